What follows belongs to an exercise in optimizing a design on an open flow for small area, a short achievable clock period and few clock cycles per item; a production flow would make more cautious choices. Where RTL was checked, it was by simulation tests only, not by an equivalence proof against the original. The runs stand in the order in which they began. Some may have run side by side, so a run need not build on the results above it, and the first need not be the original design. Some runs may be left out. An edit can pass the tests and still lose a function that they never use. Only the layout flow was run in runs 4 and 5; the RTL was not checked for function there. Power is estimated from default activity; no workload was simulated.

**flow/run.sh**
```bash
#!/bin/bash
# synth_recipe.tcl (not shown) runs the flow's synth.tcl, then flattens the netlist and writes it again
# the make line also repeats each setting of config.mk as NAME=value (left out here)
make -C /OpenROAD-flow-scripts/flow DESIGN_CONFIG=/design/flow/config.mk WORK_HOME=/design/flow/orfs CLKGATE_MAP_FILE= SYNTH_SCRIPT=/design/flow/synth_recipe.tcl finish
```
**flow/config.mk**
```make
export PLATFORM = sky130hd
export DESIGN_NAME = hdcorr_engine
export DESIGN_NICKNAME = hdcorr_engine
export VERILOG_FILES = /design/flow/design.v
export SDC_FILE = /design/flow/constraint.sdc
export NUM_CORES = 4
export LEC_CHECK = 0
export CAP_MARGIN = 20
export CORE_MARGIN = 2
export CORE_UTILIZATION = 40
export SLEW_MARGIN = 50
```
**flow/constraint.sdc**
```tcl
create_clock -name core_clock -period 14.0 [get_ports {clk}]
set_input_delay 2.8000 -clock core_clock [delete_from_list [all_inputs] [get_ports {clk}]]
set_output_delay 2.8000 -clock core_clock [all_outputs]
set_load 0.01 [all_outputs]
```
**flow/design.v**
```verilog
module hdcorr_engine (
    input  wire        clk,
    input  wire        rst,
    input  wire        in_valid,
    output wire        in_ready,
    input  wire [31:0] in_data,
    output wire        rsp_valid,
    input  wire        rsp_ready,
    output wire [3:0]  rsp_status,
    output wire [31:0] rsp_val_i,
    output wire [31:0] rsp_val_q
);
    localparam integer NMAX = 255;
    localparam [7:0] OP_PSEQ     = 8'h01;
    localparam [7:0] OP_PGEN     = 8'h02;
    localparam [7:0] OP_BIND     = 8'h03;
    localparam [7:0] OP_RESET    = 8'h04;
    localparam [7:0] OP_PUSH     = 8'h05;
    localparam [7:0] OP_DESTROY  = 8'h06;
    localparam [7:0] OP_INFO     = 8'h07;
    localparam [7:0] OP_RDLAST   = 8'h08;
    localparam [7:0] OP_PDESTROY = 8'h09;
    localparam [3:0] ST_OK       = 4'd0;
    localparam [3:0] E_OPCODE    = 4'd1;
    localparam [3:0] E_STATE     = 4'd2;
    localparam [3:0] E_SEL       = 4'd3;
    localparam [3:0] E_LEN0      = 4'd4;
    localparam [3:0] E_LENMAX    = 4'd5;
    localparam [1:0] LC_EMPTY = 2'd0;
    localparam [1:0] LC_READY = 2'd1;
    localparam [1:0] LC_BOUND = 2'd2;
    localparam [1:0] CLASS_CC = 2'd2;
    localparam [2:0] S_CMD  = 3'd0;    
    localparam [2:0] S_OPND = 3'd1;    
    localparam [2:0] S_GEN  = 3'd2;    
    localparam [2:0] S_CALC = 3'd3;    
    localparam [2:0] S_RSP  = 3'd4;    
    reg [2:0]   state;
    reg [1:0]   lc;
    reg [7:0]   pn;
    reg         path;
    reg [4:0]   errlog;
    reg         last_v;
    reg [9:0]   last_i;
    reg [9:0]   last_q;
    reg [NMAX-1:0] ref_i;
    reg [NMAX-1:0] ref_q;
    reg [NMAX-1:0] rx_i;
    reg [NMAX-1:0] rx_q;
    reg         is_pseq;       
    reg [3:0]   pend_err;      
    reg [23:0]  opcnt;         
    reg [7:0]   new_pn;        
    reg [3:0]   sg_m;
    reg [7:0]   sg_v;
    reg [7:0]   gencnt;
    reg [3:0]   r_status;
    reg [31:0]  r_val_i;
    reg [31:0]  r_val_q;
    assign in_ready   = (state == S_CMD) || (state == S_OPND);
    assign rsp_valid  = (state == S_RSP);
    assign rsp_status = r_status;
    assign rsp_val_i  = r_val_i;
    assign rsp_val_q  = r_val_q;
    function hd;
        input [15:0] x;
        begin
            hd = (x[15] == 1'b0) && (x != 16'd0);
        end
    endfunction
    function [7:0] sg_g;
        input [3:0] m;
        begin
            case (m)
                4'd2:    sg_g = 8'h03;
                4'd3:    sg_g = 8'h05;
                4'd4:    sg_g = 8'h09;
                4'd5:    sg_g = 8'h12;
                4'd6:    sg_g = 8'h21;
                4'd7:    sg_g = 8'h44;
                default: sg_g = 8'h8E;
            endcase
        end
    endfunction
    wire [7:0]  cmd_opc = in_data[31:24];
    wire [23:0] cmd_arg = in_data[23:0];
    reg [NMAX-1:0] mask;
    integer j;
    always @(*) begin
        for (j = 0; j < NMAX; j = j + 1)
            mask[j] = (j < pn);
    end
    wire [NMAX-1:0] x_a = (ref_i ^ rx_i) & mask;    
    wire [NMAX-1:0] x_b = (ref_i ^ rx_q) & mask;    
    wire [NMAX-1:0] x_c = (ref_q ^ rx_i) & mask;    
    wire [NMAX-1:0] x_d = (ref_q ^ rx_q) & mask;    
    reg [7:0] pc_a, pc_b, pc_c, pc_d;
    integer k;
    always @(*) begin
        pc_a = 8'd0;
        pc_b = 8'd0;
        pc_c = 8'd0;
        pc_d = 8'd0;
        for (k = 0; k < NMAX; k = k + 1) begin
            pc_a = pc_a + {7'd0, x_a[k]};
            pc_b = pc_b + {7'd0, x_b[k]};
            pc_c = pc_c + {7'd0, x_c[k]};
            pc_d = pc_d + {7'd0, x_d[k]};
        end
    end
    wire signed [9:0] corr_a = $signed({2'b00, pn}) - $signed({1'b0, pc_a, 1'b0});
    wire signed [9:0] corr_b = $signed({2'b00, pn}) - $signed({1'b0, pc_b, 1'b0});
    wire signed [9:0] corr_c = $signed({2'b00, pn}) - $signed({1'b0, pc_c, 1'b0});
    wire signed [9:0] corr_d = $signed({2'b00, pn}) - $signed({1'b0, pc_d, 1'b0});
    wire signed [9:0] num_i = corr_a - corr_d;
    wire signed [9:0] num_q = corr_b + corr_c;
    wire       in_fire  = in_valid && in_ready;
    wire       sg_fb    = ^(sg_v & sg_g(sg_m));
    wire [7:0] sg_lmask = (8'd1 << sg_m) - 8'd1;
    wire [15:0] op_i    = in_data[15:0];
    wire [15:0] op_q    = in_data[31:16];
    task respond;
        input [3:0]  st;
        input [31:0] vi;
        input [31:0] vq;
        begin
            r_status <= st;
            r_val_i  <= (st == ST_OK) ? vi : 32'd0;
            r_val_q  <= (st == ST_OK) ? vq : 32'd0;
            case (st)
                E_OPCODE: errlog[0] <= 1'b1;
                E_STATE:  errlog[1] <= 1'b1;
                E_SEL:    errlog[2] <= 1'b1;
                E_LEN0:   errlog[3] <= 1'b1;
                E_LENMAX: errlog[4] <= 1'b1;
                default:  ;
            endcase
            state <= S_RSP;
        end
    endtask
    always @(posedge clk) begin
        if (rst) begin
            state    <= S_CMD;
            lc       <= LC_EMPTY;
            pn       <= 8'd0;
            path     <= 1'b0;
            errlog   <= 5'd0;
            last_v   <= 1'b0;
            r_status <= ST_OK;
            r_val_i  <= 32'd0;
            r_val_q  <= 32'd0;
        end else begin
            case (state)
            S_CMD: if (in_fire) begin
                case (cmd_opc)
                OP_PSEQ: begin
                    is_pseq <= 1'b1;
                    new_pn  <= cmd_arg[7:0];
                    opcnt   <= cmd_arg;
                    if (lc != LC_EMPTY)
                        pend_err <= E_STATE;
                    else if (cmd_arg == 24'd0)
                        pend_err <= E_LEN0;
                    else if (cmd_arg > 24'd255)
                        pend_err <= E_LENMAX;
                    else
                        pend_err <= ST_OK;
                    if (cmd_arg == 24'd0)
                        respond((lc != LC_EMPTY) ? E_STATE : E_LEN0, 32'd0, 32'd0);
                    else
                        state <= S_OPND;
                end
                OP_PGEN: begin
                    if (cmd_arg[23:4] != 20'd0)
                        respond(E_OPCODE, 32'd0, 32'd0);
                    else if (lc != LC_EMPTY)
                        respond(E_STATE, 32'd0, 32'd0);
                    else if (cmd_arg[3:0] > 4'd10)
                        respond(E_SEL, 32'd0, 32'd0);
                    else if (cmd_arg[3:0] > 4'd6)
                        respond(E_LENMAX, 32'd0, 32'd0);
                    else begin
                        sg_m   <= cmd_arg[3:0] + 4'd2;
                        sg_v   <= 8'd1 << (cmd_arg[3:0] + 4'd1);
                        gencnt <= (8'd1 << (cmd_arg[3:0] + 4'd2)) - 8'd1;
                        new_pn <= (8'd1 << (cmd_arg[3:0] + 4'd2)) - 8'd1;
                        state  <= S_GEN;
                    end
                end
                OP_BIND: begin
                    if (cmd_arg != 24'd0)
                        respond(E_OPCODE, 32'd0, 32'd0);
                    else if (lc != LC_READY)
                        respond(E_STATE, 32'd0, 32'd0);
                    else begin
                        rx_i   <= {NMAX{1'b0}};
                        rx_q   <= {NMAX{1'b0}};
                        last_v <= 1'b0;
                        lc     <= LC_BOUND;
                        respond(ST_OK, 32'd0, 32'd0);
                    end
                end
                OP_RESET: begin
                    if (cmd_arg != 24'd0)
                        respond(E_OPCODE, 32'd0, 32'd0);
                    else if (lc != LC_BOUND)
                        respond(E_STATE, 32'd0, 32'd0);
                    else begin
                        rx_i   <= {NMAX{1'b0}};
                        rx_q   <= {NMAX{1'b0}};
                        last_v <= 1'b0;
                        respond(ST_OK, 32'd0, 32'd0);
                    end
                end
                OP_PUSH: begin
                    if (cmd_arg != 24'd0)
                        respond(E_OPCODE, 32'd0, 32'd0);
                    else begin
                        is_pseq  <= 1'b0;
                        opcnt    <= 24'd1;
                        pend_err <= (lc != LC_BOUND) ? E_STATE : ST_OK;
                        state    <= S_OPND;
                    end
                end
                OP_DESTROY: begin
                    if (cmd_arg != 24'd0)
                        respond(E_OPCODE, 32'd0, 32'd0);
                    else if (lc != LC_BOUND)
                        respond(E_STATE, 32'd0, 32'd0);
                    else begin
                        last_v <= 1'b0;
                        if (path) begin
                            pn   <= 8'd0;
                            path <= 1'b0;
                            lc   <= LC_EMPTY;
                        end else begin
                            lc   <= LC_READY;
                        end
                        respond(ST_OK, 32'd0, 32'd0);
                    end
                end
                OP_INFO: begin
                    if (cmd_arg != 24'd0)
                        respond(E_OPCODE, 32'd0, 32'd0);
                    else
                        respond(ST_OK, {24'd0, pn},
                                {19'd0, errlog, 2'b00, last_v, path, CLASS_CC, lc});
                end
                OP_RDLAST: begin
                    if (cmd_arg != 24'd0)
                        respond(E_OPCODE, 32'd0, 32'd0);
                    else if (lc != LC_BOUND || !last_v)
                        respond(E_STATE, 32'd0, 32'd0);
                    else
                        respond(ST_OK, {{22{last_i[9]}}, last_i},
                                {{22{last_q[9]}}, last_q});
                end
                OP_PDESTROY: begin
                    if (cmd_arg != 24'd0)
                        respond(E_OPCODE, 32'd0, 32'd0);
                    else if (lc != LC_READY)
                        respond(E_STATE, 32'd0, 32'd0);
                    else begin
                        pn   <= 8'd0;
                        path <= 1'b0;
                        lc   <= LC_EMPTY;
                        respond(ST_OK, 32'd0, 32'd0);
                    end
                end
                default:
                    respond(E_OPCODE, 32'd0, 32'd0);
                endcase
            end
            S_OPND: if (in_fire) begin
                opcnt <= opcnt - 24'd1;
                if (is_pseq) begin
                    if (pend_err == ST_OK) begin
                        ref_i <= {ref_i[NMAX-2:0], hd(op_i)};
                        ref_q <= {ref_q[NMAX-2:0], hd(op_q)};
                    end
                    if (opcnt == 24'd1) begin
                        if (pend_err == ST_OK) begin
                            pn   <= new_pn;
                            path <= 1'b0;
                            lc   <= LC_READY;
                        end
                        respond(pend_err, 32'd0, 32'd0);
                    end
                end else begin
                    if (pend_err == ST_OK) begin
                        rx_i  <= {rx_i[NMAX-2:0], hd(op_i)};
                        rx_q  <= {rx_q[NMAX-2:0], hd(op_q)};
                        state <= S_CALC;
                    end else begin
                        respond(pend_err, 32'd0, 32'd0);
                    end
                end
            end
            S_GEN: begin
                sg_v   <= ((sg_v << 1) | {7'd0, sg_fb}) & sg_lmask;
                ref_i  <= {ref_i[NMAX-2:0], sg_fb};
                ref_q  <= {ref_q[NMAX-2:0], sg_fb};
                gencnt <= gencnt - 8'd1;
                if (gencnt == 8'd1) begin
                    pn   <= new_pn;
                    path <= 1'b1;
                    lc   <= LC_READY;
                    respond(ST_OK, 32'd0, 32'd0);
                end
            end
            S_CALC: begin
                last_i <= num_i;
                last_q <= num_q;
                last_v <= 1'b1;
                respond(ST_OK, {{22{num_i[9]}}, num_i}, {{22{num_q[9]}}, num_q});
            end
            S_RSP: if (rsp_ready) begin
                state <= S_CMD;
            end
            default: state <= S_CMD;
            endcase
        end
    end
endmodule
```
==> qor_table.md, run 1 <==
| Step | Result | Value |
|:---|:---|:---|
| clock tree | Post-cts hold buffer count | 0 |
| sta | Fin Clk Skew | 0.04565 ns |
| power and ir drop | Largest voltage drop on the vdd net | 0.0001355 V |
| yosys | Synth Flop Type | edfxtp_1 |
| die | Area of the core region | 206900 um2 |
| setup path | R2R Path Start | pn[3]$_SDFFE_PP0P_ |
| sta | Worst Tran Pin Value | 0.7823 ns |
| yosys | Adder-cell share of the synthesized area | 0.2642 |
| drt | Remaining antenna violation count | 0 |
| yosys | Dominant combinational cell family by area after synthesis | adder cells |
| run status | Outcome | finished clean |
| clock tree | Clock-pin slew reported for the worst setup and hold paths after clock tree synthesis | 0.06 ns |
| global route | Number of global-route vias before repair | 57130 |
| yosys | Synthesized cell area | 83130 um2 |
| clock tree | Clock latency of the later-clocked register in the worst-skew pair | 0.85 ns |
| sta | Setup-failing EPs final | 0 |
| drt | Vias | 56540 |
| yosys | Area fraction in and, or, nand and nor cells after synthesis | 0.1154 |
| run | Max capacitance violation total | 0 |
| power and ir drop | Power share of the clock group | 0.472 |
| clock tree | CTS tree | built |
| drt | Starting DRT DRC Count | 7525 |
| clock tree | Number of clock sinks | 1141 |
| die | Die height | 459.9 um |
| finish | Core Util, Final | 0.4467 |
| yosys | Leading area contributor after synthesis | edfxtp_1 |
| min path | Kind of path behind the tightest hold check | flop to flop |
| power and ir drop | P_int | 5833 uW |
| setup path | Arrival time worst endpoint | 13.82 ns |
| setup path | Reg-to-Reg End | r_val_i[30]$_SDFFE_PP0P_ |
| die | Top-Level Pins | 106 |
| yosys | Number of standard cells after synthesis | 7287 |
| yosys | Proportion of synthesized chip area in sequential cells | 0.4065 |
| place | Routability congestion estimate | 1.121 |
| clock tree | Number of buffers inserted by post-CTS setup repair | 0 |
| power and ir drop | Net switching power | 1722 uW |
| global route | GRT Overall Usage | 0.3016 |
| yosys | Number of distinct library cells after synthesis | 72 |
| finish | Footprint of the multi-input gates | 44520 um2 |
| setup path | Cell occurring most often along the worst timing path | fa_1 |
| sta | Post-route fraction of the period consumed by the critical path | 0.9352 |
| sta | Fmax | 76.37 MHz |
| finish | Layout fillers | 19190 |
| yosys | Synthesized-area fraction occupied by ao, oa, aoi and oai cells | 0.03600 |
| sta | Sum of negative setup slack | 0 ns |
| yosys | Proportion of register bits with asynchronous set or reset after synthesis | 0 |
| power and ir drop | Switching share of power | 0.2280 |
| finish | Fraction of final layout cells sized beyond drive strength 1 | 0.05530 |
| setup path | Critical path required time | 14.73 ns |
| global route | Number of antenna violations at the first check in global routing | 12 |
| setup path | Worst setup endpoint | r_val_i[30]$_SDFFE_PP0P_ |
| sta | RSZ-0062 raised after global routing | no |
| place | Detailed Place HPWL | 258.8 mm |
| setup path | Slowest-stage cell, CP | nand2_1 |
| setup path | Maximum net fanout on the critical path | 18 |
| setup path | Delay contributed by the slowest stage of the critical path | 0.63 ns |
| global route | Pin count of the biggest net entering global routing | 133 |
| yosys | Synthesized net count | 8492 |
| clock tree | Clock buffer depth | 3 |
| yosys | Seq cells post-synth | 1141 |
| finish | Total Nets Final | 8606 |
| yosys | Yosys warns | 1 |
| sta | Final number of hold-violating endpoints | 0 |
| drt | Drt wl/cell | 31.11 um |
| yosys | Area share of the largest cell type after synthesis | 0.3952 |
| setup path | FF-to-FF setup slack | 0.91 ns |
| place | Count of buffers from port buffering | 104 |
| drt | Pre-antenna DRT Iters | 6 |
| drt | Via/cell ratio | 5.532 |
| clock tree | Root buffer cell | clkbuf_16 |
| drt | Post-detailed-route DRC marker count | 0 |
| die | Die width | 459.9 um |
| power and ir drop | Leakage power summed over all cells | 0.03642 uW |
| setup path | Setup Crit Path Kind | flop to flop |
| die | Initial Util | 0.4019 |
| sta | Final min period | 13.09 ns |
| power and ir drop | Pwr per Cell Area | 81.76 nW/um2 |
| yosys | Biggest area contributors in the synthesized netlist | edfxtp_1, fa_1, xor2_1, inv_1, xnor2_1 |
| yosys | Xor-xnor portion of the synthesized cell area | 0.1164 |
| setup path | Startpoint types | flop |
| finish | Sequential standard cell area | 33800 um2 |
| setup path | Endpoint type of the worst setup path | flop |
| clock tree | Number of gates resized after CTS | 0 |
| die | Area of the die | 211500 um2 |
| clock tree | CTS Buf Count | 135 |
| yosys | Average instance area after synthesis | 11.41 um2 |
| yosys | Most frequent cells after synthesis | edfxtp_1, inv_1, fa_1 |
| setup path | Source of the critical timing path | pn[3]$_SDFFE_PP0P_ |
| power and ir drop | Portion of total power attributed to sequential cells | 0.499 |
| global route | Sum of overflow across all layers after global routing | 0 |
| die | Placement row count | 167 |
| power and ir drop | Combinational power share | 0.029 |
| yosys | Fraction of synthesized area in multiplexers | 0.0004816 |
| clock tree | Depth of the CTS H-tree | 4 |
| setup path | Reg2reg path depth | 39 |
| yosys | Number of synthesized flops with an enable pin | 1094 |
| finish | Synthesis-to-layout area growth | 11.15% |
| sta | Max-slew violation count | 0 |
| sta | Max-slew headroom | 0.4766 |
| yosys | Cell with the most instances after synthesis | edfxtp_1 |
| global route | Wire length of the first global-routing pass | 442.6 mm |
| drt | Total detailed-routing wirelength | 318.0 mm |
metrics by stage:
step / setup WS (ns) / power [uW] / hold slack (ns) / instance area (um2) / instances
CTS: 1.103 / 7611 / 0.4588 / 92260 / 10210
global route: 0.6931 / 7752 / 0.4858 / 92380 / 10210
finish: 0.9066 / 7555 / 0.4575 / 92400 / 10220
global placement: 0.5170 / 4052 / 0.4467 / 87560 / 9957
floorplan: -3.538 / 3971 / 0.4358 / 83220 / 7287
detailed placement: 1.074 / 4057 / 0.4509 / 87900 / 9966
registers in the layout (all words and copies together) (netlist names), 9 cells and up:
signal   count
r_val_q     14
ref_i      255
opcnt       24
r_val_i     10
rx_i       255
last_i       9
ref_q      255
last_q       9
rx_q       255
routing by layer:
layer,vias to the layer above,track usage,routed length [um]
met5,-,0,56
met4,8,0.1374,16880
met3,587,0.08120,34990
met2,3131,0.4373,135900
met1,29140,0.4212,130100
li1,23670,-,-
how the worst min path moves through the flow:
stage | startpoint | cells past startpoint | slack [ns] | end
final | r_val_q[0]$_SDFFE_PP0P_ | 2 | 0.46 | r_val_q[0]$_SDFFE_PP0P_
after global routing | r_val_i[0]$_SDFFE_PP0P_ | 2 | 0.49 | r_val_i[0]$_SDFFE_PP0P_
after CTS | r_val_q[0]$_SDFFE_PP0P_ | 2 | 0.46 | r_val_q[0]$_SDFFE_PP0P_
after detailed placement | r_val_q[0]$_SDFFE_PP0P_ | 2 | 0.45 | r_val_q[0]$_SDFFE_PP0P_
after global placement | r_val_i[0]$_SDFFE_PP0P_ | 2 | 0.45 | r_val_i[0]$_SDFFE_PP0P_
after floorplan | new_pn[0]$_DFFE_PP_ | 1 | 0.44 | pn[0]$_SDFFE_PP0P_
power by group through the flow:
stage                     sequential [uW]  clock, uW  combinational, uW
after detailed placement             3840          0                220
after CTS                            3770       3620                221
after global placement               3840          0                215
after floorplan                      3840          0                130
after global routing                 3770       3750                238
final                                3770       3570                223
worst max-delay path: cells and delay by family (launching register included):
kind                     cells  cell delay, ns
AO/OA/AOI/OAI                6            0.72
XOR/XNOR                     3            0.51
adder cells (fa/ha/maj)     16            7.68
buffers and inverters        5            0.74
flip-flops                   1            0.62
AND/OR/NAND/NOR              9            2.69
placed cells by master, fill, tap and decap left out, types with 11 or more instances in the layout:
| cell type | Yosys | layout |
|---|---|---|
| a21o_1 | 24 | 24 |
| and2_1 | 42 | 41 |
| clkbuf_16 | 0 | 139 |
| nor2_2 | 1 | 13 |
| xor2_1 | 700 | 700 |
| and3_1 | 511 | 511 |
| diode_2 | 0 | 11 |
| nor3_1 | 46 | 44 |
| a21oi_1 | 182 | 173 |
| buf_4 | 42 | 108 |
| edfxtp_1 | 1094 | 1094 |
| nand2b_1 | 40 | 40 |
| dfxtp_1 | 47 | 41 |
| o21ai_1 | 2 | 30 |
| ha_1 | 192 | 192 |
| a31oi_1 | 21 | 17 |
| a22oi_1 | 14 | 14 |
| o21ai_0 | 189 | 159 |
| fa_1 | 977 | 977 |
| xnor2_1 | 405 | 405 |
| clkinv_2 | 0 | 22 |
| clkinv_1 | 3 | 26 |
| clkdlybuf4s50_1 | 0 | 102 |
| nand3_1 | 57 | 57 |
| inv_1 | 1037 | 1036 |
| clkbuf_1 | 199 | 23 |
| nand2_1 | 756 | 750 |
| nor2_1 | 506 | 490 |
| nor2b_1 | 11 | 11 |
cell type report:
class                           count  area share
Clock inverter                     78    0.008449
Inverter                         1040     0.04225
Sequential cell                  1141      0.3658
Multi-Input combinational cell   4839      0.4818
Antenna cell                       11   0.0002979
Timing Repair Buffer              244     0.02609
Tap cell                         2704     0.03661
Clock buffer                      163     0.03873
cells by family after synthesis:
logic type	Yosys count
AOI/OAI and AO/OA	515
xor gates and xnor gates	1105
adders and majority gates	1169
buffers and inverters	1307
DFF	1141
muxes	4
other	1
and+or+nand+nor	2045
Testbench counts, summed over its fixed seeds: cycles 42,858, items 9,600.
==> run 2: changes to the inputs <==
==> flow/design.v (replaced) <==
module hdcorr_engine (
    input  wire        clk,
    input  wire        rst,
    input  wire        in_valid,
    output wire        in_ready,
    input  wire [31:0] in_data,
    output wire        rsp_valid,
    input  wire        rsp_ready,
    output wire [3:0]  rsp_status,
    output wire [31:0] rsp_val_i,
    output wire [31:0] rsp_val_q
);
    localparam integer NMAX = 255;
    localparam [7:0] OP_PSEQ     = 8'h01;
    localparam [7:0] OP_PGEN     = 8'h02;
    localparam [7:0] OP_BIND     = 8'h03;
    localparam [7:0] OP_RESET    = 8'h04;
    localparam [7:0] OP_PUSH     = 8'h05;
    localparam [7:0] OP_DESTROY  = 8'h06;
    localparam [7:0] OP_INFO     = 8'h07;
    localparam [7:0] OP_RDLAST   = 8'h08;
    localparam [7:0] OP_PDESTROY = 8'h09;
    localparam [2:0] ST_OK    = 3'd0;
    localparam [2:0] E_OPCODE = 3'd1;
    localparam [2:0] E_STATE  = 3'd2;
    localparam [2:0] E_SEL    = 3'd3;
    localparam [2:0] E_LEN0   = 3'd4;
    localparam [2:0] E_LENMAX = 3'd5;
    localparam [1:0] LC_EMPTY = 2'd0;
    localparam [1:0] LC_READY = 2'd1;
    localparam [1:0] LC_BOUND = 2'd2;
    localparam [1:0] K_ZERO = 2'd0;
    localparam [1:0] K_CORR = 2'd1;    
    localparam [1:0] K_INFO = 2'd2;
    localparam [1:0] P_CMD  = 2'd0;
    localparam [1:0] P_PSEQ = 2'd1;
    localparam [1:0] P_PUSH = 2'd2;
    reg [1:0]  lc;
    reg        path;
    reg [7:0]  pn;         
    reg [4:0]  errlog;
    reg        last_v;
    reg [NMAX-1:0] ref_p, ref_e, rx_i, rx_q;
    reg [1:0]  pst;
    reg [23:0] opcnt;
    reg [2:0]  pend;       
    reg        gen;
    reg [2:0]  gsel;       
    reg [7:0]  gv;
    reg        clr_pend;   
    reg        rdy;
    reg        tv1, tv2, tv3;
    reg [2:0]  ts1, ts2, ts3;
    reg [1:0]  tk1, tk2, tk3;
    reg        ph1, ph2;   
    reg        qv0, qv1, qv2;
    reg [2:0]  qs0, qs1, qs2;
    reg [9:0]  qi0, qi1, qi2;
    reg [13:0] qq0, qq1, qq2;
    reg [1:0]  outst;      
    assign in_ready   = rdy;
    assign rsp_valid  = qv0;
    assign rsp_status = {1'b0, qs0};
    assign rsp_val_i  = {{22{qi0[9]}}, qi0};
    assign rsp_val_q  = {{18{qq0[13]}}, qq0};
    wire        fire    = in_valid & rdy;
    wire [7:0]  opc     = in_data[31:24];
    wire [23:0] arg     = in_data[23:0];
    wire        arg_z   = (arg == 24'd0);
    wire        argh_z  = (arg[23:4] == 20'd0);
    wire        arg_big = (arg[23:8] != 16'd0);
    wire [3:0]  sel     = arg[3:0];
    wire        hd_i    = ~in_data[15] & (in_data[14:0] != 15'd0);
    wire        hd_q    = ~in_data[31] & (in_data[30:16] != 15'd0);
    wire is_empty = (lc == LC_EMPTY);
    wire is_ready = (lc == LC_READY);
    wire is_bound = (lc == LC_BOUND);
    reg        c_done;     
    reg [2:0]  c_st;
    reg [1:0]  c_kind;
    always @(*) begin
        c_done = 1'b1;
        c_st   = ST_OK;
        c_kind = K_ZERO;
        case (opc)
        OP_PSEQ: begin
            c_done = arg_z;
            c_st   = is_empty ? E_LEN0 : E_STATE;
        end
        OP_PGEN:
            if (!argh_z)            c_st = E_OPCODE;
            else if (!is_empty)     c_st = E_STATE;
            else if (sel > 4'd10)   c_st = E_SEL;
            else if (sel > 4'd6)    c_st = E_LENMAX;
        OP_BIND:
            if (!arg_z)             c_st = E_OPCODE;
            else if (!is_ready)     c_st = E_STATE;
        OP_RESET, OP_DESTROY:
            if (!arg_z)             c_st = E_OPCODE;
            else if (!is_bound)     c_st = E_STATE;
        OP_PUSH: begin
            c_done = !arg_z;
            c_st   = E_OPCODE;
        end
        OP_INFO:
            if (!arg_z)             c_st = E_OPCODE;
            else                    c_kind = K_INFO;
        OP_RDLAST:
            if (!arg_z)             c_st = E_OPCODE;
            else if (!is_bound || !last_v) c_st = E_STATE;
            else                    c_kind = K_CORR;
        OP_PDESTROY:
            if (!arg_z)             c_st = E_OPCODE;
            else if (!is_ready)     c_st = E_STATE;
        default:                    c_st = E_OPCODE;
        endcase
    end
    wire cmd_fire  = fire & (pst == P_CMD);
    wire pseq_fire = fire & (pst == P_PSEQ);
    wire push_fire = fire & (pst == P_PUSH);
    wire pseq_last = (opcnt == 24'd1);
    wire push_ok   = push_fire & (pend == ST_OK);
    wire ref_ld    = pseq_fire & (pend == ST_OK);
    reg        n_tv;
    reg [2:0]  n_ts;
    reg [1:0]  n_tk;
    always @(*) begin
        n_tv = 1'b0;
        n_ts = ST_OK;
        n_tk = K_ZERO;
        if (cmd_fire && c_done) begin
            n_tv = 1'b1;
            n_ts = c_st;
            n_tk = (c_st == ST_OK) ? c_kind : K_ZERO;
        end else if (pseq_fire && pseq_last) begin
            n_tv = 1'b1;
            n_ts = pend;
        end else if (push_fire) begin
            n_tv = 1'b1;
            n_ts = pend;
            n_tk = (pend == ST_OK) ? K_CORR : K_ZERO;
        end
    end
    reg [7:0] gmask, glmask, ginit;
    always @(*) begin
        case (gsel)
        3'd0:    begin gmask = 8'h03; glmask = 8'h03; ginit = 8'h02; end
        3'd1:    begin gmask = 8'h05; glmask = 8'h07; ginit = 8'h04; end
        3'd2:    begin gmask = 8'h09; glmask = 8'h0F; ginit = 8'h08; end
        3'd3:    begin gmask = 8'h12; glmask = 8'h1F; ginit = 8'h10; end
        3'd4:    begin gmask = 8'h21; glmask = 8'h3F; ginit = 8'h20; end
        3'd5:    begin gmask = 8'h44; glmask = 8'h7F; ginit = 8'h40; end
        default: begin gmask = 8'h8E; glmask = 8'hFF; ginit = 8'h80; end
        endcase
    end
    wire       gfb   = ^(gv & gmask);
    wire [7:0] gnext = ((gv << 1) | {7'd0, gfb}) & glmask;
    wire       gdone = (gnext == ginit);
    wire ref_sh = ref_ld | gen;
    wire new_p  = gen ? gfb  : hd_q;
    wire new_e  = gen ? 1'b0 : (hd_i ^ hd_q);
    always @(posedge clk) begin
        if (ref_sh) begin
            ref_p <= {ref_p[NMAX-2:0], new_p};
            ref_e <= {ref_e[NMAX-2:0], new_e};
        end
    end
    always @(posedge clk) begin
        if (clr_pend) begin
            rx_i <= {NMAX{1'b0}};
            rx_q <= {NMAX{1'b0}};
        end else if (push_ok) begin
            rx_i <= {rx_i[NMAX-2:0], hd_i};
            rx_q <= {rx_q[NMAX-2:0], hd_q};
        end
    end
    wire s = ~ph1;
    wire [NMAX-1:0] w;
    genvar gj;
    generate
        for (gj = 0; gj < NMAX; gj = gj + 1) begin : g_el
            wire m = (pn > gj);
            wire t = s ? (ref_e[gj] ? rx_i[gj] : rx_q[gj])
                       : (ref_e[gj] ? ~rx_q[gj] : rx_i[gj]);
            assign w[gj] = m & (ref_p[gj] ^ t);
        end
    endgenerate
    wire pca1 = w[0] ^ w[100] ^ w[101];
    wire pca2 = (w[0] & w[100]) | (w[0] & w[101]) | (w[100] & w[101]);
    wire pca3 = w[102] ^ w[103] ^ w[104];
    wire pca4 = (w[102] & w[103]) | (w[102] & w[104]) | (w[103] & w[104]);
    wire pca5 = w[105] ^ w[106] ^ w[107];
    wire pca6 = (w[105] & w[106]) | (w[105] & w[107]) | (w[106] & w[107]);
    wire pca7 = w[108] ^ w[109] ^ w[10];
    wire pca8 = (w[108] & w[109]) | (w[108] & w[10]) | (w[109] & w[10]);
    wire pca9 = w[110] ^ w[111] ^ w[112];
    wire pca10 = (w[110] & w[111]) | (w[110] & w[112]) | (w[111] & w[112]);
    wire pca11 = w[113] ^ w[114] ^ w[115];
    wire pca12 = (w[113] & w[114]) | (w[113] & w[115]) | (w[114] & w[115]);
    wire pca13 = w[116] ^ w[117] ^ w[118];
    wire pca14 = (w[116] & w[117]) | (w[116] & w[118]) | (w[117] & w[118]);
    wire pca15 = w[119] ^ w[11] ^ w[120];
    wire pca16 = (w[119] & w[11]) | (w[119] & w[120]) | (w[11] & w[120]);
    wire pca17 = w[121] ^ w[122] ^ w[123];
    wire pca18 = (w[121] & w[122]) | (w[121] & w[123]) | (w[122] & w[123]);
    wire pca19 = w[124] ^ w[125] ^ w[126];
    wire pca20 = (w[124] & w[125]) | (w[124] & w[126]) | (w[125] & w[126]);
    wire pca21 = w[127] ^ w[128] ^ w[129];
    wire pca22 = (w[127] & w[128]) | (w[127] & w[129]) | (w[128] & w[129]);
    wire pca23 = w[12] ^ w[130] ^ w[131];
    wire pca24 = (w[12] & w[130]) | (w[12] & w[131]) | (w[130] & w[131]);
    wire pca25 = w[132] ^ w[133] ^ w[134];
    wire pca26 = (w[132] & w[133]) | (w[132] & w[134]) | (w[133] & w[134]);
    wire pca27 = w[135] ^ w[136] ^ w[137];
    wire pca28 = (w[135] & w[136]) | (w[135] & w[137]) | (w[136] & w[137]);
    wire pca29 = w[138] ^ w[139] ^ w[13];
    wire pca30 = (w[138] & w[139]) | (w[138] & w[13]) | (w[139] & w[13]);
    wire pca31 = w[140] ^ w[141] ^ w[142];
    wire pca32 = (w[140] & w[141]) | (w[140] & w[142]) | (w[141] & w[142]);
    wire pca33 = w[143] ^ w[144] ^ w[145];
    wire pca34 = (w[143] & w[144]) | (w[143] & w[145]) | (w[144] & w[145]);
    wire pca35 = w[146] ^ w[147] ^ w[148];
    wire pca36 = (w[146] & w[147]) | (w[146] & w[148]) | (w[147] & w[148]);
    wire pca37 = w[149] ^ w[14] ^ w[150];
    wire pca38 = (w[149] & w[14]) | (w[149] & w[150]) | (w[14] & w[150]);
    wire pca39 = w[151] ^ w[152] ^ w[153];
    wire pca40 = (w[151] & w[152]) | (w[151] & w[153]) | (w[152] & w[153]);
    wire pca41 = w[154] ^ w[155] ^ w[156];
    wire pca42 = (w[154] & w[155]) | (w[154] & w[156]) | (w[155] & w[156]);
    wire pca43 = w[157] ^ w[158] ^ w[159];
    wire pca44 = (w[157] & w[158]) | (w[157] & w[159]) | (w[158] & w[159]);
    wire pca45 = w[15] ^ w[160] ^ w[161];
    wire pca46 = (w[15] & w[160]) | (w[15] & w[161]) | (w[160] & w[161]);
    wire pca47 = w[162] ^ w[163] ^ w[164];
    wire pca48 = (w[162] & w[163]) | (w[162] & w[164]) | (w[163] & w[164]);
    wire pca49 = w[165] ^ w[166] ^ w[167];
    wire pca50 = (w[165] & w[166]) | (w[165] & w[167]) | (w[166] & w[167]);
    wire pca51 = w[168] ^ w[169] ^ w[16];
    wire pca52 = (w[168] & w[169]) | (w[168] & w[16]) | (w[169] & w[16]);
    wire pca53 = w[170] ^ w[171] ^ w[172];
    wire pca54 = (w[170] & w[171]) | (w[170] & w[172]) | (w[171] & w[172]);
    wire pca55 = w[173] ^ w[174] ^ w[175];
    wire pca56 = (w[173] & w[174]) | (w[173] & w[175]) | (w[174] & w[175]);
    wire pca57 = w[176] ^ w[177] ^ w[178];
    wire pca58 = (w[176] & w[177]) | (w[176] & w[178]) | (w[177] & w[178]);
    wire pca59 = w[179] ^ w[17] ^ w[180];
    wire pca60 = (w[179] & w[17]) | (w[179] & w[180]) | (w[17] & w[180]);
    wire pca61 = w[181] ^ w[182] ^ w[183];
    wire pca62 = (w[181] & w[182]) | (w[181] & w[183]) | (w[182] & w[183]);
    wire pca63 = w[184] ^ w[185] ^ w[186];
    wire pca64 = (w[184] & w[185]) | (w[184] & w[186]) | (w[185] & w[186]);
    wire pca65 = w[187] ^ w[188] ^ w[189];
    wire pca66 = (w[187] & w[188]) | (w[187] & w[189]) | (w[188] & w[189]);
    wire pca67 = w[18] ^ w[190] ^ w[191];
    wire pca68 = (w[18] & w[190]) | (w[18] & w[191]) | (w[190] & w[191]);
    wire pca69 = w[192] ^ w[193] ^ w[194];
    wire pca70 = (w[192] & w[193]) | (w[192] & w[194]) | (w[193] & w[194]);
    wire pca71 = w[195] ^ w[196] ^ w[197];
    wire pca72 = (w[195] & w[196]) | (w[195] & w[197]) | (w[196] & w[197]);
    wire pca73 = w[198] ^ w[199] ^ w[19];
    wire pca74 = (w[198] & w[199]) | (w[198] & w[19]) | (w[199] & w[19]);
    wire pca75 = w[1] ^ w[200] ^ w[201];
    wire pca76 = (w[1] & w[200]) | (w[1] & w[201]) | (w[200] & w[201]);
    wire pca77 = w[202] ^ w[203] ^ w[204];
    wire pca78 = (w[202] & w[203]) | (w[202] & w[204]) | (w[203] & w[204]);
    wire pca79 = w[205] ^ w[206] ^ w[207];
    wire pca80 = (w[205] & w[206]) | (w[205] & w[207]) | (w[206] & w[207]);
    wire pca81 = w[208] ^ w[209] ^ w[20];
    wire pca82 = (w[208] & w[209]) | (w[208] & w[20]) | (w[209] & w[20]);
    wire pca83 = w[210] ^ w[211] ^ w[212];
    wire pca84 = (w[210] & w[211]) | (w[210] & w[212]) | (w[211] & w[212]);
    wire pca85 = w[213] ^ w[214] ^ w[215];
    wire pca86 = (w[213] & w[214]) | (w[213] & w[215]) | (w[214] & w[215]);
    wire pca87 = w[216] ^ w[217] ^ w[218];
    wire pca88 = (w[216] & w[217]) | (w[216] & w[218]) | (w[217] & w[218]);
    wire pca89 = w[219] ^ w[21] ^ w[220];
    wire pca90 = (w[219] & w[21]) | (w[219] & w[220]) | (w[21] & w[220]);
    wire pca91 = w[221] ^ w[222] ^ w[223];
    wire pca92 = (w[221] & w[222]) | (w[221] & w[223]) | (w[222] & w[223]);
    wire pca93 = w[224] ^ w[225] ^ w[226];
    wire pca94 = (w[224] & w[225]) | (w[224] & w[226]) | (w[225] & w[226]);
    wire pca95 = w[227] ^ w[228] ^ w[229];
    wire pca96 = (w[227] & w[228]) | (w[227] & w[229]) | (w[228] & w[229]);
    wire pca97 = w[22] ^ w[230] ^ w[231];
    wire pca98 = (w[22] & w[230]) | (w[22] & w[231]) | (w[230] & w[231]);
    wire pca99 = w[232] ^ w[233] ^ w[234];
    wire pca100 = (w[232] & w[233]) | (w[232] & w[234]) | (w[233] & w[234]);
    wire pca101 = w[235] ^ w[236] ^ w[237];
    wire pca102 = (w[235] & w[236]) | (w[235] & w[237]) | (w[236] & w[237]);
    wire pca103 = w[238] ^ w[239] ^ w[23];
    wire pca104 = (w[238] & w[239]) | (w[238] & w[23]) | (w[239] & w[23]);
    wire pca105 = w[240] ^ w[241] ^ w[242];
    wire pca106 = (w[240] & w[241]) | (w[240] & w[242]) | (w[241] & w[242]);
    wire pca107 = w[243] ^ w[244] ^ w[245];
    wire pca108 = (w[243] & w[244]) | (w[243] & w[245]) | (w[244] & w[245]);
    wire pca109 = w[246] ^ w[247] ^ w[248];
    wire pca110 = (w[246] & w[247]) | (w[246] & w[248]) | (w[247] & w[248]);
    wire pca111 = w[249] ^ w[24] ^ w[250];
    wire pca112 = (w[249] & w[24]) | (w[249] & w[250]) | (w[24] & w[250]);
    wire pca113 = w[251] ^ w[252] ^ w[253];
    wire pca114 = (w[251] & w[252]) | (w[251] & w[253]) | (w[252] & w[253]);
    wire pca115 = w[254] ^ w[25] ^ w[26];
    wire pca116 = (w[254] & w[25]) | (w[254] & w[26]) | (w[25] & w[26]);
    wire pca117 = w[27] ^ w[28] ^ w[29];
    wire pca118 = (w[27] & w[28]) | (w[27] & w[29]) | (w[28] & w[29]);
    wire pca119 = w[2] ^ w[30] ^ w[31];
    wire pca120 = (w[2] & w[30]) | (w[2] & w[31]) | (w[30] & w[31]);
    wire pca121 = w[32] ^ w[33] ^ w[34];
    wire pca122 = (w[32] & w[33]) | (w[32] & w[34]) | (w[33] & w[34]);
    wire pca123 = w[35] ^ w[36] ^ w[37];
    wire pca124 = (w[35] & w[36]) | (w[35] & w[37]) | (w[36] & w[37]);
    wire pca125 = w[38] ^ w[39] ^ w[3];
    wire pca126 = (w[38] & w[39]) | (w[38] & w[3]) | (w[39] & w[3]);
    wire pca127 = w[40] ^ w[41] ^ w[42];
    wire pca128 = (w[40] & w[41]) | (w[40] & w[42]) | (w[41] & w[42]);
    wire pca129 = w[43] ^ w[44] ^ w[45];
    wire pca130 = (w[43] & w[44]) | (w[43] & w[45]) | (w[44] & w[45]);
    wire pca131 = w[46] ^ w[47] ^ w[48];
    wire pca132 = (w[46] & w[47]) | (w[46] & w[48]) | (w[47] & w[48]);
    wire pca133 = w[49] ^ w[4] ^ w[50];
    wire pca134 = (w[49] & w[4]) | (w[49] & w[50]) | (w[4] & w[50]);
    wire pca135 = w[51] ^ w[52] ^ w[53];
    wire pca136 = (w[51] & w[52]) | (w[51] & w[53]) | (w[52] & w[53]);
    wire pca137 = w[54] ^ w[55] ^ w[56];
    wire pca138 = (w[54] & w[55]) | (w[54] & w[56]) | (w[55] & w[56]);
    wire pca139 = w[57] ^ w[58] ^ w[59];
    wire pca140 = (w[57] & w[58]) | (w[57] & w[59]) | (w[58] & w[59]);
    wire pca141 = w[5] ^ w[60] ^ w[61];
    wire pca142 = (w[5] & w[60]) | (w[5] & w[61]) | (w[60] & w[61]);
    wire pca143 = w[62] ^ w[63] ^ w[64];
    wire pca144 = (w[62] & w[63]) | (w[62] & w[64]) | (w[63] & w[64]);
    wire pca145 = w[65] ^ w[66] ^ w[67];
    wire pca146 = (w[65] & w[66]) | (w[65] & w[67]) | (w[66] & w[67]);
    wire pca147 = w[68] ^ w[69] ^ w[6];
    wire pca148 = (w[68] & w[69]) | (w[68] & w[6]) | (w[69] & w[6]);
    wire pca149 = w[70] ^ w[71] ^ w[72];
    wire pca150 = (w[70] & w[71]) | (w[70] & w[72]) | (w[71] & w[72]);
    wire pca151 = w[73] ^ w[74] ^ w[75];
    wire pca152 = (w[73] & w[74]) | (w[73] & w[75]) | (w[74] & w[75]);
    wire pca153 = w[76] ^ w[77] ^ w[78];
    wire pca154 = (w[76] & w[77]) | (w[76] & w[78]) | (w[77] & w[78]);
    wire pca155 = w[79] ^ w[7] ^ w[80];
    wire pca156 = (w[79] & w[7]) | (w[79] & w[80]) | (w[7] & w[80]);
    wire pca157 = w[81] ^ w[82] ^ w[83];
    wire pca158 = (w[81] & w[82]) | (w[81] & w[83]) | (w[82] & w[83]);
    wire pca159 = w[84] ^ w[85] ^ w[86];
    wire pca160 = (w[84] & w[85]) | (w[84] & w[86]) | (w[85] & w[86]);
    wire pca161 = w[87] ^ w[88] ^ w[89];
    wire pca162 = (w[87] & w[88]) | (w[87] & w[89]) | (w[88] & w[89]);
    wire pca163 = w[8] ^ w[90] ^ w[91];
    wire pca164 = (w[8] & w[90]) | (w[8] & w[91]) | (w[90] & w[91]);
    wire pca165 = w[92] ^ w[93] ^ w[94];
    wire pca166 = (w[92] & w[93]) | (w[92] & w[94]) | (w[93] & w[94]);
    wire pca167 = w[95] ^ w[96] ^ w[97];
    wire pca168 = (w[95] & w[96]) | (w[95] & w[97]) | (w[96] & w[97]);
    wire pca169 = w[98] ^ w[99] ^ w[9];
    wire pca170 = (w[98] & w[99]) | (w[98] & w[9]) | (w[99] & w[9]);
    wire pca171 = pca1 ^ pca101 ^ pca103;
    wire pca172 = (pca1 & pca101) | (pca1 & pca103) | (pca101 & pca103);
    wire pca173 = pca105 ^ pca107 ^ pca109;
    wire pca174 = (pca105 & pca107) | (pca105 & pca109) | (pca107 & pca109);
    wire pca175 = pca11 ^ pca111 ^ pca113;
    wire pca176 = (pca11 & pca111) | (pca11 & pca113) | (pca111 & pca113);
    wire pca177 = pca115 ^ pca117 ^ pca119;
    wire pca178 = (pca115 & pca117) | (pca115 & pca119) | (pca117 & pca119);
    wire pca179 = pca121 ^ pca123 ^ pca125;
    wire pca180 = (pca121 & pca123) | (pca121 & pca125) | (pca123 & pca125);
    wire pca181 = pca127 ^ pca129 ^ pca13;
    wire pca182 = (pca127 & pca129) | (pca127 & pca13) | (pca129 & pca13);
    wire pca183 = pca131 ^ pca133 ^ pca135;
    wire pca184 = (pca131 & pca133) | (pca131 & pca135) | (pca133 & pca135);
    wire pca185 = pca137 ^ pca139 ^ pca141;
    wire pca186 = (pca137 & pca139) | (pca137 & pca141) | (pca139 & pca141);
    wire pca187 = pca143 ^ pca145 ^ pca147;
    wire pca188 = (pca143 & pca145) | (pca143 & pca147) | (pca145 & pca147);
    wire pca189 = pca149 ^ pca15 ^ pca151;
    wire pca190 = (pca149 & pca15) | (pca149 & pca151) | (pca15 & pca151);
    wire pca191 = pca153 ^ pca155 ^ pca157;
    wire pca192 = (pca153 & pca155) | (pca153 & pca157) | (pca155 & pca157);
    wire pca193 = pca159 ^ pca161 ^ pca163;
    wire pca194 = (pca159 & pca161) | (pca159 & pca163) | (pca161 & pca163);
    wire pca195 = pca165 ^ pca167 ^ pca169;
    wire pca196 = (pca165 & pca167) | (pca165 & pca169) | (pca167 & pca169);
    wire pca197 = pca17 ^ pca19 ^ pca21;
    wire pca198 = (pca17 & pca19) | (pca17 & pca21) | (pca19 & pca21);
    wire pca199 = pca23 ^ pca25 ^ pca27;
    wire pca200 = (pca23 & pca25) | (pca23 & pca27) | (pca25 & pca27);
    wire pca201 = pca29 ^ pca3 ^ pca31;
    wire pca202 = (pca29 & pca3) | (pca29 & pca31) | (pca3 & pca31);
    wire pca203 = pca33 ^ pca35 ^ pca37;
    wire pca204 = (pca33 & pca35) | (pca33 & pca37) | (pca35 & pca37);
    wire pca205 = pca39 ^ pca41 ^ pca43;
    wire pca206 = (pca39 & pca41) | (pca39 & pca43) | (pca41 & pca43);
    wire pca207 = pca45 ^ pca47 ^ pca49;
    wire pca208 = (pca45 & pca47) | (pca45 & pca49) | (pca47 & pca49);
    wire pca209 = pca5 ^ pca51 ^ pca53;
    wire pca210 = (pca5 & pca51) | (pca5 & pca53) | (pca51 & pca53);
    wire pca211 = pca55 ^ pca57 ^ pca59;
    wire pca212 = (pca55 & pca57) | (pca55 & pca59) | (pca57 & pca59);
    wire pca213 = pca61 ^ pca63 ^ pca65;
    wire pca214 = (pca61 & pca63) | (pca61 & pca65) | (pca63 & pca65);
    wire pca215 = pca67 ^ pca69 ^ pca7;
    wire pca216 = (pca67 & pca69) | (pca67 & pca7) | (pca69 & pca7);
    wire pca217 = pca71 ^ pca73 ^ pca75;
    wire pca218 = (pca71 & pca73) | (pca71 & pca75) | (pca73 & pca75);
    wire pca219 = pca77 ^ pca79 ^ pca81;
    wire pca220 = (pca77 & pca79) | (pca77 & pca81) | (pca79 & pca81);
    wire pca221 = pca83 ^ pca85 ^ pca87;
    wire pca222 = (pca83 & pca85) | (pca83 & pca87) | (pca85 & pca87);
    wire pca223 = pca89 ^ pca9 ^ pca91;
    wire pca224 = (pca89 & pca9) | (pca89 & pca91) | (pca9 & pca91);
    wire pca225 = pca93 ^ pca95 ^ pca97;
    wire pca226 = (pca93 & pca95) | (pca93 & pca97) | (pca95 & pca97);
    wire pca227 = pca99 ^ pca171 ^ pca173;
    wire pca228 = (pca99 & pca171) | (pca99 & pca173) | (pca171 & pca173);
    wire pca229 = pca175 ^ pca177 ^ pca179;
    wire pca230 = (pca175 & pca177) | (pca175 & pca179) | (pca177 & pca179);
    wire pca231 = pca181 ^ pca183 ^ pca185;
    wire pca232 = (pca181 & pca183) | (pca181 & pca185) | (pca183 & pca185);
    wire pca233 = pca187 ^ pca189 ^ pca191;
    wire pca234 = (pca187 & pca189) | (pca187 & pca191) | (pca189 & pca191);
    wire pca235 = pca193 ^ pca195 ^ pca197;
    wire pca236 = (pca193 & pca195) | (pca193 & pca197) | (pca195 & pca197);
    wire pca237 = pca199 ^ pca201 ^ pca203;
    wire pca238 = (pca199 & pca201) | (pca199 & pca203) | (pca201 & pca203);
    wire pca239 = pca205 ^ pca207 ^ pca209;
    wire pca240 = (pca205 & pca207) | (pca205 & pca209) | (pca207 & pca209);
    wire pca241 = pca211 ^ pca213 ^ pca215;
    wire pca242 = (pca211 & pca213) | (pca211 & pca215) | (pca213 & pca215);
    wire pca243 = pca217 ^ pca219 ^ pca221;
    wire pca244 = (pca217 & pca219) | (pca217 & pca221) | (pca219 & pca221);
    wire pca245 = pca223 ^ pca225 ^ pca227;
    wire pca246 = (pca223 & pca225) | (pca223 & pca227) | (pca225 & pca227);
    wire pca247 = pca229 ^ pca231 ^ pca233;
    wire pca248 = (pca229 & pca231) | (pca229 & pca233) | (pca231 & pca233);
    wire pca249 = pca235 ^ pca237 ^ pca239;
    wire pca250 = (pca235 & pca237) | (pca235 & pca239) | (pca237 & pca239);
    wire pca251 = pca241 ^ pca243 ^ pca245;
    wire pca252 = (pca241 & pca243) | (pca241 & pca245) | (pca243 & pca245);
    wire pca253 = pca247 ^ pca249 ^ pca251;
    wire pca254 = (pca247 & pca249) | (pca247 & pca251) | (pca249 & pca251);
    wire pca255 = pca10 ^ pca100 ^ pca102;
    wire pca256 = (pca10 & pca100) | (pca10 & pca102) | (pca100 & pca102);
    wire pca257 = pca104 ^ pca106 ^ pca108;
    wire pca258 = (pca104 & pca106) | (pca104 & pca108) | (pca106 & pca108);
    wire pca259 = pca110 ^ pca112 ^ pca114;
    wire pca260 = (pca110 & pca112) | (pca110 & pca114) | (pca112 & pca114);
    wire pca261 = pca116 ^ pca118 ^ pca12;
    wire pca262 = (pca116 & pca118) | (pca116 & pca12) | (pca118 & pca12);
    wire pca263 = pca120 ^ pca122 ^ pca124;
    wire pca264 = (pca120 & pca122) | (pca120 & pca124) | (pca122 & pca124);
    wire pca265 = pca126 ^ pca128 ^ pca130;
    wire pca266 = (pca126 & pca128) | (pca126 & pca130) | (pca128 & pca130);
    wire pca267 = pca132 ^ pca134 ^ pca136;
    wire pca268 = (pca132 & pca134) | (pca132 & pca136) | (pca134 & pca136);
    wire pca269 = pca138 ^ pca14 ^ pca140;
    wire pca270 = (pca138 & pca14) | (pca138 & pca140) | (pca14 & pca140);
    wire pca271 = pca142 ^ pca144 ^ pca146;
    wire pca272 = (pca142 & pca144) | (pca142 & pca146) | (pca144 & pca146);
    wire pca273 = pca148 ^ pca150 ^ pca152;
    wire pca274 = (pca148 & pca150) | (pca148 & pca152) | (pca150 & pca152);
    wire pca275 = pca154 ^ pca156 ^ pca158;
    wire pca276 = (pca154 & pca156) | (pca154 & pca158) | (pca156 & pca158);
    wire pca277 = pca16 ^ pca160 ^ pca162;
    wire pca278 = (pca16 & pca160) | (pca16 & pca162) | (pca160 & pca162);
    wire pca279 = pca164 ^ pca166 ^ pca168;
    wire pca280 = (pca164 & pca166) | (pca164 & pca168) | (pca166 & pca168);
    wire pca281 = pca170 ^ pca18 ^ pca2;
    wire pca282 = (pca170 & pca18) | (pca170 & pca2) | (pca18 & pca2);
    wire pca283 = pca20 ^ pca22 ^ pca24;
    wire pca284 = (pca20 & pca22) | (pca20 & pca24) | (pca22 & pca24);
    wire pca285 = pca26 ^ pca28 ^ pca30;
    wire pca286 = (pca26 & pca28) | (pca26 & pca30) | (pca28 & pca30);
    wire pca287 = pca32 ^ pca34 ^ pca36;
    wire pca288 = (pca32 & pca34) | (pca32 & pca36) | (pca34 & pca36);
    wire pca289 = pca38 ^ pca4 ^ pca40;
    wire pca290 = (pca38 & pca4) | (pca38 & pca40) | (pca4 & pca40);
    wire pca291 = pca42 ^ pca44 ^ pca46;
    wire pca292 = (pca42 & pca44) | (pca42 & pca46) | (pca44 & pca46);
    wire pca293 = pca48 ^ pca50 ^ pca52;
    wire pca294 = (pca48 & pca50) | (pca48 & pca52) | (pca50 & pca52);
    wire pca295 = pca54 ^ pca56 ^ pca58;
    wire pca296 = (pca54 & pca56) | (pca54 & pca58) | (pca56 & pca58);
    wire pca297 = pca6 ^ pca60 ^ pca62;
    wire pca298 = (pca6 & pca60) | (pca6 & pca62) | (pca60 & pca62);
    wire pca299 = pca64 ^ pca66 ^ pca68;
    wire pca300 = (pca64 & pca66) | (pca64 & pca68) | (pca66 & pca68);
    wire pca301 = pca70 ^ pca72 ^ pca74;
    wire pca302 = (pca70 & pca72) | (pca70 & pca74) | (pca72 & pca74);
    wire pca303 = pca76 ^ pca78 ^ pca8;
    wire pca304 = (pca76 & pca78) | (pca76 & pca8) | (pca78 & pca8);
    wire pca305 = pca80 ^ pca82 ^ pca84;
    wire pca306 = (pca80 & pca82) | (pca80 & pca84) | (pca82 & pca84);
    wire pca307 = pca86 ^ pca88 ^ pca90;
    wire pca308 = (pca86 & pca88) | (pca86 & pca90) | (pca88 & pca90);
    wire pca309 = pca92 ^ pca94 ^ pca96;
    wire pca310 = (pca92 & pca94) | (pca92 & pca96) | (pca94 & pca96);
    wire pca311 = pca98 ^ pca172 ^ pca174;
    wire pca312 = (pca98 & pca172) | (pca98 & pca174) | (pca172 & pca174);
    wire pca313 = pca176 ^ pca178 ^ pca180;
    wire pca314 = (pca176 & pca178) | (pca176 & pca180) | (pca178 & pca180);
    wire pca315 = pca182 ^ pca184 ^ pca186;
    wire pca316 = (pca182 & pca184) | (pca182 & pca186) | (pca184 & pca186);
    wire pca317 = pca188 ^ pca190 ^ pca192;
    wire pca318 = (pca188 & pca190) | (pca188 & pca192) | (pca190 & pca192);
    wire pca319 = pca194 ^ pca196 ^ pca198;
    wire pca320 = (pca194 & pca196) | (pca194 & pca198) | (pca196 & pca198);
    wire pca321 = pca200 ^ pca202 ^ pca204;
    wire pca322 = (pca200 & pca202) | (pca200 & pca204) | (pca202 & pca204);
    wire pca323 = pca206 ^ pca208 ^ pca210;
    wire pca324 = (pca206 & pca208) | (pca206 & pca210) | (pca208 & pca210);
    wire pca325 = pca212 ^ pca214 ^ pca216;
    wire pca326 = (pca212 & pca214) | (pca212 & pca216) | (pca214 & pca216);
    wire pca327 = pca218 ^ pca220 ^ pca222;
    wire pca328 = (pca218 & pca220) | (pca218 & pca222) | (pca220 & pca222);
    wire pca329 = pca224 ^ pca226 ^ pca255;
    wire pca330 = (pca224 & pca226) | (pca224 & pca255) | (pca226 & pca255);
    wire pca331 = pca257 ^ pca259 ^ pca261;
    wire pca332 = (pca257 & pca259) | (pca257 & pca261) | (pca259 & pca261);
    wire pca333 = pca263 ^ pca265 ^ pca267;
    wire pca334 = (pca263 & pca265) | (pca263 & pca267) | (pca265 & pca267);
    wire pca335 = pca269 ^ pca271 ^ pca273;
    wire pca336 = (pca269 & pca271) | (pca269 & pca273) | (pca271 & pca273);
    wire pca337 = pca275 ^ pca277 ^ pca279;
    wire pca338 = (pca275 & pca277) | (pca275 & pca279) | (pca277 & pca279);
    wire pca339 = pca281 ^ pca283 ^ pca285;
    wire pca340 = (pca281 & pca283) | (pca281 & pca285) | (pca283 & pca285);
    wire pca341 = pca287 ^ pca289 ^ pca291;
    wire pca342 = (pca287 & pca289) | (pca287 & pca291) | (pca289 & pca291);
    wire pca343 = pca293 ^ pca295 ^ pca297;
    wire pca344 = (pca293 & pca295) | (pca293 & pca297) | (pca295 & pca297);
    wire pca345 = pca299 ^ pca301 ^ pca303;
    wire pca346 = (pca299 & pca301) | (pca299 & pca303) | (pca301 & pca303);
    wire pca347 = pca305 ^ pca307 ^ pca309;
    wire pca348 = (pca305 & pca307) | (pca305 & pca309) | (pca307 & pca309);
    wire pca349 = pca228 ^ pca230 ^ pca232;
    wire pca350 = (pca228 & pca230) | (pca228 & pca232) | (pca230 & pca232);
    wire pca351 = pca234 ^ pca236 ^ pca238;
    wire pca352 = (pca234 & pca236) | (pca234 & pca238) | (pca236 & pca238);
    wire pca353 = pca240 ^ pca242 ^ pca244;
    wire pca354 = (pca240 & pca242) | (pca240 & pca244) | (pca242 & pca244);
    wire pca355 = pca311 ^ pca313 ^ pca315;
    wire pca356 = (pca311 & pca313) | (pca311 & pca315) | (pca313 & pca315);
    wire pca357 = pca317 ^ pca319 ^ pca321;
    wire pca358 = (pca317 & pca319) | (pca317 & pca321) | (pca319 & pca321);
    wire pca359 = pca323 ^ pca325 ^ pca327;
    wire pca360 = (pca323 & pca325) | (pca323 & pca327) | (pca325 & pca327);
    wire pca361 = pca329 ^ pca331 ^ pca333;
    wire pca362 = (pca329 & pca331) | (pca329 & pca333) | (pca331 & pca333);
    wire pca363 = pca335 ^ pca337 ^ pca339;
    wire pca364 = (pca335 & pca337) | (pca335 & pca339) | (pca337 & pca339);
    wire pca365 = pca341 ^ pca343 ^ pca345;
    wire pca366 = (pca341 & pca343) | (pca341 & pca345) | (pca343 & pca345);
    wire pca367 = pca347 ^ pca246 ^ pca248;
    wire pca368 = (pca347 & pca246) | (pca347 & pca248) | (pca246 & pca248);
    wire pca369 = pca250 ^ pca349 ^ pca351;
    wire pca370 = (pca250 & pca349) | (pca250 & pca351) | (pca349 & pca351);
    wire pca371 = pca353 ^ pca355 ^ pca357;
    wire pca372 = (pca353 & pca355) | (pca353 & pca357) | (pca355 & pca357);
    wire pca373 = pca359 ^ pca361 ^ pca363;
    wire pca374 = (pca359 & pca361) | (pca359 & pca363) | (pca361 & pca363);
    wire pca375 = pca365 ^ pca252 ^ pca367;
    wire pca376 = (pca365 & pca252) | (pca365 & pca367) | (pca252 & pca367);
    wire pca377 = pca369 ^ pca371 ^ pca373;
    wire pca378 = (pca369 & pca371) | (pca369 & pca373) | (pca371 & pca373);
    wire pca379 = pca254 ^ pca375 ^ pca377;
    wire pca380 = (pca254 & pca375) | (pca254 & pca377) | (pca375 & pca377);
    wire pca381 = pca256 ^ pca258 ^ pca260;
    wire pca382 = (pca256 & pca258) | (pca256 & pca260) | (pca258 & pca260);
    wire pca383 = pca262 ^ pca264 ^ pca266;
    wire pca384 = (pca262 & pca264) | (pca262 & pca266) | (pca264 & pca266);
    wire pca385 = pca268 ^ pca270 ^ pca272;
    wire pca386 = (pca268 & pca270) | (pca268 & pca272) | (pca270 & pca272);
    wire pca387 = pca274 ^ pca276 ^ pca278;
    wire pca388 = (pca274 & pca276) | (pca274 & pca278) | (pca276 & pca278);
    wire pca389 = pca280 ^ pca282 ^ pca284;
    wire pca390 = (pca280 & pca282) | (pca280 & pca284) | (pca282 & pca284);
    wire pca391 = pca286 ^ pca288 ^ pca290;
    wire pca392 = (pca286 & pca288) | (pca286 & pca290) | (pca288 & pca290);
    wire pca393 = pca292 ^ pca294 ^ pca296;
    wire pca394 = (pca292 & pca294) | (pca292 & pca296) | (pca294 & pca296);
    wire pca395 = pca298 ^ pca300 ^ pca302;
    wire pca396 = (pca298 & pca300) | (pca298 & pca302) | (pca300 & pca302);
    wire pca397 = pca304 ^ pca306 ^ pca308;
    wire pca398 = (pca304 & pca306) | (pca304 & pca308) | (pca306 & pca308);
    wire pca399 = pca310 ^ pca312 ^ pca314;
    wire pca400 = (pca310 & pca312) | (pca310 & pca314) | (pca312 & pca314);
    wire pca401 = pca316 ^ pca318 ^ pca320;
    wire pca402 = (pca316 & pca318) | (pca316 & pca320) | (pca318 & pca320);
    wire pca403 = pca322 ^ pca324 ^ pca326;
    wire pca404 = (pca322 & pca324) | (pca322 & pca326) | (pca324 & pca326);
    wire pca405 = pca328 ^ pca330 ^ pca332;
    wire pca406 = (pca328 & pca330) | (pca328 & pca332) | (pca330 & pca332);
    wire pca407 = pca334 ^ pca336 ^ pca338;
    wire pca408 = (pca334 & pca336) | (pca334 & pca338) | (pca336 & pca338);
    wire pca409 = pca340 ^ pca342 ^ pca344;
    wire pca410 = (pca340 & pca342) | (pca340 & pca344) | (pca342 & pca344);
    wire pca411 = pca346 ^ pca348 ^ pca381;
    wire pca412 = (pca346 & pca348) | (pca346 & pca381) | (pca348 & pca381);
    wire pca413 = pca383 ^ pca385 ^ pca387;
    wire pca414 = (pca383 & pca385) | (pca383 & pca387) | (pca385 & pca387);
    wire pca415 = pca389 ^ pca391 ^ pca393;
    wire pca416 = (pca389 & pca391) | (pca389 & pca393) | (pca391 & pca393);
    wire pca417 = pca395 ^ pca397 ^ pca350;
    wire pca418 = (pca395 & pca397) | (pca395 & pca350) | (pca397 & pca350);
    wire pca419 = pca352 ^ pca354 ^ pca356;
    wire pca420 = (pca352 & pca354) | (pca352 & pca356) | (pca354 & pca356);
    wire pca421 = pca358 ^ pca360 ^ pca362;
    wire pca422 = (pca358 & pca360) | (pca358 & pca362) | (pca360 & pca362);
    wire pca423 = pca364 ^ pca366 ^ pca399;
    wire pca424 = (pca364 & pca366) | (pca364 & pca399) | (pca366 & pca399);
    wire pca425 = pca401 ^ pca403 ^ pca405;
    wire pca426 = (pca401 & pca403) | (pca401 & pca405) | (pca403 & pca405);
    wire pca427 = pca407 ^ pca409 ^ pca411;
    wire pca428 = (pca407 & pca409) | (pca407 & pca411) | (pca409 & pca411);
    wire pca429 = pca413 ^ pca415 ^ pca368;
    wire pca430 = (pca413 & pca415) | (pca413 & pca368) | (pca415 & pca368);
    wire pca431 = pca370 ^ pca372 ^ pca374;
    wire pca432 = (pca370 & pca372) | (pca370 & pca374) | (pca372 & pca374);
    wire pca433 = pca417 ^ pca419 ^ pca421;
    wire pca434 = (pca417 & pca419) | (pca417 & pca421) | (pca419 & pca421);
    wire pca435 = pca423 ^ pca425 ^ pca427;
    wire pca436 = (pca423 & pca425) | (pca423 & pca427) | (pca425 & pca427);
    wire pca437 = pca429 ^ pca431 ^ pca433;
    wire pca438 = (pca429 & pca431) | (pca429 & pca433) | (pca431 & pca433);
    wire pca439 = pca435 ^ pca376 ^ pca378;
    wire pca440 = (pca435 & pca376) | (pca435 & pca378) | (pca376 & pca378);
    wire pca441 = pca382 ^ pca384 ^ pca386;
    wire pca442 = (pca382 & pca384) | (pca382 & pca386) | (pca384 & pca386);
    wire pca443 = pca388 ^ pca390 ^ pca392;
    wire pca444 = (pca388 & pca390) | (pca388 & pca392) | (pca390 & pca392);
    wire pca445 = pca394 ^ pca396 ^ pca398;
    wire pca446 = (pca394 & pca396) | (pca394 & pca398) | (pca396 & pca398);
    wire pca447 = pca400 ^ pca402 ^ pca404;
    wire pca448 = (pca400 & pca402) | (pca400 & pca404) | (pca402 & pca404);
    wire pca449 = pca406 ^ pca408 ^ pca410;
    wire pca450 = (pca406 & pca408) | (pca406 & pca410) | (pca408 & pca410);
    wire pca451 = pca412 ^ pca414 ^ pca416;
    wire pca452 = (pca412 & pca414) | (pca412 & pca416) | (pca414 & pca416);
    wire pca453 = pca441 ^ pca443 ^ pca445;
    wire pca454 = (pca441 & pca443) | (pca441 & pca445) | (pca443 & pca445);
    wire pca455 = pca447 ^ pca449 ^ pca451;
    wire pca456 = (pca447 & pca449) | (pca447 & pca451) | (pca449 & pca451);
    wire pca457 = pca418 ^ pca420 ^ pca422;
    wire pca458 = (pca418 & pca420) | (pca418 & pca422) | (pca420 & pca422);
    wire pca459 = pca424 ^ pca426 ^ pca428;
    wire pca460 = (pca424 & pca426) | (pca424 & pca428) | (pca426 & pca428);
    wire pca461 = pca453 ^ pca455 ^ pca430;
    wire pca462 = (pca453 & pca455) | (pca453 & pca430) | (pca455 & pca430);
    wire pca463 = pca432 ^ pca434 ^ pca436;
    wire pca464 = (pca432 & pca434) | (pca432 & pca436) | (pca434 & pca436);
    wire pca465 = pca442 ^ pca444 ^ pca446;
    wire pca466 = (pca442 & pca444) | (pca442 & pca446) | (pca444 & pca446);
    wire pca467 = pca448 ^ pca450 ^ pca452;
    wire pca468 = (pca448 & pca450) | (pca448 & pca452) | (pca450 & pca452);
    wire pca469 = pca465 ^ pca454 ^ pca456;
    wire pca470 = (pca465 & pca454) | (pca465 & pca456) | (pca454 & pca456);
    wire pca471 = pca467 ^ pca458 ^ pca460;
    wire pca472 = (pca467 & pca458) | (pca467 & pca460) | (pca458 & pca460);
    wire pca473 = pca466 ^ pca468 ^ pca470;
    wire pca474 = (pca466 & pca468) | (pca466 & pca470) | (pca468 & pca470);
    reg [17:0] ra;
    always @(posedge clk) begin
        ra <= {pca474, pca473, pca472, pca471, pca464, pca462, pca469, pca440, pca463, pca461, pca438, pca459, pca457, pca439, pca380, pca437, pca379, pca253};
    end
    wire pcb1 = ra[2] ^ ra[3] ^ ra[4];
    wire pcb2 = (ra[2] & ra[3]) | (ra[2] & ra[4]) | (ra[3] & ra[4]);
    wire pcb3 = ra[10] ^ ra[5] ^ ra[6];
    wire pcb4 = (ra[10] & ra[5]) | (ra[10] & ra[6]) | (ra[5] & ra[6]);
    wire pcb5 = ra[7] ^ ra[8] ^ ra[9];
    wire pcb6 = (ra[7] & ra[8]) | (ra[7] & ra[9]) | (ra[8] & ra[9]);
    wire pcb7 = pcb2 ^ pcb3 ^ pcb5;
    wire pcb8 = (pcb2 & pcb3) | (pcb2 & pcb5) | (pcb3 & pcb5);
    wire pcb9 = ra[11] ^ ra[12] ^ ra[13];
    wire pcb10 = (ra[11] & ra[12]) | (ra[11] & ra[13]) | (ra[12] & ra[13]);
    wire pcb11 = ra[14] ^ pcb4 ^ pcb6;
    wire pcb12 = (ra[14] & pcb4) | (ra[14] & pcb6) | (pcb4 & pcb6);
    wire pcb13 = pcb9 ^ pcb11 ^ pcb8;
    wire pcb14 = (pcb9 & pcb11) | (pcb9 & pcb8) | (pcb11 & pcb8);
    wire pcb15 = ra[15] ^ ra[16] ^ pcb10;
    wire pcb16 = (ra[15] & ra[16]) | (ra[15] & pcb10) | (ra[16] & pcb10);
    wire pcb17 = pcb12 ^ pcb15 ^ pcb14;
    wire pcb18 = (pcb12 & pcb15) | (pcb12 & pcb14) | (pcb15 & pcb14);
    wire pcb19 = ra[17] ^ pcb16 ^ pcb18;
    wire pcb20 = (ra[17] & pcb16) | (ra[17] & pcb18) | (pcb16 & pcb18);
    wire [7:0] pc_ra = {pcb20, pcb19, pcb17, pcb13, pcb7, pcb1, ra[1], ra[0]};
    wire [7:0] pc_rb = {1'b0, 1'b0, 1'b0, 1'b0, 1'b0, 1'b0, 1'b0, 1'b0};
    wire [7:0] pcnt = pc_ra + pc_rb;
    reg [7:0] pu, npu;
    always @(posedge clk) begin
        if (ph2) begin
            pu  <= pcnt;
            npu <= pn - pcnt;
        end
    end
    wire [8:0] dif_i = {1'b0, pcnt} - {1'b0, pu};
    wire [8:0] dif_q = {1'b0, npu} - {1'b0, pcnt};
    reg [9:0]  r_i;
    reg [13:0] r_q;
    always @(*) begin
        case (tk3)
        K_CORR:  begin r_i = {dif_i, 1'b0}; r_q = {{4{dif_q[8]}}, dif_q, 1'b0}; end
        K_INFO:  begin r_i = {2'b00, is_empty ? 8'd0 : pn};
                       r_q = {1'b0, errlog, 2'b00, last_v, path, 2'b10, lc}; end
        default: begin r_i = 10'd0; r_q = 14'd0; end
        endcase
    end
    wire take = qv0 & rsp_ready;
    wire [1:0] qcnt   = qv2 ? 2'd3 : qv1 ? 2'd2 : {1'b0, qv0};
    wire [1:0] qpos   = qcnt - {1'b0, take};
    wire [1:0] qcnt_n = qpos + {1'b0, tv3};
    reg [1:0] outst_n;
    always @(*) begin
        outst_n = outst + {1'b0, n_tv} - {1'b0, take};
    end
    always @(posedge clk) begin
        if (rst) begin
            lc       <= LC_EMPTY;
            path     <= 1'b0;
            pn       <= 8'd0;
            errlog   <= 5'd0;
            last_v   <= 1'b0;
            pst      <= P_CMD;
            gen      <= 1'b0;
            clr_pend <= 1'b0;
            rdy      <= 1'b0;
            tv1 <= 1'b0; tv2 <= 1'b0; tv3 <= 1'b0;
            ph1 <= 1'b0; ph2 <= 1'b0;
            qv0 <= 1'b0; qv1 <= 1'b0; qv2 <= 1'b0;
            outst    <= 2'd0;
        end else begin
            clr_pend <= 1'b0;
            ph1 <= push_ok;
            ph2 <= ph1;
            if (cmd_fire) begin
                case (opc)
                OP_PSEQ: if (!arg_z) begin
                    pst   <= P_PSEQ;
                    opcnt <= arg;
                    pend  <= !is_empty ? E_STATE : (arg_big ? E_LENMAX : ST_OK);
                    if (is_empty && !arg_big) pn <= arg[7:0];
                end
                OP_PUSH: if (arg_z) begin
                    pst  <= P_PUSH;
                    pend <= is_bound ? ST_OK : E_STATE;
                end
                default: ;
                endcase
                if (c_done && c_st == ST_OK) begin
                    case (opc)
                    OP_PGEN: begin
                        gen  <= 1'b1;
                        gsel <= sel[2:0];
                        gv   <= 8'd1 << (sel[2:0] + 3'd1);
                        pn   <= (8'd1 << ({1'b0, sel[2:0]} + 4'd2)) - 8'd1;
                        path <= 1'b1;
                        lc   <= LC_READY;
                    end
                    OP_BIND: begin
                        clr_pend <= 1'b1;
                        last_v   <= 1'b0;
                        lc       <= LC_BOUND;
                    end
                    OP_RESET: begin
                        clr_pend <= 1'b1;
                        last_v   <= 1'b0;
                    end
                    OP_DESTROY: begin
                        last_v <= 1'b0;
                        path   <= 1'b0;
                        lc     <= path ? LC_EMPTY : LC_READY;
                    end
                    OP_PDESTROY: begin
                        path <= 1'b0;
                        lc   <= LC_EMPTY;
                    end
                    default: ;
                    endcase
                end
            end
            if (pseq_fire) begin
                opcnt <= opcnt - 24'd1;
                if (pseq_last) begin
                    pst <= P_CMD;
                    if (pend == ST_OK) begin
                        path <= 1'b0;
                        lc   <= LC_READY;
                    end
                end
            end
            if (push_fire) begin
                pst <= P_CMD;
                if (pend == ST_OK) last_v <= 1'b1;
            end
            if (gen) begin
                gv <= gnext;
                if (gdone) gen <= 1'b0;
            end
            if (n_tv) begin
                case (n_ts)
                E_OPCODE: errlog[0] <= 1'b1;
                E_STATE:  errlog[1] <= 1'b1;
                E_SEL:    errlog[2] <= 1'b1;
                E_LEN0:   errlog[3] <= 1'b1;
                E_LENMAX: errlog[4] <= 1'b1;
                default:  ;
                endcase
            end
            tv1 <= n_tv;
            tv2 <= tv1;
            tv3 <= tv2;
            qv0 <= (qcnt_n != 2'd0);
            qv1 <= qcnt_n[1];
            qv2 <= (qcnt_n == 2'd3);
            outst <= outst_n;
            rdy <= (outst_n != 2'd3)
                 & ~(gen & ~gdone)
                 & ~(cmd_fire & (opc == OP_PGEN || opc == OP_INFO))
                 & ~(tv1 & (tk1 == K_INFO));
        end
    end
    always @(posedge clk) begin
        ts1 <= n_ts; tk1 <= n_tk;
        ts2 <= ts1;  tk2 <= tk1;
        ts3 <= ts2;  tk3 <= tk2;
        if (take) begin
            qs0 <= qs1; qi0 <= qi1; qq0 <= qq1;
            qs1 <= qs2; qi1 <= qi2; qq1 <= qq2;
        end
        if (tv3) begin
            case (qpos)
            2'd0:    begin qs0 <= ts3; qi0 <= r_i; qq0 <= r_q; end
            2'd1:    begin qs1 <= ts3; qi1 <= r_i; qq1 <= r_q; end
            default: begin qs2 <= ts3; qi2 <= r_i; qq2 <= r_q; end
            endcase
        end
    end
endmodule
==> qor_table.md, run 2 <==
| Step | Result | Value | Delta |
|:---|:---|:---|:---|
| clock tree | Clock-pin slew reported for the worst setup and hold paths after clock tree synthesis | 0.06 ns | about the same |
| min path | Number of cells on the worst hold path | 0 | -2 |
| clock tree | CTS tree | built |  |
| sta | Post-route fraction of the period consumed by the critical path | 0.4906 | -0.4446 |
| setup path | Slowest-stage cell, CP | dfxtp_4 |  |
| run status | Outcome | finished clean |  |
| global route | Number of global-route vias before repair | 45690 | -20% |
| setup path | Maximum net fanout on the critical path | 69 | +51 |
| setup path | Critical path required time | 14.66 ns | -0.07 ns |
| yosys | Most frequent cells after synthesis | nand2_1, a21oi_1, dfxtp_1 |  |
| drt | Pre-antenna DRT Iters | 6 | unchanged |
| die | Area of the core region | 151500 um2 | -27% |
| die | Placement row count | 143 | -14% |
| drt | Post-detailed-route DRC marker count | 0 | unchanged |
| die | Area of the die | 155200 um2 | -27% |
| place | Count of buffers from port buffering | 104 | unchanged |
| clock tree | Number of buffers inserted by post-CTS setup repair | 0 | unchanged |
| die | Die height | 394.0 um | -14% |
| drt | Remaining antenna violation count | 0 | unchanged |
| global route | GRT Overall Usage | 0.2245 | -0.07710 |
| place | Detailed Place HPWL | 122.1 mm | -53% |
| setup path | Cell occurring most often along the worst timing path | fa_1 |  |
| sta | Sum of negative setup slack | 0 ns | unchanged |
| clock tree | Depth of the CTS H-tree | 4 | unchanged |
| yosys | Proportion of synthesized chip area in sequential cells | 0.4983 | +0.09177 |
| finish | Most used cells in the layout excluding fill and tap cells | nand2_1, a21oi_1, dfxtp_1 |  |
| die | Die width | 394.0 um | -14% |
| drt | Via/cell ratio | 5.473 | -1.1% |
| finish | Synthesis-to-layout area growth | 12.62% |  |
| yosys | Cell with the most instances after synthesis | nand2_1 |  |
| place | Instance area at placement | 64030 um2 | -27% |
| min path | Hold path startpoint | tk2[1]$_DFF_P_ |  |
| drt | Drt wl/cell | 20.19 um | -35% |
| min path | Destination of the worst hold path | tk3[1]$_DFF_P_ |  |
| drt | Total detailed-routing wirelength | 177.2 mm | -44% |
| clock tree | CTS Buf Count | 138 | +2.2% |
| yosys | Biggest area contributors in the synthesized netlist | edfxtp_1, dfxtp_1, a21oi_1, nand2_1, fa_1 |  |
| yosys | Synth Flop Type | dfxtp_1 |  |
| finish | Layout fillers | 14410 | -25% |
| setup path | Arrival time worst endpoint | 7.53 ns | -6.29 ns |
| global route | Routing usage on met1 | 0.2971 | -0.1241 |
| drt | Vias | 48030 | -15% |
| yosys | Synthesized net count | 7025 | -17% |
| power and ir drop | Largest voltage drop on the vdd net | 0.0001255 V | -7.4% |
| yosys | Number of synthesized flops with an enable pin | 590 | -46% |
| global route | M2 GR Usage | 0.3599 | -0.07732 |
| sta | Fin Clk Skew | 0.03742 ns | -0.008231 ns |
| yosys | Number of standard cells after synthesis | 6702 | -8.0% |
| finish | Total Nets Final | 6955 | -19% |
| setup path | R2R Path Start | ph1$_SDFF_PP0_ |  |
| yosys | Average instance area after synthesis | 9.077 um2 | -20% |
| global route | M3 GR Usage | 0.04493 | -0.03627 |
| run | Max capacitance violation total | 0 | unchanged |
| yosys | Number of distinct library cells after synthesis | 72 | unchanged |
| sta | Hold slack | 0.3233 ns | -0.1343 ns |
| clock tree | Number of clock sinks | 1219 | +6.8% |
| setup path | Critical path cell sequence | buf_12 > buf_6 > buf_4 > nor2_1 > nor3_1 > a21oi_1 > xnor2_1 > o211ai_1 > fa_1 > inv_1 > fa_1 > fa_1 > inv_1 > fa_1 > inv_1 > fa_1 > inv_1 > fa_1 > inv_1 > fa_1 |  |
| power and ir drop | Pwr per Cell Area | 114.5 nW/um2 | +40% |
| sta | Max-slew violation count | 0 | unchanged |
| yosys | Area share of the largest cell type after synthesis | 0.2913 | -0.1039 |
| setup path | FF-to-FF setup slack | 7.13 ns | +6.22 ns |
| yosys | Proportion of register bits with asynchronous set or reset after synthesis | 0 | unchanged |
| drt | Starting DRT DRC Count | 4255 | -43% |
| setup path | Reg2reg path depth | 20 | -49% |
| clock tree | Number of gates resized after CTS | 0 | unchanged |
| setup path | Delay contributed by the slowest stage of the critical path | 0.66 ns | +0.03 ns |
| yosys | Seq cells post-synth | 1219 | +6.8% |
| sta | Worst Tran Pin Value | 0.8033 ns | +0.02102 ns |
| setup path | Setup Crit Path Kind | flop to flop |  |
| clock tree | Clock latency of the later-clocked register in the worst-skew pair | 0.80 ns | -0.05 ns |
| sta | Final min period | 6.869 ns | -6.224 ns |
| global route | Pin count of the biggest net entering global routing | 95 | -29% |
| yosys | Yosys warns | 1 | unchanged |
| clock tree | Clock buffer depth | 3 | unchanged |
| setup path | Endpoint type of the worst setup path | flop |  |
| global route | Peak-usage layer in the global routing report | met2 |  |
| sta | RSZ-0062 raised after global routing | no |  |
| setup path | Reg-to-Reg End | ra[1]$_DFF_P_ |  |
| finish | Fraction of final layout cells sized beyond drive strength 1 | 0.05219 | -0.003102 |
| finish | Post-route design area | 68510 um2 | -26% |
| yosys | Leading area contributor after synthesis | edfxtp_1 |  |
| sta | Max-slew headroom | 0.4630 | -0.01359 |
| clock tree | Root buffer cell | clkbuf_16 |  |
| global route | Number of antenna violations at the first check in global routing | 5 | -7 |
| die | Top-Level Pins | 106 | unchanged |
| sta | Setup-failing EPs final | 0 | unchanged |
| finish | Leading cell type in the layout, fill and taps excluded | nand2_1 |  |
| yosys | Synthesized cell area | 60830 um2 | -27% |
| setup path | Source of the critical timing path | ph1$_SDFF_PP0_ |  |
| power and ir drop | Leakage power summed over all cells | 0.02340 uW | -36% |
| setup path | Startpoint types | flop |  |
| clock tree | Post-cts hold buffer count | 0 | unchanged |
| sta | Fmax | 145.6 MHz | +91% |
| global route | Wire length of the first global-routing pass | 273.3 mm | -38% |
| global route | Sum of overflow across all layers after global routing | 0 | unchanged |
| die | Initial Util | 0.4014 | -0.0004869 |
| sta | Final number of hold-violating endpoints | 0 | unchanged |
| min path | Kind of path behind the tightest hold check | flop to flop |  |
| place | Routability congestion estimate | 1.008 | -10% |
## run 2: worst max path at each step
stage                             end  depth (start not counted)
4_1_cts                 ra[1]$_DFF_P_                         20
2_1_floorplan  ref_e[0]$_SDFFCE_PP0P_                          3
3_3_place_gp            ra[1]$_DFF_P_                         19
6_report                ra[1]$_DFF_P_                         20
3_5_place_dp            ra[1]$_DFF_P_                         20
5_1_grt                 ra[1]$_DFF_P_                         20
## run 2: final cells by class
type | count | area (um2) | area share
Tap cell | 2030 | 2540 | 0.03707
Inverter | 298 | 1119 | 0.01633
Clock inverter | 60 | 550.5 | 0.008036
Antenna cell | 1 | 2.502 | 0.00003653
Timing Repair Buffer | 188 | 2203 | 0.03216
Sequential cell | 1219 | 30320 | 0.4426
Clock buffer | 192 | 3849 | 0.05618
Multi-Input combinational cell | 4787 | 27920 | 0.4076
## run 2: through the flow
stage | utilization | std cells | setup slack [ns] | power [uW]
after floorplan | - | 6702 | -2.317 | 4209
after CTS | 0.4515 | 8772 | 6.944 | 7931
after global routing | 0.4521 | 8774 | 6.742 | 8110
after detailed placement | 0.4225 | 8520 | 6.995 | 4391
after global placement | 0.4183 | 8499 | 6.757 | 4376
final | 0.4521 | 8775 | 7.131 | 7841
## run 2: cell families (layout without fill, tap and decap cells)
family / after synthesis / after routing / synth area share
multiplexers: 47 / 47 / 0.008166
adder cells (fa/ha/maj): 287 / 287 / 0.08988
other: 1 / 2 / 0.00006165
AO/OA/AOI/OAI: 1801 / 1801 / 0.1570
flip-flops: 1219 / 1219 / 0.4983
AND/OR/NAND/NOR: 2351 / 2351 / 0.1579
XOR/XNOR: 300 / 300 / 0.04319
buffers and inverters: 696 / 738 / 0.04552
## run 2: critical path, delay by kind of cell, from the launching register on
kind | cells | cell delay (ns)
AOI/OAI and AO/OA | 2 | 0.28
xor gates and xnor gates | 1 | 0.36
adders and majority gates | 7 | 3.52
buffers and inverters | 8 | 1.52
DFF | 1 | 0.66
and+or+nand+nor | 2 | 0.29
## run 2: power breakdown
| group | total, uW | leakage, uW | internal [uW] | switching, uW |
|---|---|---|---|---|
| logic | 471 | 0.0109 | 263 | 208 |
| registers | 3840 | 0.0104 | 3780 | 53.6 |
| clock network | 3530 | 0.00214 | 2010 | 1520 |
## run 2: metal layers
layer	wire length, um	vias to the layer above
li1	-	22710
met1	75680	23390
met2	82250	1571
met3	12210	344
met4	7002	6
met5	25	-
Testbench counts for the RTL of run 2, summed over its fixed seeds: cycles 23,650, items 9,600.
==> run 3: changes to the inputs <==
==> flow/flow/run.sh (new file) <==
#!/bin/bash
# Standard ORFS layout (standard.sh, unchanged synthesis), with the
# timing repair asked to leave extra setup slack so that it works towards a
# shorter achieved period. Constraints and clock period are the design's.
set -euo pipefail
MARGIN=$(cat flow/setup_margin.txt)
bash standard.sh SETUP_SLACK_MARGIN=$MARGIN finish > standard.log 2>&1
==> flow/flow/setup_margin.txt (new file) <==
9
==> flow/standard.sh (new file) <==
#!/bin/bash
# synth_recipe.tcl (not shown) runs the flow's synth.tcl, then flattens the netlist and writes it again
# the make line also repeats each setting of config.mk as NAME=value (left out here)
make -C /OpenROAD-flow-scripts/flow DESIGN_CONFIG=/design/flow/config.mk WORK_HOME=/design/flow/orfs CLKGATE_MAP_FILE= SYNTH_SCRIPT=/design/flow/synth_recipe.tcl "${@:-finish}"
removed: flow/run.sh
==> qor_table.md, run 3 <==
| Step | Result | Value | Delta |
|:---|:---|:---|:---|
| setup path | Setup Crit Path Kind | flop to flop |  |
| yosys | Yosys warns | 1 | unchanged |
| clock tree | CTS Buf Count | 137 | -0.72% |
| global route | GRT Overall Usage | 0.2421 | +0.01761 |
| yosys | Synthesized net count | 7025 | unchanged |
| sta | Fin Clk Skew | 0.05348 ns | +0.01606 ns |
| yosys | Number of distinct library cells after synthesis | 72 | unchanged |
| drt | Metal1 wirelength | 82.22 mm | +8.6% |
| finish | Footprint of the multi-input gates | 30220 um2 | +8.2% |
| run | Max capacitance violation total | 0 | unchanged |
| power and ir drop | Combinational power share | 0.060 | about the same |
| power and ir drop | Pwr per Cell Area | 109.3 nW/um2 | -4.5% |
| finish | Synthesis-to-layout area growth | 20.64% |  |
| sta | Sum of negative setup slack | 0 ns | unchanged |
| drt | Starting DRT DRC Count | 4834 | +14% |
| yosys | Dominant combinational cell family by area after synthesis | simple AND/OR/NAND/NOR gates |  |
| sta | Worst Tran Pin Value | 0.7203 ns | -0.08304 ns |
| die | Area of the core region | 151500 um2 | unchanged |
| die | Placement row count | 143 | unchanged |
| run status | Outcome | finished clean |  |
| min path | Kind of path behind the tightest hold check | flop to flop |  |
| power and ir drop | Portion of total power attributed to sequential cells | 0.479 | -0.010 |
| die | Area of the die | 155200 um2 | unchanged |
| power and ir drop | Largest voltage drop on the vdd net | 0.0001196 V | -4.7% |
| global route | Sum of overflow across all layers after global routing | 0 | unchanged |
| finish | Most used cells in the layout excluding fill and tap cells | nand2_1, a21oi_1, dfxtp_1 |  |
| clock tree | CTS tree | built |  |
| yosys | Adder-cell share of the synthesized area | 0.08988 | unchanged |
| yosys | Area share of the largest cell type after synthesis | 0.2913 | unchanged |
| power and ir drop | P_int | 6173 uW | +1.8% |
| die | Die height | 394.0 um | unchanged |
| sta | Post-route fraction of the period consumed by the critical path | 0.4080 | -0.08266 |
| global route | Pin count of the biggest net entering global routing | 98 | +3.2% |
| place | Instance area at placement | 64140 um2 | +0.17% |
| drt | Vias | 49590 | +3.3% |
| place | Number of cells in the design after placement | 8511 | -0.11% |
| place | Count of buffers from port buffering | 104 | unchanged |
| drt | Drt wl/cell | 21.64 um | +7.2% |
| yosys | Number of synthesized flops with an enable pin | 590 | unchanged |
| yosys | Most frequent cells after synthesis | nand2_1, a21oi_1, dfxtp_1 |  |
| finish | Leading cell type in the layout, fill and taps excluded | nand2_1 |  |
| yosys | Synthesized-area fraction occupied by ao, oa, aoi and oai cells | 0.1570 | unchanged |
| yosys | Proportion of register bits with asynchronous set or reset after synthesis | 0 | unchanged |
| drt | Met3 WL post-DR | 13.48 mm | +10% |
| setup path | Maximum net fanout on the critical path | 7 | -90% |
| power and ir drop | Switching share of power | 0.2301 | +0.003140 |
| clock tree | Number of clock sinks | 1219 | unchanged |
| sta | Final number of hold-violating endpoints | 0 | unchanged |
| sta | Fmax | 175.1 MHz | +20% |
| setup path | Startpoint types | flop |  |
| power and ir drop | Power share of the clock group | 0.461 | +0.010 |
| sta | Setup-failing EPs final | 0 | unchanged |
| yosys | Average instance area after synthesis | 9.077 um2 | unchanged |
| yosys | Proportion of synthesized chip area in sequential cells | 0.4983 | unchanged |
| drt | Total detailed-routing wirelength | 192.5 mm | +8.7% |
| yosys | Leading area contributor after synthesis | edfxtp_1 |  |
| yosys | Cell with the most instances after synthesis | nand2_1 |  |
| clock tree | Root buffer cell | clkbuf_16 |  |
| setup path | Endpoint type of the worst setup path | flop |  |
| yosys | Seq cells post-synth | 1219 | unchanged |
| place | Detailed Place HPWL | 120.1 mm | -1.6% |
| clock tree | Clock-pin slew reported for the worst setup and hold paths after clock tree synthesis | 0.06 ns | about the same |
| global route | Wire length of the first global-routing pass | 291.2 mm | +6.6% |
| die | Top-Level Pins | 106 | unchanged |
| sta | RSZ-0062 raised after global routing | yes |  |
| drt | Remaining antenna violation count | 0 | unchanged |
| die | Die width | 394.0 um | unchanged |
| finish | Sequential standard cell area | 30330 um2 | about the same |
| finish | Total Nets Final | 7073 | +1.7% |
| setup path | Critical path required time | 14.68 ns | +0.02 ns |
| finish | Post-route design area | 73380 um2 | +7.1% |
| clock tree | Depth of the CTS H-tree | 4 | unchanged |
| power and ir drop | Net switching power | 1845 uW | +3.7% |
| die | Initial Util | 0.4014 | unchanged |
| yosys | Biggest area contributors in the synthesized netlist | edfxtp_1, dfxtp_1, a21oi_1, nand2_1, fa_1 |  |
| global route | Number of global-route vias before repair | 46810 | +2.5% |
| setup path | FF-to-FF setup slack | 8.29 ns | +1.16 ns |
| setup path | Arrival time worst endpoint | 6.39 ns | -1.14 ns |
| drt | Uppermost signal routing layer after detailed routing | met5 |  |
| sta | Final min period | 5.712 ns | -1.157 ns |
| yosys | Number of standard cells after synthesis | 6702 | unchanged |
| drt | Routed length on met2 | 89.34 mm | +8.6% |
| sta | Max-slew headroom | 0.5147 | +0.05179 |
| yosys | Synth Flop Type | dfxtp_1 |  |
| global route | Number of antenna violations at the first check in global routing | 2 | -3 |
| power and ir drop | Leakage power summed over all cells | 0.02552 uW | +9.1% |
| clock tree | Clock latency of the later-clocked register in the worst-skew pair | 0.82 ns | +0.02 ns |
| sta | Max-slew violation count | 0 | unchanged |
| finish | Non-filler instance count after layout | 8897 | +1.4% |
| yosys | Area fraction in and, or, nand and nor cells after synthesis | 0.1579 | unchanged |
| finish | Fraction of final layout cells sized beyond drive strength 1 | 0.1410 | +0.08879 |
| clock tree | Post-cts hold buffer count | 0 | unchanged |
| drt | Post-detailed-route DRC marker count | 0 | unchanged |
| yosys | Xor-xnor portion of the synthesized cell area | 0.04319 | unchanged |
| clock tree | Clock buffer depth | 3 | unchanged |
| yosys | Fraction of synthesized area in multiplexers | 0.008166 | unchanged |
| yosys | Synthesized cell area | 60830 um2 | unchanged |
| finish | Layout fillers | 14050 | -2.5% |
| drt | Pre-antenna DRT Iters | 6 | unchanged |
| place | Routability congestion estimate | 0.9663 | -4.1% |
| drt | Via/cell ratio | 5.574 | +1.8% |
[run 3: cell counts after synthesis]
Identical to the previous run, type by type.
[run 3: metrics by stage]
| stage | utilization | setup slack, ns | power [uW] | hold WS (ns) |
|---|---|---|---|---|
| 2_1_floorplan | - | -2.317 | 4211 | 0.3096 |
| 3_3_place_gp | 0.4192 | 7.002 | 4374 | 0.3110 |
| 3_5_place_dp | 0.4232 | 7.036 | 4389 | 0.3135 |
| 4_1_cts | 0.4797 | 8.332 | 8078 | 0.3271 |
| 5_1_grt | 0.4842 | 8.195 | 8279 | 0.3314 |
| 6_report | 0.4842 | 8.288 | 8018 | 0.3264 |
[run 3: kinds of logic after synthesis]
group / Yosys count
and+or+nand+nor: 2351
AOI/OAI and AO/OA: 1801
DFF: 1219
buffers and inverters: 696
xor gates and xnor gates: 300
adders and majority gates: 287
muxes: 47
other: 1
[run 3: layout make-up]
class	instances	area share
antenna	1	0.00003410
tap	2030	0.03461
multi-input combinational	4788	0.4118
clock inverter	68	0.01047
sequential	1219	0.4133
inverter	298	0.01563
clock buffer	187	0.05275
timing repair buffer	306	0.06135
[run 3: timing repair]
item	CTS	global route
endpoints found under the setup margin	397	218
cloned	44	6
setup buffers	66	13
gates resized for setup	540	138
pin swaps	115	70
[run 3: power by group through the flow]
stage,Sequential [uW],Combinational [uW],Clock [uW]
CTS,3840,478,3760
finish,3840,484,3700
global route,3850,522,3910
global placement,3910,463,0
detailed placement,3920,473,0
floorplan,3920,292,0
[run 3: worst max-delay path, cell delays in order (launching register included)]
cell	delay, ns
dfxtp_4	0.37
buf_12	0.13
buf_16	0.15
buf_16	0.16
nor2_4	0.12
nor2_1	0.05
a21oi_1	0.15
a21oi_2	0.10
xnor2_2	0.37
o311ai_4	0.20
fa_1	0.55
inv_2	0.05
fa_2	0.40
fa_2	0.56
inv_2	0.05
fa_2	0.55
inv_1	0.05
fa_2	0.52
inv_1	0.05
fa_1	0.48
inv_1	0.05
fa_1	0.45
[run 3: final timing paths]
check / start / endpoint / cells after the start
worst min-delay path: ts2[2]$_DFF_P_ / ts3[2]$_DFF_P_ / 0
worst max register to register: ph1$_SDFF_PP0_ / ra[1]$_DFF_P_ / 21
worst max-delay path: ph1$_SDFF_PP0_ / ra[1]$_DFF_P_ / 21
worst min register to register: ts2[2]$_DFF_P_ / ts3[2]$_DFF_P_ / 0
[run 3: layer usage]
| layer | vias to the layer above | track usage |
|---|---|---|
| met5 | - | 0 |
| met1 | 24510 | 0.3306 |
| met4 | 2 | 0.08723 |
| li1 | 22930 | - |
| met3 | 353 | 0.04344 |
| met2 | 1798 | 0.3852 |
==> run 4: changes to the inputs <==
==> flow/design.v (replaced) <==
module hdcorr_engine (
    input  wire        clk,
    input  wire        rst,
    input  wire        in_valid,
    output wire        in_ready,
    input  wire [31:0] in_data,
    output wire        rsp_valid,
    input  wire        rsp_ready,
    output wire [3:0]  rsp_status,
    output wire [31:0] rsp_val_i,
    output wire [31:0] rsp_val_q
);
    localparam integer NMAX = 255;
    localparam [7:0] OP_PSEQ     = 8'h01;
    localparam [7:0] OP_PGEN     = 8'h02;
    localparam [7:0] OP_BIND     = 8'h03;
    localparam [7:0] OP_RESET    = 8'h04;
    localparam [7:0] OP_PUSH     = 8'h05;
    localparam [7:0] OP_DESTROY  = 8'h06;
    localparam [7:0] OP_INFO     = 8'h07;
    localparam [7:0] OP_RDLAST   = 8'h08;
    localparam [7:0] OP_PDESTROY = 8'h09;
    localparam [2:0] ST_OK    = 3'd0;
    localparam [2:0] E_OPCODE = 3'd1;
    localparam [2:0] E_STATE  = 3'd2;
    localparam [2:0] E_SEL    = 3'd3;
    localparam [2:0] E_LEN0   = 3'd4;
    localparam [2:0] E_LENMAX = 3'd5;
    localparam [1:0] LC_EMPTY = 2'd0;
    localparam [1:0] LC_READY = 2'd1;
    localparam [1:0] LC_BOUND = 2'd2;
    localparam [1:0] K_ZERO = 2'd0;
    localparam [1:0] K_CORR = 2'd1;    
    localparam [1:0] K_INFO = 2'd2;
    localparam [1:0] P_CMD  = 2'd0;
    localparam [1:0] P_PSEQ = 2'd1;
    localparam [1:0] P_PUSH = 2'd2;
    reg [1:0]  lc;
    reg        path;
    reg [7:0]  pn;         
    reg [4:0]  errlog;
    reg        last_v;
    reg [NMAX-1:0] ref_p, ref_e, rx_i, rx_q;
    reg [1:0]  pst;
    reg [23:0] opcnt;
    reg [2:0]  pend;       
    reg        gen;
    reg [2:0]  gsel;       
    reg [7:0]  gv;
    reg        clr_pend;   
    reg        rdy;
    reg        tv1;
    reg [2:0]  ts1;
    reg [1:0]  tk1;
    reg        tv2;
    reg [2:0]  ts2;
    reg [1:0]  tk2;
    reg        tv3;
    reg [2:0]  ts3;
    reg [1:0]  tk3;
    reg        tv4;
    reg [2:0]  ts4;
    reg [1:0]  tk4;
    reg        ph1;
    reg        ph2;
    reg        ph3;
    reg        qv0;
    reg [2:0]  qs0;
    reg [9:0]  qi0;
    reg [13:0] qq0;
    reg        qv1;
    reg [2:0]  qs1;
    reg [9:0]  qi1;
    reg [13:0] qq1;
    reg        qv2;
    reg [2:0]  qs2;
    reg [9:0]  qi2;
    reg [13:0] qq2;
    reg        qv3;
    reg [2:0]  qs3;
    reg [9:0]  qi3;
    reg [13:0] qq3;
    reg [2:0]  outst;      
    assign in_ready   = rdy;
    assign rsp_valid  = qv0;
    assign rsp_status = {1'b0, qs0};
    assign rsp_val_i  = {{22{qi0[9]}}, qi0};
    assign rsp_val_q  = {{18{qq0[13]}}, qq0};
    wire        fire    = in_valid & rdy;
    wire [7:0]  opc     = in_data[31:24];
    wire [23:0] arg     = in_data[23:0];
    wire        arg_z   = (arg == 24'd0);
    wire        argh_z  = (arg[23:4] == 20'd0);
    wire        arg_big = (arg[23:8] != 16'd0);
    wire [3:0]  sel     = arg[3:0];
    wire        hd_i    = ~in_data[15] & (in_data[14:0] != 15'd0);
    wire        hd_q    = ~in_data[31] & (in_data[30:16] != 15'd0);
    wire is_empty = (lc == LC_EMPTY);
    wire is_ready = (lc == LC_READY);
    wire is_bound = (lc == LC_BOUND);
    reg        c_done;     
    reg [2:0]  c_st;
    reg [1:0]  c_kind;
    always @(*) begin
        c_done = 1'b1;
        c_st   = ST_OK;
        c_kind = K_ZERO;
        case (opc)
        OP_PSEQ: begin
            c_done = arg_z;
            c_st   = is_empty ? E_LEN0 : E_STATE;
        end
        OP_PGEN:
            if (!argh_z)            c_st = E_OPCODE;
            else if (!is_empty)     c_st = E_STATE;
            else if (sel > 4'd10)   c_st = E_SEL;
            else if (sel > 4'd6)    c_st = E_LENMAX;
        OP_BIND:
            if (!arg_z)             c_st = E_OPCODE;
            else if (!is_ready)     c_st = E_STATE;
        OP_RESET, OP_DESTROY:
            if (!arg_z)             c_st = E_OPCODE;
            else if (!is_bound)     c_st = E_STATE;
        OP_PUSH: begin
            c_done = !arg_z;
            c_st   = E_OPCODE;
        end
        OP_INFO:
            if (!arg_z)             c_st = E_OPCODE;
            else                    c_kind = K_INFO;
        OP_RDLAST:
            if (!arg_z)             c_st = E_OPCODE;
            else if (!is_bound || !last_v) c_st = E_STATE;
            else                    c_kind = K_CORR;
        OP_PDESTROY:
            if (!arg_z)             c_st = E_OPCODE;
            else if (!is_ready)     c_st = E_STATE;
        default:                    c_st = E_OPCODE;
        endcase
    end
    wire cmd_fire  = fire & (pst == P_CMD);
    wire pseq_fire = fire & (pst == P_PSEQ);
    wire push_fire = fire & (pst == P_PUSH);
    wire pseq_last = (opcnt == 24'd1);
    wire push_ok   = push_fire & (pend == ST_OK);
    wire ref_ld    = pseq_fire & (pend == ST_OK);
    reg        n_tv;
    reg [2:0]  n_ts;
    reg [1:0]  n_tk;
    always @(*) begin
        n_tv = 1'b0;
        n_ts = ST_OK;
        n_tk = K_ZERO;
        if (cmd_fire && c_done) begin
            n_tv = 1'b1;
            n_ts = c_st;
            n_tk = (c_st == ST_OK) ? c_kind : K_ZERO;
        end else if (pseq_fire && pseq_last) begin
            n_tv = 1'b1;
            n_ts = pend;
        end else if (push_fire) begin
            n_tv = 1'b1;
            n_ts = pend;
            n_tk = (pend == ST_OK) ? K_CORR : K_ZERO;
        end
    end
    reg [7:0] gmask, glmask, ginit;
    always @(*) begin
        case (gsel)
        3'd0:    begin gmask = 8'h03; glmask = 8'h03; ginit = 8'h02; end
        3'd1:    begin gmask = 8'h05; glmask = 8'h07; ginit = 8'h04; end
        3'd2:    begin gmask = 8'h09; glmask = 8'h0F; ginit = 8'h08; end
        3'd3:    begin gmask = 8'h12; glmask = 8'h1F; ginit = 8'h10; end
        3'd4:    begin gmask = 8'h21; glmask = 8'h3F; ginit = 8'h20; end
        3'd5:    begin gmask = 8'h44; glmask = 8'h7F; ginit = 8'h40; end
        default: begin gmask = 8'h8E; glmask = 8'hFF; ginit = 8'h80; end
        endcase
    end
    wire       gfb   = ^(gv & gmask);
    wire [7:0] gnext = ((gv << 1) | {7'd0, gfb}) & glmask;
    wire       gdone = (gnext == ginit);
    wire ref_sh = ref_ld | gen;
    wire new_p  = gen ? gfb  : hd_q;
    wire new_e  = gen ? 1'b0 : (hd_i ^ hd_q);
    always @(posedge clk) begin
        if (ref_sh) begin
            ref_p <= {ref_p[NMAX-2:0], new_p};
            ref_e <= {ref_e[NMAX-2:0], new_e};
        end
    end
    always @(posedge clk) begin
        if (clr_pend) begin
            rx_i <= {NMAX{1'b0}};
            rx_q <= {NMAX{1'b0}};
        end else if (push_ok) begin
            rx_i <= {rx_i[NMAX-2:0], hd_i};
            rx_q <= {rx_q[NMAX-2:0], hd_q};
        end
    end
    wire s = ~ph1;
    wire [NMAX-1:0] w;
    genvar gj;
    generate
        for (gj = 0; gj < NMAX; gj = gj + 1) begin : g_el
            wire m = (pn > gj);
            wire t = s ? (ref_e[gj] ? rx_i[gj] : rx_q[gj])
                       : (ref_e[gj] ? ~rx_q[gj] : rx_i[gj]);
            assign w[gj] = m & (ref_p[gj] ^ t);
        end
    endgenerate
    wire pc0_1 = w[0] ^ w[100] ^ w[101];
    wire pc0_2 = (w[0] & w[100]) | (w[0] & w[101]) | (w[100] & w[101]);
    wire pc0_3 = w[102] ^ w[103] ^ w[104];
    wire pc0_4 = (w[102] & w[103]) | (w[102] & w[104]) | (w[103] & w[104]);
    wire pc0_5 = w[105] ^ w[106] ^ w[107];
    wire pc0_6 = (w[105] & w[106]) | (w[105] & w[107]) | (w[106] & w[107]);
    wire pc0_7 = w[108] ^ w[109] ^ w[10];
    wire pc0_8 = (w[108] & w[109]) | (w[108] & w[10]) | (w[109] & w[10]);
    wire pc0_9 = w[110] ^ w[111] ^ w[112];
    wire pc0_10 = (w[110] & w[111]) | (w[110] & w[112]) | (w[111] & w[112]);
    wire pc0_11 = w[113] ^ w[114] ^ w[115];
    wire pc0_12 = (w[113] & w[114]) | (w[113] & w[115]) | (w[114] & w[115]);
    wire pc0_13 = w[116] ^ w[117] ^ w[118];
    wire pc0_14 = (w[116] & w[117]) | (w[116] & w[118]) | (w[117] & w[118]);
    wire pc0_15 = w[119] ^ w[11] ^ w[120];
    wire pc0_16 = (w[119] & w[11]) | (w[119] & w[120]) | (w[11] & w[120]);
    wire pc0_17 = w[121] ^ w[122] ^ w[123];
    wire pc0_18 = (w[121] & w[122]) | (w[121] & w[123]) | (w[122] & w[123]);
    wire pc0_19 = w[124] ^ w[125] ^ w[126];
    wire pc0_20 = (w[124] & w[125]) | (w[124] & w[126]) | (w[125] & w[126]);
    wire pc0_21 = w[127] ^ w[128] ^ w[129];
    wire pc0_22 = (w[127] & w[128]) | (w[127] & w[129]) | (w[128] & w[129]);
    wire pc0_23 = w[12] ^ w[130] ^ w[131];
    wire pc0_24 = (w[12] & w[130]) | (w[12] & w[131]) | (w[130] & w[131]);
    wire pc0_25 = w[132] ^ w[133] ^ w[134];
    wire pc0_26 = (w[132] & w[133]) | (w[132] & w[134]) | (w[133] & w[134]);
    wire pc0_27 = w[135] ^ w[136] ^ w[137];
    wire pc0_28 = (w[135] & w[136]) | (w[135] & w[137]) | (w[136] & w[137]);
    wire pc0_29 = w[138] ^ w[139] ^ w[13];
    wire pc0_30 = (w[138] & w[139]) | (w[138] & w[13]) | (w[139] & w[13]);
    wire pc0_31 = w[140] ^ w[141] ^ w[142];
    wire pc0_32 = (w[140] & w[141]) | (w[140] & w[142]) | (w[141] & w[142]);
    wire pc0_33 = w[143] ^ w[144] ^ w[145];
    wire pc0_34 = (w[143] & w[144]) | (w[143] & w[145]) | (w[144] & w[145]);
    wire pc0_35 = w[146] ^ w[147] ^ w[148];
    wire pc0_36 = (w[146] & w[147]) | (w[146] & w[148]) | (w[147] & w[148]);
    wire pc0_37 = w[149] ^ w[14] ^ w[150];
    wire pc0_38 = (w[149] & w[14]) | (w[149] & w[150]) | (w[14] & w[150]);
    wire pc0_39 = w[151] ^ w[152] ^ w[153];
    wire pc0_40 = (w[151] & w[152]) | (w[151] & w[153]) | (w[152] & w[153]);
    wire pc0_41 = w[154] ^ w[155] ^ w[156];
    wire pc0_42 = (w[154] & w[155]) | (w[154] & w[156]) | (w[155] & w[156]);
    wire pc0_43 = w[157] ^ w[158] ^ w[159];
    wire pc0_44 = (w[157] & w[158]) | (w[157] & w[159]) | (w[158] & w[159]);
    wire pc0_45 = w[15] ^ w[160] ^ w[161];
    wire pc0_46 = (w[15] & w[160]) | (w[15] & w[161]) | (w[160] & w[161]);
    wire pc0_47 = w[162] ^ w[163] ^ w[164];
    wire pc0_48 = (w[162] & w[163]) | (w[162] & w[164]) | (w[163] & w[164]);
    wire pc0_49 = w[165] ^ w[166] ^ w[167];
    wire pc0_50 = (w[165] & w[166]) | (w[165] & w[167]) | (w[166] & w[167]);
    wire pc0_51 = w[168] ^ w[169] ^ w[16];
    wire pc0_52 = (w[168] & w[169]) | (w[168] & w[16]) | (w[169] & w[16]);
    wire pc0_53 = w[170] ^ w[171] ^ w[172];
    wire pc0_54 = (w[170] & w[171]) | (w[170] & w[172]) | (w[171] & w[172]);
    wire pc0_55 = w[173] ^ w[174] ^ w[175];
    wire pc0_56 = (w[173] & w[174]) | (w[173] & w[175]) | (w[174] & w[175]);
    wire pc0_57 = w[176] ^ w[177] ^ w[178];
    wire pc0_58 = (w[176] & w[177]) | (w[176] & w[178]) | (w[177] & w[178]);
    wire pc0_59 = w[179] ^ w[17] ^ w[180];
    wire pc0_60 = (w[179] & w[17]) | (w[179] & w[180]) | (w[17] & w[180]);
    wire pc0_61 = w[181] ^ w[182] ^ w[183];
    wire pc0_62 = (w[181] & w[182]) | (w[181] & w[183]) | (w[182] & w[183]);
    wire pc0_63 = w[184] ^ w[185] ^ w[186];
    wire pc0_64 = (w[184] & w[185]) | (w[184] & w[186]) | (w[185] & w[186]);
    wire pc0_65 = w[187] ^ w[188] ^ w[189];
    wire pc0_66 = (w[187] & w[188]) | (w[187] & w[189]) | (w[188] & w[189]);
    wire pc0_67 = w[18] ^ w[190] ^ w[191];
    wire pc0_68 = (w[18] & w[190]) | (w[18] & w[191]) | (w[190] & w[191]);
    wire pc0_69 = w[192] ^ w[193] ^ w[194];
    wire pc0_70 = (w[192] & w[193]) | (w[192] & w[194]) | (w[193] & w[194]);
    wire pc0_71 = w[195] ^ w[196] ^ w[197];
    wire pc0_72 = (w[195] & w[196]) | (w[195] & w[197]) | (w[196] & w[197]);
    wire pc0_73 = w[198] ^ w[199] ^ w[19];
    wire pc0_74 = (w[198] & w[199]) | (w[198] & w[19]) | (w[199] & w[19]);
    wire pc0_75 = w[1] ^ w[200] ^ w[201];
    wire pc0_76 = (w[1] & w[200]) | (w[1] & w[201]) | (w[200] & w[201]);
    wire pc0_77 = w[202] ^ w[203] ^ w[204];
    wire pc0_78 = (w[202] & w[203]) | (w[202] & w[204]) | (w[203] & w[204]);
    wire pc0_79 = w[205] ^ w[206] ^ w[207];
    wire pc0_80 = (w[205] & w[206]) | (w[205] & w[207]) | (w[206] & w[207]);
    wire pc0_81 = w[208] ^ w[209] ^ w[20];
    wire pc0_82 = (w[208] & w[209]) | (w[208] & w[20]) | (w[209] & w[20]);
    wire pc0_83 = w[210] ^ w[211] ^ w[212];
    wire pc0_84 = (w[210] & w[211]) | (w[210] & w[212]) | (w[211] & w[212]);
    wire pc0_85 = w[213] ^ w[214] ^ w[215];
    wire pc0_86 = (w[213] & w[214]) | (w[213] & w[215]) | (w[214] & w[215]);
    wire pc0_87 = w[216] ^ w[217] ^ w[218];
    wire pc0_88 = (w[216] & w[217]) | (w[216] & w[218]) | (w[217] & w[218]);
    wire pc0_89 = w[219] ^ w[21] ^ w[220];
    wire pc0_90 = (w[219] & w[21]) | (w[219] & w[220]) | (w[21] & w[220]);
    wire pc0_91 = w[221] ^ w[222] ^ w[223];
    wire pc0_92 = (w[221] & w[222]) | (w[221] & w[223]) | (w[222] & w[223]);
    wire pc0_93 = w[224] ^ w[225] ^ w[226];
    wire pc0_94 = (w[224] & w[225]) | (w[224] & w[226]) | (w[225] & w[226]);
    wire pc0_95 = w[227] ^ w[228] ^ w[229];
    wire pc0_96 = (w[227] & w[228]) | (w[227] & w[229]) | (w[228] & w[229]);
    wire pc0_97 = w[22] ^ w[230] ^ w[231];
    wire pc0_98 = (w[22] & w[230]) | (w[22] & w[231]) | (w[230] & w[231]);
    wire pc0_99 = w[232] ^ w[233] ^ w[234];
    wire pc0_100 = (w[232] & w[233]) | (w[232] & w[234]) | (w[233] & w[234]);
    wire pc0_101 = w[235] ^ w[236] ^ w[237];
    wire pc0_102 = (w[235] & w[236]) | (w[235] & w[237]) | (w[236] & w[237]);
    wire pc0_103 = w[238] ^ w[239] ^ w[23];
    wire pc0_104 = (w[238] & w[239]) | (w[238] & w[23]) | (w[239] & w[23]);
    wire pc0_105 = w[240] ^ w[241] ^ w[242];
    wire pc0_106 = (w[240] & w[241]) | (w[240] & w[242]) | (w[241] & w[242]);
    wire pc0_107 = w[243] ^ w[244] ^ w[245];
    wire pc0_108 = (w[243] & w[244]) | (w[243] & w[245]) | (w[244] & w[245]);
    wire pc0_109 = w[246] ^ w[247] ^ w[248];
    wire pc0_110 = (w[246] & w[247]) | (w[246] & w[248]) | (w[247] & w[248]);
    wire pc0_111 = w[249] ^ w[24] ^ w[250];
    wire pc0_112 = (w[249] & w[24]) | (w[249] & w[250]) | (w[24] & w[250]);
    wire pc0_113 = w[251] ^ w[252] ^ w[253];
    wire pc0_114 = (w[251] & w[252]) | (w[251] & w[253]) | (w[252] & w[253]);
    wire pc0_115 = w[254] ^ w[25] ^ w[26];
    wire pc0_116 = (w[254] & w[25]) | (w[254] & w[26]) | (w[25] & w[26]);
    wire pc0_117 = w[27] ^ w[28] ^ w[29];
    wire pc0_118 = (w[27] & w[28]) | (w[27] & w[29]) | (w[28] & w[29]);
    wire pc0_119 = w[2] ^ w[30] ^ w[31];
    wire pc0_120 = (w[2] & w[30]) | (w[2] & w[31]) | (w[30] & w[31]);
    wire pc0_121 = w[32] ^ w[33] ^ w[34];
    wire pc0_122 = (w[32] & w[33]) | (w[32] & w[34]) | (w[33] & w[34]);
    wire pc0_123 = w[35] ^ w[36] ^ w[37];
    wire pc0_124 = (w[35] & w[36]) | (w[35] & w[37]) | (w[36] & w[37]);
    wire pc0_125 = w[38] ^ w[39] ^ w[3];
    wire pc0_126 = (w[38] & w[39]) | (w[38] & w[3]) | (w[39] & w[3]);
    wire pc0_127 = w[40] ^ w[41] ^ w[42];
    wire pc0_128 = (w[40] & w[41]) | (w[40] & w[42]) | (w[41] & w[42]);
    wire pc0_129 = w[43] ^ w[44] ^ w[45];
    wire pc0_130 = (w[43] & w[44]) | (w[43] & w[45]) | (w[44] & w[45]);
    wire pc0_131 = w[46] ^ w[47] ^ w[48];
    wire pc0_132 = (w[46] & w[47]) | (w[46] & w[48]) | (w[47] & w[48]);
    wire pc0_133 = w[49] ^ w[4] ^ w[50];
    wire pc0_134 = (w[49] & w[4]) | (w[49] & w[50]) | (w[4] & w[50]);
    wire pc0_135 = w[51] ^ w[52] ^ w[53];
    wire pc0_136 = (w[51] & w[52]) | (w[51] & w[53]) | (w[52] & w[53]);
    wire pc0_137 = w[54] ^ w[55] ^ w[56];
    wire pc0_138 = (w[54] & w[55]) | (w[54] & w[56]) | (w[55] & w[56]);
    wire pc0_139 = w[57] ^ w[58] ^ w[59];
    wire pc0_140 = (w[57] & w[58]) | (w[57] & w[59]) | (w[58] & w[59]);
    wire pc0_141 = w[5] ^ w[60] ^ w[61];
    wire pc0_142 = (w[5] & w[60]) | (w[5] & w[61]) | (w[60] & w[61]);
    wire pc0_143 = w[62] ^ w[63] ^ w[64];
    wire pc0_144 = (w[62] & w[63]) | (w[62] & w[64]) | (w[63] & w[64]);
    wire pc0_145 = w[65] ^ w[66] ^ w[67];
    wire pc0_146 = (w[65] & w[66]) | (w[65] & w[67]) | (w[66] & w[67]);
    wire pc0_147 = w[68] ^ w[69] ^ w[6];
    wire pc0_148 = (w[68] & w[69]) | (w[68] & w[6]) | (w[69] & w[6]);
    wire pc0_149 = w[70] ^ w[71] ^ w[72];
    wire pc0_150 = (w[70] & w[71]) | (w[70] & w[72]) | (w[71] & w[72]);
    wire pc0_151 = w[73] ^ w[74] ^ w[75];
    wire pc0_152 = (w[73] & w[74]) | (w[73] & w[75]) | (w[74] & w[75]);
    wire pc0_153 = w[76] ^ w[77] ^ w[78];
    wire pc0_154 = (w[76] & w[77]) | (w[76] & w[78]) | (w[77] & w[78]);
    wire pc0_155 = w[79] ^ w[7] ^ w[80];
    wire pc0_156 = (w[79] & w[7]) | (w[79] & w[80]) | (w[7] & w[80]);
    wire pc0_157 = w[81] ^ w[82] ^ w[83];
    wire pc0_158 = (w[81] & w[82]) | (w[81] & w[83]) | (w[82] & w[83]);
    wire pc0_159 = w[84] ^ w[85] ^ w[86];
    wire pc0_160 = (w[84] & w[85]) | (w[84] & w[86]) | (w[85] & w[86]);
    wire pc0_161 = w[87] ^ w[88] ^ w[89];
    wire pc0_162 = (w[87] & w[88]) | (w[87] & w[89]) | (w[88] & w[89]);
    wire pc0_163 = w[8] ^ w[90] ^ w[91];
    wire pc0_164 = (w[8] & w[90]) | (w[8] & w[91]) | (w[90] & w[91]);
    wire pc0_165 = w[92] ^ w[93] ^ w[94];
    wire pc0_166 = (w[92] & w[93]) | (w[92] & w[94]) | (w[93] & w[94]);
    wire pc0_167 = w[95] ^ w[96] ^ w[97];
    wire pc0_168 = (w[95] & w[96]) | (w[95] & w[97]) | (w[96] & w[97]);
    wire pc0_169 = w[98] ^ w[99] ^ w[9];
    wire pc0_170 = (w[98] & w[99]) | (w[98] & w[9]) | (w[99] & w[9]);
    wire pc0_171 = pc0_1 ^ pc0_101 ^ pc0_103;
    wire pc0_172 = (pc0_1 & pc0_101) | (pc0_1 & pc0_103) | (pc0_101 & pc0_103);
    wire pc0_173 = pc0_105 ^ pc0_107 ^ pc0_109;
    wire pc0_174 = (pc0_105 & pc0_107) | (pc0_105 & pc0_109) | (pc0_107 & pc0_109);
    wire pc0_175 = pc0_11 ^ pc0_111 ^ pc0_113;
    wire pc0_176 = (pc0_11 & pc0_111) | (pc0_11 & pc0_113) | (pc0_111 & pc0_113);
    wire pc0_177 = pc0_115 ^ pc0_117 ^ pc0_119;
    wire pc0_178 = (pc0_115 & pc0_117) | (pc0_115 & pc0_119) | (pc0_117 & pc0_119);
    wire pc0_179 = pc0_121 ^ pc0_123 ^ pc0_125;
    wire pc0_180 = (pc0_121 & pc0_123) | (pc0_121 & pc0_125) | (pc0_123 & pc0_125);
    wire pc0_181 = pc0_127 ^ pc0_129 ^ pc0_13;
    wire pc0_182 = (pc0_127 & pc0_129) | (pc0_127 & pc0_13) | (pc0_129 & pc0_13);
    wire pc0_183 = pc0_131 ^ pc0_133 ^ pc0_135;
    wire pc0_184 = (pc0_131 & pc0_133) | (pc0_131 & pc0_135) | (pc0_133 & pc0_135);
    wire pc0_185 = pc0_137 ^ pc0_139 ^ pc0_141;
    wire pc0_186 = (pc0_137 & pc0_139) | (pc0_137 & pc0_141) | (pc0_139 & pc0_141);
    wire pc0_187 = pc0_143 ^ pc0_145 ^ pc0_147;
    wire pc0_188 = (pc0_143 & pc0_145) | (pc0_143 & pc0_147) | (pc0_145 & pc0_147);
    wire pc0_189 = pc0_149 ^ pc0_15 ^ pc0_151;
    wire pc0_190 = (pc0_149 & pc0_15) | (pc0_149 & pc0_151) | (pc0_15 & pc0_151);
    wire pc0_191 = pc0_153 ^ pc0_155 ^ pc0_157;
    wire pc0_192 = (pc0_153 & pc0_155) | (pc0_153 & pc0_157) | (pc0_155 & pc0_157);
    wire pc0_193 = pc0_159 ^ pc0_161 ^ pc0_163;
    wire pc0_194 = (pc0_159 & pc0_161) | (pc0_159 & pc0_163) | (pc0_161 & pc0_163);
    wire pc0_195 = pc0_165 ^ pc0_167 ^ pc0_169;
    wire pc0_196 = (pc0_165 & pc0_167) | (pc0_165 & pc0_169) | (pc0_167 & pc0_169);
    wire pc0_197 = pc0_17 ^ pc0_19 ^ pc0_21;
    wire pc0_198 = (pc0_17 & pc0_19) | (pc0_17 & pc0_21) | (pc0_19 & pc0_21);
    wire pc0_199 = pc0_23 ^ pc0_25 ^ pc0_27;
    wire pc0_200 = (pc0_23 & pc0_25) | (pc0_23 & pc0_27) | (pc0_25 & pc0_27);
    wire pc0_201 = pc0_29 ^ pc0_3 ^ pc0_31;
    wire pc0_202 = (pc0_29 & pc0_3) | (pc0_29 & pc0_31) | (pc0_3 & pc0_31);
    wire pc0_203 = pc0_33 ^ pc0_35 ^ pc0_37;
    wire pc0_204 = (pc0_33 & pc0_35) | (pc0_33 & pc0_37) | (pc0_35 & pc0_37);
    wire pc0_205 = pc0_39 ^ pc0_41 ^ pc0_43;
    wire pc0_206 = (pc0_39 & pc0_41) | (pc0_39 & pc0_43) | (pc0_41 & pc0_43);
    wire pc0_207 = pc0_45 ^ pc0_47 ^ pc0_49;
    wire pc0_208 = (pc0_45 & pc0_47) | (pc0_45 & pc0_49) | (pc0_47 & pc0_49);
    wire pc0_209 = pc0_5 ^ pc0_51 ^ pc0_53;
    wire pc0_210 = (pc0_5 & pc0_51) | (pc0_5 & pc0_53) | (pc0_51 & pc0_53);
    wire pc0_211 = pc0_55 ^ pc0_57 ^ pc0_59;
    wire pc0_212 = (pc0_55 & pc0_57) | (pc0_55 & pc0_59) | (pc0_57 & pc0_59);
    wire pc0_213 = pc0_61 ^ pc0_63 ^ pc0_65;
    wire pc0_214 = (pc0_61 & pc0_63) | (pc0_61 & pc0_65) | (pc0_63 & pc0_65);
    wire pc0_215 = pc0_67 ^ pc0_69 ^ pc0_7;
    wire pc0_216 = (pc0_67 & pc0_69) | (pc0_67 & pc0_7) | (pc0_69 & pc0_7);
    wire pc0_217 = pc0_71 ^ pc0_73 ^ pc0_75;
    wire pc0_218 = (pc0_71 & pc0_73) | (pc0_71 & pc0_75) | (pc0_73 & pc0_75);
    wire pc0_219 = pc0_77 ^ pc0_79 ^ pc0_81;
    wire pc0_220 = (pc0_77 & pc0_79) | (pc0_77 & pc0_81) | (pc0_79 & pc0_81);
    wire pc0_221 = pc0_83 ^ pc0_85 ^ pc0_87;
    wire pc0_222 = (pc0_83 & pc0_85) | (pc0_83 & pc0_87) | (pc0_85 & pc0_87);
    wire pc0_223 = pc0_89 ^ pc0_9 ^ pc0_91;
    wire pc0_224 = (pc0_89 & pc0_9) | (pc0_89 & pc0_91) | (pc0_9 & pc0_91);
    wire pc0_225 = pc0_93 ^ pc0_95 ^ pc0_97;
    wire pc0_226 = (pc0_93 & pc0_95) | (pc0_93 & pc0_97) | (pc0_95 & pc0_97);
    wire pc0_227 = pc0_99 ^ pc0_171 ^ pc0_173;
    wire pc0_228 = (pc0_99 & pc0_171) | (pc0_99 & pc0_173) | (pc0_171 & pc0_173);
    wire pc0_229 = pc0_175 ^ pc0_177 ^ pc0_179;
    wire pc0_230 = (pc0_175 & pc0_177) | (pc0_175 & pc0_179) | (pc0_177 & pc0_179);
    wire pc0_231 = pc0_181 ^ pc0_183 ^ pc0_185;
    wire pc0_232 = (pc0_181 & pc0_183) | (pc0_181 & pc0_185) | (pc0_183 & pc0_185);
    wire pc0_233 = pc0_187 ^ pc0_189 ^ pc0_191;
    wire pc0_234 = (pc0_187 & pc0_189) | (pc0_187 & pc0_191) | (pc0_189 & pc0_191);
    wire pc0_235 = pc0_193 ^ pc0_195 ^ pc0_197;
    wire pc0_236 = (pc0_193 & pc0_195) | (pc0_193 & pc0_197) | (pc0_195 & pc0_197);
    wire pc0_237 = pc0_199 ^ pc0_201 ^ pc0_203;
    wire pc0_238 = (pc0_199 & pc0_201) | (pc0_199 & pc0_203) | (pc0_201 & pc0_203);
    wire pc0_239 = pc0_205 ^ pc0_207 ^ pc0_209;
    wire pc0_240 = (pc0_205 & pc0_207) | (pc0_205 & pc0_209) | (pc0_207 & pc0_209);
    wire pc0_241 = pc0_211 ^ pc0_213 ^ pc0_215;
    wire pc0_242 = (pc0_211 & pc0_213) | (pc0_211 & pc0_215) | (pc0_213 & pc0_215);
    wire pc0_243 = pc0_217 ^ pc0_219 ^ pc0_221;
    wire pc0_244 = (pc0_217 & pc0_219) | (pc0_217 & pc0_221) | (pc0_219 & pc0_221);
    wire pc0_245 = pc0_223 ^ pc0_225 ^ pc0_227;
    wire pc0_246 = (pc0_223 & pc0_225) | (pc0_223 & pc0_227) | (pc0_225 & pc0_227);
    wire pc0_247 = pc0_229 ^ pc0_231 ^ pc0_233;
    wire pc0_248 = (pc0_229 & pc0_231) | (pc0_229 & pc0_233) | (pc0_231 & pc0_233);
    wire pc0_249 = pc0_235 ^ pc0_237 ^ pc0_239;
    wire pc0_250 = (pc0_235 & pc0_237) | (pc0_235 & pc0_239) | (pc0_237 & pc0_239);
    wire pc0_251 = pc0_10 ^ pc0_100 ^ pc0_102;
    wire pc0_252 = (pc0_10 & pc0_100) | (pc0_10 & pc0_102) | (pc0_100 & pc0_102);
    wire pc0_253 = pc0_104 ^ pc0_106 ^ pc0_108;
    wire pc0_254 = (pc0_104 & pc0_106) | (pc0_104 & pc0_108) | (pc0_106 & pc0_108);
    wire pc0_255 = pc0_110 ^ pc0_112 ^ pc0_114;
    wire pc0_256 = (pc0_110 & pc0_112) | (pc0_110 & pc0_114) | (pc0_112 & pc0_114);
    wire pc0_257 = pc0_116 ^ pc0_118 ^ pc0_12;
    wire pc0_258 = (pc0_116 & pc0_118) | (pc0_116 & pc0_12) | (pc0_118 & pc0_12);
    wire pc0_259 = pc0_120 ^ pc0_122 ^ pc0_124;
    wire pc0_260 = (pc0_120 & pc0_122) | (pc0_120 & pc0_124) | (pc0_122 & pc0_124);
    wire pc0_261 = pc0_126 ^ pc0_128 ^ pc0_130;
    wire pc0_262 = (pc0_126 & pc0_128) | (pc0_126 & pc0_130) | (pc0_128 & pc0_130);
    wire pc0_263 = pc0_132 ^ pc0_134 ^ pc0_136;
    wire pc0_264 = (pc0_132 & pc0_134) | (pc0_132 & pc0_136) | (pc0_134 & pc0_136);
    wire pc0_265 = pc0_138 ^ pc0_14 ^ pc0_140;
    wire pc0_266 = (pc0_138 & pc0_14) | (pc0_138 & pc0_140) | (pc0_14 & pc0_140);
    wire pc0_267 = pc0_142 ^ pc0_144 ^ pc0_146;
    wire pc0_268 = (pc0_142 & pc0_144) | (pc0_142 & pc0_146) | (pc0_144 & pc0_146);
    wire pc0_269 = pc0_148 ^ pc0_150 ^ pc0_152;
    wire pc0_270 = (pc0_148 & pc0_150) | (pc0_148 & pc0_152) | (pc0_150 & pc0_152);
    wire pc0_271 = pc0_154 ^ pc0_156 ^ pc0_158;
    wire pc0_272 = (pc0_154 & pc0_156) | (pc0_154 & pc0_158) | (pc0_156 & pc0_158);
    wire pc0_273 = pc0_16 ^ pc0_160 ^ pc0_162;
    wire pc0_274 = (pc0_16 & pc0_160) | (pc0_16 & pc0_162) | (pc0_160 & pc0_162);
    wire pc0_275 = pc0_164 ^ pc0_166 ^ pc0_168;
    wire pc0_276 = (pc0_164 & pc0_166) | (pc0_164 & pc0_168) | (pc0_166 & pc0_168);
    wire pc0_277 = pc0_170 ^ pc0_18 ^ pc0_2;
    wire pc0_278 = (pc0_170 & pc0_18) | (pc0_170 & pc0_2) | (pc0_18 & pc0_2);
    wire pc0_279 = pc0_20 ^ pc0_22 ^ pc0_24;
    wire pc0_280 = (pc0_20 & pc0_22) | (pc0_20 & pc0_24) | (pc0_22 & pc0_24);
    wire pc0_281 = pc0_26 ^ pc0_28 ^ pc0_30;
    wire pc0_282 = (pc0_26 & pc0_28) | (pc0_26 & pc0_30) | (pc0_28 & pc0_30);
    wire pc0_283 = pc0_32 ^ pc0_34 ^ pc0_36;
    wire pc0_284 = (pc0_32 & pc0_34) | (pc0_32 & pc0_36) | (pc0_34 & pc0_36);
    wire pc0_285 = pc0_38 ^ pc0_4 ^ pc0_40;
    wire pc0_286 = (pc0_38 & pc0_4) | (pc0_38 & pc0_40) | (pc0_4 & pc0_40);
    wire pc0_287 = pc0_42 ^ pc0_44 ^ pc0_46;
    wire pc0_288 = (pc0_42 & pc0_44) | (pc0_42 & pc0_46) | (pc0_44 & pc0_46);
    wire pc0_289 = pc0_48 ^ pc0_50 ^ pc0_52;
    wire pc0_290 = (pc0_48 & pc0_50) | (pc0_48 & pc0_52) | (pc0_50 & pc0_52);
    wire pc0_291 = pc0_54 ^ pc0_56 ^ pc0_58;
    wire pc0_292 = (pc0_54 & pc0_56) | (pc0_54 & pc0_58) | (pc0_56 & pc0_58);
    wire pc0_293 = pc0_6 ^ pc0_60 ^ pc0_62;
    wire pc0_294 = (pc0_6 & pc0_60) | (pc0_6 & pc0_62) | (pc0_60 & pc0_62);
    wire pc0_295 = pc0_64 ^ pc0_66 ^ pc0_68;
    wire pc0_296 = (pc0_64 & pc0_66) | (pc0_64 & pc0_68) | (pc0_66 & pc0_68);
    wire pc0_297 = pc0_70 ^ pc0_72 ^ pc0_74;
    wire pc0_298 = (pc0_70 & pc0_72) | (pc0_70 & pc0_74) | (pc0_72 & pc0_74);
    wire pc0_299 = pc0_76 ^ pc0_78 ^ pc0_8;
    wire pc0_300 = (pc0_76 & pc0_78) | (pc0_76 & pc0_8) | (pc0_78 & pc0_8);
    wire pc0_301 = pc0_80 ^ pc0_82 ^ pc0_84;
    wire pc0_302 = (pc0_80 & pc0_82) | (pc0_80 & pc0_84) | (pc0_82 & pc0_84);
    wire pc0_303 = pc0_86 ^ pc0_88 ^ pc0_90;
    wire pc0_304 = (pc0_86 & pc0_88) | (pc0_86 & pc0_90) | (pc0_88 & pc0_90);
    wire pc0_305 = pc0_92 ^ pc0_94 ^ pc0_96;
    wire pc0_306 = (pc0_92 & pc0_94) | (pc0_92 & pc0_96) | (pc0_94 & pc0_96);
    wire pc0_307 = pc0_98 ^ pc0_172 ^ pc0_174;
    wire pc0_308 = (pc0_98 & pc0_172) | (pc0_98 & pc0_174) | (pc0_172 & pc0_174);
    wire pc0_309 = pc0_176 ^ pc0_178 ^ pc0_180;
    wire pc0_310 = (pc0_176 & pc0_178) | (pc0_176 & pc0_180) | (pc0_178 & pc0_180);
    wire pc0_311 = pc0_182 ^ pc0_184 ^ pc0_186;
    wire pc0_312 = (pc0_182 & pc0_184) | (pc0_182 & pc0_186) | (pc0_184 & pc0_186);
    wire pc0_313 = pc0_188 ^ pc0_190 ^ pc0_192;
    wire pc0_314 = (pc0_188 & pc0_190) | (pc0_188 & pc0_192) | (pc0_190 & pc0_192);
    wire pc0_315 = pc0_194 ^ pc0_196 ^ pc0_198;
    wire pc0_316 = (pc0_194 & pc0_196) | (pc0_194 & pc0_198) | (pc0_196 & pc0_198);
    wire pc0_317 = pc0_200 ^ pc0_202 ^ pc0_204;
    wire pc0_318 = (pc0_200 & pc0_202) | (pc0_200 & pc0_204) | (pc0_202 & pc0_204);
    wire pc0_319 = pc0_206 ^ pc0_208 ^ pc0_210;
    wire pc0_320 = (pc0_206 & pc0_208) | (pc0_206 & pc0_210) | (pc0_208 & pc0_210);
    wire pc0_321 = pc0_212 ^ pc0_214 ^ pc0_216;
    wire pc0_322 = (pc0_212 & pc0_214) | (pc0_212 & pc0_216) | (pc0_214 & pc0_216);
    wire pc0_323 = pc0_218 ^ pc0_220 ^ pc0_222;
    wire pc0_324 = (pc0_218 & pc0_220) | (pc0_218 & pc0_222) | (pc0_220 & pc0_222);
    wire pc0_325 = pc0_224 ^ pc0_226 ^ pc0_251;
    wire pc0_326 = (pc0_224 & pc0_226) | (pc0_224 & pc0_251) | (pc0_226 & pc0_251);
    wire pc0_327 = pc0_253 ^ pc0_255 ^ pc0_257;
    wire pc0_328 = (pc0_253 & pc0_255) | (pc0_253 & pc0_257) | (pc0_255 & pc0_257);
    wire pc0_329 = pc0_259 ^ pc0_261 ^ pc0_263;
    wire pc0_330 = (pc0_259 & pc0_261) | (pc0_259 & pc0_263) | (pc0_261 & pc0_263);
    wire pc0_331 = pc0_265 ^ pc0_267 ^ pc0_269;
    wire pc0_332 = (pc0_265 & pc0_267) | (pc0_265 & pc0_269) | (pc0_267 & pc0_269);
    wire pc0_333 = pc0_271 ^ pc0_273 ^ pc0_275;
    wire pc0_334 = (pc0_271 & pc0_273) | (pc0_271 & pc0_275) | (pc0_273 & pc0_275);
    wire pc0_335 = pc0_277 ^ pc0_279 ^ pc0_281;
    wire pc0_336 = (pc0_277 & pc0_279) | (pc0_277 & pc0_281) | (pc0_279 & pc0_281);
    wire pc0_337 = pc0_283 ^ pc0_285 ^ pc0_287;
    wire pc0_338 = (pc0_283 & pc0_285) | (pc0_283 & pc0_287) | (pc0_285 & pc0_287);
    wire pc0_339 = pc0_289 ^ pc0_291 ^ pc0_293;
    wire pc0_340 = (pc0_289 & pc0_291) | (pc0_289 & pc0_293) | (pc0_291 & pc0_293);
    wire pc0_341 = pc0_295 ^ pc0_297 ^ pc0_299;
    wire pc0_342 = (pc0_295 & pc0_297) | (pc0_295 & pc0_299) | (pc0_297 & pc0_299);
    wire pc0_343 = pc0_301 ^ pc0_303 ^ pc0_305;
    wire pc0_344 = (pc0_301 & pc0_303) | (pc0_301 & pc0_305) | (pc0_303 & pc0_305);
    wire pc0_345 = pc0_228 ^ pc0_230 ^ pc0_232;
    wire pc0_346 = (pc0_228 & pc0_230) | (pc0_228 & pc0_232) | (pc0_230 & pc0_232);
    wire pc0_347 = pc0_234 ^ pc0_236 ^ pc0_238;
    wire pc0_348 = (pc0_234 & pc0_236) | (pc0_234 & pc0_238) | (pc0_236 & pc0_238);
    wire pc0_349 = pc0_240 ^ pc0_242 ^ pc0_244;
    wire pc0_350 = (pc0_240 & pc0_242) | (pc0_240 & pc0_244) | (pc0_242 & pc0_244);
    wire pc0_351 = pc0_307 ^ pc0_309 ^ pc0_311;
    wire pc0_352 = (pc0_307 & pc0_309) | (pc0_307 & pc0_311) | (pc0_309 & pc0_311);
    wire pc0_353 = pc0_313 ^ pc0_315 ^ pc0_317;
    wire pc0_354 = (pc0_313 & pc0_315) | (pc0_313 & pc0_317) | (pc0_315 & pc0_317);
    wire pc0_355 = pc0_319 ^ pc0_321 ^ pc0_323;
    wire pc0_356 = (pc0_319 & pc0_321) | (pc0_319 & pc0_323) | (pc0_321 & pc0_323);
    wire pc0_357 = pc0_325 ^ pc0_327 ^ pc0_329;
    wire pc0_358 = (pc0_325 & pc0_327) | (pc0_325 & pc0_329) | (pc0_327 & pc0_329);
    wire pc0_359 = pc0_331 ^ pc0_333 ^ pc0_335;
    wire pc0_360 = (pc0_331 & pc0_333) | (pc0_331 & pc0_335) | (pc0_333 & pc0_335);
    wire pc0_361 = pc0_337 ^ pc0_339 ^ pc0_341;
    wire pc0_362 = (pc0_337 & pc0_339) | (pc0_337 & pc0_341) | (pc0_339 & pc0_341);
    wire pc0_363 = pc0_252 ^ pc0_254 ^ pc0_256;
    wire pc0_364 = (pc0_252 & pc0_254) | (pc0_252 & pc0_256) | (pc0_254 & pc0_256);
    wire pc0_365 = pc0_258 ^ pc0_260 ^ pc0_262;
    wire pc0_366 = (pc0_258 & pc0_260) | (pc0_258 & pc0_262) | (pc0_260 & pc0_262);
    wire pc0_367 = pc0_264 ^ pc0_266 ^ pc0_268;
    wire pc0_368 = (pc0_264 & pc0_266) | (pc0_264 & pc0_268) | (pc0_266 & pc0_268);
    wire pc0_369 = pc0_270 ^ pc0_272 ^ pc0_274;
    wire pc0_370 = (pc0_270 & pc0_272) | (pc0_270 & pc0_274) | (pc0_272 & pc0_274);
    wire pc0_371 = pc0_276 ^ pc0_278 ^ pc0_280;
    wire pc0_372 = (pc0_276 & pc0_278) | (pc0_276 & pc0_280) | (pc0_278 & pc0_280);
    wire pc0_373 = pc0_282 ^ pc0_284 ^ pc0_286;
    wire pc0_374 = (pc0_282 & pc0_284) | (pc0_282 & pc0_286) | (pc0_284 & pc0_286);
    wire pc0_375 = pc0_288 ^ pc0_290 ^ pc0_292;
    wire pc0_376 = (pc0_288 & pc0_290) | (pc0_288 & pc0_292) | (pc0_290 & pc0_292);
    wire pc0_377 = pc0_294 ^ pc0_296 ^ pc0_298;
    wire pc0_378 = (pc0_294 & pc0_296) | (pc0_294 & pc0_298) | (pc0_296 & pc0_298);
    wire pc0_379 = pc0_300 ^ pc0_302 ^ pc0_304;
    wire pc0_380 = (pc0_300 & pc0_302) | (pc0_300 & pc0_304) | (pc0_302 & pc0_304);
    wire pc0_381 = pc0_306 ^ pc0_308 ^ pc0_310;
    wire pc0_382 = (pc0_306 & pc0_308) | (pc0_306 & pc0_310) | (pc0_308 & pc0_310);
    wire pc0_383 = pc0_312 ^ pc0_314 ^ pc0_316;
    wire pc0_384 = (pc0_312 & pc0_314) | (pc0_312 & pc0_316) | (pc0_314 & pc0_316);
    wire pc0_385 = pc0_318 ^ pc0_320 ^ pc0_322;
    wire pc0_386 = (pc0_318 & pc0_320) | (pc0_318 & pc0_322) | (pc0_320 & pc0_322);
    wire pc0_387 = pc0_324 ^ pc0_326 ^ pc0_328;
    wire pc0_388 = (pc0_324 & pc0_326) | (pc0_324 & pc0_328) | (pc0_326 & pc0_328);
    wire pc0_389 = pc0_330 ^ pc0_332 ^ pc0_334;
    wire pc0_390 = (pc0_330 & pc0_332) | (pc0_330 & pc0_334) | (pc0_332 & pc0_334);
    wire pc0_391 = pc0_336 ^ pc0_338 ^ pc0_340;
    wire pc0_392 = (pc0_336 & pc0_338) | (pc0_336 & pc0_340) | (pc0_338 & pc0_340);
    wire pc0_393 = pc0_342 ^ pc0_344 ^ pc0_363;
    wire pc0_394 = (pc0_342 & pc0_344) | (pc0_342 & pc0_363) | (pc0_344 & pc0_363);
    wire pc0_395 = pc0_365 ^ pc0_367 ^ pc0_369;
    wire pc0_396 = (pc0_365 & pc0_367) | (pc0_365 & pc0_369) | (pc0_367 & pc0_369);
    wire pc0_397 = pc0_371 ^ pc0_373 ^ pc0_375;
    wire pc0_398 = (pc0_371 & pc0_373) | (pc0_371 & pc0_375) | (pc0_373 & pc0_375);
    wire pc0_399 = pc0_364 ^ pc0_366 ^ pc0_368;
    wire pc0_400 = (pc0_364 & pc0_366) | (pc0_364 & pc0_368) | (pc0_366 & pc0_368);
    wire pc0_401 = pc0_370 ^ pc0_372 ^ pc0_374;
    wire pc0_402 = (pc0_370 & pc0_372) | (pc0_370 & pc0_374) | (pc0_372 & pc0_374);
    wire pc0_403 = pc0_376 ^ pc0_378 ^ pc0_380;
    wire pc0_404 = (pc0_376 & pc0_378) | (pc0_376 & pc0_380) | (pc0_378 & pc0_380);
    reg [52:0] r0;
    always @(posedge clk) begin
        r0 <= {pc0_404, pc0_402, pc0_400, pc0_403, pc0_401, pc0_399, pc0_398, pc0_396, pc0_394, pc0_392, pc0_390, pc0_388, pc0_386, pc0_384, pc0_382, pc0_397, pc0_395, pc0_393, pc0_391, pc0_389, pc0_387, pc0_385, pc0_383, pc0_381, pc0_362, pc0_360, pc0_358, pc0_356, pc0_354, pc0_352, pc0_350, pc0_348, pc0_346, pc0_379, pc0_377, pc0_361, pc0_359, pc0_357, pc0_355, pc0_353, pc0_351, pc0_349, pc0_347, pc0_345, pc0_250, pc0_248, pc0_246, pc0_343, pc0_249, pc0_247, pc0_245, pc0_243, pc0_241};
    end
    wire pc1_1 = r0[0] ^ r0[1] ^ r0[2];
    wire pc1_2 = (r0[0] & r0[1]) | (r0[0] & r0[2]) | (r0[1] & r0[2]);
    wire pc1_3 = r0[3] ^ r0[4] ^ pc1_1;
    wire pc1_4 = (r0[3] & r0[4]) | (r0[3] & pc1_1) | (r0[4] & pc1_1);
    wire pc1_5 = r0[10] ^ r0[11] ^ r0[12];
    wire pc1_6 = (r0[10] & r0[11]) | (r0[10] & r0[12]) | (r0[11] & r0[12]);
    wire pc1_7 = r0[13] ^ r0[14] ^ r0[15];
    wire pc1_8 = (r0[13] & r0[14]) | (r0[13] & r0[15]) | (r0[14] & r0[15]);
    wire pc1_9 = r0[16] ^ r0[17] ^ r0[5];
    wire pc1_10 = (r0[16] & r0[17]) | (r0[16] & r0[5]) | (r0[17] & r0[5]);
    wire pc1_11 = r0[6] ^ r0[7] ^ r0[8];
    wire pc1_12 = (r0[6] & r0[7]) | (r0[6] & r0[8]) | (r0[7] & r0[8]);
    wire pc1_13 = r0[9] ^ pc1_2 ^ pc1_11;
    wire pc1_14 = (r0[9] & pc1_2) | (r0[9] & pc1_11) | (pc1_2 & pc1_11);
    wire pc1_15 = pc1_5 ^ pc1_7 ^ pc1_9;
    wire pc1_16 = (pc1_5 & pc1_7) | (pc1_5 & pc1_9) | (pc1_7 & pc1_9);
    wire pc1_17 = pc1_4 ^ pc1_13 ^ pc1_15;
    wire pc1_18 = (pc1_4 & pc1_13) | (pc1_4 & pc1_15) | (pc1_13 & pc1_15);
    wire pc1_19 = r0[18] ^ r0[19] ^ r0[20];
    wire pc1_20 = (r0[18] & r0[19]) | (r0[18] & r0[20]) | (r0[19] & r0[20]);
    wire pc1_21 = r0[21] ^ r0[22] ^ r0[23];
    wire pc1_22 = (r0[21] & r0[22]) | (r0[21] & r0[23]) | (r0[22] & r0[23]);
    wire pc1_23 = r0[24] ^ r0[25] ^ r0[26];
    wire pc1_24 = (r0[24] & r0[25]) | (r0[24] & r0[26]) | (r0[25] & r0[26]);
    wire pc1_25 = r0[27] ^ r0[28] ^ r0[29];
    wire pc1_26 = (r0[27] & r0[28]) | (r0[27] & r0[29]) | (r0[28] & r0[29]);
    wire pc1_27 = r0[30] ^ r0[31] ^ r0[32];
    wire pc1_28 = (r0[30] & r0[31]) | (r0[30] & r0[32]) | (r0[31] & r0[32]);
    wire pc1_29 = r0[33] ^ r0[34] ^ r0[35];
    wire pc1_30 = (r0[33] & r0[34]) | (r0[33] & r0[35]) | (r0[34] & r0[35]);
    wire pc1_31 = r0[36] ^ r0[37] ^ pc1_10;
    wire pc1_32 = (r0[36] & r0[37]) | (r0[36] & pc1_10) | (r0[37] & pc1_10);
    wire pc1_33 = pc1_12 ^ pc1_6 ^ pc1_8;
    wire pc1_34 = (pc1_12 & pc1_6) | (pc1_12 & pc1_8) | (pc1_6 & pc1_8);
    wire pc1_35 = pc1_19 ^ pc1_21 ^ pc1_23;
    wire pc1_36 = (pc1_19 & pc1_21) | (pc1_19 & pc1_23) | (pc1_21 & pc1_23);
    wire pc1_37 = pc1_25 ^ pc1_27 ^ pc1_29;
    wire pc1_38 = (pc1_25 & pc1_27) | (pc1_25 & pc1_29) | (pc1_27 & pc1_29);
    wire pc1_39 = pc1_14 ^ pc1_16 ^ pc1_31;
    wire pc1_40 = (pc1_14 & pc1_16) | (pc1_14 & pc1_31) | (pc1_16 & pc1_31);
    wire pc1_41 = pc1_33 ^ pc1_35 ^ pc1_37;
    wire pc1_42 = (pc1_33 & pc1_35) | (pc1_33 & pc1_37) | (pc1_35 & pc1_37);
    wire pc1_43 = pc1_18 ^ pc1_39 ^ pc1_41;
    wire pc1_44 = (pc1_18 & pc1_39) | (pc1_18 & pc1_41) | (pc1_39 & pc1_41);
    wire pc1_45 = r0[38] ^ r0[39] ^ r0[40];
    wire pc1_46 = (r0[38] & r0[39]) | (r0[38] & r0[40]) | (r0[39] & r0[40]);
    wire pc1_47 = r0[41] ^ r0[42] ^ r0[43];
    wire pc1_48 = (r0[41] & r0[42]) | (r0[41] & r0[43]) | (r0[42] & r0[43]);
    wire pc1_49 = r0[44] ^ r0[45] ^ r0[46];
    wire pc1_50 = (r0[44] & r0[45]) | (r0[44] & r0[46]) | (r0[45] & r0[46]);
    wire pc1_51 = r0[47] ^ r0[48] ^ r0[49];
    wire pc1_52 = (r0[47] & r0[48]) | (r0[47] & r0[49]) | (r0[48] & r0[49]);
    wire pc1_53 = pc1_20 ^ pc1_22 ^ pc1_24;
    wire pc1_54 = (pc1_20 & pc1_22) | (pc1_20 & pc1_24) | (pc1_22 & pc1_24);
    wire pc1_55 = pc1_26 ^ pc1_28 ^ pc1_30;
    wire pc1_56 = (pc1_26 & pc1_28) | (pc1_26 & pc1_30) | (pc1_28 & pc1_30);
    wire pc1_57 = pc1_45 ^ pc1_47 ^ pc1_49;
    wire pc1_58 = (pc1_45 & pc1_47) | (pc1_45 & pc1_49) | (pc1_47 & pc1_49);
    wire pc1_59 = pc1_51 ^ pc1_32 ^ pc1_34;
    wire pc1_60 = (pc1_51 & pc1_32) | (pc1_51 & pc1_34) | (pc1_32 & pc1_34);
    wire pc1_61 = pc1_36 ^ pc1_38 ^ pc1_53;
    wire pc1_62 = (pc1_36 & pc1_38) | (pc1_36 & pc1_53) | (pc1_38 & pc1_53);
    wire pc1_63 = pc1_55 ^ pc1_57 ^ pc1_40;
    wire pc1_64 = (pc1_55 & pc1_57) | (pc1_55 & pc1_40) | (pc1_57 & pc1_40);
    wire pc1_65 = pc1_59 ^ pc1_42 ^ pc1_61;
    wire pc1_66 = (pc1_59 & pc1_42) | (pc1_59 & pc1_61) | (pc1_42 & pc1_61);
    wire pc1_67 = pc1_63 ^ pc1_44 ^ pc1_65;
    wire pc1_68 = (pc1_63 & pc1_44) | (pc1_63 & pc1_65) | (pc1_44 & pc1_65);
    wire pc1_69 = r0[50] ^ r0[51] ^ r0[52];
    wire pc1_70 = (r0[50] & r0[51]) | (r0[50] & r0[52]) | (r0[51] & r0[52]);
    wire pc1_71 = pc1_46 ^ pc1_48 ^ pc1_50;
    wire pc1_72 = (pc1_46 & pc1_48) | (pc1_46 & pc1_50) | (pc1_48 & pc1_50);
    wire pc1_73 = pc1_52 ^ pc1_69 ^ pc1_54;
    wire pc1_74 = (pc1_52 & pc1_69) | (pc1_52 & pc1_54) | (pc1_69 & pc1_54);
    wire pc1_75 = pc1_56 ^ pc1_58 ^ pc1_71;
    wire pc1_76 = (pc1_56 & pc1_58) | (pc1_56 & pc1_71) | (pc1_58 & pc1_71);
    wire pc1_77 = pc1_60 ^ pc1_62 ^ pc1_73;
    wire pc1_78 = (pc1_60 & pc1_62) | (pc1_60 & pc1_73) | (pc1_62 & pc1_73);
    wire pc1_79 = pc1_75 ^ pc1_64 ^ pc1_66;
    wire pc1_80 = (pc1_75 & pc1_64) | (pc1_75 & pc1_66) | (pc1_64 & pc1_66);
    wire pc1_81 = pc1_77 ^ pc1_68 ^ pc1_79;
    wire pc1_82 = (pc1_77 & pc1_68) | (pc1_77 & pc1_79) | (pc1_68 & pc1_79);
    wire pc1_83 = pc1_70 ^ pc1_72 ^ pc1_74;
    wire pc1_84 = (pc1_70 & pc1_72) | (pc1_70 & pc1_74) | (pc1_72 & pc1_74);
    wire pc1_85 = pc1_76 ^ pc1_78 ^ pc1_83;
    wire pc1_86 = (pc1_76 & pc1_78) | (pc1_76 & pc1_83) | (pc1_78 & pc1_83);
    reg [9:0] r1;
    always @(posedge clk) begin
        r1 <= {pc1_86, pc1_84, pc1_82, pc1_85, pc1_80, pc1_81, pc1_67, pc1_43, pc1_17, pc1_3};
    end
    wire pc2_1 = r1[5] ^ r1[6] ^ r1[7];
    wire pc2_2 = (r1[5] & r1[6]) | (r1[5] & r1[7]) | (r1[6] & r1[7]);
    wire pc2_3 = r1[8] ^ r1[9] ^ pc2_2;
    wire pc2_4 = (r1[8] & r1[9]) | (r1[8] & pc2_2) | (r1[9] & pc2_2);
    wire [7:0] pc_ra = {pc2_4, pc2_3, pc2_1, r1[4], r1[3], r1[2], r1[1], r1[0]};
    wire [7:0] pc_rb = {1'b0, 1'b0, 1'b0, 1'b0, 1'b0, 1'b0, 1'b0, 1'b0};
    wire [7:0] pcnt = pc_ra + pc_rb;
    reg [7:0] pns;
    always @(posedge clk) begin
        if (ph1) pns <= pn;
    end
    reg [7:0] pu, npu;
    always @(posedge clk) begin
        if (ph3) begin
            pu  <= pcnt;
            npu <= pns - pcnt;
        end
    end
    wire [8:0] dif_i = {1'b0, pcnt} - {1'b0, pu};
    wire [8:0] dif_q = {1'b0, npu} - {1'b0, pcnt};
    reg [9:0]  r_i;
    reg [13:0] r_q;
    always @(*) begin
        case (tk4)
        K_CORR:  begin r_i = {dif_i, 1'b0}; r_q = {{4{dif_q[8]}}, dif_q, 1'b0}; end
        K_INFO:  begin r_i = {2'b00, is_empty ? 8'd0 : pn};
                       r_q = {1'b0, errlog, 2'b00, last_v, path, 2'b10, lc}; end
        default: begin r_i = 10'd0; r_q = 14'd0; end
        endcase
    end
    wire take = qv0 & rsp_ready;
    wire [2:0] qcnt   = qv3 ? 3'd4 : qv2 ? 3'd3 : qv1 ? 3'd2 : {2'd0, qv0};
    wire [2:0] qpos   = qcnt - {2'd0, take};
    wire [2:0] qcnt_n = qpos + {2'd0, tv4};
    wire [2:0] outst_n = outst + {2'd0, n_tv} - {2'd0, take};
    always @(posedge clk) begin
        if (rst) begin
            lc       <= LC_EMPTY;
            path     <= 1'b0;
            pn       <= 8'd0;
            errlog   <= 5'd0;
            last_v   <= 1'b0;
            pst      <= P_CMD;
            gen      <= 1'b0;
            clr_pend <= 1'b0;
            rdy      <= 1'b0;
            tv1 <= 1'b0; tv2 <= 1'b0; tv3 <= 1'b0; tv4 <= 1'b0;
            ph1 <= 1'b0; ph2 <= 1'b0; ph3 <= 1'b0;
            qv0 <= 1'b0; qv1 <= 1'b0; qv2 <= 1'b0; qv3 <= 1'b0;
            outst    <= 3'd0;
        end else begin
            clr_pend <= 1'b0;
            ph1 <= push_ok;
            ph2 <= ph1;
            ph3 <= ph2;
            if (cmd_fire) begin
                case (opc)
                OP_PSEQ: if (!arg_z) begin
                    pst   <= P_PSEQ;
                    opcnt <= arg;
                    pend  <= !is_empty ? E_STATE : (arg_big ? E_LENMAX : ST_OK);
                    if (is_empty && !arg_big) pn <= arg[7:0];
                end
                OP_PUSH: if (arg_z) begin
                    pst  <= P_PUSH;
                    pend <= is_bound ? ST_OK : E_STATE;
                end
                default: ;
                endcase
                if (c_done && c_st == ST_OK) begin
                    case (opc)
                    OP_PGEN: begin
                        gen  <= 1'b1;
                        gsel <= sel[2:0];
                        gv   <= 8'd1 << (sel[2:0] + 3'd1);
                        pn   <= (8'd1 << ({1'b0, sel[2:0]} + 4'd2)) - 8'd1;
                        path <= 1'b1;
                        lc   <= LC_READY;
                    end
                    OP_BIND: begin
                        clr_pend <= 1'b1;
                        last_v   <= 1'b0;
                        lc       <= LC_BOUND;
                    end
                    OP_RESET: begin
                        clr_pend <= 1'b1;
                        last_v   <= 1'b0;
                    end
                    OP_DESTROY: begin
                        last_v <= 1'b0;
                        path   <= 1'b0;
                        lc     <= path ? LC_EMPTY : LC_READY;
                    end
                    OP_PDESTROY: begin
                        path <= 1'b0;
                        lc   <= LC_EMPTY;
                    end
                    default: ;
                    endcase
                end
            end
            if (pseq_fire) begin
                opcnt <= opcnt - 24'd1;
                if (pseq_last) begin
                    pst <= P_CMD;
                    if (pend == ST_OK) begin
                        path <= 1'b0;
                        lc   <= LC_READY;
                    end
                end
            end
            if (push_fire) begin
                pst <= P_CMD;
                if (pend == ST_OK) last_v <= 1'b1;
            end
            if (gen) begin
                gv <= gnext;
                if (gdone) gen <= 1'b0;
            end
            if (n_tv) begin
                case (n_ts)
                E_OPCODE: errlog[0] <= 1'b1;
                E_STATE:  errlog[1] <= 1'b1;
                E_SEL:    errlog[2] <= 1'b1;
                E_LEN0:   errlog[3] <= 1'b1;
                E_LENMAX: errlog[4] <= 1'b1;
                default:  ;
                endcase
            end
            tv1 <= n_tv;
            tv2 <= tv1;
            tv3 <= tv2;
            tv4 <= tv3;
            qv0 <= (qcnt_n > 3'd0);
            qv1 <= (qcnt_n > 3'd1);
            qv2 <= (qcnt_n > 3'd2);
            qv3 <= (qcnt_n > 3'd3);
            outst <= outst_n;
            rdy <= (outst_n != 3'd4)
                 & ~(gen & ~gdone)
                 & ~(cmd_fire & (opc == OP_PGEN || opc == OP_INFO))
                 & ~(tv1 & (tk1 == K_INFO))
                 & ~(tv2 & (tk2 == K_INFO));
        end
    end
    always @(posedge clk) begin
        ts1 <= n_ts; tk1 <= n_tk;
        ts2 <= ts1; tk2 <= tk1;
        ts3 <= ts2; tk3 <= tk2;
        ts4 <= ts3; tk4 <= tk3;
        if (take) begin
            qs0 <= qs1; qi0 <= qi1; qq0 <= qq1;
            qs1 <= qs2; qi1 <= qi2; qq1 <= qq2;
            qs2 <= qs3; qi2 <= qi3; qq2 <= qq3;
        end
        if (tv4) begin
            case (qpos)
            3'd0: begin qs0 <= ts4; qi0 <= r_i; qq0 <= r_q; end
            3'd1: begin qs1 <= ts4; qi1 <= r_i; qq1 <= r_q; end
            3'd2: begin qs2 <= ts4; qi2 <= r_i; qq2 <= r_q; end
            default: begin qs3 <= ts4; qi3 <= r_i; qq3 <= r_q; end
            endcase
        end
    end
endmodule
--- a/flow/flow/run.sh
+++ b/flow/flow/run.sh
@@ -5,3 +5,3 @@
 set -euo pipefail
-MARGIN=$(cat flow/setup_margin.txt)
-bash standard.sh SETUP_SLACK_MARGIN=$MARGIN finish > standard.log 2>&1
+read MARGIN TNS < flow/repair.txt
+bash standard.sh SETUP_SLACK_MARGIN=$MARGIN TNS_END_PERCENT=$TNS finish > standard.log 2>&1
==> flow/flow/repair.txt (new file) <==
9.5 20
removed: flow/flow/setup_margin.txt
==> qor_table.md, run 4 <==
| Step | Result | Value | Delta |
|:---|:---|:---|:---|
| run status | Outcome | finished clean |  |
| min path | Kind of path behind the tightest hold check | flop to flop |  |
| setup path | Critical path required time | 14.66 ns | -0.02 ns |
| yosys | Synth Flop Type | dfxtp_1 |  |
| yosys | Xor-xnor portion of the synthesized cell area | 0.04058 | -0.002618 |
| setup path | Delay contributed by the slowest stage of the critical path | 0.61 ns | +0.05 ns |
| yosys | Yosys warns | 1 | unchanged |
| sta | Setup-failing EPs final | 0 | unchanged |
| sta | Final number of hold-violating endpoints | 0 | unchanged |
| die | Initial Util | 0.4025 | +0.001112 |
| place | Routability congestion estimate | 0.9653 | -0.10% |
| setup path | Arrival time worst endpoint | 5.96 ns | -0.43 ns |
| yosys | Most frequent cells after synthesis | a21oi_1, nand2_1, dfxtp_1 |  |
| yosys | Fraction of synthesized area in multiplexers | 0.01181 | +0.003644 |
| global route | Sum of overflow across all layers after global routing | 0 | unchanged |
| setup path | Endpoint type of the worst setup path | flop |  |
| finish | Total Nets Final | 7290 | +3.1% |
| yosys | Number of standard cells after synthesis | 6957 | +3.8% |
| die | Area of the die | 162400 um2 | +4.6% |
| yosys | Synthesized net count | 7282 | +3.7% |
| die | Placement row count | 146 | +2.1% |
| yosys | Synthesized-area fraction occupied by ao, oa, aoi and oai cells | 0.1528 | -0.004246 |
| sta | Fin Clk Skew | 0.03944 ns | -0.01404 ns |
| finish | Most used cells in the layout excluding fill and tap cells | a21oi_1, nand2_1, dfxtp_1 |  |
| yosys | Adder-cell share of the synthesized area | 0.08638 | -0.003505 |
| sta | Max-slew headroom | 0.4941 | -0.02062 |
| global route | Number of global-route vias before repair | 47190 | +0.82% |
| place | Detailed Place HPWL | 118.4 mm | -1.4% |
| die | Die width | 403.0 um | +2.3% |
| clock tree | Clock latency of the later-clocked register in the worst-skew pair | 0.81 ns | about the same |
| drt | Post-detailed-route DRC marker count | 0 | unchanged |
| yosys | Dominant combinational cell family by area after synthesis | simple AND/OR/NAND/NOR gates |  |
| sta | Post-route fraction of the period consumed by the critical path | 0.3786 | -0.02937 |
| die | Top-Level Pins | 106 | unchanged |
| yosys | Proportion of register bits with asynchronous set or reset after synthesis | 0 | unchanged |
| power and ir drop | Leakage power summed over all cells | 0.02558 uW | +0.23% |
| setup path | Startpoint types | input pin |  |
| finish | Leading cell type in the layout, fill and taps excluded | a21oi_1 |  |
| yosys | Number of distinct library cells after synthesis | 76 | +5.6% |
| min path | Number of cells on the worst hold path | 0 | unchanged |
| clock tree | Number of clock sinks | 1308 | +7.3% |
| clock tree | CTS tree | built |  |
| die | Die height | 403.0 um | +2.3% |
| sta | Sum of negative setup slack | 0 ns | unchanged |
| clock tree | Clock buffer depth | 3 | unchanged |
| sta | Max-slew violation count | 0 | unchanged |
| clock tree | Depth of the CTS H-tree | 4 | unchanged |
| sta | Final setup margin | 8.700 ns | +0.4112 ns |
| drt | Met3 WL post-DR | 13.27 mm | -1.5% |
| run | Max capacitance violation total | 0 | unchanged |
| drt | Remaining antenna violation count | 0 | unchanged |
| setup path | Cell occurring most often along the worst timing path | buf_6 |  |
| global route | GRT Overall Usage | 0.2223 | -0.01979 |
| sta | RSZ-0062 raised after global routing | yes |  |
| global route | Number of antenna violations at the first check in global routing | 6 | +4 |
| clock tree | CTS Buf Count | 145 | +5.8% |
| drt | Routed length on met2 | 87.01 mm | -2.6% |
| drt | Uppermost signal routing layer after detailed routing | met4 |  |
| sta | Worst Tran Pin Value | 0.7509 ns | +0.03061 ns |
| sta | Final min period | 5.300 ns | -0.4112 ns |
| yosys | Area fraction in and, or, nand and nor cells after synthesis | 0.1573 | -0.0006293 |
| yosys | Biggest area contributors in the synthesized netlist | edfxtp_1, dfxtp_1, a21oi_1, fa_1, nand2_1 |  |
| global route | Pin count of the biggest net entering global routing | 98 | unchanged |
| yosys | Average instance area after synthesis | 9.153 um2 | +0.84% |
| yosys | Leading area contributor after synthesis | edfxtp_1 |  |
| setup path | Setup Crit Path Kind | input pin to flop |  |
| clock tree | Root buffer cell | clkbuf_16 |  |
| yosys | Area share of the largest cell type after synthesis | 0.2820 | -0.009241 |
| power and ir drop | Tot Pwr | 8727 uW | +8.8% |
| place | Post-Place Setup Slack | 7.177 ns | +0.1405 ns |
| setup path | Slowest-stage cell, CP | or4_4 |  |
| setup path | FF-to-FF setup slack | 9.36 ns | +1.07 ns |
| place | Instance area at placement | 66710 um2 | +4.0% |
| sta | Fmax | 188.7 MHz | +7.8% |
| yosys | Cell with the most instances after synthesis | a21oi_1 |  |
| drt | Starting DRT DRC Count | 4812 | -0.46% |
| drt | Metal1 wirelength | 81.57 mm | -0.79% |
| finish | Synthesis-to-layout area growth | 15.88% |  |
| setup path | Maximum net fanout on the critical path | 3 | -4 |
| die | Area of the core region | 158200 um2 | +4.4% |
| yosys | Seq cells post-synth | 1308 | +7.3% |
| power and ir drop | Largest voltage drop on the vdd net | 0.0001472 V | +23% |
| place | Count of buffers from port buffering | 104 | unchanged |
| drt | Pre-antenna DRT Iters | 6 | unchanged |
| finish | Layout fillers | 14790 | +5.3% |
| drt | Total detailed-routing wirelength | 189.0 mm | -1.8% |
| setup path | Reg2reg path depth | 14 | -33% |
| finish | Fraction of final layout cells sized beyond drive strength 1 | 0.07800 | -0.06299 |
| yosys | Synthesized cell area | 63680 um2 | +4.7% |
| drt | Drt wl/cell | 20.63 um | -4.7% |
| yosys | Proportion of synthesized chip area in sequential cells | 0.5052 | +0.006975 |
| global route | Wire length of the first global-routing pass | 282.1 mm | -3.1% |
| setup path | Critical path cell sequence | clkdlybuf4s50_1 > or4_4 > nor3_4 > o21a_1 > a21oi_2 > ha_1 > inv_1 > ha_2 > inv_2 > fa_2 > xor2_2 > xnor2_2 > buf_4 > buf_6 > buf_6 > nor2_4 |  |
| yosys | Number of synthesized flops with an enable pin | 598 | +1.4% |
| drt | Via/cell ratio | 5.512 | -1.1% |
| finish | Post-route design area | 73790 um2 | +0.55% |
| clock tree | Clock-pin slew reported for the worst setup and hold paths after clock tree synthesis | 0.06 ns | about the same |
| drt | Vias | 50510 | +1.8% |
| power and ir drop | Pwr per Cell Area | 118.3 nW/um2 | +8.3% |
| finish | Core Util, Final | 0.4664 | -0.01782 |
-- run 4: cell count changes after synthesis, sizes merged, moves of 16 or more --
cell	before	now
dfxtp	629	710
nor2	540	600
nand2	1371	1336
inv	294	321
xnor2	217	191
a21oi	1325	1348
xor2	83	104
clkbuf	320	337
o211ai	55	38
nor3	248	264
-- run 4: metal layers --
metal	up-vias	GRT usage
li1	23710	-
met1	24650	0.3003
met2	1781	0.3571
met3	359	0.03819
met4	0	0.08391
met5	-	0
-- run 4: power by group --
| group | internal (uW) | switching (uW) |
|---|---|---|
| Sequential | 4100 | 79.3 |
| Combinational | 366 | 297 |
| Clock | 2220 | 1670 |
| Total | 6680 | 2040 |
-- run 4: stage by stage --
stage                     hold slack (ns)  std cells
after floorplan                    0.3096       6957
after global placement             0.3111       8786
after detailed placement           0.3132       8800
after CTS                          0.3018       9117
after global routing               0.3037       9162
final                              0.3070       9163
-- run 4: worst paths after layout --
check	startpoint	endpoint
setup reg to reg	ph1$_SDFF_PP0_	r0[3]$_DFF_P_
setup / recovery	in_data[14]	outst[2]$_SDFF_PP0_
hold reg to reg	ts1[0]$_DFF_P_	ts2[0]$_DFF_P_
hold / removal	ts1[0]$_DFF_P_	ts2[0]$_DFF_P_
-- run 4: worst max-delay path, delay by kind of cell --
kind	cells	cell delay, ns
xor gates and xnor gates	2	0.34
adders and majority gates	3	0.82
AOI/OAI and AO/OA	2	0.27
buffers and inverters	6	0.91
and+or+nand+nor	3	0.81
-- run 4: cell type report --
type,count,area (um2),share of cell area
tap,2072,2592,0.03514
sequential,1308,32200,0.4364
clock inverter,56,700.7,0.009496
clock buffer,216,4179,0.05664
multi-input combinational,4915,29130,0.3947
inverter,322,1211,0.01641
antenna,1,2.502,0.00003391
timing repair buffer,273,3777,0.05119
-- run 4: repair_timing --
action | CTS | global route
setup buffers | 21 | 31
resized for setup | 152 | 122
pin swaps | 26 | 28
endpoints found under the setup margin | 1150 | 618
cloned | 24 | 12
hold buffers | 0 | 0
-- run 4: logic make-up after synthesis --
group,count (synthesis)
AOI/OAI and AO/OA,1829
other,1
xor gates and xnor gates,295
DFF,1308
buffers and inverters,737
muxes,72
adders and majority gates,289
and+or+nand+nor,2426
==> run 5: changes to the inputs <==
--- a/flow/design.v
+++ b/flow/design.v
@@ -31,5 +31,5 @@
     localparam [1:0] LC_BOUND = 2'd2;
-    localparam [1:0] K_ZERO = 2'd0;
-    localparam [1:0] K_CORR = 2'd1;    
-    localparam [1:0] K_INFO = 2'd2;
+    localparam [2:0] K_ZERO = 3'd0;    
+    localparam [2:0] K_CORR = 3'd6;    
+    localparam [2:0] K_INFO = 3'd7;    
     localparam [1:0] P_CMD  = 2'd0;
@@ -52,13 +52,9 @@
     reg        tv1;
-    reg [2:0]  ts1;
-    reg [1:0]  tk1;
+    reg [2:0]  tk1;
     reg        tv2;
-    reg [2:0]  ts2;
-    reg [1:0]  tk2;
+    reg [2:0]  tk2;
     reg        tv3;
-    reg [2:0]  ts3;
-    reg [1:0]  tk3;
+    reg [2:0]  tk3;
     reg        tv4;
-    reg [2:0]  ts4;
-    reg [1:0]  tk4;
+    reg [2:0]  tk4;
     reg        ph1;
@@ -82,3 +78,3 @@
     reg [13:0] qq3;
-    reg [2:0]  outst;      
+    reg [4:1]  owe;        
     assign in_ready   = rdy;
@@ -102,3 +98,3 @@
     reg [2:0]  c_st;
-    reg [1:0]  c_kind;
+    reg [2:0]  c_kind;
     always @(*) begin
@@ -148,3 +144,3 @@
     reg [2:0]  n_ts;
-    reg [1:0]  n_tk;
+    reg [2:0]  n_tk;
     always @(*) begin
@@ -156,3 +152,3 @@
             n_ts = c_st;
-            n_tk = (c_st == ST_OK) ? c_kind : K_ZERO;
+            n_tk = (c_st == ST_OK) ? c_kind : c_st;
         end else if (pseq_fire && pseq_last) begin
@@ -160,2 +156,3 @@
             n_ts = pend;
+            n_tk = pend;
         end else if (push_fire) begin
@@ -163,3 +160,3 @@
             n_ts = pend;
-            n_tk = (pend == ST_OK) ? K_CORR : K_ZERO;
+            n_tk = (pend == ST_OK) ? K_CORR : pend;
         end
@@ -728,2 +725,3 @@
     wire [8:0] dif_q = {1'b0, npu} - {1'b0, pcnt};
+    wire [2:0] r_s = (tk4[2:1] == 2'b11) ? ST_OK : tk4;
     reg [9:0]  r_i;
@@ -742,3 +740,6 @@
     wire [2:0] qcnt_n = qpos + {2'd0, tv4};
-    wire [2:0] outst_n = outst + {2'd0, n_tv} - {2'd0, take};
+    wire [5:0] owe_x = {1'b0, owe, 1'b1};
+    wire [4:1] owe_n = (n_tv & ~take) ? owe_x[3:0] :
+                        (take & ~n_tv) ? owe_x[5:2] : owe;
+    wire        full_n = ~take & (owe[4] | (owe[3] & fire));
     always @(posedge clk) begin
@@ -757,3 +758,3 @@
             qv0 <= 1'b0; qv1 <= 1'b0; qv2 <= 1'b0; qv3 <= 1'b0;
-            outst    <= 3'd0;
+            owe      <= 4'd0;
         end else begin
@@ -845,4 +846,4 @@
             qv3 <= (qcnt_n > 3'd3);
-            outst <= outst_n;
-            rdy <= (outst_n != 3'd4)
+            owe <= owe_n;
+            rdy <= ~full_n
                  & ~(gen & ~gdone)
@@ -854,6 +855,6 @@
     always @(posedge clk) begin
-        ts1 <= n_ts; tk1 <= n_tk;
-        ts2 <= ts1; tk2 <= tk1;
-        ts3 <= ts2; tk3 <= tk2;
-        ts4 <= ts3; tk4 <= tk3;
+        tk1 <= n_tk;
+        tk2 <= tk1;
+        tk3 <= tk2;
+        tk4 <= tk3;
         if (take) begin
@@ -865,6 +866,6 @@
             case (qpos)
-            3'd0: begin qs0 <= ts4; qi0 <= r_i; qq0 <= r_q; end
-            3'd1: begin qs1 <= ts4; qi1 <= r_i; qq1 <= r_q; end
-            3'd2: begin qs2 <= ts4; qi2 <= r_i; qq2 <= r_q; end
-            default: begin qs3 <= ts4; qi3 <= r_i; qq3 <= r_q; end
+            3'd0: begin qs0 <= r_s; qi0 <= r_i; qq0 <= r_q; end
+            3'd1: begin qs1 <= r_s; qi1 <= r_i; qq1 <= r_q; end
+            3'd2: begin qs2 <= r_s; qi2 <= r_i; qq2 <= r_q; end
+            default: begin qs3 <= r_s; qi3 <= r_i; qq3 <= r_q; end
             endcase
==> flow/flow/run.sh (replaced) <==
#!/bin/bash
# Standard ORFS layout (standard.sh, unchanged synthesis) with:
# - timing repair asked to leave extra setup slack (SETUP_SLACK_MARGIN), so
#   that it works towards a shorter achieved period, on a share of the
#   violating endpoints (TNS_END_PERCENT);
# - port buffers of a stronger buffer cell than the default, and resizing not
#   limited to cells of the same footprint.
# Constraints and clock period are the design's; make's output goes to
# standard.log, each ORFS step's log to orfs/logs/.
set -euo pipefail
read MARGIN TNS BUF < flow/repair.txt
bash standard.sh SETUP_SLACK_MARGIN=$MARGIN TNS_END_PERCENT=$TNS \
    "BUFFER_PORTS_ARGS=-buffer_cell $BUF" MATCH_CELL_FOOTPRINT=0 finish > standard.log 2>&1
==> flow/flow/repair.txt (replaced) <==
9.6 20 sky130_fd_sc_hd__buf_4
==> qor_table.md, run 5 <==
| Step | Result | Value | Delta |
|:---|:---|:---|:---|
| yosys | Synthesized net count | 7275 | -0.096% |
| die | Placement row count | 146 | unchanged |
| finish | Fraction of final layout cells sized beyond drive strength 1 | 0.08810 | +0.01010 |
| finish | Core Util, Final | 0.4608 | -0.005590 |
| yosys | Most frequent cells after synthesis | a21oi_1, nand2_1, dfxtp_1 |  |
| setup path | Delay contributed by the slowest stage of the critical path | 0.59 ns | -0.02 ns |
| power and ir drop | Switching share of power | 0.2309 | -0.003119 |
| setup path | Endpoint type of the worst setup path | flop |  |
| yosys | Leading area contributor after synthesis | edfxtp_1 |  |
| die | Area of the core region | 158000 um2 | -0.12% |
| place | Detailed Place HPWL | 119.7 mm | +1.0% |
| sta | Final number of hold-violating endpoints | 0 | unchanged |
| global route | Wire length of the first global-routing pass | 283.7 mm | +0.57% |
| yosys | Number of standard cells after synthesis | 6954 | -0.043% |
| finish | Post-route design area | 72820 um2 | -1.3% |
| yosys | Biggest area contributors in the synthesized netlist | edfxtp_1, dfxtp_1, a21oi_1, nand2_1, fa_1 |  |
| die | Initial Util | 0.4019 | -0.0006274 |
| drt | Starting DRT DRC Count | 4628 | -3.8% |
| clock tree | Post-cts hold buffer count | 0 | unchanged |
| global route | GRT Overall Usage | 0.2249 | +0.002626 |
| power and ir drop | Pwr per Cell Area | 117.2 nW/um2 | -0.89% |
| sta | Worst Tran Pin Value | 0.8054 ns | +0.05447 ns |
| finish | Leading cell type in the layout, fill and taps excluded | a21oi_1 |  |
| sta | Max-slew violation count | 0 | unchanged |
| setup path | Setup Crit Path Kind | input pin to flop |  |
| power and ir drop | P_int | 6565 uW | -1.8% |
| yosys | Number of distinct library cells after synthesis | 76 | unchanged |
| sta | Fmax | 216.6 MHz | +15% |
| power and ir drop | Leakage power summed over all cells | 0.02498 uW | -2.4% |
| finish | Synthesis-to-layout area growth | 14.67% |  |
| setup path | Slowest-stage cell, CP | a2111oi_0 |  |
| place | Routability congestion estimate | 0.9736 | +0.86% |
| power and ir drop | Net switching power | 1970 uW | -3.5% |
| finish | Layout fillers | 14820 | +0.18% |
| sta | Hold slack | 0.3284 ns | +0.02143 ns |
| finish | Most used cells in the layout excluding fill and tap cells | a21oi_1, nand2_1, dfxtp_1 |  |
| drt | Remaining antenna violation count | 0 | unchanged |
| clock tree | Number of clock sinks | 1301 | -0.54% |
| clock tree | CTS Buf Count | 144 | -0.69% |
| die | Die height | 402.4 um | -0.13% |
| clock tree | CTS tree | built |  |
| yosys | Yosys warns | 1 | unchanged |
| min path | Kind of path behind the tightest hold check | flop to flop |  |
| clock tree | Clock buffer depth | 3 | unchanged |
| clock tree | Clock latency of the later-clocked register in the worst-skew pair | 0.80 ns | about the same |
| run status | Outcome | finished clean |  |
| clock tree | Clock-pin slew reported for the worst setup and hold paths after clock tree synthesis | 0.06 ns | about the same |
| power and ir drop | Tot Pwr | 8535 uW | -2.2% |
| setup path | Critical path required time | 14.43 ns | -0.23 ns |
| place | Count of buffers from port buffering | 104 | unchanged |
| die | Die width | 402.4 um | -0.13% |
| finish | Total Nets Final | 7259 | -0.43% |
| setup path | Startpoint types | input pin |  |
| yosys | Average instance area after synthesis | 9.132 um2 | -0.23% |
| yosys | Proportion of register bits with asynchronous set or reset after synthesis | 0 | unchanged |
| sta | Final min period | 4.617 ns | -0.6838 ns |
| yosys | Area share of the largest cell type after synthesis | 0.2828 | +0.0007668 |
| drt | Post-detailed-route DRC marker count | 0 | unchanged |
| yosys | Synth Flop Type | dfxtp_1 |  |
| global route | Sum of overflow across all layers after global routing | 0 | unchanged |
| power and ir drop | Power share of the clock group | 0.448 | +0.003 |
| die | Area of the die | 162000 um2 | -0.27% |
| drt | Pre-antenna DRT Iters | 6 | unchanged |
| setup path | Maximum net fanout on the critical path | 15 | +12 |
| clock tree | Root buffer cell | clkbuf_16 |  |
| setup path | Critical path cell sequence | buf_4 > or2b_1 > a21o_1 > a2111oi_0 > o221a_4 > nand3_2 > nor3_1 |  |
| sta | Max-slew headroom | 0.4611 | -0.03301 |
| power and ir drop | Portion of total power attributed to sequential cells | 0.488 | +0.009 |
| setup path | Arrival time worst endpoint | 5.04 ns | -0.92 ns |
| drt | Via/cell ratio | 5.485 | -0.49% |
| yosys | Number of synthesized flops with an enable pin | 598 | unchanged |
| global route | Number of antenna violations at the first check in global routing | 4 | -2 |
| global route | Pin count of the biggest net entering global routing | 143 | +46% |
| drt | Drt wl/cell | 20.67 um | +0.20% |
| run | Max capacitance violation total | 0 | unchanged |
| sta | Fin Clk Skew | 0.05561 ns | +0.01617 ns |
| sta | RSZ-0062 raised after global routing | yes |  |
| yosys | Proportion of synthesized chip area in sequential cells | 0.5044 | -0.0008330 |
| drt | Total detailed-routing wirelength | 188.9 mm | about the same |
| yosys | Seq cells post-synth | 1301 | -0.54% |
| die | Top-Level Pins | 106 | unchanged |
| yosys | Cell with the most instances after synthesis | a21oi_1 |  |
| sta | Post-route fraction of the period consumed by the critical path | 0.3298 | -0.04884 |
| drt | Vias | 50110 | -0.79% |
| global route | Number of global-route vias before repair | 47150 | -0.091% |
| clock tree | Depth of the CTS H-tree | 4 | unchanged |
| power and ir drop | Combinational power share | 0.064 | -0.012 |
| power and ir drop | Largest voltage drop on the vdd net | 0.0001035 V | -30% |
| place | Instance area at placement | 66210 um2 | -0.74% |
| sta | Setup-failing EPs final | 0 | unchanged |
| yosys | Synthesized cell area | 63500 um2 | -0.27% |
[run 5: final cells by class]
type	instances	area, um2	area share
clock inverters	66	758.2	0.01041
clock buffers	202	3994	0.05485
diodes	4	10.01	0.0001375
repair buffers	245	3151	0.04327
inverters	325	1220	0.01675
flip-flops and latches	1301	32050	0.4401
well taps	2072	2592	0.03560
multi-input cells	4921	29040	0.3989
[run 5: timing repair]
action / 4_1_cts / 5_1_grt
gates cloned: 23 / 14
pin swaps: 14 / 7
setup endpoints to repair: 822 / 570
gates resized for setup: 111 / 67
setup buffers: 26 / 11
[run 5: final timing paths]
kind / slack, ns / startpoint / endpoint / cells after the start
setup / recovery: 9.38 / in_data[26] / gsel[0]$_DFFE_PP_ / 7
hold / removal: 0.33 / tk3[0]$_DFF_P_ / tk4[0]$_DFF_P_ / 0
setup reg to reg: 9.54 / pn[2]$_SDFFE_PP0P_ / r0[3]$_DFF_P_ / 13
hold reg to reg: 0.33 / tk3[0]$_DFF_P_ / tk4[0]$_DFF_P_ / 0
[run 5: worst max-delay path, delay by kind of cell]
kind	cells	cell delay, ns
and+or+nand+nor	3	0.91
buffers and inverters	1	0.20
AOI/OAI and AO/OA	3	1.14
[run 5: cell families after synthesis]
logic type | share of synthesized area
buffers and inverters | 0.04622
adder cells (fa/ha/maj) | 0.08571
flip-flops | 0.5044
AO/OA/AOI/OAI | 0.1491
AND/OR/NAND/NOR | 0.1585
other | 0.00005905
multiplexers | 0.01488
XOR/XNOR | 0.04124
[run 5: layer usage]
metal	global-route usage	part of all wire	vias to the layer above
met1	0.2999	0.43	24480
li1	-	-	23650
met5	0	0.00012	-
met4	0.08046	0.034	4
met3	0.04195	0.072	327
met2	0.3657	0.47	1643
[run 5: power by group through the flow]
stage	registers [uW]	clock network, uW	logic (uW)
2_1_floorplan	4240	0	385
3_3_place_gp	4240	0	522
3_5_place_dp	4250	0	534
4_1_cts	4160	3910	541
5_1_grt	4180	4050	606
6_report	4160	3830	547
[run 5: stage by stage]
step	setup WS, ns	TNS [ns]	instances
6_report	9.383	0	9136
5_1_grt	9.305	0	9132
3_5_place_dp	7.760	0	8788
3_3_place_gp	7.577	0	8773
2_1_floorplan	-2.293	-1169.54	6954
4_1_cts	9.422	0	9105
==> run 6: changes to the inputs <==
--- a/flow/design.v
+++ b/flow/design.v
@@ -50,2 +50,3 @@
     reg        clr_pend;   
+    reg        pn_ld;      
     reg        rdy;
@@ -143,3 +144,2 @@
     reg        n_tv;
-    reg [2:0]  n_ts;
     reg [2:0]  n_tk;
@@ -147,3 +147,2 @@
         n_tv = 1'b0;
-        n_ts = ST_OK;
         n_tk = K_ZERO;
@@ -151,3 +150,2 @@
             n_tv = 1'b1;
-            n_ts = c_st;
             n_tk = (c_st == ST_OK) ? c_kind : c_st;
@@ -155,3 +153,2 @@
             n_tv = 1'b1;
-            n_ts = pend;
             n_tk = pend;
@@ -159,3 +156,2 @@
             n_tv = 1'b1;
-            n_ts = pend;
             n_tk = (pend == ST_OK) ? K_CORR : pend;
@@ -712,6 +708,2 @@
     wire [7:0] pcnt = pc_ra + pc_rb;
-    reg [7:0] pns;
-    always @(posedge clk) begin
-        if (ph1) pns <= pn;
-    end
     reg [7:0] pu, npu;
@@ -720,3 +712,3 @@
             pu  <= pcnt;
-            npu <= pns - pcnt;
+            npu <= pn - pcnt;
         end
@@ -754,2 +746,3 @@
             clr_pend <= 1'b0;
+            pn_ld    <= 1'b0;
             rdy      <= 1'b0;
@@ -764,3 +757,10 @@
             ph3 <= ph2;
+            pn_ld <= 1'b0;
+            if (pn_ld) pn <= opcnt[7:0];
             if (cmd_fire) begin
+                opcnt <= arg;
+                pend  <= (opc == OP_PUSH) ? (is_bound ? ST_OK : E_STATE)
+                       : (!is_empty ? E_STATE : (arg_big ? E_LENMAX : ST_OK));
+                gsel  <= sel[2:0];
+                gv    <= 8'd1 << (sel[2:0] + 3'd1);
                 case (opc)
@@ -768,5 +768,3 @@
                     pst   <= P_PSEQ;
-                    opcnt <= arg;
-                    pend  <= !is_empty ? E_STATE : (arg_big ? E_LENMAX : ST_OK);
-                    if (is_empty && !arg_big) pn <= arg[7:0];
+                    pn_ld <= is_empty & ~arg_big;
                 end
@@ -774,3 +772,2 @@
                     pst  <= P_PUSH;
-                    pend <= is_bound ? ST_OK : E_STATE;
                 end
@@ -782,5 +779,2 @@
                         gen  <= 1'b1;
-                        gsel <= sel[2:0];
-                        gv   <= 8'd1 << (sel[2:0] + 3'd1);
-                        pn   <= (8'd1 << ({1'b0, sel[2:0]} + 4'd2)) - 8'd1;
                         path <= 1'b1;
@@ -826,6 +820,7 @@
                 gv <= gnext;
+                pn <= (8'd1 << ({1'b0, gsel} + 4'd2)) - 8'd1;
                 if (gdone) gen <= 1'b0;
             end
-            if (n_tv) begin
-                case (n_ts)
+            if (tv1) begin
+                case (tk1)
                 E_OPCODE: errlog[0] <= 1'b1;
==> qor_table.md, run 6 <==
| Step | Result | Value | Delta |
|:---|:---|:---|:---|
| clock tree | Clock latency of the later-clocked register in the worst-skew pair | 0.78 ns | -0.02 ns |
| finish | Non-filler instance count after layout | 9147 | +0.12% |
| die | Die width | 400.9 um | -0.38% |
| clock tree | CTS tree | built |  |
| sta | Fmax | 208.3 MHz | -3.8% |
| yosys | Biggest area contributors in the synthesized netlist | edfxtp_1, dfxtp_1, a21oi_1, nand2_1, fa_1 |  |
| power and ir drop | P_int | 6506 uW | -0.90% |
| clock tree | Clock buffer depth | 3 | unchanged |
| drt | Uppermost signal routing layer after detailed routing | met5 |  |
| setup path | Startpoint types | input pin |  |
| sta | Fin Clk Skew | 0.02464 ns | -0.03097 ns |
| clock tree | Post-cts hold buffer count | 0 | unchanged |
| finish | Footprint of the multi-input gates | 28630 um2 | -1.4% |
| global route | Number of antenna violations at the first check in global routing | 5 | +1 |
| setup path | FF-to-FF setup slack | 9.47 ns | -0.07 ns |
| sta | Post-route fraction of the period consumed by the critical path | 0.3429 | +0.01319 |
| finish | Leading cell type in the layout, fill and taps excluded | nand2_1 |  |
| yosys | Number of synthesized flops with an enable pin | 590 | -1.3% |
| power and ir drop | Leakage power summed over all cells | 0.02546 uW | +1.9% |
| finish | Sequential standard cell area | 31830 um2 | -0.69% |
| drt | Vias | 50150 | +0.080% |
| place | Number of cells in the design after placement | 8840 | +0.59% |
| drt | Post-detailed-route DRC marker count | 0 | unchanged |
| sta | Max-slew violation count | 0 | unchanged |
| finish | Fraction of final layout cells sized beyond drive strength 1 | 0.07364 | -0.01447 |
| yosys | Proportion of synthesized chip area in sequential cells | 0.5048 | about the same |
| power and ir drop | Combinational power share | 0.055 | -0.009 |
| drt | Drt wl/cell | 20.21 um | -2.3% |
| run status | Outcome | finished clean |  |
| drt | Routed length on met2 | 83.78 mm | -5.3% |
| yosys | Cell with the most instances after synthesis | nand2_1 |  |
| setup path | Critical path required time | 14.67 ns | +0.24 ns |
| yosys | Average instance area after synthesis | 8.969 um2 | -1.8% |
| yosys | Most frequent cells after synthesis | nand2_1, a21oi_1, dfxtp_1 |  |
| setup path | Maximum net fanout on the critical path | 6 | -9 |
| finish | Total Nets Final | 7290 | +0.43% |
| yosys | Area share of the largest cell type after synthesis | 0.2811 | -0.001628 |
| sta | Worst Tran Pin Value | 0.7853 ns | -0.02004 ns |
| place | Routability congestion estimate | 0.9315 | -4.3% |
| power and ir drop | Largest voltage drop on the vdd net | 0.0001255 V | +21% |
| power and ir drop | Switching share of power | 0.2275 | -0.003393 |
| global route | Number of global-route vias before repair | 46510 | -1.3% |
| drt | Metal1 wirelength | 79.78 mm | -0.87% |
| sta | Final min period | 4.801 ns | +0.1847 ns |
| setup path | Setup Crit Path Kind | input pin to flop |  |
| run | Max capacitance violation total | 0 | unchanged |
| clock tree | Root buffer cell | clkbuf_16 |  |
| place | Post-Place Setup Slack | 7.988 ns | +0.2281 ns |
| yosys | Yosys warns | 1 | unchanged |
| die | Area of the core region | 156400 um2 | -1.0% |
| drt | Remaining antenna violation count | 0 | unchanged |
| drt | Met3 WL post-DR | 13.52 mm | -0.21% |
| clock tree | Number of clock sinks | 1294 | -0.54% |
| sta | Max-slew headroom | 0.4733 | +0.01219 |
| die | Initial Util | 0.4030 | +0.001068 |
| clock tree | CTS Buf Count | 142 | -1.4% |
| power and ir drop | Portion of total power attributed to sequential cells | 0.488 | about the same |
| sta | RSZ-0062 raised after global routing | yes |  |
| power and ir drop | Pwr per Cell Area | 117.6 nW/um2 | +0.35% |
| global route | Sum of overflow across all layers after global routing | 0 | unchanged |
| global route | Pin count of the biggest net entering global routing | 101 | -29% |
| drt | Pre-antenna DRT Iters | 7 | +1 |
| die | Area of the die | 160700 um2 | -0.76% |
| finish | Layout fillers | 14830 | +0.11% |
| die | Placement row count | 145 | -0.68% |
| finish | # diodes | 0 | -4 |
| setup path | Endpoint type of the worst setup path | flop |  |
| die | Top-Level Pins | 106 | unchanged |
| yosys | Synthesized cell area | 63020 um2 | -0.77% |
| drt | Via/cell ratio | 5.482 | about the same |
| yosys | Proportion of register bits with asynchronous set or reset after synthesis | 0 | unchanged |
| global route | Wire length of the first global-routing pass | 279.4 mm | -1.5% |
| drt | Total detailed-routing wirelength | 184.8 mm | -2.1% |
| clock tree | Depth of the CTS H-tree | 4 | unchanged |
| yosys | Number of standard cells after synthesis | 7026 | +1.0% |
| die | Die height | 400.9 um | -0.38% |
| sta | Setup-failing EPs final | 0 | unchanged |
| drt | Starting DRT DRC Count | 4952 | +7.0% |
| sta | Final number of hold-violating endpoints | 0 | unchanged |
| yosys | Seq cells post-synth | 1294 | -0.54% |
| power and ir drop | Power share of the clock group | 0.457 | +0.009 |
| sta | Hold slack | 0.3208 ns | -0.007568 ns |
| yosys | Number of distinct library cells after synthesis | 71 | -6.6% |
| sta | Final setup margin | 9.199 ns | -0.1847 ns |
| setup path | Arrival time worst endpoint | 5.47 ns | +0.43 ns |
| yosys | Synth Flop Type | dfxtp_1 |  |
| place | Count of buffers from port buffering | 104 | unchanged |
| clock tree | Clock-pin slew reported for the worst setup and hold paths after clock tree synthesis | 0.06 ns | about the same |
| global route | GRT Overall Usage | 0.2218 | -0.003152 |
| place | Detailed Place HPWL | 119.1 mm | -0.48% |
| power and ir drop | Net switching power | 1916 uW | -2.8% |
| yosys | Leading area contributor after synthesis | edfxtp_1 |  |
| finish | Most used cells in the layout excluding fill and tap cells | nand2_1, a21oi_1, dfxtp_1 |  |
| yosys | Synthesized net count | 7347 | +0.99% |
| finish | Synthesis-to-layout area growth | 13.62% |  |
| min path | Kind of path behind the tightest hold check | flop to flop |  |
## run 6: cell types whose count changed in the layout (fill, tap and decap cells not counted), moves of 9 or more
cell	before	now
mux2_2	34	2
a21oi_1	1352	1309
nand2_1	1333	1513
buf_4	152	140
nor4_1	18	9
a31oi_1	16	64
buf_6	15	28
o22ai_1	12	3
buf_12	19	7
mux2i_1	52	10
o211ai_1	30	47
nor2_1	620	611
## run 6: cell type report
cell class	instances	share of cell area
well taps	2058	0.03596
clock buffers	200	0.05671
multi-input cells	4991	0.3999
inverters	323	0.01704
flip-flops and latches	1294	0.4445
repair buffers	217	0.03581
clock inverters	64	0.01010
## run 6: worst max-delay path, stage by stage
cell and delay, ns:
buf_6 0.09, or4_4 0.55, or3_4 0.41, buf_4 0.17
o31ai_1 0.29, o221ai_1 0.23, or4b_4 0.56, buf_6 0.14
o21ai_2 0.13, a21oi_1 0.08
## run 6: path summary, 6_finish.rpt
check | start | to | depth (start not counted)
max | in_data[22] | lc[1]$_SDFF_PP0_ | 10
min | tk3[0]$_DFF_P_ | tk4[0]$_DFF_P_ | 0
max reg2reg | pn[7]$_SDFFE_PP0P_ | r0[11]$_DFF_P_ | 10
min reg2reg | tk3[0]$_DFF_P_ | tk4[0]$_DFF_P_ | 0
## run 6: layer usage
layer  vias up  track usage
met4         4      0.09394
met2      1762       0.3473
met1     24320       0.3012
met3       387      0.04108
met5         -            0
li1      23670            -
## run 6: power groups by stage
| stage | clock (uW) | sequential [uW] | combinational (uW) |
|---|---|---|---|
| floorplan | 0 | 4190 | 315 |
| CTS | 3930 | 4110 | 446 |
| global route | 4080 | 4130 | 516 |
| global placement | 0 | 4190 | 428 |
| detailed placement | 0 | 4190 | 440 |
| finish | 3850 | 4110 | 460 |
## run 6: cell families (layout without fill, tap and decap cells)
family / count (synthesis) / count (layout) / synth area share
simple gates: 2599 / 2600 / 0.1680
other cells: 1 / 1 / 0.00005951
xor+xnor: 298 / 298 / 0.04142
buf+inv: 742 / 804 / 0.04666
fa+ha+maj: 285 / 285 / 0.08637
mux: 12 / 12 / 0.001946
compound gates: 1795 / 1795 / 0.1507
flops: 1294 / 1294 / 0.5048
## run 6: per-stage QoR
step                      TNS [ns]    util  power (uW)  cell area, um2
after floorplan           -1188.27       -        4504           63040
after global placement           0  0.4171        4617           65230
after detailed placement         0  0.4200        4633           65680
after CTS                        0  0.4559        8484           71300
after global routing             0  0.4578        8717           71600
final                            0  0.4578        8421           71600
## run 6: timing repair
item                       CTS  global route
setup endpoints to repair  690           661
gates cloned                12             9
hold endpoints to repair     0             0
pin swaps                   10             4
gates resized for setup     92            17
setup buffers               19             2
Testbench counts for the RTL of run 6, summed over its fixed seeds: cycles 23,650, items 9,600.
==> run 7: changes to the inputs <==
--- a/flow/config.mk
+++ b/flow/config.mk
@@ -7,2 +7,3 @@
 export LEC_CHECK = 0
+export ABC_AREA = 1
 export CAP_MARGIN = 20
==> qor_table.md, run 7 <==
| Step | Result | Value | Delta |
|:---|:---|:---|:---|
| run status | Outcome | finished clean |  |
| place | Count of buffers from port buffering | 104 | unchanged |
| sta | Final number of hold-violating endpoints | 0 | unchanged |
| clock tree | CTS tree | built |  |
| yosys | Synthesized net count | 7498 | +2.1% |
| finish | Synthesis-to-layout area growth | 14.30% |  |
| yosys | Number of standard cells after synthesis | 7177 | +2.1% |
| drt | Starting DRT DRC Count | 4721 | -4.7% |
| finish | Total Nets Final | 7562 | +3.7% |
| sta | Hold slack | 0.3249 ns | +0.004090 ns |
| sta | Setup-failing EPs final | 0 | unchanged |
| power and ir drop | Leakage power summed over all cells | 0.02760 uW | +8.4% |
| global route | Number of antenna violations at the first check in global routing | 6 | +1 |
| die | Top-Level Pins | 106 | unchanged |
| global route | GRT Overall Usage | 0.2156 | -0.006126 |
| yosys | Most frequent cells after synthesis | o21ai_0, nand2_1, inv_1 |  |
| setup path | Endpoint type of the worst setup path | flop |  |
| yosys | Yosys warns | 1 | unchanged |
| drt | Remaining antenna violation count | 0 | unchanged |
| yosys | Synth Flop Type | dfxtp_1 |  |
| setup path | R2R Path Start | pn[3]$_SDFFE_PP0P_ |  |
| sta | RSZ-0062 raised after global routing | yes |  |
| setup path | Critical path cell sequence | buf_4 > nand2_8 > nor2_4 > inv_2 > nor2_2 > buf_8 > inv_4 > o21ai_4 > buf_12 > buf_16 > buf_16 > clkbuf_16 |  |
| die | Die height | 401.7 um | +0.19% |
| yosys | Average instance area after synthesis | 8.814 um2 | -1.7% |
| die | Die width | 401.7 um | +0.19% |
| die | Area of the die | 161300 um2 | +0.38% |
| finish | Leading cell type in the layout, fill and taps excluded | o21ai_0 |  |
| setup path | Cell occurring most often along the worst timing path | buf_16 |  |
| finish | Footprint of the multi-input gates | 26650 um2 | -6.9% |
| power and ir drop | Pwr per Cell Area | 116.7 nW/um2 | -0.80% |
| sta | Post-route fraction of the period consumed by the critical path | 0.3148 | -0.02818 |
| yosys | Seq cells post-synth | 1294 | unchanged |
| setup path | Source of the critical timing path | in_valid |  |
| yosys | Biggest area contributors in the synthesized netlist | edfxtp_1, dfxtp_1, o21ai_0, fa_1, nand2_1 |  |
| run | Max capacitance violation total | 0 | unchanged |
| global route | Number of global-route vias before repair | 46190 | -0.71% |
| yosys | Number of synthesized flops with an enable pin | 590 | unchanged |
| yosys | Proportion of register bits with asynchronous set or reset after synthesis | 0 | unchanged |
| die | Area of the core region | 156600 um2 | +0.12% |
| drt | Vias | 49860 | -0.58% |
| yosys | Area share of the largest cell type after synthesis | 0.2801 | -0.001079 |
| finish | Layout fillers | 14730 | -0.71% |
| min path | Kind of path behind the tightest hold check | flop to flop |  |
| drt | Pre-antenna DRT Iters | 8 | +1 |
| setup path | FF-to-FF setup slack | 9.66 ns | +0.19 ns |
| sta | Max-slew headroom | 0.4925 | +0.01917 |
| drt | Post-detailed-route DRC marker count | 0 | unchanged |
| finish | Core Util, Final | 0.4618 | +0.004008 |
| setup path | Setup Crit Path Kind | input pin to flop |  |
| min path | Hold path startpoint | tk3[2]$_DFF_P_ |  |
| yosys | Synthesized cell area | 63260 um2 | +0.39% |
| setup path | Maximum net fanout on the critical path | 38 | +32 |
| setup path | Delay contributed by the slowest stage of the critical path | 0.27 ns | -0.29 ns |
| finish | Fraction of final layout cells sized beyond drive strength 1 | 0.09613 | +0.02250 |
| clock tree | Clock buffer depth | 3 | unchanged |
| die | Placement row count | 145 | unchanged |
| drt | Drt wl/cell | 18.95 um | -6.2% |
| yosys | Number of distinct library cells after synthesis | 66 | -7.0% |
| clock tree | Post-cts hold buffer count | 0 | unchanged |
| setup path | Arrival time worst endpoint | 4.89 ns | -0.58 ns |
| clock tree | Depth of the CTS H-tree | 4 | unchanged |
| setup path | Critical path required time | 14.49 ns | -0.18 ns |
| sta | Sum of negative setup slack | 0 ns | unchanged |
| clock tree | CTS Buf Count | 144 | +1.4% |
| yosys | Cell with the most instances after synthesis | o21ai_0 |  |
| place | Detailed Place HPWL | 116.1 mm | -2.5% |
| clock tree | Number of clock sinks | 1294 | unchanged |
| yosys | Leading area contributor after synthesis | edfxtp_1 |  |
| finish | Most used cells in the layout excluding fill and tap cells | o21ai_0, nand2_1, inv_1 |  |
| sta | Fin Clk Skew | 0.05512 ns | +0.03048 ns |
| global route | Wire length of the first global-routing pass | 272.3 mm | -2.6% |
| sta | Worst Tran Pin Value | 0.7533 ns | -0.03199 ns |
| sta | Max-slew violation count | 0 | unchanged |
| setup path | Startpoint types | input pin |  |
| clock tree | Clock-pin slew reported for the worst setup and hold paths after clock tree synthesis | 0.06 ns | about the same |
| drt | Via/cell ratio | 5.290 | -3.5% |
| global route | Pin count of the biggest net entering global routing | 112 | +11% |
| place | Routability congestion estimate | 0.9118 | -2.1% |
| drt | Total detailed-routing wirelength | 178.6 mm | -3.4% |
| power and ir drop | Largest voltage drop on the vdd net | 0.0001273 V | +1.4% |
| sta | Fmax | 226.9 MHz | +9.0% |
| yosys | Proportion of synthesized chip area in sequential cells | 0.5029 | -0.001937 |
| global route | Sum of overflow across all layers after global routing | 0 | unchanged |
| finish | Sequential standard cell area | 31830 um2 | about the same |
| clock tree | Clock latency of the later-clocked register in the worst-skew pair | 0.81 ns | +0.03 ns |
| die | Initial Util | 0.4040 | +0.001083 |
| sta | Final min period | 4.407 ns | -0.3945 ns |
| setup path | Slowest-stage cell, CP | buf_16 |  |
| clock tree | Root buffer cell | clkbuf_16 |  |
run 7: changes by cell type after synthesis, sizes merged, moves of 137 or more:
cell,previous run,this run
clkbuf,339,202
inv,321,926
xnor2,202,50
nand2,1520,1051
a21oi,1310,760
o21ai,268,1136
nor3,250,19
run 7: per-stage QoR:
stage          std cells  area [um2]  power [uW]  worst slack, ns
2_1_floorplan       7177       63310        4558            1.878
3_3_place_gp        9050       65560        4694            7.333
3_5_place_dp        9057       65820        4707            7.646
4_1_cts             9386       71630        8513            9.442
5_1_grt             9423       72310        8730            9.480
6_report            9424       72310        8437            9.593
run 7: per-layer routing:
| layer | vias up | track usage | routed length (um) |
|---|---|---|---|
| met3 | 332 | 0.04075 | 13150 |
| met4 | 4 | 0.07779 | 6689 |
| met2 | 1636 | 0.3421 | 81100 |
| met5 | - | 0 | 23 |
| met1 | 23850 | 0.2937 | 77600 |
| li1 | 24030 | - | - |
run 7: cells by family after synthesis:
family / after synthesis / share of synthesized area
buffers and inverters: 1273 / 0.08026
flip-flops: 1294 / 0.5029
other: 1 / 0.00005928
XOR/XNOR: 101 / 0.01410
AO/OA/AOI/OAI: 2168 / 0.1827
AND/OR/NAND/NOR: 2055 / 0.1340
adder cells (fa/ha/maj): 285 / 0.08604
run 7: power breakdown:
part	switching, uW	internal [uW]	leakage [uW]
sequential	79.0	4050	0.0110
clock	1640	2150	0.00229
combinational	278	244	0.0143
run 7: what timing repair did:
item / 4_1_cts / 5_1_grt
pin swaps: 11 / 5
gates resized for setup: 93 / 75
endpoints found under the setup margin: 920 / 664
gates cloned: 15 / 3
setup buffers: 44 / 33
run 7: critical path: cells and delay by family:
kind	cells	cell delay [ns]
buffers and inverters	8	1.50
and+or+nand+nor	3	0.30
AOI/OAI and AO/OA	1	0.19
run 7: worst paths after layout:
check / to / depth (start not counted)
min reg2reg: tk4[2]$_DFF_P_ / 0
min: tk4[2]$_DFF_P_ / 0
max reg2reg: r0[4]$_DFF_P_ / 15
max: ref_e[238]$_DFFE_PP_ / 12
run 7: final cells by class:
cell class | count | share of cell area
timing repair buffer | 258 | 0.04011
inverter | 932 | 0.05001
multi-input combinational | 4611 | 0.3685
antenna | 1 | 0.00003461
clock buffer | 223 | 0.05786
tap | 2058 | 0.03561
sequential | 1294 | 0.4403
clock inverter | 47 | 0.007579
==> run 8: changes to the inputs <==
--- a/flow/design.v
+++ b/flow/design.v
@@ -40,2 +40,3 @@
     reg [7:0]  pn;         
+    reg [15:1] mth, mtl;
     reg [4:0]  errlog;
@@ -46,7 +47,11 @@
     reg [2:0]  pend;       
+    reg        dv;
+    reg [7:0]  d_opc;
+    reg        d_arg_z, d_argh_z, d_arg_big;
+    reg [3:0]  d_sel;
     reg        gen;
     reg [2:0]  gsel;       
-    reg [7:0]  gv;
-    reg        clr_pend;   
-    reg        pn_ld;      
+    reg [7:0]  gv;         
+    reg [7:0]  g2v;        
+    reg        gprev;      
     reg        rdy;
@@ -89,7 +94,12 @@
     wire        arg_z   = (arg == 24'd0);
-    wire        argh_z  = (arg[23:4] == 20'd0);
-    wire        arg_big = (arg[23:8] != 16'd0);
-    wire [3:0]  sel     = arg[3:0];
     wire        hd_i    = ~in_data[15] & (in_data[14:0] != 15'd0);
     wire        hd_q    = ~in_data[31] & (in_data[30:16] != 15'd0);
+    function [15:1] therm4;
+        input [3:0] v;
+        integer i;
+        begin
+            for (i = 1; i < 16; i = i + 1)
+                therm4[i] = (v >= i);
+        end
+    endfunction
     wire is_empty = (lc == LC_EMPTY);
@@ -97,2 +107,6 @@
     wire is_bound = (lc == LC_BOUND);
+    wire cmd_fire  = fire & (pst == P_CMD);
+    wire pseq_fire = fire & (pst == P_PSEQ);
+    wire push_fire = fire & (pst == P_PUSH);
+    wire pseq_last = (opcnt == 24'd1);
     reg        c_done;     
@@ -104,5 +118,5 @@
         c_kind = K_ZERO;
-        case (opc)
+        case (d_opc)
         OP_PSEQ: begin
-            c_done = arg_z;
+            c_done = d_arg_z;
             c_st   = is_empty ? E_LEN0 : E_STATE;
@@ -110,14 +124,14 @@
         OP_PGEN:
-            if (!argh_z)            c_st = E_OPCODE;
+            if (!d_argh_z)          c_st = E_OPCODE;
             else if (!is_empty)     c_st = E_STATE;
-            else if (sel > 4'd10)   c_st = E_SEL;
-            else if (sel > 4'd6)    c_st = E_LENMAX;
+            else if (d_sel > 4'd10) c_st = E_SEL;
+            else if (d_sel > 4'd6)  c_st = E_LENMAX;
         OP_BIND:
-            if (!arg_z)             c_st = E_OPCODE;
+            if (!d_arg_z)           c_st = E_OPCODE;
             else if (!is_ready)     c_st = E_STATE;
         OP_RESET, OP_DESTROY:
-            if (!arg_z)             c_st = E_OPCODE;
+            if (!d_arg_z)           c_st = E_OPCODE;
             else if (!is_bound)     c_st = E_STATE;
         OP_PUSH: begin
-            c_done = !arg_z;
+            c_done = !d_arg_z;
             c_st   = E_OPCODE;
@@ -125,6 +139,6 @@
         OP_INFO:
-            if (!arg_z)             c_st = E_OPCODE;
+            if (!d_arg_z)           c_st = E_OPCODE;
             else                    c_kind = K_INFO;
         OP_RDLAST:
-            if (!arg_z)             c_st = E_OPCODE;
+            if (!d_arg_z)           c_st = E_OPCODE;
             else if (!is_bound || !last_v) c_st = E_STATE;
@@ -132,3 +146,3 @@
         OP_PDESTROY:
-            if (!arg_z)             c_st = E_OPCODE;
+            if (!d_arg_z)           c_st = E_OPCODE;
             else if (!is_ready)     c_st = E_STATE;
@@ -137,8 +151,8 @@
     end
-    wire cmd_fire  = fire & (pst == P_CMD);
-    wire pseq_fire = fire & (pst == P_PSEQ);
-    wire push_fire = fire & (pst == P_PUSH);
-    wire pseq_last = (opcnt == 24'd1);
-    wire push_ok   = push_fire & (pend == ST_OK);
-    wire ref_ld    = pseq_fire & (pend == ST_OK);
+    wire c_ok = dv & c_done & (c_st == ST_OK);
+    wire d_pseq  = dv & (d_opc == OP_PSEQ) & ~d_arg_z;
+    wire [2:0] pend_d = !is_empty ? E_STATE : (d_arg_big ? E_LENMAX : ST_OK);
+    wire [2:0] pend_e = d_pseq ? pend_d : pend;
+    wire push_ok = push_fire & is_bound;
+    wire ref_ld  = pseq_fire & (pend_e == ST_OK);
     reg        n_tv;
@@ -148,3 +162,3 @@
         n_tk = K_ZERO;
-        if (cmd_fire && c_done) begin
+        if (dv && c_done) begin
             n_tv = 1'b1;
@@ -153,34 +167,55 @@
             n_tv = 1'b1;
-            n_tk = pend;
+            n_tk = pend_e;
         end else if (push_fire) begin
             n_tv = 1'b1;
-            n_tk = (pend == ST_OK) ? K_CORR : pend;
+            n_tk = is_bound ? K_CORR : E_STATE;
         end
     end
-    reg [7:0] gmask, glmask, ginit;
+    reg [7:0] gmask, glmask, ginit, gend;
     always @(*) begin
         case (gsel)
-        3'd0:    begin gmask = 8'h03; glmask = 8'h03; ginit = 8'h02; end
-        3'd1:    begin gmask = 8'h05; glmask = 8'h07; ginit = 8'h04; end
-        3'd2:    begin gmask = 8'h09; glmask = 8'h0F; ginit = 8'h08; end
-        3'd3:    begin gmask = 8'h12; glmask = 8'h1F; ginit = 8'h10; end
-        3'd4:    begin gmask = 8'h21; glmask = 8'h3F; ginit = 8'h20; end
-        3'd5:    begin gmask = 8'h44; glmask = 8'h7F; ginit = 8'h40; end
-        default: begin gmask = 8'h8E; glmask = 8'hFF; ginit = 8'h80; end
+        3'd0:    begin gmask = 8'h03; glmask = 8'h03; ginit = 8'h02; gend = 8'h00; end
+        3'd1:    begin gmask = 8'h05; glmask = 8'h07; ginit = 8'h04; gend = 8'h00; end
+        3'd2:    begin gmask = 8'h09; glmask = 8'h0F; ginit = 8'h08; gend = 8'h00; end
+        3'd3:    begin gmask = 8'h12; glmask = 8'h1F; ginit = 8'h10; gend = 8'h00; end
+        3'd4:    begin gmask = 8'h21; glmask = 8'h3F; ginit = 8'h20; gend = 8'h09; end
+        3'd5:    begin gmask = 8'h44; glmask = 8'h7F; ginit = 8'h40; gend = 8'h28; end
+        default: begin gmask = 8'h8E; glmask = 8'hFF; ginit = 8'h80; gend = 8'hA3; end
         endcase
     end
-    wire       gfb   = ^(gv & gmask);
-    wire [7:0] gnext = ((gv << 1) | {7'd0, gfb}) & glmask;
-    wire       gdone = (gnext == ginit);
+    reg [7:0] g2init;
+    always @(*) begin
+        case (d_sel[2:0])
+        3'd4:    g2init = 8'h24;
+        3'd5:    g2init = 8'h54;
+        default: g2init = 8'hD1;
+        endcase
+    end
+    wire       gsplit = (gsel >= 3'd4);
+    wire [7:0] gen_n  = (8'd1 << ({1'b0, gsel} + 4'd2)) - 8'd1;    
+    wire       gfb    = ^(gv & gmask);
+    wire [7:0] gnext  = ((gv << 1) | {7'd0, gfb}) & glmask;
+    wire       g2fb   = ^(g2v & gmask);
+    wire [7:0] g2next = ((g2v << 1) | {7'd0, g2fb}) & glmask;
+    wire       gdone = gsplit ? (gnext == gend) : (gnext == ginit);
     wire ref_sh = ref_ld | gen;
-    wire new_p  = gen ? gfb  : hd_q;
+    wire new_p  = gen ? (gsplit ? g2fb : gfb) : hd_q;
     wire new_e  = gen ? 1'b0 : (hd_i ^ hd_q);
+    reg [NMAX-1:0] ref_p_d, ref_e_d;
+    always @(*) begin
+        ref_p_d = {ref_p[NMAX-2:0], new_p};
+        ref_e_d = {ref_e[NMAX-2:0], new_e};
+        if (gen && gsel == 3'd4) begin ref_p_d[32]  = gprev; ref_e_d[32]  = 1'b0; end
+        if (gen && gsel == 3'd5) begin ref_p_d[64]  = gprev; ref_e_d[64]  = 1'b0; end
+        if (gen && gsel == 3'd6) begin ref_p_d[128] = gprev; ref_e_d[128] = 1'b0; end
+    end
     always @(posedge clk) begin
         if (ref_sh) begin
-            ref_p <= {ref_p[NMAX-2:0], new_p};
-            ref_e <= {ref_e[NMAX-2:0], new_e};
+            ref_p <= ref_p_d;
+            ref_e <= ref_e_d;
         end
     end
+    wire rx_clr = c_ok & (d_opc == OP_BIND || d_opc == OP_RESET);
     always @(posedge clk) begin
-        if (clr_pend) begin
+        if (rx_clr) begin
             rx_i <= {NMAX{1'b0}};
@@ -193,2 +228,4 @@
     wire s = ~ph1;
+    wire [16:0] mth_x = {1'b0, mth, 1'b1};
+    wire [16:0] mtl_x = {1'b0, mtl, 1'b1};
     wire [NMAX-1:0] w;
@@ -197,3 +234,3 @@
         for (gj = 0; gj < NMAX; gj = gj + 1) begin : g_el
-            wire m = (pn > gj);
+            wire m = mth_x[gj / 16 + 1] | (mth_x[gj / 16] & mtl_x[gj % 16 + 1]);
             wire t = s ? (ref_e[gj] ? rx_i[gj] : rx_q[gj])
@@ -735,3 +772,6 @@
                         (take & ~n_tv) ? owe_x[5:2] : owe;
-    wire        full_n = ~take & (owe[4] | (owe[3] & fire));
+    wire [1:0] add_n  = {1'b0, n_tv} + {1'b0, cmd_fire};
+    wire [2:0] need_n = 3'd4 - {1'd0, add_n} + {2'd0, take};
+    wire [5:0] owe_y  = {1'b0, owe, 1'b1};
+    wire        full_n = owe_y[need_n];
     always @(posedge clk) begin
@@ -741,2 +781,4 @@
             pn       <= 8'd0;
+            mth      <= 15'd0;
+            mtl      <= 15'd0;
             errlog   <= 5'd0;
@@ -744,5 +786,4 @@
             pst      <= P_CMD;
+            dv       <= 1'b0;
             gen      <= 1'b0;
-            clr_pend <= 1'b0;
-            pn_ld    <= 1'b0;
             rdy      <= 1'b0;
@@ -753,3 +794,2 @@
         end else begin
-            clr_pend <= 1'b0;
             ph1 <= push_ok;
@@ -757,48 +797,12 @@
             ph3 <= ph2;
-            pn_ld <= 1'b0;
-            if (pn_ld) pn <= opcnt[7:0];
+            dv <= cmd_fire;
             if (cmd_fire) begin
-                opcnt <= arg;
-                pend  <= (opc == OP_PUSH) ? (is_bound ? ST_OK : E_STATE)
-                       : (!is_empty ? E_STATE : (arg_big ? E_LENMAX : ST_OK));
-                gsel  <= sel[2:0];
-                gv    <= 8'd1 << (sel[2:0] + 3'd1);
-                case (opc)
-                OP_PSEQ: if (!arg_z) begin
-                    pst   <= P_PSEQ;
-                    pn_ld <= is_empty & ~arg_big;
-                end
-                OP_PUSH: if (arg_z) begin
-                    pst  <= P_PUSH;
-                end
-                default: ;
-                endcase
-                if (c_done && c_st == ST_OK) begin
-                    case (opc)
-                    OP_PGEN: begin
-                        gen  <= 1'b1;
-                        path <= 1'b1;
-                        lc   <= LC_READY;
-                    end
-                    OP_BIND: begin
-                        clr_pend <= 1'b1;
-                        last_v   <= 1'b0;
-                        lc       <= LC_BOUND;
-                    end
-                    OP_RESET: begin
-                        clr_pend <= 1'b1;
-                        last_v   <= 1'b0;
-                    end
-                    OP_DESTROY: begin
-                        last_v <= 1'b0;
-                        path   <= 1'b0;
-                        lc     <= path ? LC_EMPTY : LC_READY;
-                    end
-                    OP_PDESTROY: begin
-                        path <= 1'b0;
-                        lc   <= LC_EMPTY;
-                    end
-                    default: ;
-                    endcase
-                end
+                opcnt     <= arg;
+                d_opc     <= opc;
+                d_arg_z   <= arg_z;
+                d_argh_z  <= (arg[23:4] == 20'd0);
+                d_arg_big <= (arg[23:8] != 16'd0);
+                d_sel     <= arg[3:0];
+                if (opc == OP_PSEQ && !arg_z) pst <= P_PSEQ;
+                if (opc == OP_PUSH &&  arg_z) pst <= P_PUSH;
             end
@@ -808,3 +812,3 @@
                     pst <= P_CMD;
-                    if (pend == ST_OK) begin
+                    if (pend_e == ST_OK) begin
                         path <= 1'b0;
@@ -816,7 +820,49 @@
                 pst <= P_CMD;
-                if (pend == ST_OK) last_v <= 1'b1;
+                if (is_bound) last_v <= 1'b1;
+            end
+            if (d_pseq) begin
+                pend <= pend_d;
+                if (pend_d == ST_OK) begin
+                    pn  <= opcnt[7:0];
+                    mth <= therm4(opcnt[7:4]);
+                    mtl <= therm4(opcnt[3:0]);
+                end
+            end
+            if (dv && d_opc == OP_PGEN) begin
+                gsel <= d_sel[2:0];
+                gv   <= 8'd1 << (d_sel[2:0] + 3'd1);
+                g2v  <= g2init;
+            end
+            if (c_ok) begin
+                case (d_opc)
+                OP_PGEN: begin
+                    gen  <= 1'b1;
+                    path <= 1'b1;
+                    lc   <= LC_READY;
+                end
+                OP_BIND: begin
+                    last_v <= 1'b0;
+                    lc     <= LC_BOUND;
+                end
+                OP_RESET:
+                    last_v <= 1'b0;
+                OP_DESTROY: begin
+                    last_v <= 1'b0;
+                    path   <= 1'b0;
+                    lc     <= path ? LC_EMPTY : LC_READY;
+                end
+                OP_PDESTROY: begin
+                    path <= 1'b0;
+                    lc   <= LC_EMPTY;
+                end
+                default: ;
+                endcase
             end
             if (gen) begin
-                gv <= gnext;
-                pn <= (8'd1 << ({1'b0, gsel} + 4'd2)) - 8'd1;
+                gv    <= gnext;
+                g2v   <= g2next;
+                gprev <= gfb;
+                pn  <= gen_n;
+                mth <= therm4(gen_n[7:4]);
+                mtl <= therm4(gen_n[3:0]);
                 if (gdone) gen <= 1'b0;
@@ -844,3 +890,4 @@
                  & ~(gen & ~gdone)
-                 & ~(cmd_fire & (opc == OP_PGEN || opc == OP_INFO))
+                 & ~(cmd_fire & (opc == OP_PGEN || opc == OP_INFO || opc == OP_RDLAST))
+                 & ~(dv & (d_opc == OP_PGEN || d_opc == OP_INFO))
                  & ~(tv1 & (tk1 == K_INFO))
--- a/flow/config.mk
+++ b/flow/config.mk
@@ -7,3 +7,2 @@
 export LEC_CHECK = 0
-export ABC_AREA = 1
 export CAP_MARGIN = 20
@@ -11,2 +10,4 @@
 export CORE_UTILIZATION = 40
+export CTS_CLUSTER_DIAMETER = 80
+export CTS_CLUSTER_SIZE = 20
 export SLEW_MARGIN = 50
==> qor_table.md, run 8 <==
| Step | Result | Value | Delta |
|:---|:---|:---|:---|
| yosys | Leading area contributor after synthesis | edfxtp_1 |  |
| sta | Sum of negative setup slack | 0 ns | unchanged |
| clock tree | Depth of the CTS H-tree | 3 | -1 |
| setup path | Critical path required time | 14.61 ns | +0.12 ns |
| drt | Starting DRT DRC Count | 4515 | -4.4% |
| global route | GRT Overall Usage | 0.1961 | -0.01953 |
| clock tree | Clock buffer depth | 3 | unchanged |
| setup path | Slowest-stage cell, CP | nand3_4 |  |
| power and ir drop | Net switching power | 1856 uW | -7.2% |
| setup path | Setup Crit Path Kind | input pin to flop |  |
| global route | Pin count of the biggest net entering global routing | 124 | +11% |
| place | Count of buffers from port buffering | 104 | unchanged |
| yosys | Average instance area after synthesis | 9.562 um2 | +8.5% |
| power and ir drop | Largest voltage drop on the vdd net | 0.00009420 V | -26% |
| global route | Peak-usage layer in the global routing report | met2 |  |
| die | Die width | 415.9 um | +3.6% |
| setup path | Maximum net fanout on the critical path | 61 | +61% |
| power and ir drop | Pwr per Cell Area | 104.3 nW/um2 | -11% |
| global route | M3 GR Usage | 0.02368 | -0.01707 |
| yosys | Proportion of synthesized chip area in sequential cells | 0.4882 | -0.01462 |
| die | Die height | 415.9 um | +3.6% |
| yosys | Cell with the most instances after synthesis | nand2_1 |  |
| yosys | Number of synthesized flops with an enable pin | 615 | +4.2% |
| die | Area of the die | 173000 um2 | +7.2% |
| setup path | Critical path cell sequence | buf_4 > nand2_1 > buf_12 > inv_2 > buf_12 > ha_4 > ha_4 > xnor2_4 > and2_4 > nand3_4 > nand2_1 > o21ai_0 |  |
| yosys | Seq cells post-synth | 1348 | +4.2% |
| yosys | Yosys warns | 1 | unchanged |
| setup path | Endpoint type of the worst setup path | flop |  |
| sta | Max-slew headroom | 0.5196 | +0.02709 |
| global route | Number of antenna violations at the first check in global routing | 2 | -4 |
| power and ir drop | Switching share of power | 0.2415 | +0.004388 |
| setup path | Delay contributed by the slowest stage of the critical path | 0.34 ns | +0.07 ns |
| min path | Kind of path behind the tightest hold check | flop to flop |  |
| place | Routability congestion estimate | 0.8313 | -8.8% |
| die | Initial Util | 0.4019 | -0.002151 |
| sta | Fmax | 223.9 MHz | -1.3% |
| sta | Post-route fraction of the period consumed by the critical path | 0.3191 | +0.004302 |
| run status | Outcome | finished clean |  |
| power and ir drop | Leakage power summed over all cells | 0.02496 uW | -9.6% |
| finish | Non-filler instance count after layout | 9233 | -2.0% |
| clock tree | CTS Buf Count | 85 | -41% |
| clock tree | Clock latency of the later-clocked register in the worst-skew pair | 0.74 ns | -0.07 ns |
| finish | Most used cells in the layout excluding fill and tap cells | nand2_1, a21oi_1, nor2_1 |  |
| run | Max capacitance violation total | 0 | unchanged |
| clock tree | CTS tree | built |  |
| yosys | Number of distinct library cells after synthesis | 81 | +23% |
| drt | Via/cell ratio | 5.368 | +1.5% |
| finish | Leading cell type in the layout, fill and taps excluded | nand2_1 |  |
| clock tree | Post-cts hold buffer count | 0 | unchanged |
| drt | Remaining antenna violation count | 0 | unchanged |
| power and ir drop | P_int | 5828 uW | -9.4% |
| global route | Number of global-route vias before repair | 46540 | +0.77% |
| global route | Sum of overflow across all layers after global routing | 0 | unchanged |
| power and ir drop | Portion of total power attributed to sequential cells | 0.561 | +0.072 |
| die | Top-Level Pins | 106 | unchanged |
| sta | RSZ-0062 raised after global routing | yes |  |
| die | Area of the core region | 168900 um2 | +7.9% |
| yosys | Biggest area contributors in the synthesized netlist | edfxtp_1, dfxtp_1, fa_1, a21oi_1, nand2_1 |  |
| clock tree | Root buffer cell | clkbuf_16 |  |
| yosys | Number of standard cells after synthesis | 7099 | -1.1% |
| finish | # diodes | 0 | -1 |
| clock tree | Number of clock sinks | 1348 | +4.2% |
| drt | Total detailed-routing wirelength | 175.6 mm | -1.7% |
| finish | Synthesis-to-layout area growth | 8.536% |  |
| global route | Routing usage on met1 | 0.2768 | -0.01697 |
| sta | Final min period | 4.467 ns | +0.06023 ns |
| yosys | Area share of the largest cell type after synthesis | 0.2721 | -0.008005 |
| sta | Worst Tran Pin Value | 0.7206 ns | -0.03268 ns |
| yosys | Synthesized cell area | 67880 um2 | +7.3% |
| sta | Fin Clk Skew | 0.04527 ns | -0.009851 ns |
| yosys | Most frequent cells after synthesis | nand2_1, a21oi_1, nor2_1 |  |
| drt | Pre-antenna DRT Iters | 6 | -2 |
| drt | Vias | 49560 | -0.59% |
| global route | M2 GR Usage | 0.3138 | -0.02822 |
| clock tree | Clock-pin slew reported for the worst setup and hold paths after clock tree synthesis | 0.08 ns | +0.02 ns |
| finish | Total Nets Final | 7270 | -3.9% |
| drt | Post-detailed-route DRC marker count | 0 | unchanged |
| place | Number of cells in the design after placement | 9032 | -0.28% |
| finish | Fraction of final layout cells sized beyond drive strength 1 | 0.1346 | +0.03844 |
| place | Detailed Place HPWL | 106.0 mm | -8.7% |
| drt | Drt wl/cell | 19.02 um | +0.38% |
| setup path | Arrival time worst endpoint | 5.07 ns | +0.18 ns |
| setup path | Startpoint types | input pin |  |
| yosys | Synthesized net count | 7423 | -1.0% |
| sta | Setup-failing EPs final | 0 | unchanged |
| sta | Final number of hold-violating endpoints | 0 | unchanged |
| die | Placement row count | 151 | +4.1% |
| power and ir drop | Power share of the clock group | 0.355 | -0.094 |
| yosys | Synth Flop Type | dfxtp_1 |  |
| global route | Wire length of the first global-routing pass | 271.1 mm | -0.43% |
| sta | Max-slew violation count | 0 | unchanged |
| power and ir drop | Combinational power share | 0.084 | +0.022 |
| yosys | Proportion of register bits with asynchronous set or reset after synthesis | 0 | unchanged |
-- run 8: stage by stage --
stage | cell area [um2] | power (uW) | hold WS, ns | setup slack, ns | util
floorplan | 67940 | 4788 | 0.3096 | 2.611 | -
global placement | 69480 | 4941 | 0.3131 | 7.535 | 0.4113
detailed placement | 69850 | 4959 | 0.3132 | 7.911 | 0.4136
CTS | 73310 | 7749 | 0.3327 | 9.359 | 0.4340
global route | 73670 | 7956 | 0.3433 | 9.416 | 0.4362
finish | 73670 | 7684 | 0.3345 | 9.533 | 0.4362
-- run 8: final timing paths --
kind | from | to | slack (ns) | cells after the start
worst max-delay path | rsp_ready | qi0[9]$_DFF_P_ | 9.53 | 12
worst min-delay path | tk3[2]$_DFF_P_ | tk4[2]$_DFF_P_ | 0.33 | 0
worst max register to register | ph1$_SDFF_PP0_ | r0[13]$_DFF_P_ | 9.63 | 15
worst min register to register | tk3[2]$_DFF_P_ | tk4[2]$_DFF_P_ | 0.33 | 0
-- run 8: cells by family (layout without fill, tap and decap cells) --
family,after synthesis,in the layout,share of synthesized area
compound gates,1827,1827,0.1722
fa+ha+maj,294,294,0.08173
flops,1348,1348,0.4882
xor+xnor,303,303,0.03910
buf+inv,749,653,0.05366
simple gates,2479,2491,0.1499
mux,98,98,0.01511
other cells,1,1,0.00005524
-- run 8: power groups by stage --
stage / clock network [uW] / logic, uW / registers [uW]
3_3_place_gp: 0 / 544 / 4400
2_1_floorplan: 0 / 396 / 4390
3_5_place_dp: 0 / 558 / 4400
4_1_cts: 2800 / 636 / 4310
5_1_grt: 2930 / 699 / 4330
6_report: 2730 / 645 / 4310
-- run 8: timing repair --
action / 4_1_cts / 5_1_grt
endpoints found under the setup margin: 582 / 829
setup buffers: 15 / 4
pin swaps: 9 / 6
gates resized for setup: 59 / 26
gates cloned: 16 / 8
-- run 8: metal layers --
metal | wire (um) | up-vias | share of wire
met5 | 0 | - | 0
met4 | 5049 | 0 | 0.029
met3 | 9678 | 219 | 0.055
met2 | 81190 | 1354 | 0.46
met1 | 79700 | 24280 | 0.45
li1 | - | 23710 | -
-- run 8: critical path: cells and delay by family --
family	cells	cell delay, ns
AOI/OAI and AO/OA	1	0.08
xor gates and xnor gates	1	0.26
adders and majority gates	2	0.39
buffers and inverters	4	0.62
and+or+nand+nor	4	0.87
-- run 8: layout make-up --
class | count | area, um2
fill | 16040 | 95230
sequential | 1348 | 33210
multi-input combinational | 5014 | 31490
tap | 2218 | 2775
clock buffer | 134 | 2542
timing repair buffer | 200 | 2317
inverter | 297 | 1119
clock inverter | 22 | 220.2
Testbench counts for the RTL of run 8, summed over its fixed seeds: cycles 22,946, items 9,600.
==> run 9: changes to the inputs <==
==> flow/flow/repair.txt (replaced) <==
9.6 10 sky130_fd_sc_hd__buf_4
--- a/flow/config.mk
+++ b/flow/config.mk
@@ -9,3 +9,3 @@
 export CORE_MARGIN = 2
-export CORE_UTILIZATION = 40
+export CORE_UTILIZATION = 50
 export CTS_CLUSTER_DIAMETER = 80
==> qor_table.md, run 9 <==
| Step | Result | Value | Delta |
|:---|:---|:---|:---|
| yosys | Dominant combinational cell family by area after synthesis | compound AO/OA/AOI/OAI gates |  |
| power and ir drop | Largest voltage drop on the vdd net | 0.00007566 V | -20% |
| sta | Sum of negative setup slack | 0 ns | unchanged |
| yosys | Fraction of synthesized area in multiplexers | 0.01511 | unchanged |
| sta | Fmax | 224.2 MHz | +0.16% |
| drt | Pre-antenna DRT Iters | 6 | unchanged |
| drt | Via/cell ratio | 5.605 | +4.4% |
| clock tree | Clock buffer depth | 3 | unchanged |
| yosys | Biggest area contributors in the synthesized netlist | edfxtp_1, dfxtp_1, fa_1, a21oi_1, nand2_1 |  |
| global route | Pin count of the biggest net entering global routing | 101 | -19% |
| die | Area of the die | 138700 um2 | -20% |
| finish | Footprint of the multi-input gates | 31510 um2 | about the same |
| finish | Sequential standard cell area | 33210 um2 | about the same |
| run status | Outcome | finished clean |  |
| yosys | Adder-cell share of the synthesized area | 0.08173 | unchanged |
| setup path | Maximum net fanout on the critical path | 61 | unchanged |
| global route | Peak-usage layer in the global routing report | met2 |  |
| power and ir drop | P_int | 5753 uW | -1.3% |
| finish | Post-route design area | 72910 um2 | -1.0% |
| finish | Synthesis-to-layout area growth | 7.414% |  |
| power and ir drop | Portion of total power attributed to sequential cells | 0.570 | +0.009 |
| yosys | Area fraction in and, or, nand and nor cells after synthesis | 0.1499 | unchanged |
| yosys | Synthesized-area fraction occupied by ao, oa, aoi and oai cells | 0.1722 | unchanged |
| setup path | Startpoint types | input pin |  |
| finish | Total Nets Final | 7276 | +0.083% |
| global route | Sum of overflow across all layers after global routing | 0 | unchanged |
| place | Count of buffers from port buffering | 104 | unchanged |
| yosys | Yosys warns | 1 | unchanged |
| setup path | R2R Path Start | lc[1]$_SDFF_PP0_ |  |
| power and ir drop | Switching share of power | 0.2397 | -0.001884 |
| setup path | Reg-to-Reg End | rx_i[176]$_SDFFE_PP0P_ |  |
| global route | Number of global-route vias before repair | 46370 | -0.36% |
| sta | Final number of hold-violating endpoints | 0 | unchanged |
| drt | Post-detailed-route DRC marker count | 0 | unchanged |
| yosys | Most frequent cells after synthesis | nand2_1, a21oi_1, nor2_1 |  |
| die | Top-Level Pins | 106 | unchanged |
| yosys | Proportion of synthesized chip area in sequential cells | 0.4882 | unchanged |
| sta | Fin Clk Skew | 0.04063 ns | -0.004638 ns |
| global route | M2 GR Usage | 0.3951 | +0.08124 |
| drt | Total detailed-routing wirelength | 174.7 mm | -0.50% |
| min path | Kind of path behind the tightest hold check | flop to flop |  |
| place | Detailed Place HPWL | 106.7 mm | +0.66% |
| drt | Remaining antenna violation count | 0 | unchanged |
| yosys | Area share of the largest cell type after synthesis | 0.2721 | unchanged |
| clock tree | Post-cts hold buffer count | 0 | unchanged |
| global route | Number of antenna violations at the first check in global routing | 0 | -2 |
| setup path | Worst setup endpoint | qi2[0]$_DFF_P_ |  |
| yosys | Xor-xnor portion of the synthesized cell area | 0.03910 | unchanged |
| finish | Leading cell type in the layout, fill and taps excluded | nand2_1 |  |
| yosys | Leading area contributor after synthesis | edfxtp_1 |  |
| global route | Routing usage on met1 | 0.3426 | +0.06585 |
| sta | Post-route fraction of the period consumed by the critical path | 0.3186 | -0.0005000 |
| die | Placement row count | 135 | -11% |
| sta | Max-slew headroom | 0.3700 | -0.1496 |
| power and ir drop | Power share of the clock group | 0.343 | -0.012 |
| finish | Layout fillers | 12170 | -24% |
| clock tree | Clock latency of the later-clocked register in the worst-skew pair | 0.72 ns | -0.02 ns |
| power and ir drop | Combinational power share | 0.087 | +0.003 |
| clock tree | Number of clock sinks | 1348 | unchanged |
| yosys | Average instance area after synthesis | 9.562 um2 | unchanged |
| finish | # diodes | 0 | unchanged |
| clock tree | Depth of the CTS H-tree | 3 | unchanged |
| yosys | Number of distinct library cells after synthesis | 81 | unchanged |
| global route | M3 GR Usage | 0.03522 | +0.01154 |
| yosys | Synth Flop Type | dfxtp_1 |  |
| sta | Worst Tran Pin Value | 0.9415 ns | +0.2208 ns |
| place | Routability congestion estimate | 0.8639 | +3.9% |
| setup path | FF-to-FF setup slack | 9.70 ns | +0.07 ns |
| setup path | Critical path required time | 14.58 ns | -0.03 ns |
| drt | Drt wl/cell | 19.86 um | +4.4% |
| setup path | Arrival time worst endpoint | 5.04 ns | -0.03 ns |
| setup path | Endpoint type of the worst setup path | flop |  |
| sta | RSZ-0062 raised after global routing | yes |  |
| global route | GRT Overall Usage | 0.2441 | +0.04799 |
| sta | Setup-failing EPs final | 0 | unchanged |
| global route | Wire length of the first global-routing pass | 266.5 mm | -1.7% |
| yosys | Proportion of register bits with asynchronous set or reset after synthesis | 0 | unchanged |
| die | Die height | 372.5 um | -10% |
| drt | Vias | 49330 | -0.47% |
| drt | Starting DRT DRC Count | 4437 | -1.7% |
| die | Area of the core region | 135100 um2 | -20% |
| power and ir drop | Pwr per Cell Area | 103.8 nW/um2 | -0.51% |
| setup path | Setup Crit Path Kind | input pin to flop |  |
| yosys | Cell with the most instances after synthesis | nand2_1 |  |
| clock tree | Clock-pin slew reported for the worst setup and hold paths after clock tree synthesis | 0.08 ns | about the same |
| power and ir drop | Leakage power summed over all cells | 0.02487 uW | -0.38% |
| clock tree | Root buffer cell | clkbuf_16 |  |
| sta | Max-slew violation count | 0 | unchanged |
| power and ir drop | Net switching power | 1813 uW | -2.3% |
| yosys | Synthesized cell area | 67880 um2 | unchanged |
| sta | Hold slack | 0.3328 ns | -0.001730 ns |
| clock tree | CTS tree | built |  |
| setup path | Source of the critical timing path | rsp_ready |  |
| yosys | Synthesized net count | 7423 | unchanged |
| die | Die width | 372.5 um | -10% |
| yosys | Seq cells post-synth | 1348 | unchanged |
| yosys | Number of synthesized flops with an enable pin | 615 | unchanged |
| sta | Final min period | 4.460 ns | -0.007000 ns |
| yosys | Number of standard cells after synthesis | 7099 | unchanged |
| clock tree | CTS Buf Count | 82 | -3.5% |
| die | Initial Util | 0.5023 | +0.1004 |
| run | Max capacitance violation total | 0 | unchanged |
| setup path | Reg2reg path depth | 11 | -4 |
| place | Instance area at placement | 69340 um2 | -0.74% |
| finish | Most used cells in the layout excluding fill and tap cells | nand2_1, a21oi_1, nor2_1 |  |
| finish | Fraction of final layout cells sized beyond drive strength 1 | 0.1338 | -0.0008081 |
run 9: cell types whose count changed in the layout (fill, tap and decap cells not counted), moves of 3 or more:
cell,previous run,this run
inv_12,3,0
clkbuf_1,36,45
dfxtp_4,17,14
buf_4,135,149
clkbuf_16,106,99
dfxtp_2,6,9
buf_6,14,11
buf_8,7,4
inv_6,4,7
run 9: per-layer routing:
layer	up-vias	share of wire
met5	-	0
met4	0	0.028
met3	228	0.056
met2	1264	0.46
met1	24080	0.45
li1	23760	-
run 9: critical path, cell delays in order:
cell     delay, ns
buf_4         0.11
nand2_1       0.10
buf_12        0.22
inv_2         0.06
buf_12        0.24
ha_4          0.21
ha_4          0.17
xnor2_4       0.24
and2_4        0.27
buf_4         0.16
nand3_4       0.17
nor2_1        0.18
a21oi_1       0.06
run 9: logic make-up after synthesis:
logic type | Yosys count
multiplexers | 98
buffers and inverters | 749
XOR/XNOR | 303
AO/OA/AOI/OAI | 1827
flip-flops | 1348
adder cells (fa/ha/maj) | 294
other | 1
AND/OR/NAND/NOR | 2479
run 9: what timing repair did:
action / 4_1_cts / 5_1_grt
setup endpoints to repair: 642 / 733
setup buffers: 14 / 12
gates cloned: 14 / 12
pin swaps: 10 / 6
gates resized for setup: 65 / 25
run 9: stage by stage:
stage                     setup WS [ns]    util  instances  power (uW)
after floorplan                   2.611       -       7099        4788
after global placement            7.642  0.5101       8585        4936
after detailed placement          8.009  0.5131       8596        4957
after CTS                         9.442  0.5361       8776        7620
after global routing              9.473  0.5396       8801        7869
final                             9.540  0.5396       8801        7566
run 9: how the worst min path moves through the flow:
stage | from | end | slack (ns) | cells after the start
2_1_floorplan | tk3[0]$_DFF_P_ | tk4[0]$_DFF_P_ | 0.31 | 0
3_3_place_gp | tk3[1]$_DFF_P_ | tk4[1]$_DFF_P_ | 0.31 | 0
3_5_place_dp | tk3[1]$_DFF_P_ | tk4[1]$_DFF_P_ | 0.31 | 0
4_1_cts | tk3[1]$_DFF_P_ | tk4[1]$_DFF_P_ | 0.33 | 0
5_1_grt | tk3[0]$_DFF_P_ | tk4[0]$_DFF_P_ | 0.34 | 0
6_report | tk3[1]$_DFF_P_ | tk4[1]$_DFF_P_ | 0.33 | 0
run 9: layout make-up:
type	count	share of cell area
clock buffer	135	0.03305
timing repair buffer	207	0.03154
multi-input combinational	5016	0.4321
tap	1781	0.03056
inverter	297	0.01544
sequential	1348	0.4554
clock inverter	17	0.001853
run 9: power groups by stage:
stage	logic [uW]	clock network, uW	registers, uW
after floorplan	396	0	4390
after global placement	535	0	4400
after detailed placement	552	0	4400
after CTS	641	2670	4310
after global routing	722	2810	4330
final	659	2590	4310
==> run 10: changes to the inputs <==
--- a/flow/design.v
+++ b/flow/design.v
@@ -40,3 +40,2 @@
     reg [7:0]  pn;         
-    reg [15:1] mth, mtl;
     reg [4:0]  errlog;
@@ -47,6 +46,2 @@
     reg [2:0]  pend;       
-    reg        dv;
-    reg [7:0]  d_opc;
-    reg        d_arg_z, d_argh_z, d_arg_big;
-    reg [3:0]  d_sel;
     reg        gen;
@@ -56,2 +51,4 @@
     reg        gprev;      
+    reg        clr_pend;   
+    reg        pn_ld;      
     reg        rdy;
@@ -94,12 +91,7 @@
     wire        arg_z   = (arg == 24'd0);
+    wire        argh_z  = (arg[23:4] == 20'd0);
+    wire        arg_big = (arg[23:8] != 16'd0);
+    wire [3:0]  sel     = arg[3:0];
     wire        hd_i    = ~in_data[15] & (in_data[14:0] != 15'd0);
     wire        hd_q    = ~in_data[31] & (in_data[30:16] != 15'd0);
-    function [15:1] therm4;
-        input [3:0] v;
-        integer i;
-        begin
-            for (i = 1; i < 16; i = i + 1)
-                therm4[i] = (v >= i);
-        end
-    endfunction
     wire is_empty = (lc == LC_EMPTY);
@@ -107,6 +99,2 @@
     wire is_bound = (lc == LC_BOUND);
-    wire cmd_fire  = fire & (pst == P_CMD);
-    wire pseq_fire = fire & (pst == P_PSEQ);
-    wire push_fire = fire & (pst == P_PUSH);
-    wire pseq_last = (opcnt == 24'd1);
     reg        c_done;     
@@ -118,5 +106,5 @@
         c_kind = K_ZERO;
-        case (d_opc)
+        case (opc)
         OP_PSEQ: begin
-            c_done = d_arg_z;
+            c_done = arg_z;
             c_st   = is_empty ? E_LEN0 : E_STATE;
@@ -124,14 +112,14 @@
         OP_PGEN:
-            if (!d_argh_z)          c_st = E_OPCODE;
+            if (!argh_z)            c_st = E_OPCODE;
             else if (!is_empty)     c_st = E_STATE;
-            else if (d_sel > 4'd10) c_st = E_SEL;
-            else if (d_sel > 4'd6)  c_st = E_LENMAX;
+            else if (sel > 4'd10)   c_st = E_SEL;
+            else if (sel > 4'd6)    c_st = E_LENMAX;
         OP_BIND:
-            if (!d_arg_z)           c_st = E_OPCODE;
+            if (!arg_z)             c_st = E_OPCODE;
             else if (!is_ready)     c_st = E_STATE;
         OP_RESET, OP_DESTROY:
-            if (!d_arg_z)           c_st = E_OPCODE;
+            if (!arg_z)             c_st = E_OPCODE;
             else if (!is_bound)     c_st = E_STATE;
         OP_PUSH: begin
-            c_done = !d_arg_z;
+            c_done = !arg_z;
             c_st   = E_OPCODE;
@@ -139,6 +127,6 @@
         OP_INFO:
-            if (!d_arg_z)           c_st = E_OPCODE;
+            if (!arg_z)             c_st = E_OPCODE;
             else                    c_kind = K_INFO;
         OP_RDLAST:
-            if (!d_arg_z)           c_st = E_OPCODE;
+            if (!arg_z)             c_st = E_OPCODE;
             else if (!is_bound || !last_v) c_st = E_STATE;
@@ -146,3 +134,3 @@
         OP_PDESTROY:
-            if (!d_arg_z)           c_st = E_OPCODE;
+            if (!arg_z)             c_st = E_OPCODE;
             else if (!is_ready)     c_st = E_STATE;
@@ -151,8 +139,8 @@
     end
-    wire c_ok = dv & c_done & (c_st == ST_OK);
-    wire d_pseq  = dv & (d_opc == OP_PSEQ) & ~d_arg_z;
-    wire [2:0] pend_d = !is_empty ? E_STATE : (d_arg_big ? E_LENMAX : ST_OK);
-    wire [2:0] pend_e = d_pseq ? pend_d : pend;
-    wire push_ok = push_fire & is_bound;
-    wire ref_ld  = pseq_fire & (pend_e == ST_OK);
+    wire cmd_fire  = fire & (pst == P_CMD);
+    wire pseq_fire = fire & (pst == P_PSEQ);
+    wire push_fire = fire & (pst == P_PUSH);
+    wire pseq_last = (opcnt == 24'd1);
+    wire push_ok   = push_fire & (pend == ST_OK);
+    wire ref_ld    = pseq_fire & (pend == ST_OK);
     reg        n_tv;
@@ -162,3 +150,3 @@
         n_tk = K_ZERO;
-        if (dv && c_done) begin
+        if (cmd_fire && c_done) begin
             n_tv = 1'b1;
@@ -167,6 +155,6 @@
             n_tv = 1'b1;
-            n_tk = pend_e;
+            n_tk = pend;
         end else if (push_fire) begin
             n_tv = 1'b1;
-            n_tk = is_bound ? K_CORR : E_STATE;
+            n_tk = (pend == ST_OK) ? K_CORR : pend;
         end
@@ -187,3 +175,3 @@
     always @(*) begin
-        case (d_sel[2:0])
+        case (sel[2:0])
         3'd4:    g2init = 8'h24;
@@ -194,3 +182,2 @@
     wire       gsplit = (gsel >= 3'd4);
-    wire [7:0] gen_n  = (8'd1 << ({1'b0, gsel} + 4'd2)) - 8'd1;    
     wire       gfb    = ^(gv & gmask);
@@ -217,5 +204,4 @@
     end
-    wire rx_clr = c_ok & (d_opc == OP_BIND || d_opc == OP_RESET);
     always @(posedge clk) begin
-        if (rx_clr) begin
+        if (clr_pend) begin
             rx_i <= {NMAX{1'b0}};
@@ -228,4 +214,2 @@
     wire s = ~ph1;
-    wire [16:0] mth_x = {1'b0, mth, 1'b1};
-    wire [16:0] mtl_x = {1'b0, mtl, 1'b1};
     wire [NMAX-1:0] w;
@@ -234,3 +218,3 @@
         for (gj = 0; gj < NMAX; gj = gj + 1) begin : g_el
-            wire m = mth_x[gj / 16 + 1] | (mth_x[gj / 16] & mtl_x[gj % 16 + 1]);
+            wire m = (pn > gj);
             wire t = s ? (ref_e[gj] ? rx_i[gj] : rx_q[gj])
@@ -772,6 +756,3 @@
                         (take & ~n_tv) ? owe_x[5:2] : owe;
-    wire [1:0] add_n  = {1'b0, n_tv} + {1'b0, cmd_fire};
-    wire [2:0] need_n = 3'd4 - {1'd0, add_n} + {2'd0, take};
-    wire [5:0] owe_y  = {1'b0, owe, 1'b1};
-    wire        full_n = owe_y[need_n];
+    wire        full_n = ~take & (owe[4] | (owe[3] & fire));
     always @(posedge clk) begin
@@ -781,4 +762,2 @@
             pn       <= 8'd0;
-            mth      <= 15'd0;
-            mtl      <= 15'd0;
             errlog   <= 5'd0;
@@ -786,4 +765,5 @@
             pst      <= P_CMD;
-            dv       <= 1'b0;
             gen      <= 1'b0;
+            clr_pend <= 1'b0;
+            pn_ld    <= 1'b0;
             rdy      <= 1'b0;
@@ -794,2 +774,3 @@
         end else begin
+            clr_pend <= 1'b0;
             ph1 <= push_ok;
@@ -797,12 +778,49 @@
             ph3 <= ph2;
-            dv <= cmd_fire;
+            pn_ld <= 1'b0;
+            if (pn_ld) pn <= opcnt[7:0];
             if (cmd_fire) begin
-                opcnt     <= arg;
-                d_opc     <= opc;
-                d_arg_z   <= arg_z;
-                d_argh_z  <= (arg[23:4] == 20'd0);
-                d_arg_big <= (arg[23:8] != 16'd0);
-                d_sel     <= arg[3:0];
-                if (opc == OP_PSEQ && !arg_z) pst <= P_PSEQ;
-                if (opc == OP_PUSH &&  arg_z) pst <= P_PUSH;
+                opcnt <= arg;
+                pend  <= (opc == OP_PUSH) ? (is_bound ? ST_OK : E_STATE)
+                       : (!is_empty ? E_STATE : (arg_big ? E_LENMAX : ST_OK));
+                gsel  <= sel[2:0];
+                gv    <= 8'd1 << (sel[2:0] + 3'd1);
+                g2v   <= g2init;
+                case (opc)
+                OP_PSEQ: if (!arg_z) begin
+                    pst   <= P_PSEQ;
+                    pn_ld <= is_empty & ~arg_big;
+                end
+                OP_PUSH: if (arg_z) begin
+                    pst  <= P_PUSH;
+                end
+                default: ;
+                endcase
+                if (c_done && c_st == ST_OK) begin
+                    case (opc)
+                    OP_PGEN: begin
+                        gen  <= 1'b1;
+                        path <= 1'b1;
+                        lc   <= LC_READY;
+                    end
+                    OP_BIND: begin
+                        clr_pend <= 1'b1;
+                        last_v   <= 1'b0;
+                        lc       <= LC_BOUND;
+                    end
+                    OP_RESET: begin
+                        clr_pend <= 1'b1;
+                        last_v   <= 1'b0;
+                    end
+                    OP_DESTROY: begin
+                        last_v <= 1'b0;
+                        path   <= 1'b0;
+                        lc     <= path ? LC_EMPTY : LC_READY;
+                    end
+                    OP_PDESTROY: begin
+                        path <= 1'b0;
+                        lc   <= LC_EMPTY;
+                    end
+                    default: ;
+                    endcase
+                end
             end
@@ -812,3 +830,3 @@
                     pst <= P_CMD;
-                    if (pend_e == ST_OK) begin
+                    if (pend == ST_OK) begin
                         path <= 1'b0;
@@ -820,41 +838,3 @@
                 pst <= P_CMD;
-                if (is_bound) last_v <= 1'b1;
-            end
-            if (d_pseq) begin
-                pend <= pend_d;
-                if (pend_d == ST_OK) begin
-                    pn  <= opcnt[7:0];
-                    mth <= therm4(opcnt[7:4]);
-                    mtl <= therm4(opcnt[3:0]);
-                end
-            end
-            if (dv && d_opc == OP_PGEN) begin
-                gsel <= d_sel[2:0];
-                gv   <= 8'd1 << (d_sel[2:0] + 3'd1);
-                g2v  <= g2init;
-            end
-            if (c_ok) begin
-                case (d_opc)
-                OP_PGEN: begin
-                    gen  <= 1'b1;
-                    path <= 1'b1;
-                    lc   <= LC_READY;
-                end
-                OP_BIND: begin
-                    last_v <= 1'b0;
-                    lc     <= LC_BOUND;
-                end
-                OP_RESET:
-                    last_v <= 1'b0;
-                OP_DESTROY: begin
-                    last_v <= 1'b0;
-                    path   <= 1'b0;
-                    lc     <= path ? LC_EMPTY : LC_READY;
-                end
-                OP_PDESTROY: begin
-                    path <= 1'b0;
-                    lc   <= LC_EMPTY;
-                end
-                default: ;
-                endcase
+                if (pend == ST_OK) last_v <= 1'b1;
             end
@@ -864,5 +844,3 @@
                 gprev <= gfb;
-                pn  <= gen_n;
-                mth <= therm4(gen_n[7:4]);
-                mtl <= therm4(gen_n[3:0]);
+                pn <= (8'd1 << ({1'b0, gsel} + 4'd2)) - 8'd1;
                 if (gdone) gen <= 1'b0;
@@ -890,4 +868,3 @@
                  & ~(gen & ~gdone)
-                 & ~(cmd_fire & (opc == OP_PGEN || opc == OP_INFO || opc == OP_RDLAST))
-                 & ~(dv & (d_opc == OP_PGEN || d_opc == OP_INFO))
+                 & ~(cmd_fire & (opc == OP_PGEN || opc == OP_INFO))
                  & ~(tv1 & (tk1 == K_INFO))
==> flow/flow/repair.txt (replaced) <==
9.6 20 sky130_fd_sc_hd__buf_4
--- a/flow/config.mk
+++ b/flow/config.mk
@@ -7,5 +7,6 @@
 export LEC_CHECK = 0
+export ABC_AREA = 1
 export CAP_MARGIN = 20
 export CORE_MARGIN = 2
-export CORE_UTILIZATION = 50
+export CORE_UTILIZATION = 40
 export CTS_CLUSTER_DIAMETER = 80
==> qor_table.md, run 10 <==
| Step | Result | Value | Delta |
|:---|:---|:---|:---|
| run status | Outcome | finished clean |  |
| die | Area of the core region | 158400 um2 | +17% |
| clock tree | Clock latency of the later-clocked register in the worst-skew pair | 0.73 ns | about the same |
| sta | Max-slew violation count | 0 | unchanged |
| clock tree | CTS tree | built |  |
| setup path | FF-to-FF setup slack | 9.47 ns | -0.23 ns |
| sta | Fin Clk Skew | 0.04712 ns | +0.006485 ns |
| clock tree | Root buffer cell | clkbuf_16 |  |
| yosys | Number of distinct library cells after synthesis | 60 | -26% |
| power and ir drop | Pwr per Cell Area | 102.5 nW/um2 | -1.3% |
| clock tree | Depth of the CTS H-tree | 3 | unchanged |
| sta | Setup-failing EPs final | 0 | unchanged |
| yosys | Yosys warns | 1 | unchanged |
| drt | Pre-antenna DRT Iters | 5 | -1 |
| finish | Layout fillers | 15060 | +24% |
| power and ir drop | Largest voltage drop on the vdd net | 0.00009391 V | +24% |
| setup path | Endpoint type of the worst setup path | flop |  |
| finish | Footprint of the multi-input gates | 27090 um2 | -14% |
| die | Placement row count | 146 | +8.1% |
| place | Count of buffers from port buffering | 104 | unchanged |
| sta | Post-route fraction of the period consumed by the critical path | 0.3233 | +0.004694 |
| place | Detailed Place HPWL | 119.7 mm | +12% |
| die | Die height | 403.5 um | +8.3% |
| global route | Pin count of the biggest net entering global routing | 115 | +14% |
| yosys | Number of synthesized flops with an enable pin | 599 | -2.6% |
| global route | M3 GR Usage | 0.03687 | +0.001652 |
| die | Initial Util | 0.4032 | -0.09917 |
| yosys | Leading area contributor after synthesis | edfxtp_1 |  |
| yosys | Area share of the largest cell type after synthesis | 0.2817 | +0.009636 |
| global route | Sum of overflow across all layers after global routing | 0 | unchanged |
| yosys | Most frequent cells after synthesis | o21ai_0, nand2_1, inv_1 |  |
| place | Routability congestion estimate | 0.9465 | +9.6% |
| clock tree | Clock-pin slew reported for the worst setup and hold paths after clock tree synthesis | 0.09 ns | about the same |
| sta | Final min period | 4.526 ns | +0.06572 ns |
| global route | Number of antenna violations at the first check in global routing | 5 | +5 |
| finish | Synthesis-to-layout area growth | 11.09% |  |
| clock tree | Number of clock sinks | 1303 | -3.3% |
| finish | Fraction of final layout cells sized beyond drive strength 1 | 0.08540 | -0.04836 |
| setup path | Critical path required time | 14.59 ns | about the same |
| yosys | Synthesized net count | 7572 | +2.0% |
| drt | Remaining antenna violation count | 0 | unchanged |
| finish | Leading cell type in the layout, fill and taps excluded | o21ai_0 |  |
| yosys | Proportion of register bits with asynchronous set or reset after synthesis | 0 | unchanged |
| global route | Wire length of the first global-routing pass | 275.0 mm | +3.2% |
| min path | Kind of path behind the tightest hold check | flop to flop |  |
| yosys | Synthesized cell area | 63850 um2 | -5.9% |
| die | Area of the die | 162800 um2 | +17% |
| drt | Via/cell ratio | 5.363 | -4.3% |
| die | Top-Level Pins | 106 | unchanged |
| finish | Post-route design area | 70940 um2 | -2.7% |
| setup path | Maximum net fanout on the critical path | 10 | -84% |
| yosys | Biggest area contributors in the synthesized netlist | edfxtp_1, dfxtp_1, o21ai_0, fa_1, nand2_1 |  |
| finish | # diodes | 0 | unchanged |
| setup path | Startpoint types | flop |  |
| clock tree | Clock buffer depth | 3 | unchanged |
| drt | Total detailed-routing wirelength | 183.8 mm | +5.2% |
| sta | RSZ-0062 raised after global routing | yes |  |
| global route | GRT Overall Usage | 0.2162 | -0.02790 |
| clock tree | CTS Buf Count | 82 | unchanged |
| die | Die width | 403.5 um | +8.3% |
| drt | Drt wl/cell | 19.60 um | -1.3% |
| global route | Number of global-route vias before repair | 46330 | -0.086% |
| sta | Worst Tran Pin Value | 0.7788 ns | -0.1627 ns |
| yosys | Number of standard cells after synthesis | 7250 | +2.1% |
| drt | Vias | 50300 | +2.0% |
| drt | Starting DRT DRC Count | 4692 | +5.7% |
| global route | Routing usage on met1 | 0.3032 | -0.03937 |
| global route | M2 GR Usage | 0.3410 | -0.05410 |
| sta | Max-slew headroom | 0.4776 | +0.1076 |
| clock tree | Post-cts hold buffer count | 0 | unchanged |
| power and ir drop | Leakage power summed over all cells | 0.02698 uW | +8.5% |
| sta | Final number of hold-violating endpoints | 0 | unchanged |
| setup path | Arrival time worst endpoint | 5.11 ns | +0.07 ns |
| finish | Most used cells in the layout excluding fill and tap cells | o21ai_0, nand2_1, inv_1 |  |
| run | Max capacitance violation total | 0 | unchanged |
| yosys | Average instance area after synthesis | 8.807 um2 | -7.9% |
| yosys | Synth Flop Type | dfxtp_1 |  |
| finish | Total Nets Final | 7563 | +3.9% |
| yosys | Cell with the most instances after synthesis | o21ai_0 |  |
| global route | Peak-usage layer in the global routing report | met2 |  |
| yosys | Proportion of synthesized chip area in sequential cells | 0.5024 | +0.01418 |
| sta | Fmax | 221.0 MHz | -1.5% |
| sta | Sum of negative setup slack | 0 ns | unchanged |
| finish | Sequential standard cell area | 32100 um2 | -3.3% |
| place | Instance area at placement | 66470 um2 | -4.1% |
| drt | Post-detailed-route DRC marker count | 0 | unchanged |
| setup path | Setup Crit Path Kind | flop to flop |  |
| yosys | Seq cells post-synth | 1303 | -3.3% |
-- run 10: changes by cell type in the layout (fill, tap and decap cells not counted), sizes merged, moves of 37 or more --
| cell | change |
|---|---|
| o21ai | +1020 |
| a21oi | -708 |
| inv | +631 |
| nor3 | -262 |
| nand2 | -193 |
| xnor2 | -129 |
| or2 | +124 |
| a21o | -104 |
| nand3 | +96 |
| nor2 | -71 |
| mux2i | -62 |
| xor2 | -57 |
| a31oi | +37 |
-- run 10: worst paths after layout --
path                 startpoint  cells past startpoint        endpoint
min              tk3[0]$_DFF_P_                      0  tk4[0]$_DFF_P_
min reg2reg      tk3[0]$_DFF_P_                      0  tk4[0]$_DFF_P_
max          pn[2]$_SDFFE_PP0P_                     12   r0[2]$_DFF_P_
max reg2reg  pn[2]$_SDFFE_PP0P_                     12   r0[2]$_DFF_P_
-- run 10: metal layers --
metal | share of wire | wire, um
met3 | 0.077 | 14090
met1 | 0.44 | 80640
met2 | 0.45 | 83060
met5 | 0.000071 | 13
met4 | 0.033 | 6006
-- run 10: worst max-delay path: stages, from the launching register on --
cell      delay (ns)
dfxtp_4         0.43
nor2_1          0.12
buf_4           0.26
inv_8           0.13
nor2_4          0.14
buf_4           0.32
inv_1           0.21
o211ai_1        0.53
fa_2            0.67
inv_1           0.13
fa_1            0.42
fa_1            0.57
fa_1            0.42
-- run 10: timing repair --
action	CTS	global route
setup endpoints to repair	969	371
gates resized for setup	169	60
pin swaps	20	11
gates cloned	18	13
setup buffers	33	17
-- run 10: kinds of logic (layout without fill, tap and decap cells) --
family,Yosys count,in the layout,share of synthesized area
compound gates,2167,2167,0.1811
xor+xnor,117,117,0.01605
fa+ha+maj,286,286,0.08543
buf+inv,1282,1337,0.07991
flops,1303,1303,0.5024
mux,1,1,0.0001763
other cells,1,1,0.00005873
simple gates,2093,2095,0.1349
-- run 10: cell type report --
cell class	instances	area share
timing repair buffer	248	0.04175
sequential	1303	0.4525
clock inverter	24	0.003986
tap	2072	0.03655
inverter	939	0.05087
clock buffer	126	0.03244
multi-input combinational	4667	0.3819
-- run 10: metrics by stage --
stage	hold slack [ns]	total power [uW]	instances	setup slack, ns	util
global placement	0.3123	4732	9141	7.039	0.4181
detailed placement	0.3143	4746	9146	7.672	0.4197
global route	0.3354	7532	9379	9.490	0.4479
floorplan	0.3096	4595	7250	1.945	-
CTS	0.3333	7306	9347	9.353	0.4437
finish	0.3324	7269	9379	9.474	0.4479
-- run 10: power by group --
part | leakage, uW | switching, uW | total [uW] | internal [uW]
registers | 0.0111 | 77.3 | 4150 | 4070
logic | 0.0146 | 290 | 542 | 253
clock network | 0.00124 | 1390 | 2580 | 1190
Testbench counts for the RTL of run 10, summed over its fixed seeds: cycles 22,922, items 9,600.
==> run 11: changes to the inputs <==
==> flow/flow/repair.txt (replaced) <==
9.6 10 sky130_fd_sc_hd__buf_4
--- a/flow/config.mk
+++ b/flow/config.mk
@@ -10,3 +10,3 @@
 export CORE_MARGIN = 2
-export CORE_UTILIZATION = 40
+export CORE_UTILIZATION = 50
 export CTS_CLUSTER_DIAMETER = 80
==> qor_table.md, run 11 <==
| Step | Result | Value | Delta |
|:---|:---|:---|:---|
| finish | Most used cells in the layout excluding fill and tap cells | o21ai_0, nand2_1, inv_1 |  |
| drt | Remaining antenna violation count | 0 | unchanged |
| drt | Via/cell ratio | 5.569 | +3.8% |
| yosys | Area share of the largest cell type after synthesis | 0.2817 | unchanged |
| yosys | Synth Flop Type | dfxtp_1 |  |
| finish | Post-route design area | 70830 um2 | -0.14% |
| place | Count of buffers from port buffering | 104 | unchanged |
| die | Die width | 361.4 um | -10% |
| drt | Pre-antenna DRT Iters | 8 | +3 |
| clock tree | CTS tree | built |  |
| global route | Pin count of the biggest net entering global routing | 119 | +3.5% |
| sta | Setup-failing EPs final | 0 | unchanged |
| sta | Worst Tran Pin Value | 0.7493 ns | -0.02944 ns |
| place | Instance area at placement | 66020 um2 | -0.68% |
| finish | # diodes | 0 | unchanged |
| yosys | Number of synthesized flops with an enable pin | 599 | unchanged |
| sta | RSZ-0062 raised after global routing | yes |  |
| drt | Drt wl/cell | 20.43 um | +4.3% |
| power and ir drop | Largest voltage drop on the vdd net | 0.00008957 V | -4.6% |
| global route | Sum of overflow across all layers after global routing | 0 | unchanged |
| power and ir drop | Leakage power summed over all cells | 0.02712 uW | +0.52% |
| die | Initial Util | 0.5020 | +0.09886 |
| place | Detailed Place HPWL | 118.6 mm | -0.94% |
| setup path | Critical path required time | 14.56 ns | -0.03 ns |
| setup path | Endpoint type of the worst setup path | flop |  |
| setup path | FF-to-FF setup slack | 9.53 ns | +0.05 ns |
| finish | Leading cell type in the layout, fill and taps excluded | o21ai_0 |  |
| drt | Vias | 50070 | -0.46% |
| min path | Kind of path behind the tightest hold check | flop to flop |  |
| power and ir drop | Pwr per Cell Area | 104.4 nW/um2 | +1.9% |
| clock tree | Root buffer cell | clkbuf_16 |  |
| clock tree | Clock latency of the later-clocked register in the worst-skew pair | 0.72 ns | about the same |
| min path | Number of cells on the worst hold path | 0 | unchanged |
| sta | Post-route fraction of the period consumed by the critical path | 0.3195 | -0.003797 |
| drt | Total detailed-routing wirelength | 183.7 mm | about the same |
| power and ir drop | Combinational power share | 0.076 | about the same |
| global route | M2 GR Usage | 0.4331 | +0.09212 |
| sta | Sum of negative setup slack | 0 ns | unchanged |
| die | Area of the core region | 127200 um2 | -20% |
| clock tree | Clock buffer depth | 3 | unchanged |
| setup path | Arrival time worst endpoint | 5.03 ns | -0.08 ns |
| finish | Fraction of final layout cells sized beyond drive strength 1 | 0.08951 | +0.004110 |
| clock tree | CTS Buf Count | 84 | +2.4% |
| place | Routability congestion estimate | 0.9298 | -1.8% |
| global route | Number of antenna violations at the first check in global routing | 5 | unchanged |
| setup path | R2R Path Start | pn[0]$_SDFFE_PP0P_ |  |
| setup path | Reg-to-Reg End | r0[2]$_DFF_P_ |  |
| global route | M3 GR Usage | 0.04708 | +0.01020 |
| finish | Synthesis-to-layout area growth | 10.93% |  |
| sta | Final number of hold-violating endpoints | 0 | unchanged |
| global route | GRT Overall Usage | 0.2756 | +0.05940 |
| sta | Fmax | 223.6 MHz | +1.2% |
| run | Max capacitance violation total | 0 | unchanged |
| setup path | Startpoint types | flop |  |
| yosys | Cell with the most instances after synthesis | o21ai_0 |  |
| finish | Total Nets Final | 7579 | +0.21% |
| global route | Wire length of the first global-routing pass | 278.8 mm | +1.4% |
| yosys | Biggest area contributors in the synthesized netlist | edfxtp_1, dfxtp_1, o21ai_0, fa_1, nand2_1 |  |
| yosys | Seq cells post-synth | 1303 | unchanged |
| setup path | Reg2reg path depth | 13 | +1 |
| sta | Max-slew headroom | 0.4992 | +0.02163 |
| setup path | Maximum net fanout on the critical path | 8 | -2 |
| clock tree | Post-cts hold buffer count | 0 | unchanged |
| power and ir drop | Power share of the clock group | 0.363 | +0.008 |
| setup path | Setup Crit Path Kind | flop to flop |  |
| finish | Layout fillers | 11490 | -24% |
| power and ir drop | Net switching power | 1788 uW | +1.9% |
| power and ir drop | P_int | 5605 uW | +1.7% |
| yosys | Average instance area after synthesis | 8.807 um2 | unchanged |
| sta | Max-slew violation count | 0 | unchanged |
| die | Placement row count | 131 | -10% |
| min path | Destination of the worst hold path | tk4[0]$_DFF_P_ |  |
| die | Die height | 361.4 um | -10% |
| run status | Outcome | finished clean |  |
| power and ir drop | Portion of total power attributed to sequential cells | 0.562 | -0.009 |
| clock tree | Number of clock sinks | 1303 | unchanged |
| yosys | Yosys warns | 1 | unchanged |
| drt | Post-detailed-route DRC marker count | 0 | unchanged |
| yosys | Leading area contributor after synthesis | edfxtp_1 |  |
| global route | Routing usage on met1 | 0.3930 | +0.08975 |
| setup path | Source of the critical timing path | pn[0]$_SDFFE_PP0P_ |  |
| sta | Fin Clk Skew | 0.04406 ns | -0.003057 ns |
| yosys | Synthesized cell area | 63850 um2 | unchanged |
| die | Area of the die | 130600 um2 | -20% |
| sta | Hold slack | 0.3308 ns | -0.001646 ns |
| clock tree | Clock-pin slew reported for the worst setup and hold paths after clock tree synthesis | 0.09 ns | about the same |
| yosys | Number of distinct library cells after synthesis | 60 | unchanged |
| finish | Core Util, Final | 0.5569 | +0.1090 |
| power and ir drop | Switching share of power | 0.2418 | +0.0003974 |
| die | Top-Level Pins | 106 | unchanged |
| yosys | Number of standard cells after synthesis | 7250 | unchanged |
| sta | Final min period | 4.473 ns | -0.05316 ns |
| clock tree | Depth of the CTS H-tree | 3 | unchanged |
| power and ir drop | Tot Pwr | 7394 uW | +1.7% |
| drt | Starting DRT DRC Count | 4913 | +4.7% |
| min path | Hold path startpoint | tk3[0]$_DFF_P_ |  |
| global route | Number of global-route vias before repair | 46350 | +0.047% |
| global route | Peak-usage layer in the global routing report | met2 |  |
| yosys | Proportion of synthesized chip area in sequential cells | 0.5024 | unchanged |
| yosys | Most frequent cells after synthesis | o21ai_0, nand2_1, inv_1 |  |
| yosys | Proportion of register bits with asynchronous set or reset after synthesis | 0 | unchanged |
| yosys | Synthesized net count | 7572 | unchanged |
## run 11: logic make-up (layout without fill, tap and decap cells)
| family | Yosys count | after routing | synth area share |
|---|---|---|---|
| other cells | 1 | 1 | 0.00005873 |
| mux | 1 | 1 | 0.0001763 |
| fa+ha+maj | 286 | 286 | 0.08543 |
| compound gates | 2167 | 2167 | 0.1811 |
| flops | 1303 | 1303 | 0.5024 |
| simple gates | 2093 | 2094 | 0.1349 |
| xor+xnor | 117 | 117 | 0.01605 |
| buf+inv | 1282 | 1360 | 0.07991 |
## run 11: layer usage
metal  wire (um)  up-vias
li1            -    24090
met1       81670    24180
met5          46        -
met4        5292        6
met3       13940      250
met2       82770     1548
## run 11: layout make-up
class	instances	area, um2	area share
inverters	939	3620	0.05110
repair inverters	1	5.005	0.00007066
clock inverters	26	329.1	0.004646
flip-flops and latches	1303	32090	0.4531
repair buffers	262	3187	0.04499
well taps	1662	2079	0.02936
clock buffers	132	2409	0.03400
multi-input cells	4666	27110	0.3827
## run 11: through the flow
step / setup slack (ns) / cells
floorplan: 1.945 / 7250
global placement: 7.070 / 8734
detailed placement: 7.813 / 8742
CTS: 9.487 / 8966
global route: 9.483 / 8991
finish: 9.527 / 8991
## run 11: power by group through the flow
stage / combinational (uW) / clock, uW / sequential [uW]
floorplan: 363 / 0 / 4230
global placement: 493 / 0 / 4240
detailed placement: 503 / 0 / 4240
CTS: 545 / 2740 / 4150
global route: 626 / 2870 / 4170
finish: 559 / 2680 / 4150
## run 11: worst max path at each step
| stage | to | cells after the start |
|---|---|---|
| final | r0[2]$_DFF_P_ | 13 |
| after CTS | qq0[12]$_DFF_P_ | 18 |
| after global routing | r0[2]$_DFF_P_ | 13 |
| after floorplan | ref_e[0]$_SDFFCE_PP0P_ | 7 |
| after detailed placement | ref_e[88]$_DFFE_PP_ | 10 |
| after global placement | ref_e[87]$_DFFE_PP_ | 10 |
## run 11: repair_timing
action,CTS,global route
setup buffers,35,18
endpoints found under the setup margin,1004,400
endpoints found under the hold margin,0,0
gates resized for setup,146,70
pin swaps,14,12
gates cloned,31,6
## run 11: critical path: stages (launching register included)
cell and delay (ns):
dfxtp_1 0.31, buf_4 0.18, nor2_4 0.17, inv_1 0.12, nor2_4 0.17, buf_8 0.19
buf_8 0.19, inv_1 0.16, o211ai_1 0.63, fa_2 0.66, inv_1 0.13, fa_1 0.42
fa_2 0.56, fa_1 0.42
==> run 12: changes to the inputs <==
==> flow/flow/repair.txt (replaced) <==
9.5 5 sky130_fd_sc_hd__buf_4
==> qor_table.md, run 12 <==
| Step | Result | Value | Delta |
|:---|:---|:---|:---|
| setup path | Maximum net fanout on the critical path | 12 | +4 |
| finish | Layout fillers | 11510 | +0.20% |
| yosys | Area share of the largest cell type after synthesis | 0.2817 | unchanged |
| setup path | Critical path required time | 14.64 ns | +0.08 ns |
| yosys | Biggest area contributors in the synthesized netlist | edfxtp_1, dfxtp_1, o21ai_0, fa_1, nand2_1 |  |
| yosys | Number of synthesized flops with an enable pin | 599 | unchanged |
| min path | Number of cells on the worst hold path | 0 | unchanged |
| yosys | Proportion of synthesized chip area in sequential cells | 0.5024 | unchanged |
| finish | Fraction of final layout cells sized beyond drive strength 1 | 0.08354 | -0.005969 |
| yosys | Most frequent cells after synthesis | o21ai_0, nand2_1, inv_1 |  |
| clock tree | Clock-pin slew reported for the worst setup and hold paths after clock tree synthesis | 0.08 ns | about the same |
| clock tree | Number of clock sinks | 1303 | unchanged |
| clock tree | Depth of the CTS H-tree | 3 | unchanged |
| sta | Max-slew violation count | 0 | unchanged |
| power and ir drop | Power share of the clock group | 0.363 | about the same |
| min path | Kind of path behind the tightest hold check | flop to flop |  |
| power and ir drop | Portion of total power attributed to sequential cells | 0.562 | about the same |
| setup path | Critical path cell sequence | buf_6 > nor2_1 > inv_4 > nor2_4 > buf_8 > buf_8 > inv_1 > o211ai_1 > fa_2 > inv_1 > fa_1 > fa_1 > fa_1 |  |
| clock tree | Clock buffer depth | 3 | unchanged |
| setup path | Setup Crit Path Kind | flop to flop |  |
| setup path | Arrival time worst endpoint | 5.21 ns | +0.18 ns |
| drt | Total detailed-routing wirelength | 183.0 mm | -0.40% |
| sta | RSZ-0062 raised after global routing | yes |  |
| yosys | Seq cells post-synth | 1303 | unchanged |
| yosys | Yosys warns | 1 | unchanged |
| power and ir drop | Net switching power | 1785 uW | -0.20% |
| setup path | Cell occurring most often along the worst timing path | fa_1 |  |
| sta | Fmax | 219.1 MHz | -2.0% |
| die | Area of the die | 130600 um2 | unchanged |
| sta | Final number of hold-violating endpoints | 0 | unchanged |
| yosys | Average instance area after synthesis | 8.807 um2 | unchanged |
| die | Die height | 361.4 um | unchanged |
| clock tree | CTS tree | built |  |
| global route | Number of global-route vias before repair | 45750 | -1.3% |
| finish | Total Nets Final | 7564 | -0.20% |
| yosys | Synth Flop Type | dfxtp_1 |  |
| finish | Synthesis-to-layout area growth | 10.46% |  |
| setup path | Reg-to-Reg End | r0[9]$_DFF_P_ |  |
| global route | Number of antenna violations at the first check in global routing | 5 | unchanged |
| clock tree | Post-cts hold buffer count | 0 | unchanged |
| power and ir drop | Leakage power summed over all cells | 0.02706 uW | -0.22% |
| run status | Outcome | finished clean |  |
| setup path | FF-to-FF setup slack | 9.44 ns | -0.09 ns |
| place | Instance area at placement | 66020 um2 | unchanged |
| drt | Post-detailed-route DRC marker count | 0 | unchanged |
| place | Post-Place Setup Slack | 7.813 ns | unchanged |
| place | Count of buffers from port buffering | 104 | unchanged |
| clock tree | CTS Buf Count | 84 | unchanged |
| power and ir drop | Tot Pwr | 7385 uW | -0.11% |
| power and ir drop | P_int | 5601 uW | about the same |
| power and ir drop | Switching share of power | 0.2416 | about the same |
| setup path | R2R Path Start | pn[3]$_SDFFE_PP0P_ |  |
| die | Die width | 361.4 um | unchanged |
| drt | Drt wl/cell | 20.38 um | -0.24% |
| drt | Remaining antenna violation count | 0 | unchanged |
| yosys | Leading area contributor after synthesis | edfxtp_1 |  |
| setup path | Delay contributed by the slowest stage of the critical path | 0.66 ns | about the same |
| finish | Most used cells in the layout excluding fill and tap cells | o21ai_0, nand2_1, inv_1 |  |
| power and ir drop | Largest voltage drop on the vdd net | 0.00009016 V | +0.65% |
| sta | Final min period | 4.565 ns | +0.09195 ns |
| sta | Setup-failing EPs final | 0 | unchanged |
| min path | Hold path startpoint | tk3[0]$_DFF_P_ |  |
| die | Placement row count | 131 | unchanged |
| place | Detailed Place HPWL | 118.6 mm | unchanged |
| setup path | Startpoint types | flop |  |
| drt | Vias | 50070 | -0.0040% |
| sta | Max-slew headroom | 0.4579 | -0.04128 |
| clock tree | Clock latency of the later-clocked register in the worst-skew pair | 0.71 ns | about the same |
| yosys | Proportion of register bits with asynchronous set or reset after synthesis | 0 | unchanged |
| die | Top-Level Pins | 106 | unchanged |
| drt | Starting DRT DRC Count | 4966 | +1.1% |
| yosys | Synthesized cell area | 63850 um2 | unchanged |
| finish | Leading cell type in the layout, fill and taps excluded | o21ai_0 |  |
| min path | Destination of the worst hold path | tk4[0]$_DFF_P_ |  |
| global route | GRT Overall Usage | 0.2679 | -0.007734 |
| sta | Fin Clk Skew | 0.04293 ns | -0.001125 ns |
| setup path | Reg2reg path depth | 13 | unchanged |
| run | Max capacitance violation total | 0 | unchanged |
| finish | Post-route design area | 70530 um2 | -0.43% |
| clock tree | Root buffer cell | clkbuf_16 |  |
| die | Initial Util | 0.5020 | unchanged |
| global route | Sum of overflow across all layers after global routing | 0 | unchanged |
| sta | Final setup margin | 9.435 ns | -0.09195 ns |
| power and ir drop | Pwr per Cell Area | 104.7 nW/um2 | +0.31% |
| place | Routability congestion estimate | 0.9298 | unchanged |
| setup path | Slowest-stage cell, CP | fa_2 |  |
| yosys | Cell with the most instances after synthesis | o21ai_0 |  |
| global route | Wire length of the first global-routing pass | 272.3 mm | -2.3% |
| setup path | Endpoint type of the worst setup path | flop |  |
| drt | Pre-antenna DRT Iters | 6 | -2 |
| yosys | Number of standard cells after synthesis | 7250 | unchanged |
| yosys | Synthesized net count | 7572 | unchanged |
| sta | Post-route fraction of the period consumed by the critical path | 0.3260 | +0.006568 |
| power and ir drop | Combinational power share | 0.074 | -0.002 |
| global route | Pin count of the biggest net entering global routing | 119 | unchanged |
| sta | Sum of negative setup slack | 0 ns | unchanged |
| drt | Via/cell ratio | 5.578 | +0.15% |
| yosys | Number of distinct library cells after synthesis | 60 | unchanged |
| die | Area of the core region | 127200 um2 | unchanged |
| sta | Worst Tran Pin Value | 0.8122 ns | +0.06287 ns |
==> run 12: cell counts after synthesis <==
Identical to the previous run, type by type.
==> run 12: area by class of cell <==
cell class / count / area, um2 / share of cell area
clock inverters: 26 / 329.1 / 0.004666
flip-flops and latches: 1303 / 32090 / 0.4550
well taps: 1662 / 2079 / 0.02948
diodes: 1 / 2.502 / 0.00003548
repair buffers: 248 / 3033 / 0.04300
multi-input cells: 4666 / 26990 / 0.3827
clock buffers: 132 / 2409 / 0.03415
inverters: 939 / 3593 / 0.05095
==> run 12: kinds of logic (layout without fill, tap and decap cells) <==
| logic type | count (synthesis) | count (layout) | synth area share |
|---|---|---|---|
| DFF | 1303 | 1303 | 0.5024 |
| muxes | 1 | 1 | 0.0001763 |
| buffers and inverters | 1282 | 1345 | 0.07991 |
| and+or+nand+nor | 2093 | 2094 | 0.1349 |
| adders and majority gates | 286 | 286 | 0.08543 |
| AOI/OAI and AO/OA | 2167 | 2167 | 0.1811 |
| xor gates and xnor gates | 117 | 117 | 0.01605 |
| other | 1 | 2 | 0.00005873 |
==> run 12: routing by layer <==
layer	track usage	part of all wire	up-vias
li1	-	-	24050
met3	0.04209	0.074	231
met5	0	0.00038	-
met1	0.3855	0.45	24180
met2	0.4218	0.45	1602
met4	0.07083	0.026	4
==> run 12: worst max-delay path by stage <==
| stage | cells after the start | endpoint | from |
|---|---|---|---|
| final | 13 | r0[9]$_DFF_P_ | pn[3]$_SDFFE_PP0P_ |
| after floorplan | 7 | ref_e[0]$_SDFFCE_PP0P_ | in_valid |
| after detailed placement | 10 | ref_e[88]$_DFFE_PP_ | in_valid |
| after global placement | 10 | ref_e[87]$_DFFE_PP_ | in_valid |
| after global routing | 13 | r0[9]$_DFF_P_ | pn[0]$_SDFFE_PP0P_ |
| after CTS | 13 | r0[9]$_DFF_P_ | pn[0]$_SDFFE_PP0P_ |
==> run 12: power groups by stage <==
stage	logic, uW	clock network [uW]	registers (uW)
after detailed placement	503	0	4240
after floorplan	363	0	4230
final	550	2680	4150
after CTS	532	2740	4150
after global routing	615	2870	4170
after global placement	493	0	4240
==> run 12: what timing repair did <==
item | CTS | global route
resized for setup | 117 | 41
setup buffers | 25 | 15
setup endpoints to repair | 984 | 767
gates cloned | 15 | 20
pin swaps | 9 | 8
==> run 12: through the flow <==
step                cells    util  hold slack (ns)
floorplan            7250       -           0.3096
global route         8976  0.5545           0.3390
CTS                  8940  0.5483           0.3307
global placement     8734  0.5167           0.3124
detailed placement   8742  0.5191           0.3121
finish               8977  0.5545           0.3309
==> run 12: worst max-delay path: cells and delay by family, from the launching register on <==
kind,cells,cell delay [ns]
and+or+nand+nor,2,0.42
AOI/OAI and AO/OA,1,0.54
DFF,1,0.32
adders and majority gates,4,2.17
buffers and inverters,6,1.04

static timing again, ports no longer ideal:
The results above use ideal ports. As a check the final layouts listed here were re-extracted and re-timed, cells and wires unchanged. Step 1 sets driving cells, clkbuf_16 on the clock port and buf_2 on the other inputs (assumed; they add their load-dependent delay and slew). Step 2 moves the port delays by t, midway between the first and last clock arrival at a register: inputs arrive t later, outputs are due t later. That takes back most of the time a late clock gives input paths. a / b / c = ideal / step 1 / step 2; a / b = the first two.
| run | t (ns) | slack for setup (ns) | cell pins on the clock port's net |
|---|---|---|---|
| run 1 | 0.926 | 0.907 / 0.907 / 0.907 | 1 |
| run 2 | 0.867 | 7.131 / 7.131 / 7.131 | 1 |
| run 3 | 0.870 | 8.288 / 8.288 / 8.207 | 1 |
| run 4 | 0.866 | 8.700 / 8.746 / 7.880 | 1 |
| run 5 | 0.857 | 9.383 / 9.436 / 8.578 | 1 |
| run 6 | 0.845 | 9.199 / 9.239 / 8.394 | 1 |
| run 7 | 0.855 | 9.593 / 9.577 / 8.787 | 1 |
| run 8 | 0.807 | 9.533 / 9.594 / 8.793 | 1 |
| run 9 | 0.773 | 9.540 / 9.589 / 8.816 | 1 |
| run 10 | 0.789 | 9.474 / 9.474 / 8.872 | 1 |
| run 11 | 0.770 | 9.527 / 9.527 / 8.805 | 1 |
| run 12 | 0.770 | 9.435 / 9.435 / 8.799 | 1 |
After both steps setup and hold are still met in every run listed. The setup slack of run 4, which loses most, moves by +0.046 ns with the drivers and by -0.820 ns with both steps.
